Background: an optimization exercise with open tools, aiming at small area. Do not read the settings as production practice.
The RTL was checked by simulation tests, not by an equivalence proof against the original design.
The runs stand in the order in which they began. Some may have run side by side, so a run need not build on the results above it, and the first need not be the original design.
Some runs may be left out. An edit can pass the tests and still lose a function that they never use.
No driver is modelled on the clock port, so clocking that relies on it looks cheaper here than on a real chip.
Power and IR drop assume default switching activity.

==> flow/design.v <==
module fm_divider #(
    parameter NW = 24,           
    parameter DW = 16            
) (
    input  wire          clk,
    input  wire          rst_n,
    input  wire          start,
    input  wire [NW-1:0] num,
    input  wire [DW-1:0] den,
    output reg  [NW-1:0] quo,
    output reg           done
);
    localparam CW = $clog2(NW + 1);
    reg  [DW-1:0] rem;
    reg  [DW-1:0] den_r;
    reg  [CW-1:0] cnt;
    reg           busy;
    wire [DW:0]   trial = {rem, quo[NW-1]};
    wire          fits  = trial >= {1'b0, den_r};
    wire [DW:0]   diff  = trial - {1'b0, den_r};
    always @(posedge clk) begin
        if (!rst_n) begin
            rem   <= {DW{1'b0}};
            den_r <= {DW{1'b0}};
            quo   <= {NW{1'b0}};
            cnt   <= {CW{1'b0}};
            busy  <= 1'b0;
            done  <= 1'b0;
        end else begin
            done <= 1'b0;
            if (start) begin
                rem   <= {DW{1'b0}};
                den_r <= den;
                quo   <= num;
                cnt   <= NW[CW-1:0];
                busy  <= 1'b1;
            end else if (busy) begin
                rem <= fits ? diff[DW-1:0] : trial[DW-1:0];
                quo <= {quo[NW-2:0], fits};
                cnt <= cnt - 1'b1;
                if (cnt == 1) begin
                    busy <= 1'b0;
                    done <= 1'b1;
                end
            end
        end
    end
endmodule
module flowmeter_core (
    input  wire       clk,
    input  wire       rst_n,         
    input  wire       pulse_in,
    input  wire       tick_m,
    input  wire       tick_c,
    output wire       dac_clk,
    output wire       dac_data,
    output wire       dac_load,
    output wire [1:0] cstate,
    output wire       seq_fault
);
    localparam [30:0] KNUM = 31'd1105900000;
    function [23:0] seg_s;
        input [3:0] i;
        case (i)
            4'd0: seg_s = 24'd165885;
            4'd1: seg_s = 24'd248827;
            4'd2: seg_s = 24'd414713;
            4'd3: seg_s = 24'd473957;
            4'd4: seg_s = 24'd631943;
            4'd5: seg_s = 24'd473957;
            4'd6: seg_s = 24'd631943;
            4'd7: seg_s = 24'd1;
            4'd8: seg_s = 24'd99531;
            4'd9: seg_s = 24'd33177;
            4'd10: seg_s = 24'd3686333;
            4'd11: seg_s = 24'd3291369;
            4'd12: seg_s = 24'd3949643;
            4'd13: seg_s = 24'd110590;
            4'd14: seg_s = 24'd11059000;
            4'd15: seg_s = 24'd1;
        endcase
    endfunction
    function [7:0] seg_dc;
        input [3:0] i;
        case (i)
            4'd0: seg_dc = 8'd113;
            4'd1: seg_dc = 8'd150;
            4'd2: seg_dc = 8'd220;
            4'd3: seg_dc = 8'd180;
            4'd4: seg_dc = 8'd200;
            4'd5: seg_dc = 8'd150;
            4'd6: seg_dc = 8'd150;
            4'd7: seg_dc = 8'd0;
            4'd8: seg_dc = 8'd16;
            4'd9: seg_dc = 8'd4;
            4'd10: seg_dc = 8'd200;
            4'd11: seg_dc = 8'd50;
            4'd12: seg_dc = 8'd100;
            4'd13: seg_dc = 8'd1;
            4'd14: seg_dc = 8'd13;
            4'd15: seg_dc = 8'd0;
        endcase
    endfunction
    function [23:0] seg_r0;
        input [3:0] i;
        case (i)
            4'd0: seg_r0 = 24'd110590;
            4'd1: seg_r0 = 24'd138735;
            4'd2: seg_r0 = 24'd411672;
            4'd3: seg_r0 = 24'd366302;
            4'd4: seg_r0 = 24'd491858;
            4'd5: seg_r0 = 24'd294532;
            4'd6: seg_r0 = 24'd105844;
            4'd7: seg_r0 = 24'd0;
            4'd8: seg_r0 = 24'd55295;
            4'd9: seg_r0 = 24'd22118;
            4'd10: seg_r0 = 24'd3170011;
            4'd11: seg_r0 = 24'd364454;
            4'd12: seg_r0 = 24'd1404738;
            4'd13: seg_r0 = 24'd0;
            4'd14: seg_r0 = 24'd0;
            4'd15: seg_r0 = 24'd0;
        endcase
    endfunction
    function [11:0] seg_g;
        input [3:0] i;
        case (i)
            4'd0: seg_g = 12'd1214;
            4'd1: seg_g = 12'd4006;
            4'd2: seg_g = 12'd2232;
            4'd3: seg_g = 12'd3800;
            4'd4: seg_g = 12'd2628;
            4'd5: seg_g = 12'd3636;
            4'd6: seg_g = 12'd2044;
            4'd7: seg_g = 12'd4095;
            4'd8: seg_g = 12'd1444;
            4'd9: seg_g = 12'd2632;
            4'd10: seg_g = 12'd2920;
            4'd11: seg_g = 12'd2524;
            4'd12: seg_g = 12'd3368;
            4'd13: seg_g = 12'd2900;
            4'd14: seg_g = 12'd3770;
            4'd15: seg_g = 12'd37;
        endcase
    endfunction
    function [3:0] seg_of;
        input [23:0] v;
        begin
            if (v >= 24'd4000)      seg_of = 4'd15;    
            else if (v >= 24'd2500) seg_of = 4'd0;
            else if (v >= 24'd1600) seg_of = 4'd1;
            else if (v >= 24'd1000) seg_of = 4'd2;
            else if (v >= 24'd700)  seg_of = 4'd3;
            else if (v >= 24'd500)  seg_of = 4'd4;
            else if (v >= 24'd350)  seg_of = 4'd5;
            else if (v >= 24'd250)  seg_of = 4'd6;
            else if (v >= 24'd160)  seg_of = 4'd8;
            else if (v >= 24'd100)  seg_of = 4'd9;
            else if (v >= 24'd60)   seg_of = 4'd10;
            else if (v >= 24'd35)   seg_of = 4'd11;
            else if (v >= 24'd20)   seg_of = 4'd12;
            else if (v >= 24'd10)   seg_of = 4'd13;
            else if (v >= 24'd5)    seg_of = 4'd14;
            else                    seg_of = 4'd7;     
        end
    endfunction
    function [2:0] t3_of;
        input [23:0] v;
        begin
            if (v <= 24'd7)       t3_of = 3'd7;
            else if (v <= 24'd9)  t3_of = 3'd6;
            else if (v <= 24'd11) t3_of = 3'd5;
            else if (v <= 24'd13) t3_of = 3'd4;
            else if (v <= 24'd18) t3_of = 3'd3;
            else if (v <= 24'd27) t3_of = 3'd2;
            else if (v <= 24'd55) t3_of = 3'd1;
            else                  t3_of = 3'd0;
        end
    endfunction
    localparam [1:0] S_IDLE = 2'd0, S_DIV = 2'd1, S_HORN = 2'd2, S_DAC = 2'd3;
    reg         pin_prev;
    reg         inh;
    reg  [1:0]  st;
    reg  [6:0]  cnt;
    reg  [2:0]  t3;
    reg  [23:0] mt;          
    reg  [11:0] ct;          
    reg  [15:0] pc;          
    reg         nz;          
    reg  [23:0] snap;        
    reg  [11:0] sh;          
    reg         dclk, ddata, dload;
    assign dac_clk   = dclk;
    assign dac_data  = ddata;
    assign dac_load  = dload;
    assign seq_fault = 1'b0;
    assign cstate    = {inh, ~inh & nz};
    wire        win     = ~inh;
    wire        capture = win & pulse_in & ~pin_prev;
    wire [23:0] mt_inc  = (mt + 24'd1) | {{16{&mt}}, 8'd0};
    wire        trip    = ({1'b0, ct[11:8]} + {2'b0, t3}) >= 5'd9;
    wire [4:0]  step    = cnt[6:2];
    wire        kbit    = KNUM[5'd27 - step];
    wire        div1    = (st == S_DIV);
    wire [16:0] trial   = {mt[15:0], div1 ? snap[23] : kbit};
    wire [16:0] dv      = div1 ? {1'b0, pc} : {5'd0, snap[11:0]};
    wire [17:0] ddiff   = {1'b0, trial} - {1'b0, dv};
    wire        fits    = ~ddiff[17];
    wire [15:0] rem_nx  = fits ? ddiff[15:0] : trial[15:0];
    wire [3:0]  seg     = seg_of(snap);
    wire        down    = (seg == 4'd11);
    wire [23:0] s_c     = seg_s(seg);
    wire [7:0]  dc_c    = seg_dc(seg);
    wire [24:0] r       = {ct[8:0], pc};
    wire        sub1    = (cnt[1:0] == 2'd1);
    wire [24:0] hx      = sub1 ? {r[23:0], 1'b0} : r;
    wire [24:0] hy      = sub1 ? {17'd0, fits ? dc_c : 8'd0} : {1'b1, ~s_c};
    wire [25:0] hsum    = {1'b0, hx} + {1'b0, hy} + {25'd0, ~sub1};
    wire        ge      = hsum[25];
    wire        fin     = (cnt == 7'd112);
    wire [11:0] qy      = fin ? seg_g(seg) : (down ? 12'hFFF : 12'h001);
    wire [11:0] qsum    = sh + qy;
    wire [24:0] r0      = {1'b0, seg_r0(seg)};
    always @(posedge clk) begin
        pin_prev <= pulse_in;
        if (!rst_n) begin
            inh   <= 1'b1;
            st    <= S_IDLE;
            t3    <= 3'd0;
            dclk  <= 1'b0;
            ddata <= 1'b0;
            dload <= 1'b1;
        end else begin
            case (st)
                S_IDLE: begin
                    if (inh) begin
                        inh <= 1'b0;
                        mt  <= 24'd0;
                        ct  <= 12'd0;
                        pc  <= 16'd0;
                        nz  <= 1'b0;
                    end else if (trip) begin
                        inh <= 1'b1;
                        st  <= S_DIV;
                        cnt <= 7'd0;
                        mt  <= 24'd0;
                    end else begin
                        if (capture) begin
                            snap <= mt;
                            nz   <= 1'b1;
                            if (nz && pc != 16'hFFFE) pc <= pc + 16'd1;
                        end
                        if (tick_m) mt <= mt_inc;
                        if (tick_c) ct <= ct + 12'd1;
                    end
                end
                S_DIV: begin
                    mt[15:0] <= rem_nx;
                    snap     <= {snap[22:0], fits};
                    cnt      <= cnt + 7'd1;
                    if (cnt == 7'd23) begin
                        st  <= S_HORN;
                        cnt <= 7'd0;
                    end
                end
                S_HORN: begin
                    cnt <= cnt + 7'd1;
                    if (cnt == 7'd0) begin
                        mt[15:0] <= {13'd0, KNUM[30:28]};
                        {ct[8:0], pc} <= r0;
                        sh <= 12'd0;
                        t3 <= t3_of(snap);
                    end else if (fin) begin
                        sh  <= qsum;
                        st  <= S_DAC;
                        cnt <= 7'd0;
                    end else if (sub1) begin
                        mt[15:0] <= rem_nx;
                        {ct[8:0], pc} <= hsum[24:0];
                        sh <= {sh[10:0], 1'b0};
                    end else if (cnt[1] && ge) begin
                        {ct[8:0], pc} <= hsum[24:0];
                        sh <= qsum;
                    end
                end
                default: begin
                    cnt <= cnt + 7'd1;
                    if (cnt[5:2] != 4'd12) begin
                        case (cnt[1:0])
                            2'd0: dclk  <= 1'b0;
                            2'd1: ddata <= sh[11];
                            2'd2: dclk  <= 1'b1;
                            default: sh <= {sh[10:0], 1'b0};
                        endcase
                    end else begin
                        case (cnt[1:0])
                            2'd0: dclk  <= 1'b0;
                            2'd1: dload <= 1'b0;
                            2'd2: dload <= 1'b1;
                            default: st <= S_IDLE;
                        endcase
                    end
                end
            endcase
        end
    end
endmodule
==> flow/run.sh <==
#!/bin/bash
# synth_recipe.tcl (not shown) runs the flow's synth.tcl, then flattens the netlist and writes it again
# the make line also repeats each setting of config.mk as NAME=value (left out here)
make -C /OpenROAD-flow-scripts/flow DESIGN_CONFIG=/design/flow/config.mk WORK_HOME=/design/flow/orfs CLKGATE_MAP_FILE= SYNTH_SCRIPT=/design/flow/synth_recipe.tcl finish
==> flow/config.mk <==
export PLATFORM = sky130hd
export DESIGN_NAME = flowmeter_core
export DESIGN_NICKNAME = flowmeter_core
export VERILOG_FILES = /design/flow/design.v
export SDC_FILE = /design/flow/constraint.sdc
export NUM_CORES = 4
export LEC_CHECK = 0
export ABC_AREA = 1
export CAP_MARGIN = 20
export CORE_MARGIN = 2
export CORE_UTILIZATION = 60
export SLEW_MARGIN = 20
==> flow/constraint.sdc <==
create_clock -name core_clock -period 18.0 [get_ports {clk}]
set_input_delay 3.6000 -clock core_clock [delete_from_list [all_inputs] [get_ports {clk}]]
set_output_delay 3.6000 -clock core_clock [all_outputs]
set_load 0.01 [all_outputs]
==> metrics.csv, run 1 <==
stage,metric,value,unit
outcome,outcome,finished clean,
layout,nets,1643,
logic_synthesis,netlist_area,10800,µm²
route,vias,10690,
place,place_hpwl,24650,µm
clock_network,numClockSinks,106,
timing,rsz0062_at_grt,false,
layout,area_growth,5.041,%
grt,globalRouteOverflowTotal,0,
grt,grt_max_degree,60,
clock_network,clkLatencyLatePin,0.37,ns
place,dp_slack,11.77,ns
worst_setup_path,start_kind,flip-flop,
worst_setup_path,crit_required,18.12,ns
layout,final_cell_mix,"nand2_1, inv_1, o21ai_0",
clock_network,ctsRootBufferMaster,clkbuf_16,
route,routed_wl,32190,µm
timing,setup_slack,11.67,ns
grt,track_usage,33.91,%
layout,antenna_cells,0,
clock_network,cts_buffers,9,
place,globalplace.congestion,1.001,
clock_network,clk_path_buf_depth,2,
worst_setup_path,end_kind,flip-flop,
logic_synthesis,synth_warnings,1,
hold_path,hold_path_class,flip-flop to flip-flop,
power_and_ir_drop,power,1.935,mW
route,wl_per_cell,18.03,µm
timing,relSlewSlack,37.04,%
clock_network,cts_tree,built,
logic_synthesis,syn_area_per_cell,6.889,µm²
timing,slew_viol_final,0,
place,portBuffers,9,
timing,worstMarginPinSlew,0.9409,ns
timing,hold_violations,0,
run,cap_violations,0,
clock_network,cts-htree-levels,3,
logic_synthesis,yosys.cell_types.count,64,
logic_synthesis,synth_nets,1659,
logic_synthesis,ys_seq_area_share,28.56,%
timing,min_period_over_period,35.15,%
timing,fmax,0.1580,GHz
worst_setup_path,crit_type,flip-flop to flip-flop,
clock_network,post_cts_buffers,0,
grt,antenna_found_initial,0,
power_and_ir_drop,p_leak,4.977,nW
worst_setup_path,cpMostUsedCell,o21ai_0,
layout,drive_above_1_share,5.077,%
floorplanning,dieArea,19080,µm²
grt,grt_pass1_wl,52180,µm
worst_setup_path,cp_data_arrival_time,6.45,ns
logic_synthesis,synth_cells,1567,
route,viasPerCell,5.989,
logic_synthesis,synthTopCellsByArea,"edfxtp_1, nand2_1, ha_1, o21ai_0, inv_1",
floorplanning,initial_utilization,60.72,%
worst_setup_path,max_stage_delay,0.53,ns
power_and_ir_drop,power.density,170.6,nW/µm²
route,drt_iter0_markers,935,
clock_network,ctsResizeCount,0,
logic_synthesis,synth_edf_count,96,
clock_network,postCtsHoldBufs,0,
worst_setup_path,startpoint,st[1],
layout,finish.utilization,63.78,%
timing,post-route-min-period,6.327,ns
logic_synthesis,synth_top_area_cell,edfxtp_1,
logic_synthesis,postSynth.asyncResetShare,0,%
worst_setup_path,critPathSlowestCell,ha_2,
hold_path,hold_start,dclk,
worst_setup_path,reg2reg_from,st[1],
layout,final_common_cell,nand2_1,
floorplanning,ios,11,
floorplanning,die_x,138.1,µm
clock_network,clk_pin_slew,0.08,ns
floorplanning,design.core.area,17780,µm²
grt,grt_pass1_vias,9883,
logic_synthesis,synth_ff_type,edfxtp_1,
logic_synthesis,synth-seq-cells,106,
floorplanning,num_rows,49,
logic_synthesis,synth_top_area_share,26.70,%
timing,skew,0.01252,ns
floorplanning,die_h,138.1,µm
route,drc,0,
timing,fin_setup_tns,0,ns
route,firstDrtPassIters,8,
power_and_ir_drop,ir_drop,0.1280,mV
route,ant_nets,0,
timing,setup-violations-final,0,
worst_setup_path,crit_fanout,46,
==> metal layers <==
| metal | global-route usage, % | routed length, µm | up-vias |
|---|---|---|---|
| li1 | - | - | 5282 |
| met1 | 51.03 | 14960 | 4867 |
| met2 | 51.54 | 13800 | 481 |
| met3 | 3.810 | 2595 | 60 |
| met4 | 10.31 | 829 | 0 |
| met5 | 0 | 0 | - |
==> cell families (layout without fill, tap and decap cells) <==
kind of cell | Yosys count | in the layout | share of synthesized area, %
xor gates and xnor gates | 40 | 40 | 3.245
muxes | 1 | 1 | 0.09273
other | 1 | 1 | 0.03474
buffers and inverters | 265 | 254 | 9.631
adders and majority gates | 87 | 87 | 10.43
AOI/OAI and AO/OA | 405 | 405 | 21.40
and+or+nand+nor | 662 | 662 | 26.61
DFF | 106 | 106 | 28.56
==> flip-flops by register name, indices dropped and copies added (netlist names) <==
register / flops
pin_prev: 1
t3: 3
snap: 24
inh: 1
cnt: 7
nz: 1
sh: 12
dclk: 1
ddata: 1
st: 2
mt: 24
pc: 16
ct: 12
dload: 1
==> report_power, final <==
group | switching, mW | internal (mW)
logic | 0.806 | 0.420
clock network | 0.108 | 0.0978
registers | 0.103 | 0.400
==> final timing paths <==
path / depth (start not counted) / to / slack, ns
max: 25 / pc[12] / 11.67
min reg2reg: 2 / dclk / 0.50
max reg2reg: 25 / pc[12] / 11.67
min: 2 / dclk / 0.50
==> metrics by stage <==
stage | cells | hold WS (ns) | instance area (µm²)
6_report | 1785 | 0.4970 | 11340
3_3_place_gp | 1769 | 0.4887 | 11040
5_1_grt | 1785 | 0.5398 | 11340
4_1_cts | 1785 | 0.4962 | 11340
3_5_place_dp | 1769 | 0.4817 | 11040
2_1_floorplan | 1567 | 0.4905 | 10800
==> worst max-delay path, delay by kind of cell (launching register included) <==
| kind | cells | cell delay (ns) |
|---|---|---|
| compound gates | 9 | 2.01 |
| flops | 1 | 0.34 |
| buf+inv | 5 | 1.24 |
| fa+ha+maj | 4 | 1.61 |
| simple gates | 7 | 0.87 |
==> cells in the mapped netlist (all sizes together), types with 2 or more instances <==
cell and instances:
a211oi 6, a21o 6, a21oi 125, a22oi 2, a31o 5, a31oi 17, a32o 4, buf 17
clkbuf 29, dfxtp 10, edfxtp 96, fa 5, ha 82, inv 218, nand2 352, nand3 80
nand3b 4, nand4 15, nor2 165, nor3 30, nor3b 2, nor4 6, o2111ai 3, o211ai 10
o21ai 184, o21bai 4, o221ai 6, o22ai 6, o311ai 3, o31ai 13, o32ai 3, or2 8
xnor2 9, xor2 31
==> area by class of cell <==
cell class	count	area (µm²)
sequential	106	3083
tap	229	286.5
clock inverter	7	73.82
inverter	219	824.5
clock buffer	9	225.2
multi-input combinational	1196	6681
fill	1689	6440
timing repair buffer	19	165.2
==> run 2, diff against run 1 <==
--- a/flow/config.mk
+++ b/flow/config.mk
@@ -8,5 +8,5 @@
 export ABC_AREA = 1
 export CAP_MARGIN = 20
 export CORE_MARGIN = 2
-export CORE_UTILIZATION = 60
+export CORE_UTILIZATION = 80
 export SLEW_MARGIN = 20
==> run 2 against run 1 <==
Net effect:
- still clean on timing, DRC and antenna
- via count is 7.3% higher
- sequential share of layout area is 0.20 points higher
- synthesized cell count stayed put
- clock skew is 0.0010 ns lower
- first-iteration DRC count is 130% higher
- critical endpoint is now ct[7]
- largest power group unchanged
==> metrics.csv, run 2 <==
stage,metric,value,unit,change
logic_synthesis,synth_nets,1659,,unchanged
grt,antenna_found_initial,0,,unchanged
floorplanning,design.core.area,13190,µm²,-26%
layout,final_common_cell,nand2_1,,
logic_synthesis,ys_seq_area_share,28.56,%,unchanged
clock_network,ctsRootBufferMaster,clkbuf_16,,
floorplanning,die_h,120.2,µm,-13%
timing,worstMarginPinSlew,0.9409,ns,-0.00003242 ns
logic_synthesis,synth_edf_count,96,,unchanged
timing,fin_setup_tns,0,ns,unchanged
logic_synthesis,yosys.area_share.simple,26.61,%,unchanged
layout,drive_above_1_share,5.016,%,-0.061 points
clock_network,clk_pin_slew,0.08,ns,about the same
logic_synthesis,synth_top_area_cell,edfxtp_1,,
floorplanning,dieArea,14440,µm²,-24%
place,place_area,10970,µm²,-0.67%
clock_network,cts-htree-levels,3,,unchanged
worst_setup_path,cpMostUsedCell,nand2_1,,
timing,setup-violations-final,0,,unchanged
clock_network,clk_path_buf_depth,2,,unchanged
timing,rsz0062_at_grt,false,,
route,vias,11470,,+7.3%
place,globalplace.congestion,1.140,,+14%
worst_setup_path,reg2reg_slack,11.70,ns,+0.02 ns
place,place_hpwl,23710,µm,-3.8%
worst_setup_path,crit_required,18.00,ns,-0.12 ns
timing,setup_slack,11.70,ns,+0.02260 ns
place,dp_slack,11.90,ns,+0.1320 ns
worst_setup_path,max_stage_delay,0.66,ns,+0.13 ns
layout,antenna_cells,0,,unchanged
logic_synthesis,synth-seq-cells,106,,unchanged
clock_network,postCtsHoldBufs,0,,unchanged
route,firstDrtPassIters,7,,-1
worst_setup_path,start_kind,flip-flop,,
route,wl_per_cell,18.37,µm,+1.9%
logic_synthesis,synth_compound_area_share,21.40,%,unchanged
grt,grt_pass1_vias,10350,,+4.7%
layout,nets,1642,,-0.061%
worst_setup_path,end_kind,flip-flop,,
timing,skew,0.01151,ns,-0.001009 ns
logic_synthesis,postSynth.asyncResetShare,0,%,unchanged
place,portBuffers,9,,unchanged
clock_network,ctsResizeCount,0,,unchanged
floorplanning,num_rows,42,,-14%
logic_synthesis,synth_cells,1567,,unchanged
floorplanning,ios,11,,unchanged
route,ant_nets,0,,unchanged
clock_network,cts_tree,built,,
logic_synthesis,synth_top_area_share,26.70,%,unchanged
grt,track_usage,44.63,%,+11 points
layout,area_growth,4.265,%,
logic_synthesis,synth_mux_area_share,0.09272,%,unchanged
worst_setup_path,critPathSlowestCell,nor2_1,,
power_and_ir_drop,power.density,172.1,nW/µm²,+0.84%
clock_network,post_cts_buffers,0,,unchanged
floorplanning,initial_utilization,81.84,%,+21 points
logic_synthesis,synth.most_common_cell,nand2_1,,
clock_network,numClockSinks,106,,unchanged
grt,grt_max_degree,79,,+32%
layout,finalInstanceArea,11260,µm²,-0.74%
timing,post-route-min-period,6.305,ns,-0.02260 ns
route,drc,0,,unchanged
hold_path,hold_path_class,flip-flop to flip-flop,,
logic_synthesis,synth_comb_area_leader,simple AND/OR/NAND/NOR gates,,
route,drt_iter0_markers,2189,,+130%
timing,fmax,0.1586,GHz,+0.36%
layout,fillers,851,,-50%
power_and_ir_drop,ir_drop,0.09350,mV,-27%
floorplanning,die_x,120.2,µm,-13%
route,routed_wl,31800,µm,-1.2%
worst_setup_path,crit_fanout,9,,-80%
worst_setup_path,crit_type,flip-flop to flip-flop,,
layout,fin_cells,1731,,-3.0%
timing,relSlewSlack,37.04,%,about the same
logic_synthesis,synthAdderAreaFrac,10.43,%,unchanged
layout,reg.largest.list,"mt (24), snap (24), pc (16)",,
place,dp.cells,1715,,-3.1%
logic_synthesis,yosys-top-cells-count,"nand2_1, inv_1, o21ai_0",,
logic_synthesis,yosys.cell_types.count,64,,unchanged
logic_synthesis,synth_ff_type,edfxtp_1,,
grt,globalRouteOverflowTotal,0,,unchanged
layout,final_cell_mix,"nand2_1, inv_1, o21ai_0",,
power_and_ir_drop,p_leak,4.979,nW,about the same
worst_setup_path,cp_data_arrival_time,6.31,ns,-0.14 ns
logic_synthesis,netlist_area,10800,µm²,unchanged
clock_network,cts_buffers,9,,unchanged
timing,min_period_over_period,35.03,%,-0.13 points
logic_synthesis,synth_warnings,1,,unchanged
outcome,outcome,finished clean,,
logic_synthesis,synth_xor_area_share,3.245,%,unchanged
power_and_ir_drop,power,1.937,mW,about the same
route,viasPerCell,6.626,,+11%
run,cap_violations,0,,unchanged
grt,grt_pass1_wl,50910,µm,-2.4%
timing,hold_violations,0,,unchanged
logic_synthesis,syn_area_per_cell,6.889,µm²,unchanged
logic_synthesis,synthTopCellsByArea,"edfxtp_1, nand2_1, ha_1, o21ai_0, inv_1",,
timing,slew_viol_final,0,,unchanged
clock_network,clkLatencyLatePin,0.37,ns,about the same
run 2: cell counts after synthesis:
Identical to the previous run, type by type.
run 2: power breakdown:
| group | switching [mW] | total (mW) | internal, mW |
|---|---|---|---|
| Sequential | 0.105 | 0.505 | 0.400 |
| Combinational | 0.812 | 1.23 | 0.418 |
| Clock | 0.104 | 0.201 | 0.0968 |
| Total | 1.02 | 1.94 | 0.915 |
run 2: cells by family (layout without fill, tap and decap cells):
group,count (synthesis),count (layout)
DFF,106,106
and+or+nand+nor,662,662
buffers and inverters,265,253
xor gates and xnor gates,40,40
muxes,1,1
AOI/OAI and AO/OA,405,405
other,1,1
adders and majority gates,87,87
run 2: area by class of cell:
class                      count  area [µm²]  area share [%]
multi-input combinational   1196        6681           59.36
sequential                   106        3083           27.39
inverter                     219       824.5           7.325
clock buffer                   9       225.2           2.001
tap                          176       220.2           1.956
timing repair buffer          18       157.7           1.401
clock inverter                 7       63.81          0.5669
run 2: final timing paths:
path                            depth (start not counted)    end    start
worst max register to register                         42  ct[7]  snap[7]
worst min register to register                          2   dclk     dclk
worst max-delay path                                   42  ct[7]  snap[7]
worst min-delay path                                    2   dclk     dclk
run 2: worst max-delay path: cells and delay by family (launching register included):
family,cells,cell delay (ns)
DFF,1,0.57
buffers and inverters,4,0.52
and+or+nand+nor,29,3.26
AOI/OAI and AO/OA,7,0.90
adders and majority gates,2,0.67
run 2: through the flow:
stage | hold slack (ns) | util [%]
5_1_grt | 0.5227 | 85.33
3_3_place_gp | 0.4768 | 83.14
2_1_floorplan | 0.4905 | -
4_1_cts | 0.4940 | 85.33
6_report | 0.4961 | 85.33
3_5_place_dp | 0.4732 | 83.14
run 2: layer usage:
metal | up-vias | GRT usage (%) | wire length (µm)
li1 | 5282 | - | -
met1 | 5080 | 62.65 | 12260
met2 | 950 | 65.91 | 13560
met3 | 158 | 9.078 | 4386
met4 | 0 | 21.76 | 1597
met5 | - | 0 | 0
==> run 3, diff against run 2 <==
==> flow/design.v (replaced) <==
module fm_divider #(
    parameter NW = 24,           
    parameter DW = 16            
) (
    input  wire          clk,
    input  wire          rst_n,
    input  wire          start,
    input  wire [NW-1:0] num,
    input  wire [DW-1:0] den,
    output reg  [NW-1:0] quo,
    output reg           done
);
    localparam CW = $clog2(NW + 1);
    reg  [DW-1:0] rem;
    reg  [DW-1:0] den_r;
    reg  [CW-1:0] cnt;
    reg           busy;
    wire [DW:0]   trial = {rem, quo[NW-1]};
    wire          fits  = trial >= {1'b0, den_r};
    wire [DW:0]   diff  = trial - {1'b0, den_r};
    always @(posedge clk) begin
        if (!rst_n) begin
            rem   <= {DW{1'b0}};
            den_r <= {DW{1'b0}};
            quo   <= {NW{1'b0}};
            cnt   <= {CW{1'b0}};
            busy  <= 1'b0;
            done  <= 1'b0;
        end else begin
            done <= 1'b0;
            if (start) begin
                rem   <= {DW{1'b0}};
                den_r <= den;
                quo   <= num;
                cnt   <= NW[CW-1:0];
                busy  <= 1'b1;
            end else if (busy) begin
                rem <= fits ? diff[DW-1:0] : trial[DW-1:0];
                quo <= {quo[NW-2:0], fits};
                cnt <= cnt - 1'b1;
                if (cnt == 1) begin
                    busy <= 1'b0;
                    done <= 1'b1;
                end
            end
        end
    end
endmodule
module flowmeter_core (
    input  wire       clk,
    input  wire       rst_n,         
    input  wire       pulse_in,
    input  wire       tick_m,
    input  wire       tick_c,
    output wire       dac_clk,
    output wire       dac_data,
    output wire       dac_load,
    output wire [1:0] cstate,
    output wire       seq_fault
);
    localparam [30:0] KNUM = 31'd1105900000;
    function [10:0] seg_s;
        input [3:0] i;
        case (i)
            4'd0: seg_s = 11'd367;
            4'd1: seg_s = 11'd311;
            4'd2: seg_s = 11'd1885;
            4'd3: seg_s = 11'd1481;
            4'd4: seg_s = 11'd329;
            4'd5: seg_s = 11'd1333;
            4'd6: seg_s = 11'd469;
            4'd7: seg_s = 11'd181;
            4'd8: seg_s = 11'd243;
            4'd9: seg_s = 11'd81;
            4'd10: seg_s = 11'd1583;
            4'd11: seg_s = 11'd225;
            4'd12: seg_s = 11'd135;
            4'd13: seg_s = 11'd27;
            4'd14: seg_s = 11'd103;
            4'd15: seg_s = 11'd367;
        endcase
    endfunction
    function [4:0] seg_d;
        input [3:0] i;
        case (i)
            4'd0: seg_d = 5'd1;
            4'd1: seg_d = 5'd3;
            4'd2: seg_d = 5'd4;
            4'd3: seg_d = 5'd9;
            4'd4: seg_d = 5'd1;
            4'd5: seg_d = 5'd27;
            4'd6: seg_d = 5'd19;
            4'd7: seg_d = 5'd11;
            4'd8: seg_d = 5'd5;
            4'd9: seg_d = 5'd5;
            4'd10: seg_d = 5'd11;
            4'd11: seg_d = 5'd7;
            4'd12: seg_d = 5'd7;
            4'd13: seg_d = 5'd1;
            4'd14: seg_d = 5'd1;
            4'd15: seg_d = 5'd0;
        endcase
    endfunction
    function [10:0] seg_r0;
        input [3:0] i;
        case (i)
            4'd0: seg_r0 = 11'd114;
            4'd1: seg_r0 = 11'd263;
            4'd2: seg_r0 = 11'd895;
            4'd3: seg_r0 = 11'd1425;
            4'd4: seg_r0 = 11'd49;
            4'd5: seg_r0 = 11'd1129;
            4'd6: seg_r0 = 11'd326;
            4'd7: seg_r0 = 11'd28;
            4'd8: seg_r0 = 11'd173;
            4'd9: seg_r0 = 11'd11;
            4'd10: seg_r0 = 11'd659;
            4'd11: seg_r0 = 11'd149;
            4'd12: seg_r0 = 11'd37;
            4'd13: seg_r0 = 11'd13;
            4'd14: seg_r0 = 11'd5;
            4'd15: seg_r0 = 11'd0;
        endcase
    endfunction
    function [3:0] seg_m;
        input [3:0] i;
        case (i)
            4'd0: seg_m = 4'd2;
            4'd1: seg_m = 4'd4;
            4'd2: seg_m = 4'd2;
            4'd3: seg_m = 4'd4;
            4'd4: seg_m = 4'd3;
            4'd5: seg_m = 4'd6;
            4'd6: seg_m = 4'd7;
            4'd7: seg_m = 4'd8;
            4'd8: seg_m = 4'd7;
            4'd9: seg_m = 4'd9;
            4'd10: seg_m = 4'd7;
            4'd11: seg_m = 4'd11;
            4'd12: seg_m = 4'd11;
            4'd13: seg_m = 4'd12;
            4'd14: seg_m = 4'd13;
            4'd15: seg_m = 4'd0;
        endcase
    endfunction
    function [11:0] seg_g;
        input [3:0] i;
        case (i)
            4'd0: seg_g = 12'd2996;
            4'd1: seg_g = 12'd3492;
            4'd2: seg_g = 12'd1726;
            4'd3: seg_g = 12'd371;
            4'd4: seg_g = 12'd1407;
            4'd5: seg_g = 12'd2311;
            4'd6: seg_g = 12'd986;
            4'd7: seg_g = 12'd3867;
            4'd8: seg_g = 12'd3787;
            4'd9: seg_g = 12'd1469;
            4'd10: seg_g = 12'd3979;
            4'd11: seg_g = 12'd1679;
            4'd12: seg_g = 12'd3153;
            4'd13: seg_g = 12'd1383;
            4'd14: seg_g = 12'd2297;
            4'd15: seg_g = 12'd37;
        endcase
    endfunction
    function [3:0] seg_of;
        input        hi;             
        input [11:0] v;
        begin
            if (hi || v >= 12'd4000) seg_of = 4'd15;    
            else if (v >= 12'd2500)  seg_of = 4'd0;
            else if (v >= 12'd1600)  seg_of = 4'd1;
            else if (v >= 12'd1000)  seg_of = 4'd2;
            else if (v >= 12'd800)   seg_of = 4'd3;
            else if (v >= 12'd700)   seg_of = 4'd4;
            else if (v >= 12'd500)   seg_of = 4'd5;
            else if (v >= 12'd350)   seg_of = 4'd6;
            else if (v >= 12'd250)   seg_of = 4'd7;
            else if (v >= 12'd160)   seg_of = 4'd8;
            else if (v >= 12'd100)   seg_of = 4'd9;
            else if (v >= 12'd60)    seg_of = 4'd10;
            else if (v >= 12'd35)    seg_of = 4'd11;
            else if (v >= 12'd20)    seg_of = 4'd12;
            else if (v >= 12'd10)    seg_of = 4'd13;
            else if (v >= 12'd5)     seg_of = 4'd14;
            else                     seg_of = 4'd15;    
        end
    endfunction
    function [2:0] t3_of;
        input [23:0] v;
        begin
            if (v <= 24'd7)       t3_of = 3'd7;
            else if (v <= 24'd9)  t3_of = 3'd6;
            else if (v <= 24'd11) t3_of = 3'd5;
            else if (v <= 24'd13) t3_of = 3'd4;
            else if (v <= 24'd18) t3_of = 3'd3;
            else if (v <= 24'd27) t3_of = 3'd2;
            else if (v <= 24'd55) t3_of = 3'd1;
            else                  t3_of = 3'd0;
        end
    endfunction
    localparam [1:0] S_IDLE = 2'd0, S_DIV = 2'd1, S_HORN = 2'd2, S_DAC = 2'd3;
    reg         pin_prev;
    reg         inh;
    reg  [1:0]  st;
    reg  [2:0]  t3;
    reg  [23:0] mt;          
    reg  [11:0] ct;          
    reg  [15:0] pc;          
    reg         nz;          
    reg  [23:0] snap;        
    reg         hi;          
    reg         dclk, ddata, dload;
    assign dac_clk   = dclk;
    assign dac_data  = ddata;
    assign dac_load  = dload;
    assign seq_fault = 1'b0;
    assign cstate    = {inh, ~inh & nz};
    wire        capture = ~inh & pulse_in & ~pin_prev;
    wire        horn    = (st == S_HORN);
    wire [12:0] mt_lo1  = {1'b0, mt[11:0]} + 13'd1;
    wire [11:0] mt_hi1  = mt[23:12] + {11'd0, horn | mt_lo1[12]};    
    wire [23:0] mt_inc  = {mt_hi1, mt_lo1[11:0]} | {{16{&mt}}, 8'd0};
    wire [11:0] ct_inc  = ct + 12'd1;
    wire        trip    = ct[11] & (ct[10:8] != 3'd0);
    wire [11:0] avg     = snap[11:0];
    wire [3:0]  seg     = seg_of(hi, avg);
    wire        sathi   = ~hi & (avg < 12'd5);
    wire        inv     = (seg == 4'd11);
    wire [10:0] s_c     = seg_s(seg);
    wire [4:0]  d_c     = seg_d(seg);
    wire [3:0]  m_c     = seg_m(seg);
    wire [11:0] g_c     = seg_g(seg);
    wire [6:0]  cnt     = ct[6:0];
    wire [4:0]  step    = cnt[6:2] - 5'd1;
    wire        act     = (step >= {1'b0, m_c});
    wire [4:0]  kidx    = 5'd27 + {1'b0, m_c} - step;
    wire        kbit    = KNUM[kidx];
    wire        div1    = (st == S_DIV);
    wire [16:0] trial   = div1 ? {mt[15:0], snap[23]} : {4'd0, mt[11:0], kbit};
    wire [16:0] dv      = div1 ? {1'b0, pc} : {5'd0, avg};
    wire [17:0] ddiff   = {1'b0, trial} - {1'b0, dv};
    wire        fits    = ~ddiff[17];
    wire [15:0] rem_nx  = fits ? ddiff[15:0] : trial[15:0];
    wire [11:0] r       = pc[11:0];
    wire        sub0    = (cnt[1:0] == 2'd0);
    wire [11:0] hx      = sub0 ? {r[10:0], 1'b0} : r;
    wire [11:0] hy      = sub0 ? {7'd0, ((fits ^ inv) & act) ? d_c : 5'd0} : {1'b1, ~s_c};
    wire [12:0] hsum    = {1'b0, hx} + {1'b0, hy} + {12'd0, ~sub0};
    wire        ge      = hsum[12];
    wire [4:0]  gidx    = 5'd27 - step;
    wire        gbit    = (gidx < 5'd12) & (g_c[gidx[3:0]] | sathi);
    always @(posedge clk) begin
        pin_prev <= pulse_in;
        if (!rst_n) begin
            inh   <= 1'b1;
            st    <= S_IDLE;
            t3    <= 3'd0;
            dclk  <= 1'b0;
            ddata <= 1'b0;
            dload <= 1'b1;
        end else begin
            case (st)
                S_IDLE: begin
                    if (inh) begin
                        inh <= 1'b0;
                        mt  <= 24'd0;
                        ct  <= {1'b0, t3, 8'd0};
                        pc  <= 16'd0;
                        nz  <= 1'b0;
                    end else if (trip) begin
                        inh <= 1'b1;
                        st  <= S_DIV;
                        ct  <= 12'd0;
                        mt  <= 24'd0;
                    end else begin
                        if (capture) begin
                            snap <= mt;
                            nz   <= 1'b1;
                            if (nz && pc != 16'hFFFE) pc <= pc + 16'd1;
                        end
                        if (tick_m) mt <= mt_inc;
                        if (tick_c) ct <= ct_inc;
                    end
                end
                S_DIV: begin
                    mt[15:0] <= rem_nx;
                    snap     <= {snap[22:0], fits};
                    ct       <= ct_inc;
                    if (cnt == 7'd23) begin
                        st <= S_HORN;
                        ct <= 12'd0;
                    end
                end
                S_HORN: begin
                    ct <= ct_inc;
                    if (cnt == 7'd0) begin
                        hi           <= (snap[23:12] != 12'd0);
                        t3           <= t3_of(snap);
                        mt           <= {21'd0, KNUM[30:28]};
                    end else if (cnt == 7'd1) begin
                        pc[11:0] <= {1'b0, seg_r0(seg)};
                    end else if (cnt == 7'd116) begin
                        st <= S_DAC;
                        ct <= 12'd0;
                    end else if (cnt[6:2] != 5'd0) begin
                        case (cnt[1:0])
                            2'd0: begin
                                if (act) mt[11:0] <= rem_nx[11:0];
                                pc[11:0]  <= hsum[11:0];
                                mt[23:12] <= {mt[22:12], 1'b0};
                            end
                            2'd3: if (gbit) mt[23:12] <= mt_hi1;
                            default: if (ge) begin
                                pc[11:0]  <= hsum[11:0];
                                mt[23:12] <= mt_hi1;
                            end
                        endcase
                    end
                end
                default: begin
                    ct <= ct_inc;
                    if (cnt[5:2] != 4'd12) begin
                        case (cnt[1:0])
                            2'd0: dclk  <= 1'b0;
                            2'd1: ddata <= mt[23];
                            2'd2: dclk  <= 1'b1;
                            default: mt[23:12] <= {mt[22:12], 1'b0};
                        endcase
                    end else begin
                        case (cnt[1:0])
                            2'd0: dclk  <= 1'b0;
                            2'd1: dload <= 1'b0;
                            2'd2: dload <= 1'b1;
                            default: st <= S_IDLE;
                        endcase
                    end
                end
            endcase
        end
    end
endmodule
--- a/flow/config.mk
+++ b/flow/config.mk
@@ -8,5 +8,5 @@
 export ABC_AREA = 1
 export CAP_MARGIN = 20
 export CORE_MARGIN = 2
-export CORE_UTILIZATION = 80
+export CORE_UTILIZATION = 60
 export SLEW_MARGIN = 20
==> run 3 against run 2 <==
Net effect:
- register-to-register slack lost 4.2 ns
- clock skew shrank 0.0036 ns
- critical path depth increased by 29
- sequential cell count is 18 lower
- critical path type unchanged
- highest routed layer unchanged
==> metrics.csv, run 3 <==
stage,metric,value,unit,change
outcome,outcome,finished clean,,
timing,skew,0.007954,ns,-0.003561 ns
power_and_ir_drop,p_comb_share,59.6,%,-4.0 points
layout,drive_above_1_share,5.373,%,+0.36 points
route,ant_nets,0,,unchanged
power_and_ir_drop,swShare,50.47,%,-2.3 points
clock_network,clk_pin_slew,0.07,ns,about the same
timing,post-route-min-period,10.53,ns,+4.224 ns
worst_setup_path,cp_data_arrival_time,10.51,ns,+4.20 ns
grt,globalRouteOverflowTotal,0,,unchanged
layout,finalInstanceArea,9168,µm²,-19%
timing,setup_slack,7.471,ns,-4.224 ns
floorplanning,die_h,124.3,µm,+3.4%
layout,fillers,1315,,+55%
place,globalplace.congestion,0.9444,,-17%
worst_setup_path,crit_fanout,26,,+17
power_and_ir_drop,seq_power_share,27.0,%,+0.9 points
route,vias,8541,,-26%
clock_network,ctsResizeCount,0,,unchanged
floorplanning,design.core.area,13990,µm²,+6.1%
layout,reg.largest.list,"mt (24), snap (24), pc (16)",,
clock_network,cts_buffers,9,,unchanged
place,place_area,8862,µm²,-19%
layout,final_cell_mix,"nand2_1, inv_1, o21ai_0",,
place,dp_slack,7.526,ns,-4.378 ns
clock_network,cts-htree-levels,3,,unchanged
logic_synthesis,synth_nets,1325,,-20%
power_and_ir_drop,ir_drop,0.1130,mV,+21%
route,highest_layer,met4,,
logic_synthesis,yosys-top-cells-count,"nand2_1, inv_1, o21ai_0",,
power_and_ir_drop,pwr-share-clk,13.5,%,+3.1 points
timing,worstMarginPinSlew,1.172,ns,+0.2315 ns
logic_synthesis,synth_ff_type,edfxtp_1,,
grt,grt_pass1_vias,7891,,-24%
timing,min_period_over_period,58.49,%,+23 points
logic_synthesis,yosys.cell_types.count,61,,-4.7%
timing,fmax,0.09498,GHz,-40%
route,dr_wl_met3,2167,µm,-51%
power_and_ir_drop,p_sw,0.7392,mW,-28%
floorplanning,ios,11,,unchanged
route,wl_per_cell,17.86,µm,-2.8%
worst_setup_path,cpMostUsedCell,nand2_1,,
worst_setup_path,crit_required,17.98,ns,-0.02 ns
worst_setup_path,start_kind,flip-flop,,
logic_synthesis,synth-seq-cells,88,,-17%
worst_setup_path,crit_family,simple AND/OR/NAND/NOR gates,,
hold_path,hold_path_class,flip-flop to flip-flop,,
logic_synthesis,synth_cells,1256,,-20%
clock_network,numClockSinks,88,,-17%
floorplanning,dieArea,15450,µm²,+7.0%
run,cap_violations,0,,unchanged
grt,track_usage,32.75,%,-12 points
logic_synthesis,synth_top_area_share,26.98,%,+0.28 points
timing,setup-violations-final,0,,unchanged
clock_network,post_cts_buffers,0,,unchanged
logic_synthesis,ys_seq_area_share,29.29,%,+0.73 points
route,routed_wl,25480,µm,-20%
clock_network,ctsRootBufferMaster,clkbuf_16,,
timing,rsz0062_at_grt,false,,
worst_setup_path,crit_type,flip-flop to flip-flop,,
worst_setup_path,end_kind,flip-flop,,
power_and_ir_drop,p_int,0.7255,mW,-21%
worst_setup_path,critPathSlowestCell,nand2_1,,
worst_setup_path,max_stage_delay,0.63,ns,-0.03 ns
logic_synthesis,postSynth.asyncResetShare,0,%,unchanged
power_and_ir_drop,power.density,159.8,nW/µm²,-7.1%
clock_network,clkLatencyLatePin,0.35,ns,-0.02 ns
logic_synthesis,synth_top_area_cell,edfxtp_1,,
route,wl_met2,11490,µm,-15%
grt,grt_max_degree,65,,-18%
grt,grt_pass1_wl,40970,µm,-20%
logic_synthesis,synth_edf_count,78,,-19%
layout,antenna_cells,0,,unchanged
route,firstDrtPassIters,6,,-1
worst_setup_path,critical_path_buf_inv_count,7,,+3
logic_synthesis,synthTopCellsByArea,"edfxtp_1, nand2_1, ha_1, inv_1, o21ai_0",,
timing,slew_viol_final,0,,unchanged
route,met1_length,11310,µm,-7.8%
layout,nets,1311,,-20%
timing,relSlewSlack,21.84,%,-15 points
route,drc,0,,unchanged
logic_synthesis,netlist_area,8681,µm²,-20%
floorplanning,initial_utilization,62.06,%,-20 points
clock_network,cts_tree,built,,
floorplanning,die_x,124.3,µm,+3.4%
logic_synthesis,synth_warnings,1,,unchanged
clock_network,clk_path_buf_depth,2,,unchanged
timing,fin_setup_tns,0,ns,unchanged
power_and_ir_drop,p_leak,4.078,nW,-18%
place,portBuffers,9,,unchanged
layout,final_common_cell,nand2_1,,
layout,area_growth,5.607,%,
floorplanning,num_rows,43,,+2.4%
timing,hold_violations,0,,unchanged
clock_network,postCtsHoldBufs,0,,unchanged
route,viasPerCell,5.985,,-9.7%
logic_synthesis,synth.most_common_cell,nand2_1,,
grt,antenna_found_initial,0,,unchanged
place,place_hpwl,19770,µm,-17%
route,drt_iter0_markers,979,,-55%
logic_synthesis,syn_area_per_cell,6.911,µm²,+0.32%
[run 3: cell types whose count changed in the layout (fill, tap and decap cells not counted), sizes merged, moves of 9 or more]
cell    change
nor2       -46
inv        -18
edfxtp     -18
o31ai       -9
nand3      -22
nand2      -68
ha         -21
o21ai      -61
a21oi      -35
[run 3: metrics by stage]
step	total power [mW]	hold WS [ns]	util (%)	instances
floorplan	1.028	0.4678	-	1256
global placement	1.235	0.4428	63.35	1411
global route	1.589	0.4764	65.54	1427
detailed placement	1.249	0.4421	63.35	1411
CTS	1.448	0.4540	65.51	1427
finish	1.465	0.4515	65.54	1427
[run 3: power by group through the flow]
stage	logic (mW)	clock network (mW)	registers (mW)
3_5_place_dp	0.853	0	0.397
6_report	0.873	0.197	0.395
5_1_grt	0.980	0.206	0.404
3_3_place_gp	0.839	0	0.395
2_1_floorplan	0.664	0	0.365
4_1_cts	0.859	0.197	0.393
[run 3: cells by family after synthesis]
logic type                 Yosys count  synth area share [%]
buffers and inverters              240                 10.72
AOI/OAI and AO/OA                  299                 20.27
xor gates and xnor gates            38                 3.834
adders and majority gates           64                 9.484
and+or+nand+nor                    525                 26.25
muxes                                1                0.1153
DFF                                 88                 29.29
other                                1               0.04320
[run 3: path summary, 6_finish.rpt]
| path | start | end | slack [ns] | cells past startpoint |
|---|---|---|---|---|
| worst min-delay path | ddata | ddata | 0.45 | 2 |
| worst min register to register | ddata | ddata | 0.45 | 2 |
| worst max register to register | snap[11] | mt[23] | 7.47 | 71 |
| worst max-delay path | snap[11] | mt[23] | 7.47 | 71 |
[run 3: per-layer routing]
layer / up-vias / GRT usage, %
met5: - / 0
met4: 0 / 9.518
met3: 39 / 5.713
met2: 382 / 51.30
met1: 3915 / 46.64
li1: 4205 / -
[run 3: area by class of cell]
type                            instances  area, µm²  share of cell area [%]
Multi-Input combinational cell        928       5216                   56.90
Tap cell                              180      225.2                   2.457
Clock buffer                            9      225.2                   2.457
Timing Repair Buffer                   14      127.6                   1.392
Inverter                              201      754.5                   8.230
Sequential cell                        88       2542                   27.73
Clock inverter                          7      76.32                  0.8325
[run 3: worst register-to-register path: cells and delay by family, from the launching register on]
family	cells	cell delay [ns]
simple gates	40	4.23
compound gates	17	2.91
fa+ha+maj	6	1.80
buf+inv	7	0.55
flops	1	0.53
mux	1	0.14
==> run 4, diff against run 3 <==
--- a/flow/design.v
+++ b/flow/design.v
@@ -210,7 +210,6 @@
     reg  [15:0] pc;          
     reg         nz;          
     reg  [23:0] snap;        
-    reg         hi;          
     reg         dclk, ddata, dload;
     assign dac_clk   = dclk;
     assign dac_data  = ddata;
@@ -225,6 +224,7 @@
     wire [11:0] ct_inc  = ct + 12'd1;
     wire        trip    = ct[11] & (ct[10:8] != 3'd0);
     wire [11:0] avg     = snap[11:0];
+    wire        hi      = (snap[23:12] != 12'd0);    
     wire [3:0]  seg     = seg_of(hi, avg);
     wire        sathi   = ~hi & (avg < 12'd5);
     wire        inv     = (seg == 4'd11);
@@ -296,7 +296,6 @@
                 S_HORN: begin
                     ct <= ct_inc;
                     if (cnt == 7'd0) begin
-                        hi           <= (snap[23:12] != 12'd0);
                         t3           <= t3_of(snap);
                         mt           <= {21'd0, KNUM[30:28]};
                     end else if (cnt == 7'd1) begin
--- a/flow/config.mk
+++ b/flow/config.mk
@@ -8,5 +8,6 @@
 export ABC_AREA = 1
 export CAP_MARGIN = 20
 export CORE_MARGIN = 2
-export CORE_UTILIZATION = 60
+export CORE_UTILIZATION = 65
+export CTS_BUF_LIST = sky130_fd_sc_hd__clkbuf_8
 export SLEW_MARGIN = 20
==> run 4 against run 3 <==
Net effect:
- still clean on timing, DRC and antenna
- first-iteration DRC count grew 29%
- clock skew grew 0.010 ns
- hold slack gained 0.0094 ns
- clock power shrank 21%
==> metrics.csv, run 4 <==
stage,metric,value,unit,change
outcome,outcome,finished clean,,
grt,track_usage,35.56,%,+2.8 points
logic_synthesis,synth_top_area_cell,edfxtp_1,,
logic_synthesis,synth_top_area_share,27.18,%,+0.20 points
layout,final_cell_mix,"nand2_1, inv_1, o21ai_0",,
clock_network,clk_path_buf_depth,2,,unchanged
grt,grt_pass1_wl,40120,µm,-2.1%
logic_synthesis,synth-seq-cells,87,,-1.1%
place,place_hpwl,19000,µm,-3.9%
route,viasPerCell,6.219,,+3.9%
floorplanning,die_h,118.4,µm,-4.7%
layout,area_growth,4.927,%,
worst_setup_path,max_stage_delay,0.63,ns,about the same
place,portBuffers,9,,unchanged
timing,fin_setup_tns,0,ns,unchanged
clock_network,ctsRootBufferMaster,clkbuf_8,,
timing,setup-violations-final,0,,unchanged
route,drt_iter0_markers,1266,,+29%
power_and_ir_drop,p_leak,3.875,nW,-5.0%
logic_synthesis,yosys.cell_types.count,58,,-4.9%
logic_synthesis,synth_ff_type,edfxtp_1,,
route,highest_layer,met4,,
floorplanning,initial_utilization,66.87,%,+4.8 points
worst_setup_path,crit_type,flip-flop to flip-flop,,
route,dr_wl_met3,2353,µm,+8.6%
logic_synthesis,netlist_area,8507,µm²,-2.0%
logic_synthesis,postSynth.asyncResetShare,0,%,unchanged
clock_network,ctsResizeCount,0,,unchanged
clock_network,cts_tree,built,,
floorplanning,design.core.area,12720,µm²,-9.1%
layout,antenna_cells,0,,unchanged
place,globalplace.congestion,1.022,,+8.2%
clock_network,cts_buffers,9,,unchanged
timing,min_period_over_period,54.21,%,-4.3 points
worst_setup_path,end_kind,flip-flop,,
hold_path,hold_path_class,flip-flop to flip-flop,,
route,ant_nets,0,,unchanged
floorplanning,dieArea,14020,µm²,-9.2%
floorplanning,num_rows,41,,-4.7%
timing,worstMarginPinSlew,1.122,ns,-0.05065 ns
logic_synthesis,yosys-top-cells-count,"nand2_1, inv_1, o21ai_0",,
timing,post-route-min-period,9.759,ns,-0.7703 ns
route,wl_per_cell,17.87,µm,about the same
worst_setup_path,cpMostUsedCell,nand2_1,,
grt,grt_max_degree,62,,-4.6%
timing,relSlewSlack,25.22,%,+3.4 points
grt,antenna_found_initial,0,,unchanged
power_and_ir_drop,power.density,154.3,nW/µm²,-3.4%
worst_setup_path,crit_fanout,12,,-54%
floorplanning,die_x,118.4,µm,-4.7%
route,firstDrtPassIters,6,,unchanged
layout,final_common_cell,nand2_1,,
route,met1_length,10820,µm,-4.3%
logic_synthesis,synthTopCellsByArea,"edfxtp_1, nand2_1, ha_1, inv_1, o21ai_0",,
logic_synthesis,synth.most_common_cell,nand2_1,,
logic_synthesis,synth_cells,1226,,-2.4%
timing,fmax,0.1025,GHz,+7.9%
worst_setup_path,cp_data_arrival_time,9.80,ns,-0.71 ns
route,drc,0,,unchanged
layout,fillers,1144,,-13%
worst_setup_path,critPathSlowestCell,a21oi_1,,
route,vias,8663,,+1.4%
timing,hold_violations,0,,unchanged
layout,nets,1285,,-2.0%
timing,setup_slack,8.241,ns,+0.7703 ns
worst_setup_path,start_kind,flip-flop,,
worst_setup_path,crit_required,18.04,ns,+0.06 ns
timing,rsz0062_at_grt,false,,
place,dp_slack,8.313,ns,+0.7876 ns
clock_network,cts-htree-levels,3,,unchanged
run,cap_violations,0,,unchanged
route,routed_wl,24890,µm,-2.3%
clock_network,numClockSinks,87,,-1.1%
logic_synthesis,syn_area_per_cell,6.939,µm²,+0.39%
route,wl_met2,10980,µm,-4.4%
logic_synthesis,synth_nets,1295,,-2.3%
clock_network,clkLatencyLatePin,0.41,ns,+0.06 ns
timing,skew,0.01836,ns,+0.01040 ns
clock_network,post_cts_buffers,0,,unchanged
layout,drive_above_1_share,5.078,%,-0.30 points
grt,globalRouteOverflowTotal,0,,unchanged
layout,reg.largest.list,"mt (24), snap (24), pc (16)",,
logic_synthesis,synth_edf_count,77,,-1.3%
power_and_ir_drop,ir_drop,0.09370,mV,-17%
grt,grt_pass1_vias,7753,,-1.7%
clock_network,postCtsHoldBufs,0,,unchanged
timing,hold_ws,0.4609,ns,+0.009415 ns
floorplanning,ios,11,,unchanged
logic_synthesis,synth_warnings,1,,unchanged
logic_synthesis,ys_seq_area_share,29.53,%,+0.25 points
timing,slew_viol_final,0,,unchanged
clock_network,clk_pin_slew,0.11,ns,+0.04 ns
run 4: changes by cell type after synthesis, moves of 4 or more:
| cell | previous run | this run |
|---|---|---|
| a21oi_1 | 88 | 79 |
| inv_2 | 12 | 6 |
| nor2_1 | 108 | 99 |
| buf_1 | 4 | 0 |
| o221ai_1 | 9 | 5 |
| nor3_1 | 27 | 39 |
| a31oi_1 | 16 | 7 |
| o31ai_1 | 4 | 9 |
| nand3_1 | 54 | 63 |
| xor2_1 | 33 | 26 |
| o21bai_1 | 7 | 3 |
| o21ai_0 | 116 | 126 |
| nand2_1 | 279 | 265 |
run 4: cells by family after synthesis:
logic type / Yosys count / share of synthesized area (%)
xor+xnor: 32 / 3.295
compound gates: 294 / 20.36
buf+inv: 233 / 10.63
simple gates: 515 / 26.46
fa+ha+maj: 64 / 9.678
other cells: 1 / 0.04408
flops: 87 / 29.53
run 4: metrics by stage:
stage	util, %	total power [mW]	instances	instance area [µm²]
after floorplan	-	0.9939	1226	8507
after global placement	68.41	1.179	1376	8703
after detailed placement	68.47	1.195	1377	8711
after CTS	70.13	1.353	1393	8922
after global routing	70.16	1.489	1393	8926
final	70.16	1.377	1393	8926
run 4: where the power goes:
| group | switching, mW | internal (mW) | leakage, nW |
|---|---|---|---|
| Combinational | 0.543 | 0.284 | 2.94 |
| Clock | 0.0875 | 0.0681 | 0.109 |
| Sequential | 0.0732 | 0.321 | 0.825 |
run 4: path summary, 6_finish.rpt:
check | startpoint | endpoint | slack (ns) | cells past startpoint
setup / recovery | snap[5] | mt[21] | 8.24 | 69
hold / removal | ddata | ddata | 0.46 | 2
setup reg to reg | snap[5] | mt[21] | 8.24 | 69
hold reg to reg | ddata | ddata | 0.46 | 2
run 4: layout make-up:
cell class,count,area [µm²],area share (%)
Multi-Input combinational cell,906,5105,57.19
Sequential cell,87,2512,28.15
Inverter,195,732.0,8.200
Tap cell,172,215.2,2.411
Timing Repair Buffer,17,150.1,1.682
Clock buffer,9,123.9,1.388
Clock inverter,7,87.58,0.9812
run 4: critical path, delay by kind of cell (launching register included):
kind	cells	cell delay, ns
buf+inv	9	0.92
flops	1	0.56
simple gates	39	3.31
fa+ha+maj	6	1.84
compound gates	15	2.76
run 4: metal layers:
layer | track usage, % | up-vias
li1 | - | 4125
met3 | 4.392 | 68
met1 | 51.81 | 3946
met5 | 0 | -
met2 | 54.08 | 524
met4 | 13.32 | 0
==> run 5, diff against run 4 <==
==> flow/design.v (replaced) <==
module fm_divider #(
    parameter NW = 24,           
    parameter DW = 16            
) (
    input  wire          clk,
    input  wire          rst_n,
    input  wire          start,
    input  wire [NW-1:0] num,
    input  wire [DW-1:0] den,
    output reg  [NW-1:0] quo,
    output reg           done
);
    localparam CW = $clog2(NW + 1);
    reg  [DW-1:0] rem;
    reg  [DW-1:0] den_r;
    reg  [CW-1:0] cnt;
    reg           busy;
    wire [DW:0]   trial = {rem, quo[NW-1]};
    wire          fits  = trial >= {1'b0, den_r};
    wire [DW:0]   diff  = trial - {1'b0, den_r};
    always @(posedge clk) begin
        if (!rst_n) begin
            rem   <= {DW{1'b0}};
            den_r <= {DW{1'b0}};
            quo   <= {NW{1'b0}};
            cnt   <= {CW{1'b0}};
            busy  <= 1'b0;
            done  <= 1'b0;
        end else begin
            done <= 1'b0;
            if (start) begin
                rem   <= {DW{1'b0}};
                den_r <= den;
                quo   <= num;
                cnt   <= NW[CW-1:0];
                busy  <= 1'b1;
            end else if (busy) begin
                rem <= fits ? diff[DW-1:0] : trial[DW-1:0];
                quo <= {quo[NW-2:0], fits};
                cnt <= cnt - 1'b1;
                if (cnt == 1) begin
                    busy <= 1'b0;
                    done <= 1'b1;
                end
            end
        end
    end
endmodule
module flowmeter_core (
    input  wire       clk,
    input  wire       rst_n,         
    input  wire       pulse_in,
    input  wire       tick_m,
    input  wire       tick_c,
    output wire       dac_clk,
    output wire       dac_data,
    output wire       dac_load,
    output wire [1:0] cstate,
    output wire       seq_fault
);
    function [24:0] seg_b;
        input [3:0] i;
        case (i)
            4'd0: seg_b = 25'd24107553;
            4'd1: seg_b = 25'd21334698;
            4'd2: seg_b = 25'd18771456;
            4'd3: seg_b = 25'd18776544;
            4'd4: seg_b = 25'd13441670;
            4'd5: seg_b = 25'd13451872;
            4'd6: seg_b = 25'd11208480;
            4'd7: seg_b = 25'd11200000;
            4'd8: seg_b = 25'd8402104;
            4'd9: seg_b = 25'd5688960;
            4'd10: seg_b = 25'd4267200;
            4'd11: seg_b = 25'd1920640;
            4'd12: seg_b = 25'd537631;
            4'd13: seg_b = 25'd896000;
            4'd14: seg_b = 25'd320512;
            4'd15: seg_b = 25'd41760;
        endcase
    endfunction
    function [11:0] seg_c;
        input [3:0] i;
        case (i)
            4'd0: seg_c = 12'd3944;
            4'd1: seg_c = 12'd3979;
            4'd2: seg_c = 12'd4029;
            4'd3: seg_c = 12'd4029;
            4'd4: seg_c = 12'd99;
            4'd5: seg_c = 12'd99;
            4'd6: seg_c = 12'd199;
            4'd7: seg_c = 12'd200;
            4'd8: seg_c = 12'd449;
            4'd9: seg_c = 12'd988;
            4'd10: seg_c = 12'd1266;
            4'd11: seg_c = 12'd1999;
            4'd12: seg_c = 12'd3280;
            4'd13: seg_c = 12'd2000;
            4'd14: seg_c = 12'd2899;
            4'd15: seg_c = 12'd3769;
        endcase
    endfunction
    function [5:0] seg_t;
        input [3:0] i;
        case (i)
            4'd0: seg_t = 6'd11;
            4'd1: seg_t = 6'd22;
            4'd2: seg_t = 6'd20;
            4'd3: seg_t = 6'd24;
            4'd4: seg_t = 6'd2;
            4'd5: seg_t = 6'd16;
            4'd6: seg_t = 6'd16;
            4'd7: seg_t = 6'd32;
            4'd8: seg_t = 6'd8;
            4'd9: seg_t = 6'd4;
            4'd10: seg_t = 6'd16;
            4'd11: seg_t = 6'd8;
            4'd12: seg_t = 6'd0;
            4'd13: seg_t = 6'd32;
            4'd14: seg_t = 6'd32;
            4'd15: seg_t = 6'd32;
        endcase
    endfunction
    function [3:0] seg_of;
        input [11:0] v;
        begin
            if (v >= 12'd2500) seg_of = 4'd0;
            else if (v >= 12'd1600) seg_of = 4'd1;
            else if (v >= 12'd1300) seg_of = 4'd2;
            else if (v >= 12'd1000) seg_of = 4'd3;
            else if (v >= 12'd800) seg_of = 4'd4;
            else if (v >= 12'd700) seg_of = 4'd5;
            else if (v >= 12'd575) seg_of = 4'd7;
            else if (v >= 12'd500) seg_of = 4'd6;
            else if (v >= 12'd350) seg_of = 4'd7;
            else if (v >= 12'd250) seg_of = 4'd8;
            else if (v >= 12'd160) seg_of = 4'd9;
            else if (v >= 12'd100) seg_of = 4'd10;
            else if (v >= 12'd60) seg_of = 4'd11;
            else if (v >= 12'd35) seg_of = 4'd12;
            else if (v >= 12'd20) seg_of = 4'd13;
            else if (v >= 12'd10) seg_of = 4'd14;
            else if (v >= 12'd5) seg_of = 4'd15;
            else seg_of = 4'd0;
        end
    endfunction
    function [2:0] t3_of;
        input [23:0] v;
        begin
            if (v <= 24'd7)       t3_of = 3'd7;
            else if (v <= 24'd9)  t3_of = 3'd6;
            else if (v <= 24'd11) t3_of = 3'd5;
            else if (v <= 24'd13) t3_of = 3'd4;
            else if (v <= 24'd18) t3_of = 3'd3;
            else if (v <= 24'd27) t3_of = 3'd2;
            else if (v <= 24'd55) t3_of = 3'd1;
            else                  t3_of = 3'd0;
        end
    endfunction
    localparam [1:0] S_IDLE = 2'd0, S_DIV = 2'd1, S_CODE = 2'd2, S_DAC = 2'd3;
    reg         pin_prev;
    reg         inh;
    reg  [1:0]  st;
    reg  [2:0]  t3;
    reg  [23:0] mt;          
    reg  [11:0] ct;          
    reg  [15:0] pc;          
    reg         nz;          
    reg  [23:0] snap;        
    reg         dclk, ddata, dload;
    assign dac_clk   = dclk;
    assign dac_data  = ddata;
    assign dac_load  = dload;
    assign seq_fault = 1'b0;
    assign cstate    = {inh, ~inh & nz};
    wire        capture = ~inh & pulse_in & ~pin_prev;
    wire        scode   = (st == S_CODE);
    wire [12:0] mt_lo1  = {1'b0, mt[11:0]} + 13'd1;
    wire [11:0] mt_hi1  = mt[23:12] + {11'd0, scode | mt_lo1[12]};   
    wire [23:0] mt_inc  = {mt_hi1, mt_lo1[11:0]} | {{16{&mt}}, 8'd0};
    wire [11:0] ct_inc  = ct + 12'd1;
    wire        trip    = ct[11] & (ct[10:8] != 3'd0);
    wire [11:0] avg     = snap[11:0];
    wire        hi      = (snap[23:12] != 12'd0);           
    wire        sathi   = ~hi & (avg < 12'd5);              
    wire        sat     = hi | (avg >= 12'd4000) | sathi;   
    wire [3:0]  seg     = seg_of(avg);
    wire        inv     = (seg == 4'd12);
    wire [24:0] b_c     = seg_b(seg);
    wire [11:0] c_c     = sat ? (sathi ? 12'd4095 : 12'd37) : seg_c(seg);
    wire [5:0]  t_c     = seg_t(seg);
    wire [6:0]  cnt     = ct[6:0];
    wire [4:0]  step    = cnt[6:1] - 5'd1;                  
    wire        bbit    = b_c[5'd24 - step] & ~sat;
    wire        div1    = (st == S_DIV);
    wire [16:0] trial   = div1 ? {mt[15:0], snap[23]} : {4'd0, mt[11:0], bbit};
    wire [16:0] dv      = div1 ? {1'b0, pc} : {5'd0, avg};
    wire [17:0] ddiff   = {1'b0, trial} - {1'b0, dv};
    wire        fits    = ~ddiff[17];
    wire [15:0] rem_nx  = fits ? ddiff[15:0] : trial[15:0];
    wire        qb      = (fits ^ inv) & ~sat;
    wire [4:0]  cidx    = 5'd19 - step;
    wire        cbit    = (step >= 5'd8) & (step < 5'd20) & c_c[cidx[3:0]];
    wire        carry   = ({1'b0, pc[4:0]} >= t_c) & ~sat;
    always @(posedge clk) begin
        pin_prev <= pulse_in;
        if (!rst_n) begin
            inh   <= 1'b1;
            st    <= S_IDLE;
            t3    <= 3'd0;
            dclk  <= 1'b0;
            ddata <= 1'b0;
            dload <= 1'b1;
        end else begin
            case (st)
                S_IDLE: begin
                    if (inh) begin
                        inh <= 1'b0;
                        mt  <= 24'd0;
                        ct  <= {1'b0, t3, 8'd0};
                        pc  <= 16'd0;
                        nz  <= 1'b0;
                    end else if (trip) begin
                        inh <= 1'b1;
                        st  <= S_DIV;
                        ct  <= 12'd0;
                        mt  <= 24'd0;
                    end else begin
                        if (capture) begin
                            snap <= mt;
                            nz   <= 1'b1;
                            if (nz && pc != 16'hFFFE) pc <= pc + 16'd1;
                        end
                        if (tick_m) mt <= mt_inc;
                        if (tick_c) ct <= ct_inc;
                    end
                end
                S_DIV: begin
                    mt[15:0] <= rem_nx;
                    snap     <= {snap[22:0], fits};
                    ct       <= ct_inc;
                    if (cnt == 7'd23) begin
                        st <= S_CODE;
                        ct <= 12'd0;
                    end
                end
                S_CODE: begin
                    ct <= ct_inc;
                    if (cnt == 7'd0) begin
                        t3 <= t3_of(snap);
                        mt <= 24'd0;
                    end else if (cnt == 7'd52) begin
                        if (carry) mt[23:12] <= mt_hi1;
                        st <= S_DAC;
                        ct <= 12'd0;
                    end else if (cnt[6:1] != 6'd0) begin
                        if (!cnt[0]) begin
                            mt[11:0] <= rem_nx[11:0];
                            if (step < 5'd20) mt[23:12] <= {mt[22:12], qb};
                            else              pc[4:0]   <= {pc[3:0], qb};
                        end else if (cbit) begin
                            mt[23:12] <= mt_hi1;
                        end
                    end
                end
                default: begin
                    ct <= ct_inc;
                    if (cnt[5:2] != 4'd12) begin
                        case (cnt[1:0])
                            2'd0: dclk  <= 1'b0;
                            2'd1: ddata <= mt[23];
                            2'd2: dclk  <= 1'b1;
                            default: mt[23:12] <= {mt[22:12], 1'b0};
                        endcase
                    end else begin
                        case (cnt[1:0])
                            2'd0: dclk  <= 1'b0;
                            2'd1: dload <= 1'b0;
                            2'd2: dload <= 1'b1;
                            default: st <= S_IDLE;
                        endcase
                    end
                end
            endcase
        end
    end
endmodule
==> run 5 against run 4 <==
Net effect:
- still clean
- sequential power up 12%
- via count is 6.7% lower
- sequential share of layout area is 1.8 points higher
- clock power down 15%
- die area is 5.2% lower
- hold slack worse by 0.00070 ns
- synthesized area decreased by 5.4%
- final cell count fell by 5.9%
- wire length decreased by 8.5%
- design area is 6.1% lower
- critical path type unchanged
- largest cell class unchanged
==> metrics.csv, run 5 <==
stage,metric,value,unit,change
logic_synthesis,synth_mux_area_share,0.1244,%,+0.12 points
logic_synthesis,synth_warnings,1,,unchanged
logic_synthesis,synth_ff_type,edfxtp_1,,
hold_path,hold_start,ddata,,
timing,min_period_over_period,37.20,%,-17 points
floorplanning,dieArea,13280,µm²,-5.2%
grt,track_usage,35.07,%,-0.49 points
worst_setup_path,end_kind,flip-flop,,
logic_synthesis,yosys.area_share.simple,27.73,%,+1.3 points
clock_network,numClockSinks,87,,unchanged
logic_synthesis,synth_comb_area_leader,simple AND/OR/NAND/NOR gates,,
hold_path,hold_path_class,flip-flop to flip-flop,,
place,dp_slack,11.53,ns,+3.216 ns
logic_synthesis,synthTopCellsByArea,"edfxtp_1, nand2_1, inv_1, ha_1, o21ai_0",,
worst_setup_path,startpoint,snap[9],,
power_and_ir_drop,p_leak,3.554,nW,-8.3%
route,vias,8079,,-6.7%
worst_setup_path,crit_type,flip-flop to flip-flop,,
logic_synthesis,yosys.cell_types.count,67,,+16%
worst_setup_path,cpMostUsedCell,nand2_1,,
grt,grt_max_degree,82,,+32%
timing,setup_slack,11.30,ns,+3.062 ns
timing,relSlewSlack,28.76,%,+3.5 points
route,firstDrtPassIters,7,,+1
layout,nets,1191,,-7.3%
layout,final_cell_mix,"nand2_1, inv_1, nor2_1",,
clock_network,ctsResizeCount,0,,unchanged
logic_synthesis,postSynth.asyncResetShare,0,%,unchanged
logic_synthesis,synthAdderAreaFrac,7.557,%,-2.1 points
layout,multi_input_area,4713,µm²,-7.7%
worst_setup_path,crit_required,18.11,ns,+0.07 ns
logic_synthesis,synth_top_area_cell,edfxtp_1,,
route,viasPerCell,6.162,,-0.91%
logic_synthesis,synth.most_common_cell,nand2_1,,
logic_synthesis,synth_edf_count,77,,unchanged
floorplanning,die_h,115.3,µm,-2.7%
logic_synthesis,synth-seq-cells,87,,unchanged
layout,reg.largest.list,"mt (24), snap (24), pc (16)",,
clock_network,ctsRootBufferMaster,clkbuf_8,,
floorplanning,die_x,115.3,µm,-2.7%
place,globalplace.congestion,1.012,,-1.0%
layout,fillers,1041,,-9.0%
layout,final_common_cell,nand2_1,,
power_and_ir_drop,ir_drop,0.1079,mV,+15%
clock_network,cts_buffers,9,,unchanged
route,wl_per_cell,17.37,µm,-2.8%
route,ant_nets,0,,unchanged
floorplanning,initial_utilization,66.71,%,-0.16 points
power_and_ir_drop,power.density,189.1,nW/µm²,+23%
grt,grt_pass1_wl,36840,µm,-8.2%
logic_synthesis,synth_cells,1150,,-6.2%
layout,drive_above_1_share,5.512,%,+0.43 points
route,drc,0,,unchanged
timing,hold_violations,0,,unchanged
worst_setup_path,reg2reg_slack,11.30,ns,+3.06 ns
worst_setup_path,max_stage_delay,0.60,ns,-0.03 ns
logic_synthesis,yosys-top-cells-count,"nand2_1, inv_1, nor2_1",,
clock_network,clk_pin_slew,0.10,ns,about the same
outcome,outcome,finished clean,,
worst_setup_path,crit_fanout,23,,+11
grt,grt_pass1_vias,7375,,-4.9%
clock_network,clkLatencyLatePin,0.38,ns,-0.03 ns
run,cap_violations,0,,unchanged
grt,antenna_found_initial,0,,unchanged
worst_setup_path,start_kind,flip-flop,,
logic_synthesis,synth_xor_area_share,3.374,%,+0.080 points
timing,skew,0.01250,ns,-0.005855 ns
layout,area_growth,4.214,%,
floorplanning,num_rows,40,,-2.4%
logic_synthesis,synth_compound_area_share,19.53,%,-0.83 points
timing,rsz0062_at_grt,false,,
timing,fmax,0.1493,GHz,+46%
layout,final-seq-area,2512,µm²,unchanged
floorplanning,ios,11,,unchanged
timing,post-route-min-period,6.696,ns,-3.062 ns
clock_network,cts_tree,built,,
timing,slew_viol_final,0,,unchanged
timing,setup-violations-final,0,,unchanged
timing,worstMarginPinSlew,1.069,ns,-0.05309 ns
logic_synthesis,synth_nets,1203,,-7.1%
clock_network,postCtsHoldBufs,0,,unchanged
logic_synthesis,synth_top_area_share,28.74,%,+1.6 points
clock_network,post_cts_buffers,0,,unchanged
route,drt_iter0_markers,1243,,-1.8%
place,portBuffers,9,,unchanged
place,place_hpwl,17470,µm,-8.1%
worst_setup_path,critPathSlowestCell,nand2_1,,
floorplanning,design.core.area,12060,µm²,-5.2%
clock_network,clk_path_buf_depth,2,,unchanged
logic_synthesis,syn_area_per_cell,6.997,µm²,+0.84%
timing,fin_setup_tns,0,ns,unchanged
clock_network,cts-htree-levels,3,,unchanged
layout,antenna_cells,0,,unchanged
logic_synthesis,ys_seq_area_share,31.22,%,+1.7 points
worst_setup_path,reg2reg_from,snap[9],,
worst_setup_path,cp_data_arrival_time,6.81,ns,-2.99 ns
route,routed_wl,22780,µm,-8.5%
grt,globalRouteOverflowTotal,0,,unchanged
logic_synthesis,netlist_area,8046,µm²,-5.4%
## run 5: cell families (layout without fill, tap and decap cells)
logic type | count (synthesis) | after routing
compound gates | 267 | 267
xor+xnor | 31 | 31
fa+ha+maj | 48 | 48
buf+inv | 210 | 203
flops | 87 | 87
mux | 1 | 1
other cells | 1 | 1
simple gates | 505 | 505
## run 5: worst paths after layout
path                               end  depth (start not counted)
worst max-delay path            mt[13]                         37
worst max register to register  mt[13]                         37
worst min register to register   ddata                          2
worst min-delay path             ddata                          2
## run 5: final cells by class
type	instances	share of cell area, %
Multi-Input combinational cell	853	56.21
Clock buffer	9	1.477
Inverter	176	7.908
Tap cell	168	2.507
Sequential cell	87	29.96
Clock inverter	7	0.6864
Timing Repair Buffer	11	1.253
## run 5: per-stage QoR
stage                     cell area [µm²]  cells  power, mW  util, %  hold slack (ns)
after detailed placement             8194   1295      1.419    67.94           0.4440
after CTS                            8376   1311      1.553    69.44           0.4635
after floorplan                      8046   1150      1.174        -           0.4679
final                                8386   1311      1.586    69.52           0.4602
after global routing                 8386   1311      1.715    69.52           0.4909
after global placement               8194   1295      1.412    67.94           0.4407
## run 5: critical path, delay by kind of cell, from the launching register on
kind / cells / cell delay (ns)
adder cells (fa/ha/maj): 2 / 0.54
flip-flops: 1 / 0.58
AO/OA/AOI/OAI: 11 / 2.00
AND/OR/NAND/NOR: 20 / 2.39
buffers and inverters: 4 / 0.90
## run 5: layer usage
| metal | GRT usage, % | part of all wire (%) | up-vias |
|---|---|---|---|
| met2 | 56.08 | 45 | 459 |
| li1 | - | - | 3865 |
| met4 | 11.24 | 2.9 | 0 |
| met3 | 6.168 | 9.9 | 75 |
| met5 | 0 | 0 | - |
| met1 | 48.67 | 42 | 3680 |
## run 5: power by group
group	internal, mW	leakage [nW]	total, mW	switching (mW)
registers	0.338	0.826	0.443	0.105
clock network	0.0521	0.0935	0.132	0.0802
logic	0.330	2.63	1.01	0.680
==> run 6, diff against run 5 <==
--- a/flow/design.v
+++ b/flow/design.v
@@ -61,22 +61,22 @@
     function [24:0] seg_b;
         input [3:0] i;
         case (i)
-            4'd0: seg_b = 25'd24107553;
-            4'd1: seg_b = 25'd21334698;
+            4'd0: seg_b = 25'd24107584;
+            4'd1: seg_b = 25'd21337088;
             4'd2: seg_b = 25'd18771456;
-            4'd3: seg_b = 25'd18776544;
-            4'd4: seg_b = 25'd13441670;
-            4'd5: seg_b = 25'd13451872;
-            4'd6: seg_b = 25'd11208480;
+            4'd3: seg_b = 25'd18776576;
+            4'd4: seg_b = 25'd13441672;
+            4'd5: seg_b = 25'd13453376;
+            4'd6: seg_b = 25'd11206784;
             4'd7: seg_b = 25'd11200000;
-            4'd8: seg_b = 25'd8402104;
-            4'd9: seg_b = 25'd5688960;
-            4'd10: seg_b = 25'd4267200;
-            4'd11: seg_b = 25'd1920640;
-            4'd12: seg_b = 25'd537631;
+            4'd8: seg_b = 25'd8400896;
+            4'd9: seg_b = 25'd5688832;
+            4'd10: seg_b = 25'd4268032;
+            4'd11: seg_b = 25'd1921024;
+            4'd12: seg_b = 25'd537600;
             4'd13: seg_b = 25'd896000;
             4'd14: seg_b = 25'd320512;
-            4'd15: seg_b = 25'd41760;
+            4'd15: seg_b = 25'd41984;
         endcase
     endfunction
     function [11:0] seg_c;
@@ -97,28 +97,28 @@
             4'd12: seg_c = 12'd3280;
             4'd13: seg_c = 12'd2000;
             4'd14: seg_c = 12'd2899;
-            4'd15: seg_c = 12'd3769;
+            4'd15: seg_c = 12'd3768;
         endcase
     endfunction
     function [5:0] seg_t;
         input [3:0] i;
         case (i)
             4'd0: seg_t = 6'd11;
-            4'd1: seg_t = 6'd22;
+            4'd1: seg_t = 6'd23;
             4'd2: seg_t = 6'd20;
             4'd3: seg_t = 6'd24;
             4'd4: seg_t = 6'd2;
-            4'd5: seg_t = 6'd16;
-            4'd6: seg_t = 6'd16;
+            4'd5: seg_t = 6'd18;
+            4'd6: seg_t = 6'd13;
             4'd7: seg_t = 6'd32;
-            4'd8: seg_t = 6'd8;
-            4'd9: seg_t = 6'd4;
-            4'd10: seg_t = 6'd16;
-            4'd11: seg_t = 6'd8;
+            4'd8: seg_t = 6'd3;
+            4'd9: seg_t = 6'd3;
+            4'd10: seg_t = 6'd21;
+            4'd11: seg_t = 6'd12;
             4'd12: seg_t = 6'd0;
             4'd13: seg_t = 6'd32;
             4'd14: seg_t = 6'd32;
-            4'd15: seg_t = 6'd32;
+            4'd15: seg_t = 6'd24;
         endcase
     endfunction
     function [3:0] seg_of;
==> run 6 against run 5 <==
Net effect:
- global-route usage up 0.18 points
- largest cell class unchanged
- count of clock-buffer cells in the layout is the same
- highest routed layer unchanged
- hold slack worse by 0.0079 ns
- design area decreased by 0.39%
- largest power group unchanged
- core utilization hardly changed
- critical path type unchanged
==> metrics.csv, run 6 <==
stage,metric,value,unit,change
outcome,outcome,finished clean,,
logic_synthesis,synth_cells,1133,,-1.5%
grt,grt_max_degree,73,,-11%
place,portBuffers,9,,unchanged
clock_network,clkLatencyLatePin,0.38,ns,about the same
clock_network,ctsResizeCount,0,,unchanged
hold_path,hold_path_class,flip-flop to flip-flop,,
logic_synthesis,synth_top_area_share,28.94,%,+0.20 points
layout,drive_above_1_share,6.206,%,+0.69 points
layout,nets,1178,,-1.1%
timing,slew_viol_final,0,,unchanged
layout,finish.utilization,69.54,%,about the same
floorplanning,die_x,114.9,µm,-0.34%
timing,min_period_over_period,36.12,%,-1.1 points
floorplanning,num_rows,40,,unchanged
route,wl_per_cell,17.64,µm,+1.6%
timing,rsz0062_at_grt,false,,
worst_setup_path,cp_data_arrival_time,6.64,ns,-0.17 ns
clock_network,post_cts_buffers,0,,unchanged
logic_synthesis,yosys.cell_types.count,63,,-6.0%
worst_setup_path,crit_required,18.14,ns,+0.03 ns
power_and_ir_drop,p_leak,3.606,nW,+1.5%
timing,skew,0.01382,ns,+0.001314 ns
route,routed_wl,22490,µm,-1.2%
floorplanning,dieArea,13200,µm²,-0.68%
clock_network,cts-htree-levels,3,,unchanged
timing,setup-violations-final,0,,unchanged
worst_setup_path,crit_type,flip-flop to flip-flop,,
route,firstDrtPassIters,6,,-1
power_and_ir_drop,p_int,0.6726,mW,-6.7%
logic_synthesis,synth.most_common_cell,nand2_1,,
worst_setup_path,cpMostUsedCell,nand2_1,,
power_and_ir_drop,power,1.416,mW,-11%
clock_network,clk_path_buf_depth,2,,unchanged
route,drt_iter0_markers,1166,,-6.2%
power_and_ir_drop,p_comb_share,60.6,%,-3.1 points
route,vias,7909,,-2.1%
worst_setup_path,crit_fanout,25,,+8.7%
logic_synthesis,syn_area_per_cell,7.052,µm²,+0.79%
worst_setup_path,max_stage_delay,0.58,ns,-0.02 ns
logic_synthesis,synth_edf_count,77,,unchanged
layout,fillers,1033,,-0.77%
grt,globalRouteOverflowTotal,0,,unchanged
layout,reg.largest.list,"mt (24), snap (24), pc (16)",,
timing,relSlewSlack,40.25,%,+11 points
power_and_ir_drop,pwr-share-clk,10.6,%,+2.3 points
power_and_ir_drop,seq_power_share,28.8,%,+0.9 points
layout,final_cell_mix,"nand2_1, inv_1, nor2_1",,
grt,track_usage,35.25,%,+0.18 points
floorplanning,initial_utilization,66.52,%,-0.19 points
power_and_ir_drop,swShare,52.49,%,-2.1 points
logic_synthesis,postSynth.asyncResetShare,0,%,unchanged
logic_synthesis,netlist_area,7990,µm²,-0.70%
place,place_hpwl,17210,µm,-1.5%
run,cap_violations,0,,unchanged
layout,antenna_cells,0,,unchanged
floorplanning,ios,11,,unchanged
clock_network,numClockSinks,87,,unchanged
timing,worstMarginPinSlew,0.8903,ns,-0.1784 ns
route,viasPerCell,6.203,,+0.66%
grt,antenna_found_initial,0,,unchanged
worst_setup_path,critPathSlowestCell,edfxtp_1,,
place,globalplace.congestion,0.9630,,-4.8%
route,ant_nets,0,,unchanged
grt,grt_pass1_vias,7439,,+0.87%
logic_synthesis,synth_ff_type,edfxtp_1,,
place,dp_slack,11.61,ns,+0.08350 ns
clock_network,cts_tree,built,,
power_and_ir_drop,ir_drop,0.1163,mV,+7.8%
clock_network,ctsRootBufferMaster,clkbuf_8,,
logic_synthesis,synth_top_area_cell,edfxtp_1,,
logic_synthesis,synth_warnings,1,,unchanged
grt,grt_pass1_wl,36830,µm,about the same
logic_synthesis,synthTopCellsByArea,"edfxtp_1, nand2_1, ha_1, inv_1, o21ai_0",,
clock_network,cts_buffers,9,,unchanged
logic_synthesis,yosys-top-cells-count,"nand2_1, inv_1, nor2_1",,
worst_setup_path,start_kind,flip-flop,,
clock_network,clk_pin_slew,0.10,ns,about the same
worst_setup_path,end_kind,flip-flop,,
layout,final_common_cell,nand2_1,,
logic_synthesis,ys_seq_area_share,31.44,%,+0.22 points
timing,hold_violations,0,,unchanged
route,drc,0,,unchanged
logic_synthesis,synth-seq-cells,87,,unchanged
clock_network,postCtsHoldBufs,0,,unchanged
timing,setup_slack,11.50,ns,+0.1946 ns
logic_synthesis,synth_nets,1188,,-1.2%
floorplanning,die_h,114.9,µm,-0.34%
floorplanning,design.core.area,12010,µm²,-0.42%
timing,fmax,0.1538,GHz,+3.0%
timing,post-route-min-period,6.502,ns,-0.1946 ns
layout,area_growth,4.541,%,
power_and_ir_drop,p_sw,0.7431,mW,-14%
timing,fin_setup_tns,0,ns,unchanged
power_and_ir_drop,power.density,169.5,nW/µm²,-10%
run 6: changes by cell type after synthesis, moves of 4 or more:
cell     previous run  this run
o21ai_1             4         8
o31ai_1             4         9
o22ai_1             9        14
nor2_1            117        98
nand2_1           243       268
nand4_1            19        13
a31oi_1            12        18
a21oi_1            78        72
nand3_1            57        47
o21ai_0           106        89
run 6: metal layers:
metal | track usage (%) | wire length (µm) | up-vias
li1 | - | - | 3809
met2 | 57.49 | 10300 | 435
met4 | 15.50 | 844 | 0
met5 | 0 | 0 | -
met3 | 4.164 | 1960 | 75
met1 | 47.49 | 9391 | 3590
run 6: area by class of cell:
| type | count | area, µm² | share of cell area (%) |
|---|---|---|---|
| multi-input cells | 840 | 4678 | 56.01 |
| flip-flops and latches | 87 | 2512 | 30.08 |
| inverters | 172 | 648.1 | 7.759 |
| well taps | 147 | 183.9 | 2.202 |
| clock buffers | 9 | 123.9 | 1.483 |
| repair buffers | 13 | 120.1 | 1.438 |
| clock inverters | 7 | 86.33 | 1.034 |
run 6: path summary, 6_finish.rpt:
kind            to  depth (start not counted)  slack (ns)     from
min          ddata                          2        0.45    ddata
min reg2reg  ddata                          2        0.45    ddata
max reg2reg  mt[1]                         41       11.50  snap[9]
max          mt[1]                         41       11.50  snap[9]
run 6: stage by stage:
stage          hold WS (ns)  cells  instance area (µm²)
2_1_floorplan        0.4514   1133                 7990
3_3_place_gp         0.4362   1259                 8139
3_5_place_dp         0.4393   1259                 8139
4_1_cts              0.4547   1275                 8349
5_1_grt              0.4724   1275                 8353
6_report             0.4522   1275                 8353
run 6: critical path, delay by kind of cell, from the launching register on:
kind	cells	cell delay (ns)
fa+ha+maj	2	0.48
flops	1	0.58
buf+inv	6	0.86
simple gates	23	2.58
compound gates	10	1.75
run 6: logic make-up after synthesis:
logic type                 synth area share [%]
AOI/OAI and AO/OA                         19.61
other                                   0.04693
xor gates and xnor gates                  3.398
DFF                                       31.44
adders and majority gates                 7.924
and+or+nand+nor                           27.26
buffers and inverters                     10.32
run 6: power groups by stage:
stage	clock network, mW	logic, mW	registers (mW)
after floorplan	0	0.659	0.373
after global placement	0	0.823	0.408
after detailed placement	0	0.831	0.410
after CTS	0.151	0.838	0.405
after global routing	0.157	0.963	0.416
final	0.150	0.858	0.408
==> run 7, diff against run 6 <==
==> flow/design.v: back to that of run 5 <==
--- a/flow/config.mk
+++ b/flow/config.mk
@@ -9,5 +9,5 @@
 export CAP_MARGIN = 20
 export CORE_MARGIN = 2
 export CORE_UTILIZATION = 65
-export CTS_BUF_LIST = sky130_fd_sc_hd__clkbuf_8
+export CTS_BUF_LIST = sky130_fd_sc_hd__clkbuf_4 sky130_fd_sc_hd__clkbuf_8
 export SLEW_MARGIN = 20
==> run 7 against run 6 <==
Net effect:
- final cell count up 2.8%
- hold slack better by 0.0041 ns
- first-iteration DRC count up 4.3%
- worst setup slack worse by 0.20 ns
- register-to-register slack worse by 0.20 ns
- sequential cell count unchanged
==> metrics.csv, run 7 <==
stage,metric,value,unit,change
route,firstDrtPassIters,8,,+2
clock_network,ctsResizeCount,0,,unchanged
clock_network,clkLatencyLatePin,0.39,ns,about the same
logic_synthesis,synth_nets,1203,,+1.3%
logic_synthesis,synthTopCellsByArea,"edfxtp_1, nand2_1, inv_1, ha_1, o21ai_0",,
route,wl_per_cell,17.39,µm,-1.5%
logic_synthesis,synth_top_area_cell,edfxtp_1,,
logic_synthesis,ys_seq_area_share,31.22,%,-0.22 points
worst_setup_path,crit_type,flip-flop to flip-flop,,
floorplanning,initial_utilization,66.71,%,+0.19 points
grt,grt_pass1_vias,7398,,-0.55%
layout,drive_above_1_share,5.599,%,-0.61 points
clock_network,cts_tree,built,,
timing,post-route-min-period,6.697,ns,+0.1953 ns
logic_synthesis,postSynth.asyncResetShare,0,%,unchanged
place,dp.cells,1295,,+2.9%
grt,antenna_found_initial,0,,unchanged
timing,worstMarginPinSlew,1.071,ns,+0.1808 ns
route,viasPerCell,6.156,,-0.75%
grt,grt_pass1_wl,36910,µm,+0.21%
route,drt_iter0_markers,1216,,+4.3%
route,ant_nets,0,,unchanged
worst_setup_path,cpMostUsedCell,nand2_1,,
worst_setup_path,end_kind,flip-flop,,
clock_network,ctsRootBufferMaster,clkbuf_8,,
logic_synthesis,synth_edf_count,77,,unchanged
clock_network,clk_path_buf_depth,2,,unchanged
logic_synthesis,yosys.cell_types.count,67,,+6.3%
logic_synthesis,synth_ff_type,edfxtp_1,,
layout,fin_cells,1311,,+2.8%
worst_setup_path,reg2reg_slack,11.30,ns,-0.20 ns
timing,hold_violations,0,,unchanged
worst_setup_path,crit_fanout,23,,-8.0%
timing,slew_viol_final,0,,unchanged
outcome,outcome,finished clean,,
power_and_ir_drop,p_sw,0.8671,mW,+17%
worst_setup_path,cp_data_arrival_time,6.81,ns,+0.17 ns
timing,relSlewSlack,28.59,%,-12 points
clock_network,cts-htree-levels,3,,unchanged
logic_synthesis,synth-seq-cells,87,,unchanged
power_and_ir_drop,p_int,0.7229,mW,+7.5%
layout,final_common_cell,nand2_1,,
power_and_ir_drop,power,1.590,mW,+12%
layout,reg.largest.list,"mt (24), snap (24), pc (16)",,
power_and_ir_drop,power.density,189.5,nW/µm²,+12%
place,dp_slack,11.53,ns,-0.08350 ns
clock_network,cts_buffers,9,,unchanged
power_and_ir_drop,p_leak,3.553,nW,-1.5%
logic_synthesis,synth.most_common_cell,nand2_1,,
floorplanning,design.core.area,12060,µm²,+0.42%
worst_setup_path,start_kind,flip-flop,,
logic_synthesis,synth_top_area_share,28.74,%,-0.20 points
layout,nets,1191,,+1.1%
power_and_ir_drop,p_comb_share,63.7,%,+3.1 points
floorplanning,die_h,115.3,µm,+0.34%
route,vias,8071,,+2.0%
floorplanning,num_rows,40,,unchanged
timing,rsz0062_at_grt,false,,
timing,fin_setup_tns,0,ns,unchanged
timing,setup_slack,11.30,ns,-0.1953 ns
timing,hold_ws,0.4563,ns,+0.004051 ns
worst_setup_path,max_stage_delay,0.61,ns,+0.03 ns
logic_synthesis,synth_warnings,1,,unchanged
grt,grt_max_degree,82,,+12%
timing,min_period_over_period,37.21,%,+1.1 points
logic_synthesis,netlist_area,8046,µm²,+0.70%
power_and_ir_drop,swShare,54.53,%,+2.0 points
layout,final-seq-area,2512,µm²,unchanged
logic_synthesis,yosys-top-cells-count,"nand2_1, inv_1, nor2_1",,
worst_setup_path,critPathSlowestCell,nand2_1,,
run,cap_violations,0,,unchanged
clock_network,clk_pin_slew,0.10,ns,about the same
grt,track_usage,35.17,%,-0.078 points
grt,globalRouteOverflowTotal,0,,unchanged
layout,area_growth,4.261,%,
floorplanning,dieArea,13280,µm²,+0.68%
hold_path,hold_path_class,flip-flop to flip-flop,,
power_and_ir_drop,ir_drop,0.1074,mV,-7.7%
clock_network,post_cts_buffers,0,,unchanged
timing,setup-violations-final,0,,unchanged
route,routed_wl,22790,µm,+1.3%
power_and_ir_drop,seq_power_share,27.9,%,-0.9 points
place,globalplace.congestion,1.012,,+5.0%
layout,final_cell_mix,"nand2_1, inv_1, nor2_1",,
layout,multi_input_area,4713,µm²,+0.75%
logic_synthesis,syn_area_per_cell,6.997,µm²,-0.78%
floorplanning,ios,11,,unchanged
layout,fillers,1039,,+0.58%
floorplanning,die_x,115.3,µm,+0.34%
place,place_hpwl,17470,µm,+1.5%
worst_setup_path,crit_required,18.11,ns,-0.03 ns
place,portBuffers,9,,unchanged
timing,skew,0.01689,ns,+0.003071 ns
timing,fmax,0.1493,GHz,-2.9%
route,drc,0,,unchanged
layout,antenna_cells,0,,unchanged
power_and_ir_drop,pwr-share-clk,8.5,%,-2.1 points
clock_network,postCtsHoldBufs,0,,unchanged
logic_synthesis,synth_cells,1150,,+1.5%
clock_network,numClockSinks,87,,unchanged
==> run 7: cell types whose count changed in the layout (fill, tap and decap cells not counted), moves of 4 or more <==
cell,change
o31ai_1,-5
a21oi_1,+6
o22ai_1,-5
nand3_1,+10
nand2_1,-25
nor2_1,+19
o21ai_0,+17
nand4_1,+6
o21ai_1,-4
a31oi_1,-6
==> run 7: worst max-delay path: cells and delay by family (launching register included) <==
kind / cells / cell delay, ns
fa+ha+maj: 2 / 0.55
buf+inv: 4 / 0.90
simple gates: 20 / 2.41
flops: 1 / 0.58
compound gates: 11 / 1.98
==> run 7: stage by stage <==
step / utilization [%] / instance area, µm²
after floorplan: - / 8046
after detailed placement: 67.94 / 8194
after CTS: 69.47 / 8379
after global placement: 67.94 / 8194
final: 69.55 / 8389
after global routing: 69.55 / 8389
==> run 7: path summary, 6_finish.rpt <==
kind                            startpoint      to  depth (start not counted)
worst max register to register     snap[9]  mt[13]                         37
worst min register to register       ddata   ddata                          2
worst max-delay path               snap[9]  mt[13]                         37
worst min-delay path                 ddata   ddata                          2
==> run 7: cell families after synthesis <==
family / synth area share (%)
other cells: 0.04660
simple gates: 27.72
compound gates: 19.53
buf+inv: 10.42
xor+xnor: 3.374
flops: 31.22
fa+ha+maj: 7.557
mux: 0.1244
==> run 7: final cells by class <==
| cell class | count | area share, % |
|---|---|---|
| clock inverters | 6 | 0.6413 |
| repair buffers | 11 | 1.253 |
| inverters | 176 | 7.905 |
| clock buffers | 10 | 1.566 |
| multi-input cells | 853 | 56.18 |
| well taps | 168 | 2.506 |
| flip-flops and latches | 87 | 29.95 |
==> run 7: metal layers <==
| layer | track usage [%] | wire [µm] | vias to the layer above |
|---|---|---|---|
| li1 | - | - | 3871 |
| met1 | 48.60 | 9726 | 3685 |
| met2 | 56.04 | 10270 | 446 |
| met3 | 6.537 | 2145 | 69 |
| met4 | 11.65 | 647 | 0 |
| met5 | 0 | 0 | - |
==> run 7: power groups by stage <==
| stage | combinational, mW | sequential (mW) | clock, mW |
|---|---|---|---|
| floorplan | 0.778 | 0.396 | 0 |
| global placement | 0.970 | 0.441 | 0 |
| detailed placement | 0.975 | 0.443 | 0 |
| CTS | 0.983 | 0.439 | 0.134 |
| global route | 1.12 | 0.454 | 0.140 |
| finish | 1.01 | 0.443 | 0.135 |
==> run 8, diff against run 7 <==
==> flow/design.v: back to that of run 6 <==
--- a/flow/config.mk
+++ b/flow/config.mk
@@ -6,8 +6,8 @@
 export NUM_CORES = 4
 export LEC_CHECK = 0
 export ABC_AREA = 1
-export CAP_MARGIN = 20
+export CAP_MARGIN = 0
 export CORE_MARGIN = 2
 export CORE_UTILIZATION = 65
-export CTS_BUF_LIST = sky130_fd_sc_hd__clkbuf_4 sky130_fd_sc_hd__clkbuf_8
-export SLEW_MARGIN = 20
+export CTS_BUF_LIST = sky130_fd_sc_hd__clkbuf_8
+export SLEW_MARGIN = 0
==> run 8 against run 7 <==
Net effect:
- still clean
- sequential share of layout area increased by 0.14 points
- hold slack got worse by 0.0041 ns
- non-clock buffer count increased by 2
- count of clock-buffer cells in the layout decreased by 1
- global-route usage increased by 0.078 points
- core utilization about the same
- design area decreased by 0.48%
- wire length decreased by 1.5%
- sequential cell count unchanged
- critical path type unchanged
- critical endpoint is now mt[1]
==> metrics.csv, run 8 <==
stage,metric,value,unit,change
outcome,outcome,finished clean,,
layout,finalInstanceArea,8349,µm²,-0.48%
clock_network,postCtsHoldBufs,0,,unchanged
place,portBuffers,9,,unchanged
logic_synthesis,ys_seq_area_share,31.44,%,+0.22 points
route,viasPerCell,6.164,,+0.12%
worst_setup_path,critical_path_buf_inv_count,6,,+2
route,routed_wl,22450,µm,-1.5%
clock_network,numClockSinks,87,,unchanged
worst_setup_path,startpoint,snap[9],,
worst_setup_path,crit_family,simple AND/OR/NAND/NOR gates,,
hold_path,hold_start,ddata,,
clock_network,cts_buffers,9,,unchanged
logic_synthesis,synth_cells,1133,,-1.5%
layout,nets,1178,,-1.1%
timing,slew_viol_final,0,,unchanged
route,drt_iter0_markers,1157,,-4.9%
worst_setup_path,reg2reg_from,snap[9],,
logic_synthesis,yosys.cell_types.count,63,,-6.0%
timing,worstMarginPinSlew,1.118,ns,+0.04737 ns
clock_network,clk_path_buf_depth,2,,unchanged
route,drc,0,,unchanged
layout,final_cell_mix,"nand2_1, inv_1, nor2_1",,
timing,post-route-min-period,6.456,ns,-0.2413 ns
timing,relSlewSlack,25.43,%,-3.2 points
route,vias,7859,,-2.6%
logic_synthesis,synth_nets,1188,,-1.2%
logic_synthesis,syn_area_per_cell,7.052,µm²,+0.79%
worst_setup_path,crit_fanout,25,,+8.7%
floorplanning,design.core.area,12010,µm²,-0.42%
timing,fmax,0.1549,GHz,+3.7%
logic_synthesis,synth_ff_type,edfxtp_1,,
place,dp.cells,1259,,-2.8%
timing,hold_violations,0,,unchanged
power_and_ir_drop,p_leak,3.606,nW,+1.5%
floorplanning,dieArea,13200,µm²,-0.68%
clock_network,clk_pin_slew,0.10,ns,about the same
grt,grt_pass1_vias,7439,,+0.55%
route,wl_per_cell,17.60,µm,+1.3%
layout,reg.largest.list,"mt (24), snap (24), pc (16)",,
floorplanning,ios,11,,unchanged
worst_setup_path,cp_data_arrival_time,6.60,ns,-0.21 ns
grt,antenna_found_initial,0,,unchanged
worst_setup_path,start_kind,flip-flop,,
clock_network,cts-htree-levels,3,,unchanged
layout,area_growth,4.494,%,
clock_network,post_cts_buffers,0,,unchanged
timing,skew,0.01515,ns,-0.001739 ns
grt,globalRouteOverflowTotal,0,,unchanged
layout,antenna_cells,0,,unchanged
layout,fillers,1034,,-0.48%
place,globalplace.congestion,0.9630,,-4.8%
layout,drive_above_1_share,6.117,%,+0.52 points
logic_synthesis,postSynth.asyncResetShare,0,%,unchanged
worst_setup_path,end_kind,flip-flop,,
timing,rsz0062_at_grt,false,,
power_and_ir_drop,ir_drop,0.1171,mV,+9.0%
worst_setup_path,crit_required,18.14,ns,+0.03 ns
power_and_ir_drop,power.density,169.3,nW/µm²,-11%
timing,fin_setup_tns,0,ns,unchanged
power_and_ir_drop,power,1.413,mW,-11%
worst_setup_path,crit_type,flip-flop to flip-flop,,
logic_synthesis,synth_edf_count,77,,unchanged
layout,multi_input_area,4674,µm²,-0.82%
grt,grt_max_degree,73,,-11%
worst_setup_path,max_stage_delay,0.59,ns,-0.02 ns
clock_network,ctsRootBufferMaster,clkbuf_8,,
logic_synthesis,netlist_area,7990,µm²,-0.70%
logic_synthesis,synthTopCellsByArea,"edfxtp_1, nand2_1, ha_1, inv_1, o21ai_0",,
grt,grt_pass1_wl,36830,µm,-0.21%
floorplanning,die_h,114.9,µm,-0.34%
timing,min_period_over_period,35.87,%,-1.3 points
worst_setup_path,critPathSlowestCell,edfxtp_1,,
clock_network,ctsResizeCount,0,,unchanged
floorplanning,num_rows,40,,unchanged
layout,finish.utilization,69.51,%,about the same
floorplanning,die_x,114.9,µm,-0.34%
logic_synthesis,synth_top_area_share,28.94,%,+0.20 points
logic_synthesis,synth_warnings,1,,unchanged
run,cap_violations,0,,unchanged
place,place_area,8139,µm²,-0.67%
layout,final_common_cell,nand2_1,,
logic_synthesis,synth_top_area_cell,edfxtp_1,,
hold_path,hold_path_class,flip-flop to flip-flop,,
place,place_hpwl,17210,µm,-1.5%
route,firstDrtPassIters,6,,-2
layout,final-seq-area,2512,µm²,unchanged
logic_synthesis,synth.most_common_cell,nand2_1,,
layout,fin_cells,1275,,-2.7%
timing,setup-violations-final,0,,unchanged
grt,track_usage,35.25,%,+0.078 points
logic_synthesis,yosys-top-cells-count,"nand2_1, inv_1, nor2_1",,
clock_network,cts_tree,built,,
route,ant_nets,0,,unchanged
logic_synthesis,synth-seq-cells,87,,unchanged
clock_network,clkLatencyLatePin,0.39,ns,about the same
floorplanning,initial_utilization,66.52,%,-0.19 points
worst_setup_path,cpMostUsedCell,nand2_1,,
-- run 8: cells by family (layout without fill, tap and decap cells) --
family	count (synthesis)	in the layout	share of synthesized area (%)
fa+ha+maj	50	50	7.924
flops	87	87	31.44
other cells	1	1	0.04693
buf+inv	206	201	10.32
compound gates	263	263	19.61
xor+xnor	31	31	3.398
simple gates	495	495	27.26
-- run 8: layout make-up --
| type | instances | share of cell area (%) |
|---|---|---|
| Tap cell | 147 | 2.203 |
| Multi-Input combinational cell | 840 | 55.99 |
| Sequential cell | 87 | 30.09 |
| Timing Repair Buffer | 13 | 1.439 |
| Inverter | 172 | 7.763 |
| Clock buffer | 9 | 1.484 |
| Clock inverter | 7 | 1.034 |
-- run 8: worst paths after layout --
check | endpoint | slack, ns | cells after the start
max | mt[1] | 11.54 | 41
min | ddata | 0.45 | 2
max reg2reg | mt[1] | 11.54 | 41
min reg2reg | ddata | 0.45 | 2
-- run 8: per-stage QoR --
stage | setup WS [ns] | hold WS [ns]
after CTS | 11.59 | 0.4547
after global routing | 10.96 | 0.4724
after detailed placement | 11.61 | 0.4393
after global placement | 11.73 | 0.4362
after floorplan | 12.03 | 0.4514
final | 11.54 | 0.4522
-- run 8: report_power, final --
group	total, mW	internal [mW]	leakage [nW]	switching [mW]
clock	0.150	0.0673	0.104	0.0827
combinational	0.855	0.280	2.67	0.576
sequential	0.408	0.325	0.827	0.0826
total	1.41	0.672	3.61	0.741
-- run 8: tightest hold or removal path, stage by stage, from the launching register on --
cell and delay [ns]:
dfxtp_1 0.32, inv_1 0.04, a21oi_1 0.05
-- run 8: per-layer routing --
layer	share of wire (%)	GRT usage (%)	vias up
met5	0	0	-
met4	3.5	15.50	0
met3	7.8	4.164	62
met2	46	57.49	369
met1	42	47.49	3622
li1	-	-	3806
==> run 9, diff against run 8 <==
--- a/flow/config.mk
+++ b/flow/config.mk
@@ -10,4 +10,5 @@
 export CORE_MARGIN = 2
 export CORE_UTILIZATION = 65
 export CTS_BUF_LIST = sky130_fd_sc_hd__clkbuf_8
+export GPL_TIMING_DRIVEN = 0
 export SLEW_MARGIN = 0
==> run 9 against run 8 <==
Net effect:
- still clean
- synthesized area unchanged
- clock power about the same
- hold slack barely moved
- synthesized cell count unchanged
- fmax is 0.93% lower
- critical path type unchanged
==> metrics.csv, run 9 <==
stage,metric,value,unit,change
outcome,outcome,finished clean,,
worst_setup_path,r2r-end,mt[14],,
power_and_ir_drop,power.density,170.0,nW/µm²,+0.43%
layout,reg.largest.list,"mt (24), snap (24), pc (16)",,
logic_synthesis,netlist_area,7990,µm²,unchanged
timing,slew_viol_final,0,,unchanged
route,firstDrtPassIters,7,,+1
clock_network,post_cts_buffers,0,,unchanged
layout,antenna_cells,0,,unchanged
timing,min_period_over_period,36.20,%,+0.34 points
layout,drive_above_1_share,6.977,%,+0.86 points
floorplanning,die_h,114.9,µm,unchanged
logic_synthesis,synth_comb_area_leader,simple AND/OR/NAND/NOR gates,,
route,routed_wl,22880,µm,+1.9%
route,wl_per_cell,17.49,µm,-0.64%
timing,rsz0062_at_grt,false,,
worst_setup_path,cp_data_arrival_time,6.79,ns,+0.19 ns
worst_setup_path,critPathSlowestCell,edfxtp_1,,
run,cap_violations,0,,unchanged
worst_setup_path,crit_family,simple AND/OR/NAND/NOR gates,,
layout,finalInstanceArea,8523,µm²,+2.1%
hold_path,hold_start,ddata,,
logic_synthesis,yosys.cell_types.count,63,,unchanged
grt,track_usage,35.89,%,+0.64 points
logic_synthesis,synth-seq-cells,87,,unchanged
worst_setup_path,max_stage_delay,0.54,ns,-0.05 ns
route,viasPerCell,6.092,,-1.2%
power_and_ir_drop,p_leak,3.695,nW,+2.5%
grt,grt_pass1_wl,37170,µm,+0.92%
logic_synthesis,synth_compound_area_share,19.61,%,unchanged
layout,multi_input_area,4672,µm²,about the same
worst_setup_path,rr_worst_depth,56,,+37%
power_and_ir_drop,seq_power_share,27.2,%,-1.7 points
clock_network,ctsResizeCount,0,,unchanged
layout,area_growth,6.671,%,
worst_setup_path,reg2reg_from,snap[10],,
power_and_ir_drop,p_int,0.6864,mW,+2.1%
clock_network,cts-htree-levels,3,,unchanged
logic_synthesis,synth_nets,1188,,unchanged
worst_setup_path,crit_required,18.28,ns,+0.14 ns
route,drc,0,,unchanged
timing,setup-violations-final,0,,unchanged
floorplanning,design.core.area,12010,µm²,unchanged
place,globalplace.congestion,0.9626,,about the same
floorplanning,initial_utilization,66.52,%,unchanged
timing,relSlewSlack,26.01,%,+0.57 points
worst_setup_path,end_kind,flip-flop,,
clock_network,clkLatencyLatePin,0.39,ns,about the same
clock_network,clk_pin_slew,0.11,ns,about the same
logic_synthesis,postSynth.asyncResetShare,0,%,unchanged
worst_setup_path,reg2reg_slack,11.48,ns,-0.06 ns
worst_setup_path,startpoint,snap[10],,
power_and_ir_drop,ir_drop,0.1045,mV,-11%
worst_setup_path,crit_fanout,9,,-64%
floorplanning,die_x,114.9,µm,unchanged
layout,final_common_cell,nand2_1,,
hold_path,hold_path_class,flip-flop to flip-flop,,
layout,final_cell_mix,"nand2_1, inv_1, nor2_1",,
route,vias,7968,,+1.4%
grt,grt_pass1_vias,7549,,+1.5%
clock_network,clk_path_buf_depth,2,,unchanged
logic_synthesis,synth_top_area_cell,edfxtp_1,,
worst_setup_path,critical_path_buf_inv_count,7,,+1
place,portBuffers,9,,unchanged
route,ant_nets,0,,unchanged
clock_network,ctsRootBufferMaster,clkbuf_8,,
floorplanning,ios,11,,unchanged
worst_setup_path,critical_path_depth,56,,+37%
timing,fin_setup_tns,0,ns,unchanged
timing,worstMarginPinSlew,1.110,ns,-0.008561 ns
clock_network,cts_buffers,9,,unchanged
worst_setup_path,crit_type,flip-flop to flip-flop,,
place,place_area,8313,µm²,+2.1%
logic_synthesis,synth_mux_area_share,0,%,unchanged
clock_network,postCtsHoldBufs,0,,unchanged
floorplanning,num_rows,40,,unchanged
layout,nets,1211,,+2.8%
grt,grt_max_degree,18,,-75%
logic_synthesis,synth_warnings,1,,unchanged
logic_synthesis,synth_xor_area_share,3.398,%,unchanged
power_and_ir_drop,p_sw,0.7627,mW,+2.9%
logic_synthesis,synthAdderAreaFrac,7.924,%,unchanged
logic_synthesis,synth_ff_type,edfxtp_1,,
logic_synthesis,synth_top_area_share,28.94,%,unchanged
power_and_ir_drop,swShare,52.63,%,+0.21 points
worst_setup_path,cpMostUsedCell,nand2_1,,
timing,hold_violations,0,,unchanged
logic_synthesis,yosys-top-cells-count,"nand2_1, inv_1, nor2_1",,
worst_setup_path,endpoint,mt[14],,
logic_synthesis,synth_edf_count,77,,unchanged
logic_synthesis,ys_seq_area_share,31.44,%,unchanged
grt,antenna_found_initial,0,,unchanged
clock_network,cts_tree,built,,
logic_synthesis,syn_area_per_cell,7.052,µm²,unchanged
power_and_ir_drop,p_comb_share,62.2,%,+1.7 points
timing,post-route-min-period,6.516,ns,+0.06040 ns
logic_synthesis,synthTopCellsByArea,"edfxtp_1, nand2_1, ha_1, inv_1, o21ai_0",,
place,dp.cells,1292,,+2.6%
timing,fmax,0.1535,GHz,-0.93%
timing,hold_ws,0.4520,ns,-0.0001700 ns
logic_synthesis,synth.most_common_cell,nand2_1,,
timing,skew,0.01607,ns,+0.0009219 ns
layout,fillers,1050,,+1.5%
place,place_hpwl,17690,µm,+2.8%
logic_synthesis,synth_cells,1133,,unchanged
clock_network,numClockSinks,87,,unchanged
layout,final-seq-area,2512,µm²,unchanged
layout,fin_cells,1308,,+2.6%
floorplanning,dieArea,13200,µm²,unchanged
route,drt_iter0_markers,923,,-20%
logic_synthesis,yosys.area_share.simple,27.26,%,unchanged
power_and_ir_drop,pwr-share-clk,10.6,%,about the same
grt,globalRouteOverflowTotal,0,,unchanged
worst_setup_path,start_kind,flip-flop,,
-- run 9: area by class of cell --
class | instances | share of cell area (%)
clock inverter | 7 | 1.013
clock buffer | 9 | 1.453
timing repair buffer | 12 | 1.409
sequential | 87 | 29.48
buffer | 34 | 2.070
multi-input combinational | 840 | 54.82
tap | 147 | 2.158
inverter | 172 | 7.604
-- run 9: how the worst min path moves through the flow --
| stage | to | cells after the start | slack (ns) |
|---|---|---|---|
| 2_1_floorplan | t3[0] | 2 | 0.45 |
| 3_3_place_gp | ddata | 2 | 0.44 |
| 3_5_place_dp | ddata | 2 | 0.44 |
| 4_1_cts | ddata | 2 | 0.45 |
| 5_1_grt | ddata | 2 | 0.47 |
| 6_report | ddata | 2 | 0.45 |
-- run 9: per-layer routing --
layer | share of wire [%] | GRT usage, % | vias up
li1 | - | - | 3873
met1 | 42 | 47.91 | 3601
met2 | 46 | 58.43 | 408
met3 | 8.4 | 4.797 | 86
met4 | 3.7 | 16.22 | 0
met5 | 0 | 0 | -
-- run 9: cell families after synthesis --
| kind of cell | after synthesis |
|---|---|
| flops | 87 |
| fa+ha+maj | 50 |
| compound gates | 263 |
| other cells | 1 |
| xor+xnor | 31 |
| buf+inv | 206 |
| simple gates | 495 |
-- run 9: power groups by stage --
stage                     registers [mW]  logic (mW)  clock network (mW)
after floorplan                    0.373       0.659                   0
after global placement             0.396       0.853                   0
after detailed placement           0.395       0.878                   0
after CTS                          0.391       0.885               0.153
after global routing               0.402        1.01               0.159
final                              0.394       0.902               0.153
-- run 9: tightest hold or removal path, stage by stage (launching register included) --
cell,delay [ns]
dfxtp_1,0.32
inv_1,0.05
a21oi_1,0.05
-- run 9: stage by stage --
stage	util (%)	setup WS (ns)	power, mW
detailed placement	69.21	11.61	1.274
floorplan	-	12.03	1.032
CTS	70.96	11.55	1.429
global route	70.96	10.81	1.570
global placement	68.80	10.45	1.249
finish	70.96	11.48	1.449
==> run 10, diff against run 9 <==
==> flow/flow/run.sh (new file) <==
#!/bin/bash
set -euo pipefail
export CTS_ARGS="-sink_clustering_enable -repair_clock_nets -buf_list sky130_fd_sc_hd__clkbuf_8 -dont_use_dummy_load"
bash standard.sh > standard.log 2>&1
==> flow/standard.sh (new file) <==
#!/bin/bash
# synth_recipe.tcl (not shown) runs the flow's synth.tcl, then flattens the netlist and writes it again
# the make line also repeats each setting of config.mk as NAME=value (left out here)
make -C /OpenROAD-flow-scripts/flow DESIGN_CONFIG=/design/flow/config.mk WORK_HOME=/design/flow/orfs CLKGATE_MAP_FILE= SYNTH_SCRIPT=/design/flow/synth_recipe.tcl "${@:-finish}"
--- a/flow/config.mk
+++ b/flow/config.mk
@@ -6,9 +6,8 @@
 export NUM_CORES = 4
 export LEC_CHECK = 0
 export ABC_AREA = 1
-export CAP_MARGIN = 0
+export CAP_MARGIN = 20
 export CORE_MARGIN = 2
 export CORE_UTILIZATION = 65
 export CTS_BUF_LIST = sky130_fd_sc_hd__clkbuf_8
-export GPL_TIMING_DRIVEN = 0
-export SLEW_MARGIN = 0
+export SLEW_MARGIN = 20
removed: flow/run.sh
==> run 10 against run 9 <==
Net effect:
- final cell count shrank 3.1%
- total power is 5.3% lower
- non-clock buffer count shrank 33
- via count down 2.0%
- synthesized area unchanged
- worst setup slack improved by 0.031 ns
- synthesized cell count unchanged
- hold slack gained 0.00082 ns
- highest routed layer unchanged
==> metrics.csv, run 10 <==
stage,metric,value,unit,change
timing,min_period_over_period,36.03,%,-0.17 points
logic_synthesis,yosys-top-cells-count,"nand2_1, inv_1, nor2_1",,
logic_synthesis,synth_comb_area_leader,simple AND/OR/NAND/NOR gates,,
timing,fmax,0.1542,GHz,+0.48%
timing,fin_setup_tns,0,ns,unchanged
place,place_hpwl,17210,µm,-2.7%
logic_synthesis,synth_warnings,1,,unchanged
logic_synthesis,synth_xor_area_share,3.398,%,unchanged
grt,antenna_found_initial,0,,unchanged
layout,drive_above_1_share,5.620,%,-1.4 points
layout,reg.largest.list,"mt (24), snap (24), pc (16)",,
logic_synthesis,synthTopCellsByArea,"edfxtp_1, nand2_1, ha_1, inv_1, o21ai_0",,
logic_synthesis,synth_ff_type,edfxtp_1,,
power_and_ir_drop,p_leak,3.566,nW,-3.5%
clock_network,clk_path_buf_depth,2,,unchanged
timing,skew,0.03463,ns,+0.01856 ns
timing,slew_viol_final,0,,unchanged
logic_synthesis,synth_cells,1133,,unchanged
layout,nets,1178,,-2.7%
logic_synthesis,ys_seq_area_share,31.44,%,unchanged
worst_setup_path,crit_family,simple AND/OR/NAND/NOR gates,,
timing,setup-violations-final,0,,unchanged
clock_network,clk_pin_slew,0.10,ns,about the same
timing,hold_violations,0,,unchanged
place,globalplace.congestion,0.9630,,about the same
worst_setup_path,crit_type,flip-flop to flip-flop,,
grt,track_usage,35.11,%,-0.78 points
floorplanning,die_h,114.9,µm,unchanged
worst_setup_path,reg2reg_slack,11.51,ns,+0.03 ns
timing,rsz0062_at_grt,false,,
layout,final_common_cell,nand2_1,,
place,portBuffers,9,,unchanged
worst_setup_path,max_stage_delay,0.58,ns,+0.04 ns
logic_synthesis,synth_top_area_share,28.94,%,unchanged
logic_synthesis,synth_edf_count,77,,unchanged
floorplanning,design.core.area,12010,µm²,unchanged
worst_setup_path,cp_data_arrival_time,6.60,ns,-0.19 ns
floorplanning,initial_utilization,66.52,%,unchanged
clock_network,clkLatencyLatePin,0.39,ns,about the same
layout,fillers,1055,,+0.48%
worst_setup_path,end_kind,flip-flop,,
route,firstDrtPassIters,6,,-1
layout,area_growth,3.461,%,
route,drc,0,,unchanged
logic_synthesis,postSynth.asyncResetShare,0,%,unchanged
worst_setup_path,critical_path_depth,41,,-27%
timing,relSlewSlack,40.26,%,+14 points
worst_setup_path,critical_path_buf_inv_count,6,,-1
power_and_ir_drop,power.density,165.9,nW/µm²,-2.4%
worst_setup_path,cpMostUsedCell,nand2_1,,
worst_setup_path,critPathSlowestCell,edfxtp_1,,
floorplanning,ios,11,,unchanged
clock_network,numClockSinks,87,,unchanged
clock_network,cts_tree,built,,
logic_synthesis,synth_compound_area_share,19.61,%,unchanged
layout,antenna_cells,0,,unchanged
worst_setup_path,start_kind,flip-flop,,
power_and_ir_drop,ir_drop,0.1162,mV,+11%
hold_path,hold_path_class,flip-flop to flip-flop,,
logic_synthesis,synth.most_common_cell,nand2_1,,
worst_setup_path,rr_worst_depth,41,,-27%
route,ant_nets,0,,unchanged
logic_synthesis,synthAdderAreaFrac,7.924,%,unchanged
hold_path,timing.hold.worst_path_depth,2,,unchanged
floorplanning,num_rows,40,,unchanged
route,viasPerCell,6.161,,+1.1%
route,wl_per_cell,17.55,µm,+0.35%
grt,grt_pass1_wl,36630,µm,-1.4%
timing,worstMarginPinSlew,0.8901,ns,-0.2198 ns
route,drt_iter0_markers,1096,,+19%
logic_synthesis,synth-seq-cells,87,,unchanged
clock_network,cts_buffers,9,,unchanged
grt,grt_max_degree,73,,+55
logic_synthesis,syn_area_per_cell,7.052,µm²,unchanged
logic_synthesis,synth_nets,1188,,unchanged
logic_synthesis,synth_mux_area_share,0,%,unchanged
outcome,outcome,finished clean,,
worst_setup_path,crit_fanout,25,,+16
route,routed_wl,22260,µm,-2.7%
floorplanning,die_x,114.9,µm,unchanged
route,vias,7812,,-2.0%
timing,post-route-min-period,6.485,ns,-0.03080 ns
logic_synthesis,yosys.area_share.simple,27.26,%,unchanged
clock_network,cts-htree-levels,3,,unchanged
layout,finish.utilization,68.82,%,-2.1 points
grt,grt_pass1_vias,7387,,-2.1%
clock_network,ctsResizeCount,0,,unchanged
logic_synthesis,netlist_area,7990,µm²,unchanged
run,cap_violations,0,,unchanged
worst_setup_path,crit_required,18.11,ns,-0.17 ns
clock_network,ctsRootBufferMaster,clkbuf_8,,
layout,final_cell_mix,"nand2_1, inv_1, nor2_1",,
logic_synthesis,synth_top_area_cell,edfxtp_1,,
clock_network,post_cts_buffers,0,,unchanged
clock_network,postCtsHoldBufs,0,,unchanged
floorplanning,dieArea,13200,µm²,unchanged
logic_synthesis,yosys.cell_types.count,63,,unchanged
grt,globalRouteOverflowTotal,0,,unchanged
## run 10: worst register-to-register path: cells and delay by family (launching register included)
| kind | cells | cell delay [ns] |
|---|---|---|
| and+or+nand+nor | 23 | 2.59 |
| AOI/OAI and AO/OA | 10 | 1.72 |
| buffers and inverters | 6 | 0.86 |
| DFF | 1 | 0.58 |
| adders and majority gates | 2 | 0.48 |
## run 10: kinds of logic after synthesis
kind of cell | Yosys count
xor gates and xnor gates | 31
other | 1
buffers and inverters | 206
and+or+nand+nor | 495
AOI/OAI and AO/OA | 263
adders and majority gates | 50
DFF | 87
## run 10: per-layer routing
layer	share of wire [%]	vias up	track usage, %
met5	0	-	0
met4	4.1	0	16.22
met3	8.0	68	4.270
met2	46	386	56.43
met1	42	3559	47.59
li1	-	3799	-
## run 10: metrics by stage
stage / area [µm²] / power, mW / setup WS, ns / cells / hold slack (ns)
after floorplan: 7990 / 1.032 / 12.03 / 1133 / 0.4514
after global placement: 8139 / 1.230 / 11.73 / 1259 / 0.4362
after detailed placement: 8139 / 1.241 / 11.61 / 1259 / 0.4393
final: 8267 / 1.372 / 11.51 / 1268 / 0.4528
after CTS: 8263 / 1.352 / 11.59 / 1268 / 0.4547
after global routing: 8267 / 1.494 / 10.95 / 1268 / 0.4724
## run 10: worst paths after layout
kind,startpoint,endpoint
worst max-delay path,snap[9],mt[1]
worst max register to register,snap[9],mt[1]
worst min-delay path,ddata,ddata
worst min register to register,ddata,ddata
## run 10: cell type report
class / count / area (µm²) / area share, %
Timing Repair Buffer: 13 / 120.1 / 1.453
Multi-Input combinational cell: 840 / 4678 / 56.59
Clock buffer: 9 / 123.9 / 1.498
Inverter: 172 / 648.1 / 7.840
Tap cell: 147 / 183.9 / 2.225
Sequential cell: 87 / 2512 / 30.39
## run 10: where the power goes
| part | switching (mW) | internal (mW) |
|---|---|---|
| Sequential | 0.0821 | 0.326 |
| Combinational | 0.574 | 0.280 |
| Clock | 0.0656 | 0.0449 |
| Total | 0.721 | 0.650 |
==> run 11, diff against run 10 <==
==> flow/flow/run.sh (replaced) <==
#!/bin/bash
# Layout flow: the standard flow (standard.sh) with two changes.
#  1. After the standard synthesis, the combinational logic between the
#     registers is re-mapped by ABC for area (flow/reopt.abc); the registers
#     (their names and cells) are kept exactly as the standard synthesis made
#     them, only the gates between them change.
#  2. Clock tree synthesis runs without dummy loads.
# Each tool's output goes to a log file in this folder.
set -euo pipefail
export CTS_ARGS="-sink_clustering_enable -repair_clock_nets -buf_list sky130_fd_sc_hd__clkbuf_8 -dont_use_dummy_load"
bash standard.sh synth > synth.log 2>&1

R=orfs/results/${FLOW_PLATFORM}/flowmeter_core/base
LIB=${FLOW_HOME}/platforms/${FLOW_PLATFORM}/lib/sky130_fd_sc_hd__tt_025C_1v80.lib
YOSYS=${FLOW_HOME}/../tools/install/yosys/bin/yosys
DONT_USE=""
for c in sky130_fd_sc_hd__probe_p_8 sky130_fd_sc_hd__probec_p_8 sky130_fd_sc_hd__lpflow_bleeder_1 sky130_fd_sc_hd__lpflow_clkbufkapwr_1 sky130_fd_sc_hd__lpflow_clkbufkapwr_16 sky130_fd_sc_hd__lpflow_clkbufkapwr_2 sky130_fd_sc_hd__lpflow_clkbufkapwr_4 sky130_fd_sc_hd__lpflow_clkbufkapwr_8 sky130_fd_sc_hd__lpflow_clkinvkapwr_1 sky130_fd_sc_hd__lpflow_clkinvkapwr_16 sky130_fd_sc_hd__lpflow_clkinvkapwr_2 sky130_fd_sc_hd__lpflow_clkinvkapwr_4 sky130_fd_sc_hd__lpflow_clkinvkapwr_8 sky130_fd_sc_hd__lpflow_decapkapwr_12 sky130_fd_sc_hd__lpflow_decapkapwr_3 sky130_fd_sc_hd__lpflow_decapkapwr_4 sky130_fd_sc_hd__lpflow_decapkapwr_6 sky130_fd_sc_hd__lpflow_decapkapwr_8 sky130_fd_sc_hd__lpflow_inputiso0n_1 sky130_fd_sc_hd__lpflow_inputiso0p_1 sky130_fd_sc_hd__lpflow_inputiso1n_1 sky130_fd_sc_hd__lpflow_inputiso1p_1 sky130_fd_sc_hd__lpflow_inputisolatch_1 sky130_fd_sc_hd__lpflow_isobufsrc_1 sky130_fd_sc_hd__lpflow_isobufsrc_16 sky130_fd_sc_hd__lpflow_isobufsrc_2 sky130_fd_sc_hd__lpflow_isobufsrc_4 sky130_fd_sc_hd__lpflow_isobufsrc_8 sky130_fd_sc_hd__lpflow_isobufsrckapwr_16 sky130_fd_sc_hd__lpflow_lsbuf_lh_hl_isowell_tap_1 sky130_fd_sc_hd__lpflow_lsbuf_lh_hl_isowell_tap_2 sky130_fd_sc_hd__lpflow_lsbuf_lh_hl_isowell_tap_4 sky130_fd_sc_hd__lpflow_lsbuf_lh_isowell_4 sky130_fd_sc_hd__lpflow_lsbuf_lh_isowell_tap_1 sky130_fd_sc_hd__lpflow_lsbuf_lh_isowell_tap_2 sky130_fd_sc_hd__lpflow_lsbuf_lh_isowell_tap_4 sky130_fd_sc_hd__fill_1 sky130_fd_sc_hd__fill_2 sky130_fd_sc_hd__fill_4 sky130_fd_sc_hd__fill_8 ; do DONT_USE="$DONT_USE -dont_use $c"; done
cp "$R/1_2_yosys.v" reopt_in.v
cat > reopt.ys <<EOY
read_liberty -overwrite -ignore_miss_func $LIB
read_verilog reopt_in.v
hierarchy -top ${FLOW_TOP}
blackbox sky130_fd_sc_hd__edfxtp_1 sky130_fd_sc_hd__dfxtp_1 sky130_fd_sc_hd__conb_1
flatten
read_liberty -lib -overwrite -ignore_miss_func $LIB
hierarchy -top ${FLOW_TOP}
opt_clean -purge
abc -liberty $LIB $DONT_USE -script $PWD/flow/reopt.abc
opt_clean -purge
setundef -zero
hilomap -singleton -hicell sky130_fd_sc_hd__conb_1 HI -locell sky130_fd_sc_hd__conb_1 LO
insbuf -buf sky130_fd_sc_hd__buf_4 A X
splitnets
opt_clean -purge
rename -enumerate -pattern _r%_ t:* w:*
check -assert -mapped
stat -liberty $LIB
write_verilog -noattr -nohex -nodec reopt_out.v
EOY
"$YOSYS" -s reopt.ys > reopt.log 2>&1
# the registers must be exactly those of the standard synthesis
grep -oE 'sky130_fd_sc_hd__[a-z0-9_]*(df|dl)[a-z0-9_]* +[^ ]+' reopt_in.v | sort > regs_in.txt
grep -oE 'sky130_fd_sc_hd__[a-z0-9_]*(df|dl)[a-z0-9_]* +[^ ]+' reopt_out.v | sort > regs_out.txt
cmp regs_in.txt regs_out.txt
cp reopt_out.v "$R/1_2_yosys.v"
rm -f "$R/1_synth.odb" "$R/1_synth.sdc"
bash standard.sh > standard.log 2>&1
==> flow/flow/reopt.abc (new file) <==
strash
dch
map -a
mfs2
strash
dch
map -a
==> run 11 against run 10 <==
Net effect:
- sequential share of layout area increased by 5.6 points
- final cell count decreased by 13%
- count of clock-buffer cells in the layout did not move
- sequential cell count stayed put
- die area down 17%
- clock power about the same
- fmax decreased by 35%
- synthesized area decreased by 18%
- non-clock buffer count unchanged
- worst setup slack worse by 3.5 ns
- combinational power decreased by 11%
==> metrics.csv, run 11 <==
stage,metric,value,unit,change
outcome,outcome,finished clean,,
timing,setup-violations-final,0,,unchanged
timing,hold_violations,0,,unchanged
floorplanning,die_h,104.4,µm,-9.1%
clock_network,cts_tree,built,,
clock_network,clk_pin_slew,0.08,ns,-0.02 ns
power_and_ir_drop,p_sw,0.6733,mW,-6.7%
layout,final_common_cell,nor2_1,,
layout,finish.utilization,71.35,%,+2.5 points
clock_network,post_cts_buffers,0,,unchanged
layout,area_growth,6.435,%,
route,viasPerCell,6.538,,+6.1%
power_and_ir_drop,power.density,185.6,nW/µm²,+12%
place,place_hpwl,15200,µm,-12%
worst_setup_path,start_kind,flip-flop,,
route,ant_nets,0,,unchanged
layout,nets,979,,-17%
route,firstDrtPassIters,7,,+1
worst_setup_path,critPathSlowestCell,nor2_1,,
logic_synthesis,synth_nets,957,,-19%
clock_network,cts-htree-levels,3,,unchanged
timing,fin_setup_tns,0,ns,unchanged
route,routed_wl,19930,µm,-10%
clock_network,numClockSinks,87,,unchanged
power_and_ir_drop,p_comb_share,58.5,%,-3.7 points
timing,slew_viol_final,0,,unchanged
timing,skew,0.02378,ns,-0.01085 ns
route,drc,0,,unchanged
power_and_ir_drop,p_leak,2.303,nW,-35%
layout,drive_above_1_share,2.469,%,-3.2 points
clock_network,clk_path_buf_depth,2,,unchanged
power_and_ir_drop,pwr-share-clk,8.3,%,+0.2 points
timing,min_period_over_period,55.29,%,+19 points
layout,final_cell_mix,"nor2_1, clkinv_1, nand2_1",,
timing,rsz0062_at_grt,false,,
timing,relSlewSlack,32.82,%,-7.4 points
layout,reg.largest.list,"mt (24), snap (24), pc (16)",,
worst_setup_path,max_stage_delay,0.75,ns,+0.17 ns
place,portBuffers,9,,unchanged
clock_network,clkLatencyLatePin,0.38,ns,about the same
run,cap_violations,0,,unchanged
floorplanning,num_rows,36,,-10%
logic_synthesis,synth_cells,952,,-16%
timing,fmax,0.1005,GHz,-35%
grt,grt_max_degree,84,,+15%
timing,post-route-min-period,9.952,ns,+3.467 ns
grt,grt_pass1_wl,32570,µm,-11%
logic_synthesis,netlist_area,6553,µm²,-18%
worst_setup_path,end_kind,flip-flop,,
clock_network,ctsRootBufferMaster,clkbuf_8,,
grt,globalRouteOverflowTotal,0,,unchanged
floorplanning,ios,11,,unchanged
power_and_ir_drop,seq_power_share,33.2,%,+3.5 points
grt,antenna_found_initial,0,,unchanged
hold_path,hold_path_class,flip-flop to flip-flop,,
worst_setup_path,crit_fanout,18,,-28%
clock_network,postCtsHoldBufs,0,,unchanged
logic_synthesis,synth_warnings,1,,unchanged
layout,antenna_cells,0,,unchanged
worst_setup_path,crit_type,flip-flop to flip-flop,,
worst_setup_path,cpMostUsedCell,nand2_1,,
route,vias,7225,,-7.5%
power_and_ir_drop,p_int,0.6212,mW,-4.5%
floorplanning,design.core.area,9774,µm²,-19%
layout,fillers,789,,-25%
grt,track_usage,37.24,%,+2.1 points
route,wl_per_cell,18.03,µm,+2.7%
timing,worstMarginPinSlew,0.9985,ns,+0.1084 ns
floorplanning,dieArea,10900,µm²,-17%
power_and_ir_drop,ir_drop,0.1112,mV,-4.3%
grt,grt_pass1_vias,6614,,-10%
floorplanning,die_x,104.4,µm,-9.1%
clock_network,cts_buffers,9,,unchanged
power_and_ir_drop,swShare,52.01,%,-0.59 points
logic_synthesis,syn_area_per_cell,6.883,µm²,-2.4%
place,globalplace.congestion,1.063,,+10%
layout,multi_input_area,3440,µm²,-26%
worst_setup_path,cp_data_arrival_time,10.03,ns,+3.43 ns
worst_setup_path,crit_required,18.08,ns,-0.03 ns
layout,final-seq-area,2512,µm²,unchanged
clock_network,ctsResizeCount,0,,unchanged
route,drt_iter0_markers,980,,-11%
floorplanning,initial_utilization,67.04,%,+0.52 points
## run 11: final timing paths
| kind | start | end | slack [ns] | cells after the start |
|---|---|---|---|---|
| worst min register to register | t3[0] | t3[0] | 0.50 | 2 |
| worst max register to register | snap[9] | mt[12] | 8.05 | 51 |
| worst min-delay path | t3[0] | t3[0] | 0.50 | 2 |
| worst max-delay path | snap[9] | mt[12] | 8.05 | 51 |
## run 11: area by class of cell
type / instances / share of cell area, %
inverter: 163 / 8.773
sequential: 87 / 36.02
timing repair buffer: 13 / 1.722
clock buffer: 9 / 1.776
tap: 133 / 2.386
multi-input combinational: 700 / 49.32
## run 11: routing by layer
metal | routed length [µm] | track usage, % | vias to the layer above
li1 | - | - | 3360
met1 | 7474 | 48.23 | 3169
met2 | 9478 | 62.04 | 592
met3 | 2073 | 4.887 | 104
met4 | 900 | 17.28 | 0
met5 | 0 | 0 | -
## run 11: critical path: cells and delay by family, from the launching register on
family,cells,cell delay [ns]
and+or+nand+nor,21,3.28
buffers and inverters,8,1.64
adders and majority gates,1,0.37
AOI/OAI and AO/OA,21,3.93
DFF,1,0.45
## run 11: through the flow
stage	area, µm²	std cells	power (mW)	hold WS [ns]	setup slack (ns)
2_1_floorplan	6553	952	0.9474	0.4406	9.918
3_3_place_gp	6833	1095	1.127	0.4764	8.515
3_5_place_dp	6840	1096	1.150	0.4866	8.438
4_1_cts	6964	1105	1.260	0.4986	8.347
5_1_grt	6974	1105	1.390	0.5185	6.936
6_report	6974	1105	1.295	0.4997	8.048
## run 11: power by group through the flow
stage	Clock (mW)	Combinational (mW)	Sequential, mW
floorplan	0	0.546	0.401
global placement	0	0.703	0.424
detailed placement	0	0.720	0.430
CTS	0.108	0.726	0.426
global route	0.115	0.835	0.440
finish	0.108	0.757	0.429
==> run 12, diff against run 11 <==
==> flow/flow/reopt.abc (replaced) <==
strash
dch
map -a
mfs2
strash
dch
map -a
mfs2
strash
dch
map -a
mfs2
strash
dch
map -a
mfs2
strash
dch
map -a
==> run 12 against run 11 <==
Net effect:
- still clean on timing, DRC and antenna
- via count is the same
- total power shrank 1.4%
- design area shrank 0.91%
- sequential share of layout area grew 0.33 points
- clock skew grew 0.0075 ns
- fmax grew 22%
- wire length shrank 0.72%
- critical endpoint is now mt[3]
==> metrics.csv, run 12 <==
stage,metric,value,unit,change
route,firstDrtPassIters,6,,-1
layout,final_common_cell,nor2_1,,
power_and_ir_drop,p_int,0.6102,mW,-1.8%
clock_network,clk_pin_slew,0.09,ns,about the same
layout,reg.largest.list,"mt (24), snap (24), pc (16)",,
clock_network,cts_buffers,9,,unchanged
place,globalplace.congestion,0.9962,,-6.3%
hold_path,hold_path_class,flip-flop to flip-flop,,
power_and_ir_drop,p_comb_share,58.5,%,about the same
floorplanning,initial_utilization,66.60,%,-0.44 points
route,vias,7225,,unchanged
worst_setup_path,end_kind,flip-flop,,
worst_setup_path,critPathSlowestCell,edfxtp_1,,
place,dp_slack,10.15,ns,+1.716 ns
clock_network,cts_tree,built,,
worst_setup_path,cp_data_arrival_time,8.23,ns,-1.80 ns
floorplanning,design.core.area,9729,µm²,-0.46%
power_and_ir_drop,swShare,52.19,%,+0.18 points
worst_setup_path,max_stage_delay,0.50,ns,-0.25 ns
timing,setup_slack,9.830,ns,+1.782 ns
power_and_ir_drop,p_leak,2.255,nW,-2.1%
route,routed_wl,19780,µm,-0.72%
floorplanning,num_rows,36,,unchanged
worst_setup_path,start_kind,flip-flop,,
floorplanning,die_x,103.8,µm,-0.54%
clock_network,clkLatencyLatePin,0.38,ns,about the same
timing,setup-violations-final,0,,unchanged
place,portBuffers,9,,unchanged
run,cap_violations,0,,unchanged
logic_synthesis,synth_cells,940,,-1.3%
floorplanning,die_h,103.8,µm,-0.54%
clock_network,clk_path_buf_depth,2,,unchanged
timing,skew,0.03126,ns,+0.007486 ns
worst_setup_path,reg2reg_from,snap[6],,
layout,fin_cells,1094,,-1.0%
grt,grt_max_degree,81,,-3.6%
grt,track_usage,37.18,%,-0.055 points
timing,post-route-min-period,8.170,ns,-1.782 ns
layout,nets,968,,-1.1%
place,place_area,6775,µm²,-0.95%
layout,drive_above_1_share,2.289,%,-0.18 points
worst_setup_path,reg2reg_slack,9.83,ns,+1.78 ns
hold_path,timing.hold.worst_path_depth,2,,unchanged
floorplanning,ios,11,,unchanged
place,dp.cells,1085,,-1.0%
timing,rsz0062_at_grt,false,,
timing,hold_violations,0,,unchanged
grt,grt_pass1_wl,32510,µm,-0.17%
timing,worstMarginPinSlew,0.9826,ns,-0.01595 ns
layout,final_cell_mix,"nor2_1, clkinv_1, nand2_1",,
grt,grt_pass1_vias,6768,,+2.3%
layout,area_growth,6.642,%,
clock_network,ctsResizeCount,0,,unchanged
timing,fmax,0.1224,GHz,+22%
outcome,outcome,finished clean,,
clock_network,postCtsHoldBufs,0,,unchanged
power_and_ir_drop,ir_drop,0.1380,mV,+24%
grt,globalRouteOverflowTotal,0,,unchanged
power_and_ir_drop,power.density,184.7,nW/µm²,-0.51%
worst_setup_path,crit_required,18.06,ns,-0.02 ns
logic_synthesis,syn_area_per_cell,6.894,µm²,+0.15%
timing,min_period_over_period,45.39,%,-9.9 points
layout,fillers,762,,-3.4%
timing,hold_ws,0.4949,ns,-0.004791 ns
logic_synthesis,synth_warnings,1,,unchanged
power_and_ir_drop,p_sw,0.6660,mW,-1.1%
clock_network,numClockSinks,87,,unchanged
timing,slew_viol_final,0,,unchanged
hold_path,hold_start,dclk,,
logic_synthesis,netlist_area,6480,µm²,-1.1%
power_and_ir_drop,seq_power_share,32.7,%,-0.5 points
route,drt_iter0_markers,1039,,+6.0%
floorplanning,dieArea,10780,µm²,-1.1%
layout,finish.utilization,71.03,%,-0.33 points
route,wl_per_cell,18.08,µm,+0.28%
route,viasPerCell,6.604,,+1.0%
route,ant_nets,0,,unchanged
logic_synthesis,synth_nets,945,,-1.3%
layout,finalInstanceArea,6910,µm²,-0.91%
power_and_ir_drop,pwr-share-clk,8.8,%,+0.5 points
clock_network,post_cts_buffers,0,,unchanged
power_and_ir_drop,power,1.276,mW,-1.4%
layout,antenna_cells,0,,unchanged
route,drc,0,,unchanged
worst_setup_path,r2r-end,mt[3],,
worst_setup_path,cpMostUsedCell,nor2_1,,
worst_setup_path,crit_type,flip-flop to flip-flop,,
grt,antenna_found_initial,0,,unchanged
timing,fin_setup_tns,0,ns,unchanged
worst_setup_path,rr_worst_depth,49,,-3.9%
worst_setup_path,crit_fanout,24,,+6
hold_path,hold_end,dclk,,
timing,relSlewSlack,33.89,%,+1.1 points
place,place_hpwl,14830,µm,-2.4%
clock_network,cts-htree-levels,3,,unchanged
clock_network,ctsRootBufferMaster,clkbuf_8,,
==> run 12: layer usage <==
| metal | track usage (%) | part of all wire (%) | vias up |
|---|---|---|---|
| met5 | 0 | 0 | - |
| met4 | 19.31 | 4.7 | 0 |
| met3 | 7.363 | 11 | 98 |
| met2 | 59.54 | 46 | 581 |
| met1 | 47.91 | 38 | 3224 |
| li1 | - | - | 3322 |
==> run 12: final cells by class <==
cell class | instances | area [µm²] | area share, %
Multi-Input combinational cell | 695 | 3395 | 49.12
Sequential cell | 87 | 2512 | 36.36
Inverter | 156 | 585.6 | 8.474
Tap cell | 133 | 166.4 | 2.408
Timing Repair Buffer | 14 | 127.6 | 1.847
Clock buffer | 9 | 123.9 | 1.793
==> run 12: worst max-delay path, delay by kind of cell, from the launching register on <==
family | cells | cell delay, ns
simple gates | 22 | 3.15
compound gates | 20 | 3.12
buf+inv | 7 | 1.09
flops | 1 | 0.50
==> run 12: worst max-delay path by stage <==
stage	startpoint	to	slack, ns	cells after the start
after detailed placement	snap[6]	mt[2]	10.15	49
after global placement	snap[6]	mt[3]	10.43	49
final	snap[6]	mt[3]	9.83	49
after floorplan	st[0]	mt[2]	10.31	25
after global routing	snap[6]	mt[2]	8.91	49
after CTS	snap[6]	mt[2]	10.10	49
==> run 12: power groups by stage <==
stage	combinational, mW	clock [mW]	sequential, mW
after floorplan	0.532	0	0.391
after global placement	0.689	0	0.413
after detailed placement	0.712	0	0.417
after CTS	0.716	0.110	0.414
after global routing	0.821	0.116	0.427
final	0.747	0.113	0.417
==> run 13, diff against run 12 <==
--- a/flow/flow/run.sh
+++ b/flow/flow/run.sh
@@ -1,7 +1,8 @@
 #!/bin/bash
 # Layout flow: the standard flow (standard.sh) with two changes.
 #  1. After the standard synthesis, the combinational logic between the
-#     registers is re-mapped by ABC for area (flow/reopt.abc); the registers
+#     registers is re-mapped by ABC for area (flow/reopt.abc: a time-limited
+#     &deepsyn restructuring, then area mapping); the registers
 #     (their names and cells) are kept exactly as the standard synthesis made
 #     them, only the gates between them change.
 #  2. Clock tree synthesis runs without dummy loads.
==> flow/flow/reopt.abc (replaced) <==
strash
&get -n
&deepsyn -T 40
&put
dch
amap
mfs2
strash
dch
amap
mfs2
strash
dch
amap
==> run 13 against run 12 <==
Net effect:
- clock power shrank 4%
- clock skew is 0.0042 ns lower
- global-route usage decreased by 0.22 points
- hold slack got worse by 0.011 ns
- largest power group unchanged
- fmax down 38%
- non-clock buffer count unchanged
- critical endpoint is now mt[12]
- highest routed layer unchanged
==> metrics.csv, run 13 <==
stage,metric,value,unit,change
timing,skew,0.02710,ns,-0.004160 ns
grt,track_usage,36.96,%,-0.22 points
clock_network,clk_pin_slew,0.08,ns,about the same
route,routed_wl,18210,µm,-7.9%
clock_network,cts_buffers,9,,unchanged
floorplanning,design.core.area,8806,µm²,-9.5%
layout,final_cell_mix,"nor2_1, clkinv_1, edfxtp_1",,
floorplanning,dieArea,9942,µm²,-7.8%
place,portBuffers,9,,unchanged
layout,final_common_cell,nor2_1,,
worst_setup_path,end_kind,flip-flop,,
grt,grt_pass1_wl,28880,µm,-11%
logic_synthesis,synth_cells,782,,-17%
layout,finalInstanceArea,6337,µm²,-8.3%
route,viasPerCell,7.045,,+6.7%
worst_setup_path,reg2reg_from,snap[8],,
place,dp.cells,902,,-17%
clock_network,postCtsHoldBufs,0,,unchanged
layout,fin_cells,911,,-17%
layout,fillers,666,,-13%
clock_network,ctsResizeCount,0,,unchanged
floorplanning,num_rows,34,,-5.6%
power_and_ir_drop,power,0.7756,mW,-39%
route,highest_layer,met4,,
route,wl_met2,8108,µm,-11%
timing,relSlewSlack,27.56,%,-6.3 points
timing,post-route-min-period,13.16,ns,+4.992 ns
floorplanning,initial_utilization,67.62,%,+1.0 points
worst_setup_path,crit_required,18.20,ns,+0.14 ns
worst_setup_path,reg2reg_slack,4.84,ns,-4.99 ns
place,place_area,6213,µm²,-8.3%
route,firstDrtPassIters,7,,+1
worst_setup_path,crit_fanout,11,,-54%
worst_setup_path,r2r-end,mt[12],,
place,place_hpwl,13940,µm,-6.0%
logic_synthesis,netlist_area,5954,µm²,-8.1%
logic_synthesis,synth_warnings,1,,unchanged
run,cap_violations,0,,unchanged
worst_setup_path,max_stage_delay,0.83,ns,+0.33 ns
layout,nets,810,,-16%
timing,hold_violations,0,,unchanged
clock_network,ctsRootBufferMaster,clkbuf_8,,
hold_path,timing.hold.worst_path_depth,2,,unchanged
hold_path,hold_path_class,flip-flop to flip-flop,,
worst_setup_path,cpMostUsedCell,nor2_1,,
worst_setup_path,start_kind,flip-flop,,
timing,rsz0062_at_grt,false,,
route,drt_iter0_markers,920,,-11%
layout,finish.utilization,71.97,%,+0.94 points
grt,antenna_found_initial,0,,unchanged
timing,worstMarginPinSlew,1.081,ns,+0.09809 ns
logic_synthesis,synth_nets,787,,-17%
outcome,outcome,finished clean,,
clock_network,clkLatencyLatePin,0.36,ns,-0.02 ns
clock_network,cts_tree,built,,
worst_setup_path,cp_data_arrival_time,13.37,ns,+5.14 ns
grt,grt_pass1_vias,5800,,-14%
power_and_ir_drop,ir_drop,0.07502,mV,-46%
worst_setup_path,critPathSlowestCell,nor4_1,,
clock_network,cts-htree-levels,3,,unchanged
timing,min_period_over_period,73.12,%,+28 points
route,dr_wl_met3,2249,µm,+3.4%
clock_network,numClockSinks,87,,unchanged
clock_network,post_cts_buffers,0,,unchanged
route,met1_length,7038,µm,-6.7%
layout,area_growth,6.430,%,
grt,grt_max_degree,32,,-60%
floorplanning,ios,11,,unchanged
timing,fin_setup_tns,0,ns,unchanged
layout,antenna_cells,0,,unchanged
floorplanning,die_x,99.71,µm,-4.0%
timing,slew_viol_final,0,,unchanged
power_and_ir_drop,power.density,122.4,nW/µm²,-34%
layout,drive_above_1_share,2.117,%,-0.17 points
hold_path,hold_start,t3[2],,
clock_network,clk_path_buf_depth,2,,unchanged
place,globalplace.congestion,1.027,,+3.1%
worst_setup_path,rr_worst_depth,61,,+24%
floorplanning,die_h,99.71,µm,-4.0%
power_and_ir_drop,p_leak,2.032,nW,-9.9%
route,ant_nets,0,,unchanged
logic_synthesis,syn_area_per_cell,7.614,µm²,+10%
worst_setup_path,startpoint,snap[8],,
timing,setup-violations-final,0,,unchanged
hold_path,hold_end,t3[2],,
layout,reg.largest.list,"mt (24), snap (24), pc (16)",,
timing,fmax,0.07598,GHz,-38%
route,wl_per_cell,19.99,µm,+11%
route,drc,0,,unchanged
route,vias,6418,,-11%
worst_setup_path,crit_type,flip-flop to flip-flop,,
grt,globalRouteOverflowTotal,0,,unchanged
[run 13: per-layer routing]
layer | vias up | GRT usage, %
li1 | 2928 | -
met4 | 0 | 16.12
met1 | 2892 | 49.35
met3 | 98 | 9.065
met2 | 500 | 57.64
met5 | - | 0
[run 13: area by class of cell]
cell class                 count  area, µm²  share of cell area (%)
multi-input combinational    581       3018                   47.62
sequential                    87       2512                   39.64
inverter                     112      420.4                   6.634
tap                          108      135.1                   2.132
timing repair buffer          14      127.6                   2.014
clock buffer                   9      123.9                   1.955
[run 13: how the worst max path moves through the flow]
stage,endpoint,cells past startpoint
5_1_grt,mt[12],61
3_5_place_dp,mt[12],61
2_1_floorplan,mt[12],61
4_1_cts,mt[12],61
6_report,mt[12],61
3_3_place_gp,mt[12],61
[run 13: critical path, delay by kind of cell (launching register included)]
kind	cells	cell delay, ns
AND/OR/NAND/NOR	30	5.96
AO/OA/AOI/OAI	24	5.28
buffers and inverters	7	1.40
flip-flops	1	0.39
[run 13: where the power goes]
part,switching [mW],internal (mW)
sequential,0.0474,0.279
combinational,0.231,0.110
clock,0.0634,0.0449
[run 13: stage by stage]
stage | hold WS [ns] | setup slack, ns
after CTS | 0.4790 | 4.994
after detailed placement | 0.4676 | 5.002
final | 0.4840 | 4.838
after global placement | 0.4663 | 5.967
after floorplan | 0.4434 | 7.347
after global routing | 0.4919 | 3.212

static timing again, ports no longer ideal:
The flow's constraints put no driver on any port. The routed layouts listed below were extracted and timed again, unchanged, in two steps.
Step 1: set_driving_cell puts a clkbuf_16 on clk and a buf_2 on each other input, an assumption about the parent block.
Step 2 moves the port delays by t, midway between the first and last clock arrival at a register: inputs arrive t later, outputs are due t later. That takes back most of the time a late clock gives input paths.
Three values: ideal ports, drivers, drivers and shift; two values: the first two.
run	shift t [ns]	slack for setup (ns)	clock arrival spread, ns	slew at the worst register clock pin (ns)
run 1	0.414	11.673 / 11.673 / 11.673	0.013 / 0.013	0.09 / 0.09
run 2	0.411	11.695 / 11.695 / 11.695	0.011 / 0.012	0.08 / 0.08
run 3	0.396	7.471 / 7.471 / 7.471	0.008 / 0.008	0.07 / 0.07
run 4	0.431	8.241 / 8.241 / 8.241	0.019 / 0.019	0.11 / 0.11
run 5	0.412	11.304 / 11.304 / 11.304	0.013 / 0.012	0.10 / 0.10
run 6	0.417	11.498 / 11.498 / 11.498	0.014 / 0.014	0.10 / 0.10
run 7	0.415	11.303 / 11.303 / 11.303	0.017 / 0.017	0.11 / 0.11
run 8	0.416	11.544 / 11.544 / 11.544	0.015 / 0.016	0.10 / 0.10
run 9	0.422	11.484 / 11.484 / 11.484	0.016 / 0.016	0.11 / 0.11
run 10	0.407	11.515 / 11.515 / 11.515	0.035 / 0.035	0.10 / 0.10
run 11	0.404	8.048 / 8.048 / 8.048	0.024 / 0.024	0.09 / 0.09
run 12	0.398	9.830 / 9.830 / 9.830	0.031 / 0.032	0.10 / 0.10
run 13	0.386	4.838 / 4.838 / 4.838	0.027 / 0.027	0.09 / 0.09
After both steps every run listed still meets setup and hold.
